From an optimization exercise on the open Yosys and OpenROAD flow, aimed at small area; shortcuts taken in it are not production practice.
RTL that was checked went through simulation tests only; none was proved equivalent to the original.
Runs are listed by start time; runs that overlapped did not see each other's results, and the first one shown may already differ from the original design.
Not every run is shown, and edits may drop behaviour that the tests do not exercise.
Only the layout flow was run in runs 2 to 9; the RTL was not checked for function there.
No activity file was given, so power comes from the tool's default toggle rates.

==> flow/design.v <==
module sd_i2c_engine #(
    parameter integer Q = 4
) (
    input  wire       clk,
    input  wire       rst_n,
    input  wire       go,         
    input  wire [2:0] op,         
    input  wire [7:0] tx_byte,    
    input  wire       ack_bit,    
    output reg        done,       
    output wire [7:0] rx_byte,    
    output wire       rx_ack,     
    input  wire       scl_i,
    input  wire       sda_i,
    output reg        scl_oe,
    output reg        sda_oe
);
    localparam [2:0] OP_START  = 3'd0;
    localparam [2:0] OP_STOP   = 3'd1;
    localparam [2:0] OP_RSTART = 3'd2;
    localparam [2:0] OP_TX     = 3'd3;
    localparam [2:0] OP_RX     = 3'd4;
    localparam [3:0] E_IDLE = 4'd0,
                     E_S0   = 4'd1,    
                     E_S1   = 4'd2,    
                     E_S2   = 4'd3,    
                     E_P0   = 4'd4,    
                     E_P1   = 4'd5,    
                     E_P2   = 4'd6,    
                     E_R0   = 4'd7,    
                     E_R1   = 4'd8,    
                     E_R2   = 4'd9,    
                     E_R3   = 4'd10,   
                     E_BL1  = 4'd11,   
                     E_BH0  = 4'd12,   
                     E_BH1  = 4'd13,   
                     E_BL0  = 4'd14;   
    localparam integer CW = $clog2(2 * Q);
    reg [3:0]    state;
    reg [CW-1:0] cnt;
    reg [8:0]    sh;       
    reg [3:0]    bitcnt;
    assign rx_byte = sh[8:1];
    assign rx_ack  = sh[0];
    wire cnt_zero = (cnt == {CW{1'b0}});
    always @(posedge clk) begin
        if (!rst_n) begin
            state  <= E_IDLE;
            cnt    <= {CW{1'b0}};
            sh     <= 9'h1FF;
            bitcnt <= 4'd0;
            done   <= 1'b0;
            scl_oe <= 1'b0;
            sda_oe <= 1'b0;
        end else begin
            done <= 1'b0;
            case (state)
                E_IDLE: begin
                    if (go) begin
                        cnt <= Q - 1;
                        case (op)
                            OP_START: begin
                                scl_oe <= 1'b0;
                                sda_oe <= 1'b0;
                                state  <= E_S0;
                            end
                            OP_STOP: begin
                                sda_oe <= 1'b1;
                                state  <= E_P0;
                            end
                            OP_RSTART: begin
                                sda_oe <= 1'b0;
                                state  <= E_R0;
                            end
                            OP_TX: begin
                                sh     <= {tx_byte, 1'b1};
                                sda_oe <= ~tx_byte[7];
                                bitcnt <= 4'd0;
                                state  <= E_BL1;
                            end
                            default: begin  
                                sh     <= {8'hFF, ack_bit};
                                sda_oe <= 1'b0;
                                bitcnt <= 4'd0;
                                state  <= E_BL1;
                            end
                        endcase
                    end
                end
                E_S0: begin
                    if (cnt_zero) begin
                        sda_oe <= 1'b1;
                        cnt    <= 2 * Q - 1;
                        state  <= E_S1;
                    end else cnt <= cnt - 1'b1;
                end
                E_S1: begin
                    if (cnt_zero) begin
                        scl_oe <= 1'b1;
                        cnt    <= Q - 1;
                        state  <= E_S2;
                    end else cnt <= cnt - 1'b1;
                end
                E_S2: begin
                    if (cnt_zero) begin
                        done  <= 1'b1;
                        state <= E_IDLE;
                    end else cnt <= cnt - 1'b1;
                end
                E_P0: begin
                    if (cnt_zero) begin
                        scl_oe <= 1'b0;
                        cnt    <= 2 * Q - 1;
                        state  <= E_P1;
                    end else cnt <= cnt - 1'b1;
                end
                E_P1: begin
                    if (scl_i) begin
                        if (cnt_zero) begin
                            sda_oe <= 1'b0;
                            cnt    <= 2 * Q - 1;
                            state  <= E_P2;
                        end else cnt <= cnt - 1'b1;
                    end
                end
                E_P2: begin
                    if (cnt_zero) begin
                        done  <= 1'b1;
                        state <= E_IDLE;
                    end else cnt <= cnt - 1'b1;
                end
                E_R0: begin
                    if (cnt_zero) begin
                        scl_oe <= 1'b0;
                        cnt    <= 2 * Q - 1;
                        state  <= E_R1;
                    end else cnt <= cnt - 1'b1;
                end
                E_R1: begin
                    if (scl_i) begin
                        if (cnt_zero) begin
                            sda_oe <= 1'b1;
                            cnt    <= 2 * Q - 1;
                            state  <= E_R2;
                        end else cnt <= cnt - 1'b1;
                    end
                end
                E_R2: begin
                    if (cnt_zero) begin
                        scl_oe <= 1'b1;
                        cnt    <= Q - 1;
                        state  <= E_R3;
                    end else cnt <= cnt - 1'b1;
                end
                E_R3: begin
                    if (cnt_zero) begin
                        done  <= 1'b1;
                        state <= E_IDLE;
                    end else cnt <= cnt - 1'b1;
                end
                E_BL1: begin
                    if (cnt_zero) begin
                        scl_oe <= 1'b0;
                        cnt    <= Q - 1;
                        state  <= E_BH0;
                    end else cnt <= cnt - 1'b1;
                end
                E_BH0: begin
                    if (scl_i) begin
                        if (cnt_zero) begin
                            sh    <= {sh[7:0], sda_i};
                            cnt   <= Q - 1;
                            state <= E_BH1;
                        end else cnt <= cnt - 1'b1;
                    end
                end
                E_BH1: begin
                    if (cnt_zero) begin
                        scl_oe <= 1'b1;
                        cnt    <= Q - 1;
                        state  <= E_BL0;
                    end else cnt <= cnt - 1'b1;
                end
                E_BL0: begin
                    if (cnt_zero) begin
                        if (bitcnt == 4'd8) begin
                            done  <= 1'b1;
                            state <= E_IDLE;
                        end else begin
                            bitcnt <= bitcnt + 1'b1;
                            sda_oe <= ~sh[8];
                            cnt    <= Q - 1;
                            state  <= E_BL1;
                        end
                    end else cnt <= cnt - 1'b1;
                end
                default: state <= E_IDLE;
            endcase
        end
    end
endmodule
module sd_core #(
    parameter integer Q          = 4,       
    parameter integer INIT_DELAY = 64       
) (
    input  wire        clk,
    input  wire        rst_n,
    input  wire [4:0]  h_idx,
    input  wire        h_we,
    input  wire        h_re,
    input  wire [31:0] h_wdata,
    output reg  [31:0] h_rdata,
    input  wire        scl_i,
    input  wire        sda_i,
    output wire        scl_oe,
    output wire        sda_oe,
    output wire [7:0]  duty_x,
    output wire [7:0]  duty_y,
    output wire [7:0]  duty_z
);
    localparam [6:0] DEV_ADDR      = 7'h1D;
    localparam [7:0] REG_ID        = 8'h0D;
    localparam [7:0] EXPECTED_ID   = 8'h1A;
    localparam [7:0] REG_CFG       = 8'h2A;
    localparam [7:0] CFG_VALUE     = 8'h05;
    localparam [7:0] REG_DATA_BASE = 8'h01;
    localparam [3:0] SAMPLE_LEN    = 4'd6;
    localparam [3:0] BURST_MAX     = 4'd6;
    localparam integer SRC_MIN    = -4096;
    localparam integer SRC_MAX    = 4095;
    localparam integer DST_MIN    = 0;
    localparam integer DST_MAX    = 255;
    localparam integer SRC_SIZE   = SRC_MAX - SRC_MIN + 1;
    localparam integer DST_SIZE   = DST_MAX - DST_MIN + 1;
    localparam integer RATIO      = SRC_SIZE / DST_SIZE;
    localparam integer SRC_OFFSET = (SRC_MIN < 0) ? -SRC_MIN : 0;
    localparam [3:0] OPC_START  = 4'h1,
                     OPC_STOP   = 4'h2,
                     OPC_RSTART = 4'h3,
                     OPC_WRBYTE = 4'h4,
                     OPC_RDBYTE = 4'h5,
                     OPC_WRREG  = 4'h6,
                     OPC_RDREG  = 4'h7,
                     OPC_BURST  = 4'h8,
                     OPC_INIT   = 4'h9,
                     OPC_SAMPLE = 4'hA,
                     OPC_MAP    = 4'hB,
                     OPC_DCLR   = 4'hC,
                     OPC_RALN   = 4'hD;
    localparam [1:0] BST_IDLE      = 2'd0,
                     BST_STARTED_W = 2'd1,
                     BST_STARTED_R = 2'd2;
    localparam [1:0] IST_NONE = 2'd0,
                     IST_OK   = 2'd1,
                     IST_FAIL = 2'd2;
    localparam [3:0] F_ILLEGAL_OPCODE = 4'd1,
                     F_RESERVED_FIELD = 4'd2,
                     F_BAD_OPERAND    = 4'd3,
                     F_BUS_STATE      = 4'd4;
    localparam [2:0] OP_START  = 3'd0,
                     OP_STOP   = 3'd1,
                     OP_RSTART = 3'd2,
                     OP_TX     = 3'd3,
                     OP_RX     = 3'd4;
    localparam [3:0] Q_IDLE    = 4'd0,
                     Q_START   = 4'd1,    
                     Q_WADDR   = 4'd2,    
                     Q_WREG    = 4'd3,    
                     Q_WDATA   = 4'd4,    
                     Q_RSTART  = 4'd5,    
                     Q_RADDR   = 4'd6,    
                     Q_READ    = 4'd7,    
                     Q_STOP    = 4'd8,    
                     Q_DELAY   = 4'd9,    
                     Q_EXEC    = 4'd10;   
    reg [1:0]  bst;
    reg        mode;       
    reg        txak;       
    reg        rxak;
    reg        tcf;
    reg [7:0]  dr;
    reg        busy;
    reg [31:0] cmdr;
    reg [3:0]  seq;
    reg [2:0]  idx;
    reg        init_cfg;   
    reg [7:0]  res;
    reg [7:0]  buf_r [0:5];
    reg [13:0] s_r   [0:2];
    reg [15:0] mapped_r [0:2];
    reg [7:0]  duty_r [0:2];
    reg        fault;
    reg [3:0]  fcode;
    reg [1:0]  ist;
    reg [6:0]  dcnt;       
    reg        eng_busy;   
    assign duty_x = duty_r[0];
    assign duty_y = duty_r[1];
    assign duty_z = duty_r[2];
    wire [3:0] c_opc   = cmdr[31:28];
    wire [3:0] c_cnt   = cmdr[27:24];
    wire [1:0] c_ax    = cmdr[25:24];
    wire       c_final = cmdr[23];
    wire [6:0] c_dev   = cmdr[22:16];
    wire [7:0] c_reg   = cmdr[15:8];
    wire [7:0] c_data  = cmdr[7:0];
    reg [6:0] x_dev;
    reg [7:0] x_reg;
    reg [7:0] x_data;
    reg [3:0] x_cnt;
    always @(*) begin
        x_dev  = c_dev;
        x_reg  = c_reg;
        x_data = c_data;
        x_cnt  = c_cnt;
        if (c_opc == OPC_INIT) begin
            x_dev  = DEV_ADDR;
            x_reg  = init_cfg ? REG_CFG : REG_ID;
            x_data = CFG_VALUE;
            x_cnt  = 4'd1;
        end else if (c_opc == OPC_SAMPLE) begin
            x_dev = DEV_ADDR;
            x_reg = REG_DATA_BASE;
            x_cnt = SAMPLE_LEN;
        end else if (c_opc == OPC_RDREG) begin
            x_cnt = 4'd1;
        end
    end
    wire [3:0] w_opc = h_wdata[31:28];
    reg [31:0] w_mask;
    always @(*) begin
        case (w_opc)
            OPC_START, OPC_STOP, OPC_RSTART,
            OPC_INIT, OPC_SAMPLE:        w_mask = 32'hFFFFFFFF;
            OPC_WRBYTE:                  w_mask = 32'hFFFFFF00;
            OPC_RDBYTE:                  w_mask = 32'hFF7FFFFF;
            OPC_WRREG:                   w_mask = 32'hFF800000;
            OPC_RDREG:                   w_mask = 32'hFF8000FF;
            OPC_BURST:                   w_mask = 32'hF08000FF;
            OPC_MAP, OPC_DCLR:           w_mask = 32'hFCFFFFFF;
            OPC_RALN:                    w_mask = 32'hFCFF0000;
            default:                     w_mask = 32'hFFFFFFFF;
        endcase
    end
    wire w_opc_ok = (w_opc >= OPC_START) && (w_opc <= OPC_RALN);
    wire w_rsv_ok = ((h_wdata & w_mask) == {w_opc, 28'h0});
    reg  w_opd_ok;
    reg  w_bus_ok;
    always @(*) begin
        w_opd_ok = 1'b1;
        if (w_opc == OPC_BURST)
            w_opd_ok = (h_wdata[27:24] != 4'd0) && (h_wdata[27:24] <= BURST_MAX);
        else if (w_opc == OPC_MAP || w_opc == OPC_DCLR || w_opc == OPC_RALN)
            w_opd_ok = (h_wdata[25:24] != 2'd3);
        case (w_opc)
            OPC_START:  w_bus_ok = (bst == BST_IDLE);
            OPC_STOP:   w_bus_ok = (bst != BST_IDLE);
            OPC_RSTART: w_bus_ok = (bst == BST_STARTED_W);
            OPC_WRBYTE: w_bus_ok = (bst != BST_IDLE) && (mode == 1'b0);
            OPC_RDBYTE: w_bus_ok = (bst == BST_STARTED_R);
            OPC_WRREG, OPC_RDREG, OPC_BURST,
            OPC_INIT, OPC_SAMPLE: w_bus_ok = (bst == BST_IDLE);
            default:    w_bus_ok = 1'b1;
        endcase
    end
    wire       cmd_write = h_we && (h_idx == 5'd0) && !busy;
    reg        w_fault;
    reg [3:0]  w_fcode;
    always @(*) begin
        w_fault = 1'b1;
        if (!w_opc_ok)      w_fcode = F_ILLEGAL_OPCODE;
        else if (!w_rsv_ok) w_fcode = F_RESERVED_FIELD;
        else if (!w_opd_ok) w_fcode = F_BAD_OPERAND;
        else if (!w_bus_ok) w_fcode = F_BUS_STATE;
        else begin
            w_fault = 1'b0;
            w_fcode = 4'd0;
        end
    end
    reg [3:0] w_first;
    always @(*) begin
        case (w_opc)
            OPC_START:  w_first = Q_START;
            OPC_STOP:   w_first = Q_STOP;
            OPC_RSTART: w_first = Q_RSTART;
            OPC_WRBYTE: w_first = Q_WDATA;
            OPC_RDBYTE: w_first = Q_READ;
            OPC_WRREG, OPC_RDREG, OPC_BURST,
            OPC_INIT, OPC_SAMPLE: w_first = Q_START;
            default:    w_first = Q_EXEC;
        endcase
    end
    wire signed [15:0] map_value   = {{2{s_r[c_ax][13]}}, s_r[c_ax]};
    wire signed [15:0] map_shifted = map_value + SRC_OFFSET;
    wire signed [15:0] map_mapped  = (DST_SIZE == SRC_SIZE) ? map_shifted
                                                            : map_shifted / RATIO;
    wire [7:0] map_clamped = (map_mapped < DST_MIN) ? DST_MIN[7:0] :
                             (map_mapped > DST_MAX) ? DST_MAX[7:0] :
                             map_mapped[7:0];
    function [13:0] realign;
        input [7:0] hi;
        input [7:0] lo;
        reg   [15:0] raw;
        begin
            raw     = {hi, lo};
            realign = raw[15:2];
        end
    endfunction
    reg        eng_go;
    reg  [2:0] eng_op;
    reg  [7:0] eng_tx;
    reg        eng_ack;
    wire       eng_done;
    wire [7:0] eng_rx;
    wire       eng_rxack;
    sd_i2c_engine #(.Q(Q)) u_engine (
        .clk     (clk),
        .rst_n   (rst_n),
        .go      (eng_go),
        .op      (eng_op),
        .tx_byte (eng_tx),
        .ack_bit (eng_ack),
        .done    (eng_done),
        .rx_byte (eng_rx),
        .rx_ack  (eng_rxack),
        .scl_i   (scl_i),
        .sda_i   (sda_i),
        .scl_oe  (scl_oe),
        .sda_oe  (sda_oe)
    );
    wire last_read = ({1'b0, idx} == x_cnt - 4'd1);
    always @(*) begin
        eng_go  = busy && !eng_busy && !tcf;
        eng_tx  = x_data;
        eng_ack = 1'b0;
        case (seq)
            Q_START:  eng_op = OP_START;
            Q_STOP:   eng_op = OP_STOP;
            Q_RSTART: eng_op = OP_RSTART;
            Q_WADDR:  begin eng_op = OP_TX; eng_tx = {x_dev, 1'b0}; end
            Q_WREG:   begin eng_op = OP_TX; eng_tx = x_reg; end
            Q_WDATA:  begin eng_op = OP_TX; eng_tx = x_data; end
            Q_RADDR:  begin eng_op = OP_TX; eng_tx = {x_dev, 1'b1}; end
            Q_READ:   begin
                eng_op  = OP_RX;
                eng_ack = (c_opc == OPC_RDBYTE) ? c_final : last_read;
            end
            default:  begin eng_op = OP_START; eng_go = 1'b0; end
        endcase
    end
    integer i;
    always @(posedge clk) begin
        if (!rst_n) begin
            bst      <= BST_IDLE;
            mode     <= 1'b0;
            txak     <= 1'b0;
            rxak     <= 1'b0;
            tcf      <= 1'b0;
            dr       <= 8'h00;
            busy     <= 1'b0;
            cmdr     <= 32'h0;
            seq      <= Q_IDLE;
            idx      <= 3'd0;
            init_cfg <= 1'b0;
            res      <= 8'h00;
            fault    <= 1'b0;
            fcode    <= 4'd0;
            ist      <= IST_NONE;
            dcnt     <= 7'd0;
            eng_busy <= 1'b0;
            for (i = 0; i < 6; i = i + 1) buf_r[i] <= 8'h00;
            for (i = 0; i < 3; i = i + 1) begin
                s_r[i]      <= 14'h0;
                mapped_r[i] <= 16'h0;
                duty_r[i]   <= 8'h00;
            end
        end else if (!busy) begin
            if (cmd_write) begin
                if (w_fault) begin
                    if (!fault) fcode <= w_fcode;
                    fault <= 1'b1;
                end else begin
                    busy     <= 1'b1;
                    cmdr     <= h_wdata;
                    seq      <= w_first;
                    idx      <= 3'd0;
                    init_cfg <= 1'b0;
                end
            end
        end else begin
            if (eng_go) begin
                eng_busy <= 1'b1;
                case (seq)
                    Q_WADDR, Q_WREG, Q_WDATA, Q_RADDR: dr <= eng_tx;
                    Q_READ: begin
                        txak <= eng_ack;
                        mode <= 1'b1;
                    end
                    default: ;
                endcase
            end
            if (eng_done) begin
                eng_busy <= 1'b0;
                case (seq)
                    Q_START: begin
                        mode <= 1'b0;
                        bst  <= BST_STARTED_W;
                        if (c_opc == OPC_START) begin
                            busy <= 1'b0;
                            seq  <= Q_IDLE;
                        end else seq <= Q_WADDR;
                    end
                    Q_STOP: begin
                        bst  <= BST_IDLE;
                        busy <= 1'b0;
                        seq  <= Q_IDLE;
                        if (c_opc == OPC_SAMPLE) begin
                            s_r[0] <= realign(buf_r[0], buf_r[1]);
                            s_r[1] <= realign(buf_r[2], buf_r[3]);
                            s_r[2] <= realign(buf_r[4], buf_r[5]);
                        end else if (c_opc == OPC_INIT) begin
                            if (init_cfg) begin
                                ist <= IST_OK;
                            end else if (res != EXPECTED_ID) begin
                                ist <= IST_FAIL;
                            end else begin
                                init_cfg <= 1'b1;
                                dcnt     <= INIT_DELAY - 1;
                                busy     <= 1'b1;
                                seq      <= Q_DELAY;
                            end
                        end
                    end
                    Q_RSTART: begin
                        bst <= BST_STARTED_R;
                        if (c_opc == OPC_RSTART) begin
                            busy <= 1'b0;
                            seq  <= Q_IDLE;
                        end else seq <= Q_RADDR;
                    end
                    Q_WADDR, Q_WREG, Q_WDATA, Q_RADDR: begin
                        rxak <= eng_rxack;
                        tcf  <= 1'b1;
                    end
                    Q_READ: begin
                        dr  <= eng_rx;
                        tcf <= 1'b1;
                    end
                    default: ;
                endcase
            end
            if (tcf) begin
                tcf <= 1'b0;
                case (seq)
                    Q_WADDR: seq <= Q_WREG;
                    Q_WREG: begin
                        if (c_opc == OPC_WRREG || (c_opc == OPC_INIT && init_cfg))
                            seq <= Q_WDATA;
                        else
                            seq <= Q_RSTART;
                    end
                    Q_WDATA: begin
                        if (c_opc == OPC_WRBYTE) begin
                            busy <= 1'b0;
                            seq  <= Q_IDLE;
                        end else seq <= Q_STOP;
                    end
                    Q_RADDR: seq <= Q_READ;
                    Q_READ: begin
                        res <= dr;
                        if (c_opc == OPC_BURST || c_opc == OPC_SAMPLE)
                            buf_r[idx] <= dr;
                        if (c_opc == OPC_RDBYTE ? c_final : last_read) begin
                            seq <= Q_STOP;
                        end else if (c_opc == OPC_RDBYTE) begin
                            busy <= 1'b0;
                            seq  <= Q_IDLE;
                        end else begin
                            idx <= idx + 1'b1;
                        end
                    end
                    default: ;
                endcase
            end
            case (seq)
                Q_DELAY: begin
                    if (dcnt == 7'd0) seq <= Q_START;
                    else dcnt <= dcnt - 1'b1;
                end
                Q_EXEC: begin
                    case (c_opc)
                        OPC_RALN: s_r[c_ax] <= realign(c_reg, c_data);
                        OPC_MAP: begin
                            mapped_r[c_ax] <= map_mapped;
                            duty_r[c_ax]   <= map_clamped;
                        end
                        OPC_DCLR: duty_r[c_ax] <= 8'h00;
                        default: ;
                    endcase
                    busy <= 1'b0;
                    seq  <= Q_IDLE;
                end
                default: ;
            endcase
        end
    end
    wire [31:0] status = {18'h0, ist, fcode, fault, tcf, rxak, txak, mode, bst, busy};
    reg [31:0] rd_val;
    always @(*) begin
        case (h_idx)
            5'd1:  rd_val = status;
            5'd2:  rd_val = {24'h0, res};
            5'd3:  rd_val = {24'h0, dr};
            5'd4:  rd_val = {24'h0, buf_r[0]};
            5'd5:  rd_val = {24'h0, buf_r[1]};
            5'd6:  rd_val = {24'h0, buf_r[2]};
            5'd7:  rd_val = {24'h0, buf_r[3]};
            5'd8:  rd_val = {24'h0, buf_r[4]};
            5'd9:  rd_val = {24'h0, buf_r[5]};
            5'd10: rd_val = {{18{s_r[0][13]}}, s_r[0]};
            5'd11: rd_val = {{18{s_r[1][13]}}, s_r[1]};
            5'd12: rd_val = {{18{s_r[2][13]}}, s_r[2]};
            5'd13: rd_val = {{16{mapped_r[0][15]}}, mapped_r[0]};
            5'd14: rd_val = {{16{mapped_r[1][15]}}, mapped_r[1]};
            5'd15: rd_val = {{16{mapped_r[2][15]}}, mapped_r[2]};
            5'd16: rd_val = {24'h0, duty_r[0]};
            5'd17: rd_val = {24'h0, duty_r[1]};
            5'd18: rd_val = {24'h0, duty_r[2]};
            default: rd_val = 32'h0;
        endcase
    end
    always @(posedge clk) begin
        if (!rst_n) h_rdata <= 32'h0;
        else        h_rdata <= h_re ? rd_val : 32'h0;
    end
endmodule
==> flow/run.sh <==
#!/bin/bash
# synth_recipe.tcl (not shown) runs the flow's synth.tcl, then flattens the netlist and writes it again
# the make line also repeats each setting of config.mk as NAME=value (left out here)
make -C /OpenROAD-flow-scripts/flow DESIGN_CONFIG=/design/flow/config.mk WORK_HOME=/design/flow/orfs CLKGATE_MAP_FILE= SYNTH_SCRIPT=/design/flow/synth_recipe.tcl finish
==> flow/config.mk <==
export PLATFORM = sky130hd
export DESIGN_NAME = sd_core
export DESIGN_NICKNAME = sd_core
export VERILOG_FILES = /design/flow/design.v
export SDC_FILE = /design/flow/constraint.sdc
export NUM_CORES = 4
export LEC_CHECK = 0
export CAP_MARGIN = 20
export CORE_MARGIN = 2
export CORE_UTILIZATION = 40
export SLEW_MARGIN = 20
==> flow/constraint.sdc <==
create_clock -name core_clock -period 10.0 [get_ports {clk}]
set_input_delay 2.0000 -clock core_clock [delete_from_list [all_inputs] [get_ports {clk}]]
set_output_delay 2.0000 -clock core_clock [all_outputs]
set_load 0.01 [all_outputs]
==> results.json, run 1 <==
{
  "cts_hold_buffers": 0,
  "switching_share": 0.232,
  "yosys.area.top_type": "sky130_fd_sc_hd__edfxtp_1",
  "unrepaired_setup_endpoints_after_global_routing": "no",
  "leading_cell_types_in_the_layout_fill_and_taps_excluded": "sky130_fd_sc_hd__nor2_1 (206), sky130_fd_sc_hd__edfxtp_1 (176), sky130_fd_sc_hd__dfxtp_1 (118), sky130_fd_sc_hd__nand2_1 (109), sky130_fd_sc_hd__clkdlybuf4s50_1 (99)",
  "routedWlPerCell_microns": 24.7,
  "grt_start_max_net_pins": 56,
  "final.period_utilization": 0.500,
  "area_growth_pct": 15.8,
  "postSynthAreaPerCell_sq_um": 10.2,
  "slew_headroom": 0.236,
  "worst_clock_skew_ps": 22.6,
  "preCtsSetupSlack_ps": 4440,
  "insertion_delay_to_the_later_sink_of_the_worst_skew_pair_ps": 590,
  "wirelength_microns": 48500,
  "die_x_microns": 195,
  "post_synth_inst_count": 1424,
  "synth.top_cells.by_area": "sky130_fd_sc_hd__edfxtp_1 (36%), sky130_fd_sc_hd__dfxtp_1 (16%), sky130_fd_sc_hd__nor2_1 (5.4%), sky130_fd_sc_hd__a22o_1 (3.8%), sky130_fd_sc_hd__mux2i_1 (3.4%)",
  "clock-root-buffer": "sky130_fd_sc_hd__clkbuf_16",
  "viasPerCell": 6.22,
  "path_max_fanout": 30,
  "grt_pass1_vias": 11672,
  "syn_nets": 1482,
  "leading_cell_type_in_the_layout_fill_and_taps_excluded": "sky130_fd_sc_hd__nor2_1",
  "min_path_type": "reg2reg",
  "synth.distinct_cells": 80,
  "global_route.usage.total": 0.251,
  "vias": 12208,
  "peakVddDrop_mv": 0.121,
  "drive_gt1_frac": 0.0758,
  "synth_enable_flop_cells": 176,
  "drt_drc_violations_left": 0,
  "hold_viol": 0,
  "type_of_origin_of_the_critical_path": "input port",
  "post-cts-setup-buffer-count": 0,
  "static-leakage-power_nw": 5.60,
  "power.total_w": 0.00263,
  "synth_seq_cells": 294,
  "synth.cell_area_sq_um": 14600,
  "grt_pass1_wl_microns": 72900,
  "grt_remaining_overflow": 0,
  "fmax_mhz": 200,
  "filler_cell_count": 3365,
  "end_kind": "register",
  "ant_nets": 0,
  "synth_seq_area_share": 0.524,
  "report.final.slew_viol_count": 0,
  "top_area_cell_type_share_of_the_netlist_area": 0.362,
  "ys.flop_type": "sky130_fd_sc_hd__edfxtp_1",
  "worst_setup_hold_path_clk_slew_ps": 60,
  "start_util": 0.408,
  "launch_point_of_the_critical_path": "h_wdata[30]",
  "share_clk_of_total_power": 0.439,
  "core_sq_um": 35700,
  "count_of_buffers_inserted_at_the_top_level_ports": 100,
  "detailedPlacementHpwl_microns": 34900,
  "switching_power_total_w": 0.000608,
  "synth.yosys.warnings": 2,
  "hp-start": "cmdr[27]$_SDFFE_PN0P_",
  "finalNetCount": 1536,
  "critPathKind": "in2reg",
  "tritoncts": "built",
  "grt_antenna_before_repair": 0,
  "post_cts_resize_count": 0,
  "worst_slack_ps": 5000,
  "fin_hold_ws_ps": 453,
  "drt_first_pass_iters": 6,
  "critPathArrivalTime_ps": 5440,
  "htreeDepth": 1,
  "async_reset_ff_frac": 0,
  "cts_sinks": 294,
  "finalWeightedCongestion": 0.951,
  "final-setup-viol-count": 0,
  "finalCriticalPeriod_ps": 5000,
  "worstMarginPinSlew_ps": 1140,
  "drt_iter0_drc": 1547,
  "ctsLongestPathBuffers": 3,
  "ios": 101,
  "power.internal_w": 0.00202,
  "power_density_nw_per_um2": 155,
  "antennaDiodeCount": 0,
  "seqPwrFrac": 0.510,
  "power.combinational.fraction": 0.050,
  "die-area_sq_um": 38000,
  "die_y_microns": 195,
  "maxCapViolCount": 0,
  "status": "no timing/DRC/antenna violations",
  "crit_required_ps": 10440,
  "cts-buffers-inserted": 31,
  "timing.setup.tns_ps": 0,
  "core.rowCount": 69
}
power groups by stage:
stage,registers (W),logic [W],clock network [W]
3_3_place_gp,0.00136,0.000129,0
2_1_floorplan,0.00135,0.0000628,0
3_5_place_dp,0.00136,0.000130,0
6_report,0.00134,0.000132,0.00115
5_1_grt,0.00134,0.000140,0.00121
4_1_cts,0.00134,0.000130,0.00116
synthesized netlist by cell type (4+ instances only):
cell                       count
sky130_fd_sc_hd__nor2_1      209
sky130_fd_sc_hd__edfxtp_1    176
sky130_fd_sc_hd__dfxtp_1     118
sky130_fd_sc_hd__nand2_1     109
sky130_fd_sc_hd__a21oi_1      78
sky130_fd_sc_hd__a22o_1       63
sky130_fd_sc_hd__clkbuf_1     61
sky130_fd_sc_hd__o21ai_0      55
sky130_fd_sc_hd__mux2i_1      49
sky130_fd_sc_hd__inv_1        33
sky130_fd_sc_hd__a22oi_1      32
sky130_fd_sc_hd__nor3_1       31
sky130_fd_sc_hd__a222oi_1     24
sky130_fd_sc_hd__a31oi_1      24
sky130_fd_sc_hd__nand3_1      24
sky130_fd_sc_hd__nand2b_1     23
sky130_fd_sc_hd__o22ai_1      23
sky130_fd_sc_hd__buf_4        22
sky130_fd_sc_hd__a221oi_1     20
sky130_fd_sc_hd__nor4_1       19
sky130_fd_sc_hd__buf_2        15
sky130_fd_sc_hd__ha_1         15
sky130_fd_sc_hd__nor2b_1      15
sky130_fd_sc_hd__o211ai_1     13
sky130_fd_sc_hd__and3_1       11
sky130_fd_sc_hd__a211oi_1      9
sky130_fd_sc_hd__mux4_2        9
sky130_fd_sc_hd__nand3b_1      9
sky130_fd_sc_hd__xnor2_1       9
sky130_fd_sc_hd__xor2_1        9
sky130_fd_sc_hd__o31ai_1       8
sky130_fd_sc_hd__a221o_1       6
sky130_fd_sc_hd__and4_1        6
sky130_fd_sc_hd__buf_1         6
sky130_fd_sc_hd__o21a_1        6
sky130_fd_sc_hd__and2_1        5
sky130_fd_sc_hd__nand4_1       5
sky130_fd_sc_hd__o311ai_0      5
sky130_fd_sc_hd__a311oi_1      4
sky130_fd_sc_hd__nor3b_1       4
sky130_fd_sc_hd__or3_1         4
sky130_fd_sc_hd__or4_1         4
metal layers:
metal | track usage | share of wire | vias up
met3 | 0.0321 | 0.086 | 92
li1 | - | - | 5516
met4 | 0.0879 | 0.035 | 0
met1 | 0.362 | 0.44 | 5955
met2 | 0.390 | 0.44 | 645
met5 | 0 | 0 | -
kinds of logic after synthesis:
group,share of synthesized area
adder cells (fa/ha/maj),0.0129
AO/OA/AOI/OAI,0.198
flip-flops,0.524
buffers and inverters,0.0447
multiplexers,0.0483
XOR/XNOR,0.0108
AND/OR/NAND/NOR,0.161
final timing paths:
check | to | slack (ps) | depth (start not counted)
worst max register to register | duty_r[2][6]$_SDFFCE_PN0P_ | 5690 | 10
worst min register to register | cmdr[27]$_SDFFE_PN0P_ | 450 | 2
worst min-delay path | cmdr[27]$_SDFFE_PN0P_ | 450 | 2
worst max-delay path | cmdr[13]$_SDFFE_PN0P_ | 5000 | 9
area by class of cell:
class,count,area [sq um],area share
Clock inverter,17,158,0.00933
Timing Repair Buffer,128,1200,0.0711
Inverter,34,128,0.00755
Sequential cell,294,7650,0.452
Clock buffer,41,853,0.0505
Tap cell,461,577,0.0341
Multi-Input combinational cell,989,6340,0.375
worst max-delay path: stages:
cell and delay (ps):
sky130_fd_sc_hd__clkdlybuf4s50_1 1020, sky130_fd_sc_hd__mux2i_1 270, sky130_fd_sc_hd__a21oi_1 140, sky130_fd_sc_hd__a2111oi_4 430
sky130_fd_sc_hd__o2111ai_4 230, sky130_fd_sc_hd__nor4_4 460, sky130_fd_sc_hd__buf_4 530, sky130_fd_sc_hd__mux2i_1 270
sky130_fd_sc_hd__nor2_1 60
registers in the layout, summed over array words and instances (netlist names), 2 cells and up, named ones only:
name and count:
h_rdata 16, u_engine.bitcnt 4, res 8, mapped_r 48
dr 8, u_engine.sh 9, duty_r 24, ist 2
u_engine.cnt 3, cmdr 32, s_r 56, bst 2
fcode 3, u_engine.state 4, idx 3, seq 4
buf_r 48, dcnt 7
through the flow:
stage | util | instances | area, sq um
detailed placement | 0.444 | 1905 | 15900
global route | 0.473 | 1964 | 16900
finish | 0.473 | 1964 | 16900
floorplan | - | 1424 | 14600
global placement | 0.444 | 1904 | 15900
CTS | 0.473 | 1963 | 16900
==> inputs of run 2 (changes only) <==
==> flow/design.v (replaced) <==
module sd_i2c_engine (
    input  wire       clk,
    input  wire       rst_n,
    input  wire [7:0] c,          
    input  wire       launch,     
    input  wire       f_start,    
    input  wire       f_stop,     
    input  wire       f_rs,       
    input  wire       f_byte,     
    input  wire       tx7,        
    input  wire       rx,         
    input  wire       mode,       
    input  wire [7:0] dr,         
    input  wire       txak,       
    output wire       stall,      
    output reg  [7:0] rsh,        
    input  wire       scl_i,
    input  wire       sda_i,
    output reg        scl_oe,
    output reg        sda_oe
);
    wire [3:0] b = c[7:4];
    wire [3:0] k = c[3:0];
    wire fr_gate = (f_stop | f_rs) & (b == 4'd0) & (c[3] ^ c[2]);
    wire by_gate = f_byte & (c[3:2] == 2'b01);
    assign stall = (fr_gate | by_gate) & ~scl_i;
    reg nbit;
    always @(*) begin
        case (b[2:0])
            3'd0: nbit = mode | dr[6];
            3'd1: nbit = mode | dr[5];
            3'd2: nbit = mode | dr[4];
            3'd3: nbit = mode | dr[3];
            3'd4: nbit = mode | dr[2];
            3'd5: nbit = mode | dr[1];
            3'd6: nbit = mode | dr[0];
            default: nbit = ~mode | txak;
        endcase
    end
    always @(posedge clk) begin
        if (f_byte && k == 4'd7 && scl_i && (!b[3] || !mode))
            rsh <= {rsh[6:0], sda_i};
    end
    always @(posedge clk) begin
        if (!rst_n) begin
            scl_oe <= 1'b0;
            sda_oe <= 1'b0;
        end else if (launch) begin
            if (f_start) scl_oe <= 1'b0;
            if (f_stop)  sda_oe <= 1'b1;
            else if (f_byte) sda_oe <= ~(tx7 | rx);
            else         sda_oe <= 1'b0;
        end else begin
            if (f_start) begin
                if (c == 8'd3)  sda_oe <= 1'b1;
                if (c == 8'd11) scl_oe <= 1'b1;
            end
            if (f_stop) begin
                if (c == 8'd3)            scl_oe <= 1'b0;
                if (c == 8'd11 && !stall) sda_oe <= 1'b0;
            end
            if (f_rs) begin
                if (c == 8'd3)            scl_oe <= 1'b0;
                if (c == 8'd11 && !stall) sda_oe <= 1'b1;
                if (c == 8'd19)           scl_oe <= 1'b1;
            end
            if (f_byte) begin
                if (k == 4'd3)  scl_oe <= 1'b0;
                if (k == 4'd11) scl_oe <= 1'b1;
                if (k == 4'd15 && !b[3]) sda_oe <= ~nbit;
            end
        end
    end
endmodule
module sd_core (
    input  wire        clk,
    input  wire        rst_n,
    input  wire [4:0]  h_idx,
    input  wire        h_we,
    input  wire        h_re,
    input  wire [31:0] h_wdata,
    output wire [31:0] h_rdata,
    input  wire        scl_i,
    input  wire        sda_i,
    output wire        scl_oe,
    output wire        sda_oe,
    output wire [7:0]  duty_x,
    output wire [7:0]  duty_y,
    output wire [7:0]  duty_z
);
    localparam [3:0] OPC_START  = 4'h1,
                     OPC_STOP   = 4'h2,
                     OPC_RSTART = 4'h3,
                     OPC_WRBYTE = 4'h4,
                     OPC_RDBYTE = 4'h5,
                     OPC_WRREG  = 4'h6,
                     OPC_RDREG  = 4'h7,
                     OPC_BURST  = 4'h8,
                     OPC_INIT   = 4'h9,
                     OPC_SAMPLE = 4'hA,
                     OPC_MAP    = 4'hB,
                     OPC_DCLR   = 4'hC,
                     OPC_RALN   = 4'hD;
    localparam [3:0] Q_IDLE   = 4'd0,
                     Q_START  = 4'd1,
                     Q_WADDR  = 4'd2,
                     Q_WREG   = 4'd3,
                     Q_WDATA  = 4'd4,
                     Q_RSTART = 4'd5,
                     Q_RADDR  = 4'd6,
                     Q_READ   = 4'd7,
                     Q_STOP   = 4'd8,
                     Q_EXEC   = 4'd9;
    reg [3:0]  seq;
    reg [7:0]  c;           
    reg [3:0]  op;          
    reg [6:0]  sa;          
    reg [7:0]  sb;          
    reg [7:0]  sc;          
    reg        icfg;        
    reg [1:0]  bst;
    reg        mode;
    reg        txak;
    reg        rxak;
    reg [2:0]  fcode;
    reg [1:0]  ist;
    reg [7:0]  dr;
    reg [7:0]  res;
    reg [7:0]  buf_r [0:5];
    reg [5:0]  bv;
    reg [13:0] s_r [0:2];
    reg [2:0]  sv;
    reg [8:0]  u_r [0:2];   
    reg [2:0]  mv;
    reg [2:0]  clr;         
    reg [14:0] hr;
    wire busy  = (seq != Q_IDLE);
    wire fault = (fcode != 3'd0);
    wire [3:0] w_opc = h_wdata[31:28];
    reg [31:0] w_mask;
    always @(*) begin
        case (w_opc)
            OPC_WRBYTE:                  w_mask = 32'hFFFFFF00;
            OPC_RDBYTE:                  w_mask = 32'hFF7FFFFF;
            OPC_WRREG:                   w_mask = 32'hFF800000;
            OPC_RDREG:                   w_mask = 32'hFF8000FF;
            OPC_BURST:                   w_mask = 32'hF08000FF;
            OPC_MAP, OPC_DCLR:           w_mask = 32'hFCFFFFFF;
            OPC_RALN:                    w_mask = 32'hFCFF0000;
            default:                     w_mask = 32'hFFFFFFFF;
        endcase
    end
    wire w_opc_ok = (w_opc != 4'h0) && (w_opc < 4'hE);
    wire w_rsv_ok = ((h_wdata[27:0] & w_mask[27:0]) == 28'h0);
    reg  w_opd_ok;
    reg  w_bus_ok;
    always @(*) begin
        w_opd_ok = 1'b1;
        if (w_opc == OPC_BURST)
            w_opd_ok = (h_wdata[27:24] != 4'd0) && (h_wdata[27:24] <= 4'd6);
        else if (w_opc == OPC_MAP || w_opc == OPC_DCLR || w_opc == OPC_RALN)
            w_opd_ok = (h_wdata[25:24] != 2'd3);
        case (w_opc)
            OPC_START:  w_bus_ok = (bst == 2'd0);
            OPC_STOP:   w_bus_ok = (bst != 2'd0);
            OPC_RSTART: w_bus_ok = (bst == 2'd1);
            OPC_WRBYTE: w_bus_ok = (bst != 2'd0) && !mode;
            OPC_RDBYTE: w_bus_ok = (bst == 2'd2);
            OPC_WRREG, OPC_RDREG, OPC_BURST,
            OPC_INIT, OPC_SAMPLE: w_bus_ok = (bst == 2'd0);
            default:    w_bus_ok = 1'b1;
        endcase
    end
    wire       cmd_write = h_we && (h_idx == 5'd0) && !busy;
    reg        w_fault;
    reg [2:0]  w_fcode;
    always @(*) begin
        w_fault = 1'b1;
        if (!w_opc_ok)      w_fcode = 3'd1;
        else if (!w_rsv_ok) w_fcode = 3'd2;
        else if (!w_opd_ok) w_fcode = 3'd3;
        else if (!w_bus_ok) w_fcode = 3'd4;
        else begin
            w_fault = 1'b0;
            w_fcode = 3'd0;
        end
    end
    reg [3:0] w_first;
    always @(*) begin
        case (w_opc)
            OPC_START:  w_first = Q_START;
            OPC_STOP:   w_first = Q_STOP;
            OPC_RSTART: w_first = Q_RSTART;
            OPC_WRBYTE: w_first = Q_WDATA;
            OPC_RDBYTE: w_first = Q_READ;
            OPC_WRREG, OPC_RDREG, OPC_BURST,
            OPC_INIT, OPC_SAMPLE: w_first = Q_START;
            default:    w_first = Q_EXEC;
        endcase
    end
    wire w_init   = (w_opc == OPC_INIT);
    wire w_sample = (w_opc == OPC_SAMPLE);
    wire w_fixed  = w_init | w_sample;
    wire [6:0] w_sa = h_wdata[22:16]
                    | {5'b0, h_wdata[25:24] & {2{h_wdata[30] | h_wdata[28]}}}
                    | (w_fixed ? 7'h1D : 7'h00);
    wire [7:0] w_sb = h_wdata[15:8]
                    | (w_init ? 8'h0D : 8'h00)
                    | (w_sample ? 8'h01 : 8'h00);
    wire [7:0] w_sc = h_wdata[7:0]
                    | {h_wdata[26] | w_sample, (h_wdata[25:24] & {2{~h_wdata[28]}}) | {w_sample, 1'b0}, 5'b0}
                    | {4'b0, h_wdata[23], 3'b0}
                    | (w_init ? 8'h05 : 8'h00);
    wire st_start = (seq == Q_START);
    wire st_stop  = (seq == Q_STOP);
    wire st_rs    = (seq == Q_RSTART);
    wire st_read  = (seq == Q_READ);
    wire st_tx    = (seq == Q_WADDR) | (seq == Q_WREG) | (seq == Q_WDATA) | (seq == Q_RADDR);
    wire st_byte  = st_tx | st_read;
    wire st_bus   = st_start | st_stop | st_rs | st_byte;
    wire launch   = st_bus & (c == 8'hFF);
    wire d_start  = st_start & (c == 8'd16);
    wire d_stop   = st_stop  & (c == 8'd20);
    wire d_rs     = st_rs    & (c == 8'd24);
    wire d_byte   = st_byte  & (c == 8'd144);
    wire tcf      = st_byte  & (c == 8'd145);
    wire [1:0] ax   = sa[1:0];
    wire [2:0] idx  = sc[2:0];
    wire [2:0] cntf = sc[7:5];
    wire       fin  = sc[3];
    wire [2:0] idx1 = idx + 3'd1;
    wire last_read  = (cntf == 3'd0) | (idx1 == cntf);
    wire rd_final   = (op == OPC_RDBYTE) ? fin : last_read;
    wire [7:0] tx_reg = {sb[7:6], sb[5] | icfg, sb[4:3], sb[2] & ~icfg, sb[1] | icfg, sb[0] & ~icfg};
    reg  [7:0] tx;
    always @(*) begin
        case (seq)
            Q_WADDR: tx = {sa, 1'b0};
            Q_RADDR: tx = {sa, 1'b1};
            Q_WREG:  tx = tx_reg;
            default: tx = sc;
        endcase
    end
    wire       stall;
    wire [7:0] rsh;
    sd_i2c_engine u_engine (
        .clk      (clk),
        .rst_n    (rst_n),
        .c        (c),
        .launch   (launch),
        .f_start  (st_start),
        .f_stop   (st_stop),
        .f_rs     (st_rs),
        .f_byte   (st_byte),
        .tx7      (tx[7]),
        .rx       (st_read),
        .mode     (mode),
        .dr       (dr),
        .txak     (txak),
        .stall    (stall),
        .rsh      (rsh),
        .scl_i    (scl_i),
        .sda_i    (sda_i),
        .scl_oe   (scl_oe),
        .sda_oe   (sda_oe)
    );
    reg [13:0] s_sel;
    always @(*) begin
        case (ax)
            2'd0:    s_sel = sv[0] ? s_r[0] : 14'h0;
            2'd1:    s_sel = sv[1] ? s_r[1] : 14'h0;
            default: s_sel = sv[2] ? s_r[2] : 14'h0;
        endcase
    end
    wire       m_inc = (s_sel[13:12] == 2'b10) & (s_sel[4:0] != 5'd0);
    wire [8:0] m_u   = {~s_sel[13], s_sel[12:5]} + {8'd0, m_inc};
    function [7:0] duty_of;
        input [8:0] u;
        input       cl;
        begin
            if (cl)                                        duty_of = 8'h00;
            else if (u[8:7] == 2'b11)                      duty_of = 8'hFF;
            else if (!u[8] && (!u[7] || u[6:0] == 7'd0))  duty_of = 8'h00;
            else                                           duty_of = {~u[7], u[6:0]};
        end
    endfunction
    function [15:0] mapped_of;
        input [8:0] u;
        input       v;
        begin
            if (!v) mapped_of = 16'h0;
            else    mapped_of = {{7{u[8:7] == 2'b00}}, ~(u[8] ^ u[7]), ~u[7], u[6:0]};
        end
    endfunction
    wire [7:0] duty0 = duty_of(u_r[0], clr[0]);
    wire [7:0] duty1 = duty_of(u_r[1], clr[1]);
    wire [7:0] duty2 = duty_of(u_r[2], clr[2]);
    assign duty_x = duty0;
    assign duty_y = duty1;
    assign duty_z = duty2;
    always @(posedge clk) begin
        if (!busy) begin
            c <= 8'hFF;
            if (cmd_write && !w_fault) begin
                op   <= w_opc;
                sa   <= w_sa;
                sb   <= w_sb;
                sc   <= w_sc;
            end
        end else begin
            if (!stall) c <= c + 8'd1;
            if (d_start || d_rs || tcf) c <= 8'hFF;
            if (d_stop) c <= 8'd191;    
            if (tcf && st_read && !rd_final && op != OPC_RDBYTE) sc[2:0] <= idx1;
        end
    end
    always @(posedge clk) begin
        if (!rst_n) begin
            seq   <= Q_IDLE;
            icfg  <= 1'b0;
            bst   <= 2'd0;
            mode  <= 1'b0;
            txak  <= 1'b0;
            rxak  <= 1'b0;
            fcode <= 3'd0;
            ist   <= 2'd0;
            dr    <= 8'h00;
            res   <= 8'h00;
            bv    <= 6'd0;
            sv    <= 3'd0;
            mv    <= 3'd0;
            clr   <= 3'b111;
        end else if (!busy) begin
            if (cmd_write) begin
                if (w_fault) begin
                    if (!fault) fcode <= w_fcode;
                end else begin
                    seq  <= w_first;
                    icfg <= 1'b0;
                end
            end
        end else begin
            if (launch) begin
                if (st_tx) dr <= tx;
                if (st_read) begin
                    txak <= rd_final;
                    mode <= 1'b1;
                end
            end
            if (d_start) begin
                mode <= 1'b0;
                bst  <= 2'd1;
                seq  <= (op == OPC_START) ? Q_IDLE : Q_WADDR;
            end
            if (d_stop) begin
                bst <= 2'd0;
                seq <= Q_IDLE;
                if (op == OPC_SAMPLE) sv <= 3'b111;
                if (op == OPC_INIT) begin
                    if (icfg)              ist <= 2'd1;
                    else if (res != 8'h1A) ist <= 2'd2;
                    else begin
                        icfg <= 1'b1;
                        seq  <= Q_START;
                    end
                end
            end
            if (d_rs) begin
                bst <= 2'd2;
                seq <= (op == OPC_RSTART) ? Q_IDLE : Q_RADDR;
            end
            if (d_byte) begin
                if (st_read) dr   <= rsh;
                else         rxak <= rsh[0];
            end
            if (tcf) begin
                case (seq)
                    Q_WADDR: seq <= Q_WREG;
                    Q_WREG:  seq <= (op == OPC_WRREG || icfg) ? Q_WDATA : Q_RSTART;
                    Q_WDATA: seq <= (op == OPC_WRBYTE) ? Q_IDLE : Q_STOP;
                    Q_RADDR: seq <= Q_READ;
                    default: begin  
                        res <= dr;
                        if (op == OPC_BURST || op == OPC_SAMPLE) bv[idx] <= 1'b1;
                        if (rd_final)                seq <= Q_STOP;
                        else if (op == OPC_RDBYTE)   seq <= Q_IDLE;
                    end
                endcase
            end
            if (seq == Q_EXEC) begin
                seq <= Q_IDLE;
                case (op)
                    OPC_RALN: sv[ax] <= 1'b1;
                    OPC_MAP: begin
                        mv[ax]  <= 1'b1;
                        clr[ax] <= 1'b0;
                    end
                    OPC_DCLR: clr[ax] <= 1'b1;
                    default: ;
                endcase
            end
        end
    end
    integer i;
    always @(posedge clk) begin
        if (busy && tcf && st_read && (op == OPC_BURST || op == OPC_SAMPLE))
            buf_r[idx] <= dr;
        if (busy && d_stop && op == OPC_SAMPLE) begin
            s_r[0] <= {buf_r[0], buf_r[1][7:2]};
            s_r[1] <= {buf_r[2], buf_r[3][7:2]};
            s_r[2] <= {buf_r[4], buf_r[5][7:2]};
        end
        if (seq == Q_EXEC && op == OPC_RALN)
            s_r[ax] <= {sb, sc[7:2]};
        if (seq == Q_EXEC && op == OPC_MAP)
            u_r[ax] <= m_u;
    end
    wire [13:0] status = {ist, 1'b0, fcode, fault, tcf, rxak, txak, mode, bst, busy};
    wire [15:0] mp0 = mapped_of(u_r[0], mv[0]);
    wire [15:0] mp1 = mapped_of(u_r[1], mv[1]);
    wire [15:0] mp2 = mapped_of(u_r[2], mv[2]);
    reg [14:0] rd_val;    
    always @(*) begin
        case (h_idx)
            5'd1:  rd_val = {1'b0, status};
            5'd2:  rd_val = {7'h0, res};
            5'd3:  rd_val = {7'h0, dr};
            5'd4:  rd_val = bv[0] ? {7'h0, buf_r[0]} : 15'h0;
            5'd5:  rd_val = bv[1] ? {7'h0, buf_r[1]} : 15'h0;
            5'd6:  rd_val = bv[2] ? {7'h0, buf_r[2]} : 15'h0;
            5'd7:  rd_val = bv[3] ? {7'h0, buf_r[3]} : 15'h0;
            5'd8:  rd_val = bv[4] ? {7'h0, buf_r[4]} : 15'h0;
            5'd9:  rd_val = bv[5] ? {7'h0, buf_r[5]} : 15'h0;
            5'd10: rd_val = sv[0] ? {s_r[0][13], s_r[0]} : 15'h0;
            5'd11: rd_val = sv[1] ? {s_r[1][13], s_r[1]} : 15'h0;
            5'd12: rd_val = sv[2] ? {s_r[2][13], s_r[2]} : 15'h0;
            5'd13: rd_val = mp0[14:0];
            5'd14: rd_val = mp1[14:0];
            5'd15: rd_val = mp2[14:0];
            5'd16: rd_val = {7'h0, duty0};
            5'd17: rd_val = {7'h0, duty1};
            5'd18: rd_val = {7'h0, duty2};
            default: rd_val = 15'h0;
        endcase
    end
    always @(posedge clk) begin
        if (!rst_n) hr <= 15'h0;
        else        hr <= h_re ? rd_val : 15'h0;
    end
    assign h_rdata = {{18{hr[14]}}, hr[13:0]};
endmodule
--- a/flow/config.mk
+++ b/flow/config.mk
@@ -8,4 +8,5 @@
 export CAP_MARGIN = 20
 export CORE_MARGIN = 2
 export CORE_UTILIZATION = 40
+export CTS_BUF_LIST = sky130_fd_sc_hd__clkbuf_2 sky130_fd_sc_hd__clkbuf_4
 export SLEW_MARGIN = 20
==> results.json, run 2 <==
{
  "use_met3": 0.0472,
  "grt_antenna_before_repair": 1,
  "grt_remaining_overflow": 0,
  "drt_drc_violations_left": 0,
  "start_util": 0.407,
  "reg2reg_from": "seq[2]$_SDFFE_PN0P_",
  "seqPwrFrac": 0.528,
  "synth_mux_area_frac": 0.0554,
  "routedWlPerCell_microns": 24.8,
  "peakVddDrop_mv": 0.0669,
  "synth_seq_cells": 223,
  "syn_nets": 1157,
  "synth.yosys.warnings": 2,
  "core_sq_um": 28700,
  "post-cts-setup-buffer-count": 0,
  "leading_cell_type_in_the_layout_fill_and_taps_excluded": "sky130_fd_sc_hd__edfxtp_1",
  "tritoncts": "built",
  "die_x_microns": 175,
  "share_clk_of_total_power": 0.440,
  "finalWeightedCongestion": 0.919,
  "synth.distinct_cells": 86,
  "report.final.slew_viol_count": 0,
  "reg2reg_to": "buf_r[0][0]$_DFFE_PP_",
  "multi_input_area_sq_um": 5170,
  "drt_first_pass_iters": 8,
  "compound_gate_portion_of_the_synthesized_area": 0.167,
  "insertion_delay_to_the_later_sink_of_the_worst_skew_pair_ps": 740,
  "clock-root-buffer": "sky130_fd_sc_hd__clkbuf_4",
  "grt_start_max_net_pins": 49,
  "leading_cell_types_in_the_layout_fill_and_taps_excluded": "sky130_fd_sc_hd__edfxtp_1 (152), sky130_fd_sc_hd__clkdlybuf4s50_1 (100), sky130_fd_sc_hd__clkbuf_4 (92), sky130_fd_sc_hd__nor2_1 (79), sky130_fd_sc_hd__dfxtp_1 (71)",
  "power_density_nw_per_um2": 135,
  "grt.met2_usage": 0.423,
  "min_path_type": "reg2reg",
  "hold_viol": 0,
  "drt_iter0_drc": 1183,
  "grt_pass1_vias": 9604,
  "final.period_utilization": 0.433,
  "async_reset_ff_frac": 0,
  "worst_setup_hold_path_clk_slew_ps": 70,
  "grt_busiest_layer": "met2",
  "count_of_buffers_inserted_at_the_top_level_ports": 100,
  "preCtsSetupSlack_ps": 5010,
  "finish.instance_area_sq_um": 13700,
  "register_area_sq_um": 5990,
  "worstMarginPinSlew_ps": 1080,
  "synth.top_cells.by_area": "sky130_fd_sc_hd__edfxtp_1 (39%), sky130_fd_sc_hd__dfxtp_1 (12%), sky130_fd_sc_hd__mux2_2 (4.1%), sky130_fd_sc_hd__nor2_1 (2.6%), sky130_fd_sc_hd__ha_1 (2.5%)",
  "synth_seq_area_share": 0.512,
  "switching_share": 0.230,
  "cts-buffers-inserted": 60,
  "cts_sinks": 223,
  "grt_pass1_wl_microns": 60300,
  "timing.setup.tns_ps": 0,
  "placed_instance_area_sq_um": 12900,
  "critPathArrivalTime_ps": 2330,
  "die-area_sq_um": 30600,
  "filler_cell_count": 2728,
  "min_delay_worst_endpoint": "u_engine.rsh[2]$_DFFE_PP_",
  "worst_clock_skew_ps": 72.6,
  "top_area_cell_type_share_of_the_netlist_area": 0.391,
  "finalCriticalPeriod_ps": 4330,
  "largest-register": "buf_r",
  "status": "no timing/DRC/antenna violations",
  "yosys.area.top_type": "sky130_fd_sc_hd__edfxtp_1",
  "global_route.usage.total": 0.262,
  "synth.cell_area_sq_um": 11700,
  "maxCapViolCount": 0,
  "worst_hold_path.num_cells": 0,
  "cts_hold_buffers": 0,
  "ys.flop_type": "sky130_fd_sc_hd__edfxtp_1",
  "postSynthAreaPerCell_sq_um": 10.7,
  "drive_gt1_frac": 0.156,
  "slew_headroom": 0.275,
  "synth_fa_ha_area_frac": 0.0246,
  "ff2ff_setup_slack_ps": 6180,
  "power.combinational.fraction": 0.032,
  "ios": 101,
  "synthTopCellsByCount": "sky130_fd_sc_hd__edfxtp_1 (152), sky130_fd_sc_hd__nor2_1 (80), sky130_fd_sc_hd__dfxtp_1 (71)",
  "end_kind": "primary output",
  "dpl.cell_count": 1499,
  "fmax_mhz": 231,
  "ctsLongestPathBuffers": 3,
  "die_y_microns": 175,
  "viasPerCell": 6.13,
  "core.rowCount": 62,
  "crit_required_ps": 8000,
  "post_cts_resize_count": 0,
  "final-setup-viol-count": 0,
  "post_synth_xor_area_fraction": 0.0112,
  "synth_enable_flop_cells": 152,
  "power.internal_w": 0.00142,
  "area_growth_pct": 16.9,
  "path_max_fanout": 7,
  "critPathKind": "reg2out",
  "finalNetCount": 1243,
  "instances_no_fill": 1613,
  "worst_slack_ps": 5670,
  "grt_use_met1": 0.347,
  "post-synth-top-count-cell": "sky130_fd_sc_hd__edfxtp_1",
  "vias": 9882,
  "htreeDepth": 2,
  "yosys.area_share.simple": 0.181,
  "type_of_origin_of_the_critical_path": "register",
  "reg.largest.list": "buf_r: 48 flops, s_r: 42 flops, u_r: 27 flops",
  "hp-start": "u_engine.rsh[1]$_DFFE_PP_",
  "post_synth_inst_count": 1091,
  "ant_nets": 0,
  "reg2reg_depth": 6,
  "wirelength_microns": 40000,
  "number_of_flip_flops_under_the_largest_register_name": 48,
  "detailedPlacementHpwl_microns": 29800,
  "switching_power_total_w": 0.000424,
  "unrepaired_setup_endpoints_after_global_routing": "no",
  "synth_comb_area_leader": "simple AND/OR/NAND/NOR gates",
  "static-leakage-power_nw": 4.68
}
[run 2: cell count changes in the layout (fill, tap and decap cells not counted), sizes merged, moves of 22 or more]
cell,change
a21oi,-25
a22o,-59
clkbuf,+51
dfxtp,-47
edfxtp,-24
mux2,+44
mux2i,-35
nand2,-47
nor2,-127
o21ai,-22
[run 2: layout make-up]
cell class,count,share of cell area
flip-flops and latches,223,0.438
multi-input cells,745,0.379
repair buffers,115,0.0816
clock buffers,92,0.0506
well taps,384,0.0352
inverters,32,0.00880
clock inverters,21,0.00660
diodes,1,0.000183
[run 2: how the worst max path moves through the flow]
stage                                    from               to  slack, ps  depth (start not counted)
final                     u_r[2][7]$_DFFE_PP_        duty_z[5]       5670                          4
after global routing              h_wdata[28]  sc[0]$_DFFE_PP_       5500                         10
after CTS                 u_r[2][7]$_DFFE_PP_        duty_z[6]       5640                          4
after detailed placement          h_wdata[28]  sc[0]$_DFFE_PP_       5010                         10
after global placement            h_wdata[30]  sc[0]$_DFFE_PP_       5060                          8
after floorplan                   h_wdata[28]  sc[0]$_DFFE_PP_       3620                          9
[run 2: kinds of logic after synthesis]
family / count (synthesis)
multiplexers: 59
AO/OA/AOI/OAI: 268
XOR/XNOR: 15
AND/OR/NAND/NOR: 380
adder cells (fa/ha/maj): 23
flip-flops: 223
buffers and inverters: 123
[run 2: power groups by stage]
| stage | logic (W) | clock network, W | registers [W] |
|---|---|---|---|
| 4_1_cts | 0.0000577 | 0.000820 | 0.000975 |
| 5_1_grt | 0.0000632 | 0.000871 | 0.000974 |
| 3_5_place_dp | 0.0000575 | 0 | 0.000995 |
| 2_1_floorplan | 0.0000269 | 0 | 0.000995 |
| 3_3_place_gp | 0.0000574 | 0 | 0.000995 |
| 6_report | 0.0000586 | 0.000813 | 0.000975 |
[run 2: per-stage QoR]
step,hold WS [ps],util,total power (W)
6_report,433,0.476,0.00185
5_1_grt,448,0.476,0.00191
4_1_cts,430,0.475,0.00185
3_5_place_dp,435,0.448,0.00105
3_3_place_gp,427,0.448,0.00105
2_1_floorplan,421,-,0.00102
[run 2: worst max-delay path, cell delays in order (launching register included)]
cell                              delay [ps]
sky130_fd_sc_hd__edfxtp_1                430
sky130_fd_sc_hd__or2_2                   390
sky130_fd_sc_hd__a21oi_1                 240
sky130_fd_sc_hd__nor2_1                   70
sky130_fd_sc_hd__clkdlybuf4s50_1         500
[run 2: layer usage]
| metal | wire (microns) | vias to the layer above | share of wire |
|---|---|---|---|
| met5 | 0 | - | 0 |
| met4 | 1400 | 0 | 0.035 |
| met3 | 3750 | 105 | 0.094 |
| met2 | 18500 | 579 | 0.46 |
| met1 | 16400 | 4796 | 0.41 |
| li1 | - | 4402 | - |
==> inputs of run 3 (changes only) <==
--- a/flow/config.mk
+++ b/flow/config.mk
@@ -8,5 +8,4 @@
 export CAP_MARGIN = 20
 export CORE_MARGIN = 2
 export CORE_UTILIZATION = 40
-export CTS_BUF_LIST = sky130_fd_sc_hd__clkbuf_2 sky130_fd_sc_hd__clkbuf_4
 export SLEW_MARGIN = 20
==> results.json, run 3 <==
{
  "synth_mux_area_frac": 0.0554,
  "finalNetCount": 1207,
  "clock-root-buffer": "sky130_fd_sc_hd__clkbuf_16",
  "reg.largest.list": "buf_r: 48 flops, s_r: 42 flops, u_r: 27 flops",
  "worstSetupEndpoint": "sc[0]$_DFFE_PP_",
  "postSynthAreaPerCell_sq_um": 10.7,
  "maxCapViolCount": 0,
  "critPathArrivalTime_ps": 4720,
  "synth.yosys.warnings": 2,
  "post_cts_resize_count": 0,
  "switching_power_total_w": 0.000393,
  "power_density_nw_per_um2": 139,
  "final_util": 0.475,
  "tritoncts": "built",
  "worst_setup_hold_path_clk_slew_ps": 60,
  "fmax_mhz": 221,
  "report.final.slew_viol_count": 0,
  "post_synth_inst_count": 1091,
  "cts-buffers-inserted": 24,
  "start_util": 0.407,
  "viasPerCell": 6.24,
  "drt_first_pass_iters": 9,
  "reg2reg_depth": 6,
  "grt_start_max_net_pins": 49,
  "leading_cell_types_in_the_layout_fill_and_taps_excluded": "sky130_fd_sc_hd__edfxtp_1 (152), sky130_fd_sc_hd__clkdlybuf4s50_1 (100), sky130_fd_sc_hd__nor2_1 (79), sky130_fd_sc_hd__dfxtp_1 (71), sky130_fd_sc_hd__nand2_1 (62)",
  "antennaDiodeCount": 0,
  "peakVddDrop_mv": 0.106,
  "crit_path_top_delay_cell": "sky130_fd_sc_hd__clkdlybuf4s50_1",
  "grt_pass1_vias": 9253,
  "crit_required_ps": 10200,
  "crit_path_max_incr_delay_ps": 520,
  "die_y_microns": 175,
  "post-synth-top-count-cell": "sky130_fd_sc_hd__edfxtp_1",
  "reg2reg_to": "buf_r[0][4]$_DFFE_PP_",
  "crit_chain": "clkdlybuf4s50_1 > inv_1 > ha_1 > nand3b_1 > o211ai_1 > a221oi_1 > or3_1 > nor4_2 > buf_4 > o21bai_1",
  "critPathKind": "in2reg",
  "finalWeightedCongestion": 0.919,
  "routedWlPerCell_microns": 25.7,
  "ys.flop_type": "sky130_fd_sc_hd__edfxtp_1",
  "reg2reg_from": "seq[2]$_SDFFE_PN0P_",
  "synth.top_cells.by_area": "sky130_fd_sc_hd__edfxtp_1 (39%), sky130_fd_sc_hd__dfxtp_1 (12%), sky130_fd_sc_hd__mux2_2 (4.1%), sky130_fd_sc_hd__nor2_1 (2.6%), sky130_fd_sc_hd__ha_1 (2.5%)",
  "worstMarginPinSlew_ps": 1070,
  "grt_remaining_overflow": 0,
  "unrepaired_setup_endpoints_after_global_routing": "no",
  "end_kind": "register",
  "cts_hold_buffers": 0,
  "detailedPlacementHpwl_microns": 29800,
  "type_of_origin_of_the_critical_path": "input port",
  "largest-register": "buf_r",
  "status": "no timing/DRC/antenna violations",
  "number_of_flip_flops_under_the_largest_register_name": 48,
  "core.rowCount": 62,
  "synth_seq_area_share": 0.512,
  "hold_viol": 0,
  "post_synth_xor_area_fraction": 0.0112,
  "synth_comb_area_leader": "simple AND/OR/NAND/NOR gates",
  "syn_nets": 1157,
  "static-leakage-power_nw": 4.59,
  "worst_clock_skew_ps": 11.8,
  "insertion_delay_to_the_later_sink_of_the_worst_skew_pair_ps": 520,
  "yosys.area.top_type": "sky130_fd_sc_hd__edfxtp_1",
  "power.internal_w": 0.00150,
  "die-area_sq_um": 30600,
  "synthTopCellsByCount": "sky130_fd_sc_hd__edfxtp_1 (152), sky130_fd_sc_hd__nor2_1 (80), sky130_fd_sc_hd__dfxtp_1 (71)",
  "synth.distinct_cells": 86,
  "htreeDepth": 1,
  "timing.setup.tns_ps": 0,
  "count_of_buffers_inserted_at_the_top_level_ports": 100,
  "switching_share": 0.208,
  "power.combinational.fraction": 0.031,
  "synth_enable_flop_cells": 152,
  "die_x_microns": 175,
  "synth.cell_area_sq_um": 11700,
  "final.period_utilization": 0.452,
  "synth_fa_ha_area_frac": 0.0246,
  "path_max_fanout": 9,
  "seqPwrFrac": 0.515,
  "drt_drc_violations_left": 0,
  "leading_cell_type_in_the_layout_fill_and_taps_excluded": "sky130_fd_sc_hd__edfxtp_1",
  "post-cts-setup-buffer-count": 0,
  "core_sq_um": 28700,
  "ctsLongestPathBuffers": 3,
  "drt_iter0_drc": 1222,
  "share_clk_of_total_power": 0.454,
  "min_path_type": "reg2reg",
  "drive_gt1_frac": 0.110,
  "ant_nets": 0,
  "grt_antenna_before_repair": 0,
  "grt_pass1_wl_microns": 59300,
  "vias": 9623,
  "async_reset_ff_frac": 0,
  "launch_point_of_the_critical_path": "h_wdata[29]",
  "compound_gate_portion_of_the_synthesized_area": 0.167,
  "yosys.area_share.simple": 0.181,
  "top_area_cell_type_share_of_the_netlist_area": 0.391,
  "wirelength_microns": 39600,
  "ff2ff_setup_slack_ps": 6230,
  "area_growth_pct": 16.7,
  "final-setup-viol-count": 0,
  "global_route.usage.total": 0.257,
  "finalCriticalPeriod_ps": 4520,
  "synth_seq_cells": 223,
  "ios": 101,
  "slew_headroom": 0.278,
  "hp-start": "ist[1]$_SDFFE_PN0P_",
  "power.total_w": 0.00189,
  "cts_sinks": 223
}
-- run 3: stage by stage --
| stage | hold WS (ps) | std cells | setup slack [ps] | area, sq um |
|---|---|---|---|---|
| floorplan | 421 | 1091 | 3620 | 11700 |
| global placement | 427 | 1499 | 5060 | 12900 |
| detailed placement | 435 | 1499 | 5010 | 12900 |
| CTS | 447 | 1543 | 5530 | 13600 |
| global route | 463 | 1543 | 5290 | 13600 |
| finish | 443 | 1543 | 5480 | 13600 |
-- run 3: area by class of cell --
| type | count | area (sq um) |
|---|---|---|
| fillers | 2689 | 15100 |
| flip-flops and latches | 223 | 5990 |
| multi-input cells | 745 | 5170 |
| repair buffers | 115 | 1110 |
| clock buffers | 38 | 724 |
| well taps | 384 | 480 |
| inverters | 32 | 120 |
| clock inverters | 6 | 36.3 |
-- run 3: layer usage --
metal / wire, microns / GRT usage
met1: 16100 / 0.347
met2: 18200 / 0.420
met3: 3640 / 0.0376
met4: 1600 / 0.0983
met5: 0 / 0
-- run 3: worst max-delay path: cells and delay by family --
| family | cells | cell delay [ps] |
|---|---|---|
| AO/OA/AOI/OAI | 3 | 540 |
| AND/OR/NAND/NOR | 3 | 880 |
| adder cells (fa/ha/maj) | 1 | 370 |
| buffers and inverters | 3 | 940 |
-- run 3: logic make-up after synthesis --
group / count (synthesis)
buffers and inverters: 123
adder cells (fa/ha/maj): 23
XOR/XNOR: 15
multiplexers: 59
AND/OR/NAND/NOR: 380
AO/OA/AOI/OAI: 268
flip-flops: 223
-- run 3: power groups by stage --
stage	sequential, W	combinational [W]	clock, W
after floorplan	0.000995	0.0000269	0
after global placement	0.000995	0.0000574	0
after detailed placement	0.000995	0.0000575	0
after CTS	0.000975	0.0000577	0.000867
after global routing	0.000975	0.0000631	0.000901
final	0.000975	0.0000586	0.000858
-- run 3: worst min path at each step --
stage / endpoint / cells past startpoint
floorplan: u_engine.rsh[4]$_DFFE_PP_ / 0
global placement: u_engine.rsh[2]$_DFFE_PP_ / 0
detailed placement: u_engine.rsh[2]$_DFFE_PP_ / 0
CTS: u_engine.rsh[2]$_DFFE_PP_ / 0
global route: u_engine.rsh[2]$_DFFE_PP_ / 0
finish: ist[1]$_SDFFE_PN0P_ / 2
==> inputs of run 4 (changes only) <==
--- a/flow/design.v
+++ b/flow/design.v
@@ -416,36 +416,32 @@
             u_r[ax] <= m_u;
     end
     wire [13:0] status = {ist, 1'b0, fcode, fault, tcf, rxak, txak, mode, bst, busy};
-    wire [15:0] mp0 = mapped_of(u_r[0], mv[0]);
-    wire [15:0] mp1 = mapped_of(u_r[1], mv[1]);
-    wire [15:0] mp2 = mapped_of(u_r[2], mv[2]);
-    reg [14:0] rd_val;    
-    always @(*) begin
-        case (h_idx)
-            5'd1:  rd_val = {1'b0, status};
-            5'd2:  rd_val = {7'h0, res};
-            5'd3:  rd_val = {7'h0, dr};
-            5'd4:  rd_val = bv[0] ? {7'h0, buf_r[0]} : 15'h0;
-            5'd5:  rd_val = bv[1] ? {7'h0, buf_r[1]} : 15'h0;
-            5'd6:  rd_val = bv[2] ? {7'h0, buf_r[2]} : 15'h0;
-            5'd7:  rd_val = bv[3] ? {7'h0, buf_r[3]} : 15'h0;
-            5'd8:  rd_val = bv[4] ? {7'h0, buf_r[4]} : 15'h0;
-            5'd9:  rd_val = bv[5] ? {7'h0, buf_r[5]} : 15'h0;
-            5'd10: rd_val = sv[0] ? {s_r[0][13], s_r[0]} : 15'h0;
-            5'd11: rd_val = sv[1] ? {s_r[1][13], s_r[1]} : 15'h0;
-            5'd12: rd_val = sv[2] ? {s_r[2][13], s_r[2]} : 15'h0;
-            5'd13: rd_val = mp0[14:0];
-            5'd14: rd_val = mp1[14:0];
-            5'd15: rd_val = mp2[14:0];
-            5'd16: rd_val = {7'h0, duty0};
-            5'd17: rd_val = {7'h0, duty1};
-            5'd18: rd_val = {7'h0, duty2};
-            default: rd_val = 15'h0;
-        endcase
-    end
-    always @(posedge clk) begin
-        if (!rst_n) hr <= 15'h0;
-        else        hr <= h_re ? rd_val : 15'h0;
-    end
+    wire re = h_re & rst_n;
+    wire [31:0] hsel = re ? (32'd1 << h_idx) : 32'd0;
+    wire ux1 = (h_idx == 5'd14) | (h_idx == 5'd17);
+    wire ux2 = (h_idx == 5'd15) | (h_idx == 5'd18);
+    wire [8:0] u_s   = ux2 ? u_r[2] : ux1 ? u_r[1] : u_r[0];
+    wire       mv_s  = ux2 ? mv[2]  : ux1 ? mv[1]  : mv[0];
+    wire       clr_s = ux2 ? clr[2] : ux1 ? clr[1] : clr[0];
+    wire [15:0] mp_s = mapped_of(u_s, 1'b1);
+    wire [7:0]  dt_s = duty_of(u_s, clr_s);
+    wire sel_map  = (hsel[13] | hsel[14] | hsel[15]) & mv_s;
+    wire sel_duty = hsel[16] | hsel[17] | hsel[18];
+    wire [14:0] rd_val =
+          ({15{hsel[1]}}           & {1'b0, status})
+        | ({15{hsel[2]}}           & {7'h0, res})
+        | ({15{hsel[3]}}           & {7'h0, dr})
+        | ({15{hsel[4] & bv[0]}}   & {7'h0, buf_r[0]})
+        | ({15{hsel[5] & bv[1]}}   & {7'h0, buf_r[1]})
+        | ({15{hsel[6] & bv[2]}}   & {7'h0, buf_r[2]})
+        | ({15{hsel[7] & bv[3]}}   & {7'h0, buf_r[3]})
+        | ({15{hsel[8] & bv[4]}}   & {7'h0, buf_r[4]})
+        | ({15{hsel[9] & bv[5]}}   & {7'h0, buf_r[5]})
+        | ({15{hsel[10] & sv[0]}}  & {s_r[0][13], s_r[0]})
+        | ({15{hsel[11] & sv[1]}}  & {s_r[1][13], s_r[1]})
+        | ({15{hsel[12] & sv[2]}}  & {s_r[2][13], s_r[2]})
+        | ({15{sel_map}}           & mp_s[14:0])
+        | ({15{sel_duty}}          & {7'h0, dt_s});
+    always @(posedge clk) hr <= rd_val;
     assign h_rdata = {{18{hr[14]}}, hr[13:0]};
 endmodule
--- a/flow/config.mk
+++ b/flow/config.mk
@@ -7,5 +7,8 @@
 export LEC_CHECK = 0
 export CAP_MARGIN = 20
 export CORE_MARGIN = 2
-export CORE_UTILIZATION = 40
+export CORE_UTILIZATION = 65
+export CTS_BUF_LIST = sky130_fd_sc_hd__clkbuf_8
+export CTS_CLUSTER_DIAMETER = 60
+export CTS_CLUSTER_SIZE = 15
 export SLEW_MARGIN = 20
==> results.json, run 4 <==
{
  "switching_share": 0.218,
  "async_reset_ff_frac": 0,
  "synth.cell_area_sq_um": 11600,
  "wirelength_microns": 33300,
  "insertion_delay_to_the_later_sink_of_the_worst_skew_pair_ps": 550,
  "core.rowCount": 48,
  "power.combinational.fraction": 0.041,
  "cts-buffers-inserted": 19,
  "top_area_cell_type_share_of_the_netlist_area": 0.394,
  "synth.yosys.warnings": 2,
  "critPathArrivalTime_ps": 5250,
  "worst_setup_hold_path_clk_slew_ps": 90,
  "cts_sinks": 223,
  "drt_iter0_drc": 1203,
  "finalWeightedCongestion": 1.00,
  "hold_viol": 0,
  "grt_antenna_before_repair": 0,
  "finalNetCount": 1194,
  "post_cts_resize_count": 0,
  "static-leakage-power_nw": 4.36,
  "detailedPlacementHpwl_microns": 24400,
  "post-synth-top-count-cell": "sky130_fd_sc_hd__edfxtp_1",
  "grt_pass1_vias": 8781,
  "synth.top_cells.by_area": "sky130_fd_sc_hd__edfxtp_1 (39%), sky130_fd_sc_hd__dfxtp_1 (12%), sky130_fd_sc_hd__mux2_2 (4.1%), sky130_fd_sc_hd__a22oi_1 (3.2%), sky130_fd_sc_hd__nand2_1 (2.5%)",
  "drt_first_pass_iters": 5,
  "ys.flop_type": "sky130_fd_sc_hd__edfxtp_1",
  "synthTopCellsByCount": "sky130_fd_sc_hd__edfxtp_1 (152), sky130_fd_sc_hd__nand2_1 (76), sky130_fd_sc_hd__dfxtp_1 (71)",
  "unrepaired_setup_endpoints_after_global_routing": "no",
  "filler_cell_count": 1302,
  "power.internal_w": 0.00121,
  "leading_cell_types_in_the_layout_fill_and_taps_excluded": "sky130_fd_sc_hd__edfxtp_1 (152), sky130_fd_sc_hd__clkdlybuf4s50_1 (100), sky130_fd_sc_hd__nand2_1 (76), sky130_fd_sc_hd__dfxtp_1 (71), sky130_fd_sc_hd__nor2_1 (60)",
  "path_max_fanout": 24,
  "ios": 101,
  "switching_power_total_w": 0.000338,
  "cts_hold_buffers": 0,
  "peakVddDrop_mv": 0.157,
  "yosys.area_share.simple": 0.170,
  "grt_start_max_net_pins": 48,
  "ant_nets": 0,
  "worst_clock_skew_ps": 34.1,
  "fmax_mhz": 196,
  "largest-register": "buf_r",
  "yosys.area.top_type": "sky130_fd_sc_hd__edfxtp_1",
  "routedWlPerCell_microns": 24.3,
  "area_growth_pct": 11.8,
  "number_of_flip_flops_under_the_largest_register_name": 48,
  "final.period_utilization": 0.509,
  "syn_nets": 1142,
  "preCtsSetupSlack_ps": 4440,
  "synth_comb_area_leader": "compound AO/OA/AOI/OAI gates",
  "worst_slack_ps": 4910,
  "clock-root-buffer": "sky130_fd_sc_hd__clkbuf_8",
  "antennaDiodeCount": 0,
  "seqPwrFrac": 0.628,
  "share_clk_of_total_power": 0.331,
  "ctsLongestPathBuffers": 3,
  "tritoncts": "built",
  "reg.largest.list": "buf_r: 48 flops, s_r: 42 flops, u_r: 27 flops",
  "worstMarginPinSlew_ps": 1080,
  "core_sq_um": 17400,
  "type_of_origin_of_the_critical_path": "input port",
  "vias": 9420,
  "grt_remaining_overflow": 0,
  "die_y_microns": 138,
  "post-cts-setup-buffer-count": 0,
  "synth_enable_flop_cells": 152,
  "end_kind": "register",
  "synth_seq_cells": 223,
  "global_route.usage.total": 0.356,
  "maxCapViolCount": 0,
  "count_of_buffers_inserted_at_the_top_level_ports": 100,
  "htreeDepth": 1,
  "die_x_microns": 138,
  "status": "no timing/DRC/antenna violations",
  "postSynthAreaPerCell_sq_um": 10.7,
  "die-area_sq_um": 18900,
  "drt_drc_violations_left": 0,
  "finalCriticalPeriod_ps": 5090,
  "final-setup-viol-count": 0,
  "report.final.slew_viol_count": 0,
  "leading_cell_type_in_the_layout_fill_and_taps_excluded": "sky130_fd_sc_hd__edfxtp_1",
  "slew_headroom": 0.279,
  "grt_pass1_wl_microns": 50400,
  "viasPerCell": 6.87,
  "power_density_nw_per_um2": 120,
  "critPathKind": "in2reg",
  "drive_gt1_frac": 0.0916,
  "synth_seq_area_share": 0.517,
  "start_util": 0.667,
  "post_synth_inst_count": 1081,
  "synth_mux_area_frac": 0.0557,
  "synth_fa_ha_area_frac": 0.0194,
  "synth.distinct_cells": 79,
  "post_synth_xor_area_fraction": 0.0136,
  "compound_gate_portion_of_the_synthesized_area": 0.184,
  "min_path_type": "reg2reg",
  "crit_required_ps": 10150,
  "timing.setup.tns_ps": 0
}
[run 4: critical path: stages]
cell                              delay [ps]
sky130_fd_sc_hd__clkdlybuf4s50_1         540
sky130_fd_sc_hd__inv_1                   210
sky130_fd_sc_hd__ha_1                    380
sky130_fd_sc_hd__nand3b_1                170
sky130_fd_sc_hd__a21boi_0                190
sky130_fd_sc_hd__a21oi_1                 170
sky130_fd_sc_hd__o2111ai_1               190
sky130_fd_sc_hd__nor4b_1                 460
sky130_fd_sc_hd__nand2_1                 150
sky130_fd_sc_hd__inv_1                   770
[run 4: kinds of logic (layout without fill, tap and decap cells)]
logic type	Yosys count	after routing
xor+xnor	18	18
buf+inv	104	169
simple gates	365	365
compound gates	295	295
mux	58	58
flops	223	223
fa+ha+maj	18	18
[run 4: final timing paths]
| path | start | endpoint | slack (ps) | cells past startpoint |
|---|---|---|---|---|
| worst min register to register | u_engine.rsh[5]$_DFFE_PP_ | u_engine.rsh[6]$_DFFE_PP_ | 460 | 0 |
| worst max register to register | c[2]$_SDFFE_PP1P_ | bv[0]$_SDFFE_PN0P_ | 6410 | 8 |
| worst max-delay path | h_wdata[28] | sc[6]$_DFFE_PP_ | 4910 | 10 |
| worst min-delay path | u_engine.rsh[5]$_DFFE_PP_ | u_engine.rsh[6]$_DFFE_PP_ | 460 | 0 |
[run 4: area by class of cell]
cell class | instances | area (sq um) | share of cell area
Tap cell | 225 | 282 | 0.0217
Clock inverter | 15 | 93.8 | 0.00724
Timing Repair Buffer | 113 | 1100 | 0.0846
Multi-Input combinational cell | 754 | 5150 | 0.398
Clock buffer | 19 | 262 | 0.0202
Sequential cell | 223 | 5990 | 0.462
Inverter | 22 | 82.6 | 0.00637
[run 4: per-stage QoR]
stage	area, sq um	hold slack (ps)	std cells	utilization	total power (W)
floorplan	11600	422	1081	-	0.00103
global placement	12600	436	1336	0.726	0.00106
detailed placement	12600	436	1336	0.726	0.00106
CTS	12900	457	1370	0.746	0.00155
global route	13000	463	1371	0.746	0.00159
finish	13000	462	1371	0.746	0.00155
[run 4: metal layers]
layer / vias up / part of all wire / global-route usage / wire, microns
met5: - / 0 / 0 / 0
met2: 610 / 0.46 / 0.579 / 15400
met1: 4479 / 0.38 / 0.464 / 12700
met3: 101 / 0.11 / 0.0740 / 3720
li1: 4230 / - / - / -
met4: 0 / 0.042 / 0.152 / 1400
[run 4: power by group through the flow]
| stage | Sequential, W | Combinational (W) | Clock [W] |
|---|---|---|---|
| floorplan | 0.000995 | 0.0000342 | 0 |
| global placement | 0.000995 | 0.0000616 | 0 |
| detailed placement | 0.000995 | 0.0000624 | 0 |
| CTS | 0.000974 | 0.0000627 | 0.000514 |
| global route | 0.000974 | 0.0000690 | 0.000545 |
| finish | 0.000974 | 0.0000637 | 0.000513 |
==> inputs of run 5 (changes only) <==
--- a/flow/config.mk
+++ b/flow/config.mk
@@ -8,7 +8,7 @@
 export CAP_MARGIN = 20
 export CORE_MARGIN = 2
 export CORE_UTILIZATION = 65
-export CTS_BUF_LIST = sky130_fd_sc_hd__clkbuf_8
-export CTS_CLUSTER_DIAMETER = 60
-export CTS_CLUSTER_SIZE = 15
+export CTS_BUF_LIST = sky130_fd_sc_hd__clkbuf_16
+export CTS_CLUSTER_DIAMETER = 80
+export CTS_CLUSTER_SIZE = 24
 export SLEW_MARGIN = 20
==> results.json, run 5 <==
{
  "status": "no timing/DRC/antenna violations",
  "crit_required_ps": 10110,
  "finalCriticalPeriod_ps": 5100,
  "cpLargestDelayFamily": "buffers and inverters",
  "clock-root-buffer": "sky130_fd_sc_hd__clkbuf_16",
  "routedWlPerCell_microns": 24.5,
  "post_synth_inst_count": 1081,
  "drive_gt1_frac": 0.0899,
  "start_util": 0.667,
  "die_y_microns": 138,
  "synthTopCellsByCount": "sky130_fd_sc_hd__edfxtp_1 (152), sky130_fd_sc_hd__nand2_1 (76), sky130_fd_sc_hd__dfxtp_1 (71)",
  "static-leakage-power_nw": 4.37,
  "timing.setup.tns_ps": 0,
  "yosys.area.top_type": "sky130_fd_sc_hd__edfxtp_1",
  "area_growth_pct": 12.6,
  "hold_viol": 0,
  "cts_hold_buffers": 0,
  "antennaDiodeCount": 0,
  "final_util": 0.752,
  "post_cts_resize_count": 0,
  "ant_nets": 0,
  "crit_path_top_delay_cell": "sky130_fd_sc_hd__inv_1",
  "final-setup-viol-count": 0,
  "drt_iter0_drc": 1210,
  "count_of_buffers_inserted_at_the_top_level_ports": 100,
  "min_path_type": "reg2reg",
  "vias": 9409,
  "multi_input_area_sq_um": 5160,
  "path_max_fanout": 24,
  "crit_chain": "clkdlybuf4s50_1 > inv_1 > ha_1 > nand3b_1 > a21boi_0 > a21oi_1 > o2111ai_1 > nor4b_1 > nand2_1 > inv_1",
  "worstMarginPinSlew_ps": 1080,
  "unrepaired_setup_endpoints_after_global_routing": "no",
  "core.rowCount": 48,
  "post-synth-top-count-cell": "sky130_fd_sc_hd__edfxtp_1",
  "type_of_origin_of_the_critical_path": "input port",
  "ctsLongestPathBuffers": 3,
  "leading_cell_type_in_the_layout_fill_and_taps_excluded": "sky130_fd_sc_hd__edfxtp_1",
  "filler_cell_count": 1266,
  "final.period_utilization": 0.510,
  "cts-buffers-inserted": 14,
  "register_area_sq_um": 5990,
  "synth_seq_area_share": 0.517,
  "maxCapViolCount": 0,
  "synth.cell_area_sq_um": 11600,
  "die-area_sq_um": 18900,
  "worst-path-buf-inv": 3,
  "critPathKind": "in2reg",
  "detailedPlacementHpwl_microns": 24400,
  "end_kind": "register",
  "global_route.usage.total": 0.357,
  "core_sq_um": 17400,
  "grt_pass1_wl_microns": 50700,
  "finalNetCount": 1188,
  "grt_pass1_vias": 8794,
  "fmax_mhz": 196,
  "postSynthAreaPerCell_sq_um": 10.7,
  "syn_nets": 1142,
  "power.total_w": 0.00164,
  "power_density_nw_per_um2": 126,
  "grt_start_max_net_pins": 48,
  "insertion_delay_to_the_later_sink_of_the_worst_skew_pair_ps": 490,
  "viasPerCell": 6.92,
  "finalWeightedCongestion": 1.00,
  "peakVddDrop_mv": 0.164,
  "post-cts-setup-buffer-count": 0,
  "crit_path_frequent_cell": "sky130_fd_sc_hd__inv_1",
  "cts_sinks": 223,
  "synth.yosys.warnings": 2,
  "crit_path_max_incr_delay_ps": 760,
  "die_x_microns": 138,
  "slew_headroom": 0.278,
  "leading_cell_types_in_the_layout_fill_and_taps_excluded": "sky130_fd_sc_hd__edfxtp_1 (152), sky130_fd_sc_hd__clkdlybuf4s50_1 (100), sky130_fd_sc_hd__nand2_1 (76), sky130_fd_sc_hd__dfxtp_1 (71), sky130_fd_sc_hd__nor2_1 (60)",
  "critPathArrivalTime_ps": 5210,
  "worst_clock_skew_ps": 25.1,
  "largest-register": "buf_r",
  "top_area_cell_type_share_of_the_netlist_area": 0.394,
  "ios": 101,
  "synth.top_cells.by_area": "sky130_fd_sc_hd__edfxtp_1 (39%), sky130_fd_sc_hd__dfxtp_1 (12%), sky130_fd_sc_hd__mux2_2 (4.1%), sky130_fd_sc_hd__a22oi_1 (3.2%), sky130_fd_sc_hd__nand2_1 (2.5%)",
  "report.final.slew_viol_count": 0,
  "ys.flop_type": "sky130_fd_sc_hd__edfxtp_1",
  "synth.distinct_cells": 79,
  "htreeDepth": 1,
  "synth_enable_flop_cells": 152,
  "wirelength_microns": 33400,
  "grt_antenna_before_repair": 0,
  "async_reset_ff_frac": 0,
  "number_of_flip_flops_under_the_largest_register_name": 48,
  "synth_seq_cells": 223,
  "tritoncts": "built",
  "reg.largest.list": "buf_r: 48 flops, s_r: 42 flops, u_r: 27 flops",
  "grt_remaining_overflow": 0,
  "drt_drc_violations_left": 0,
  "worst_setup_hold_path_clk_slew_ps": 80,
  "drt_first_pass_iters": 6
}
## run 5: metrics by stage
step / hold WS, ps / cells / setup slack (ps) / cell area, sq um
floorplan: 422 / 1081 / 5600 / 11600
global placement: 436 / 1336 / 4630 / 12600
detailed placement: 436 / 1336 / 4440 / 12600
CTS: 458 / 1360 / 4940 / 13000
global route: 465 / 1360 / 4610 / 13000
finish: 461 / 1360 / 4900 / 13000
## run 5: worst reg2reg max path, delay by kind of cell (launching register included)
kind	cells	cell delay (ps)
DFF	1	340
AOI/OAI and AO/OA	1	110
buffers and inverters	1	150
and+or+nand+nor	5	2570
adders and majority gates	1	310
## run 5: kinds of logic (layout without fill, tap and decap cells)
| family | after synthesis | after routing | share of synthesized area |
|---|---|---|---|
| mux | 58 | 58 | 0.0557 |
| flops | 223 | 223 | 0.517 |
| buf+inv | 104 | 158 | 0.0406 |
| xor+xnor | 18 | 18 | 0.0136 |
| compound gates | 295 | 295 | 0.184 |
| fa+ha+maj | 18 | 18 | 0.0194 |
| simple gates | 365 | 365 | 0.170 |
## run 5: worst paths after layout
check / start / end / slack [ps] / cells after the start
worst max-delay path: h_wdata[28] / sa[3]$_DFFE_PP_ / 4900 / 10
worst min-delay path: u_engine.rsh[5]$_DFFE_PP_ / u_engine.rsh[6]$_DFFE_PP_ / 460 / 0
worst max register to register: c[2]$_SDFFE_PP1P_ / bv[0]$_SDFFE_PN0P_ / 6470 / 8
worst min register to register: u_engine.rsh[5]$_DFFE_PP_ / u_engine.rsh[6]$_DFFE_PP_ / 460 / 0
## run 5: area by class of cell
type | count | area share
Clock buffer | 15 | 0.0288
Clock inverter | 9 | 0.00547
Inverter | 22 | 0.00633
Multi-Input combinational cell | 754 | 0.395
Sequential cell | 223 | 0.459
Tap cell | 225 | 0.0216
Timing Repair Buffer | 112 | 0.0836
## run 5: routing by layer
| metal | part of all wire | global-route usage | vias up |
|---|---|---|---|
| met5 | 0 | 0 | - |
| met4 | 0.044 | 0.152 | 0 |
| met3 | 0.11 | 0.0743 | 98 |
| met2 | 0.47 | 0.584 | 605 |
| met1 | 0.38 | 0.463 | 4485 |
| li1 | - | - | 4221 |
## run 5: power by group
part | switching, W | internal [W]
logic | 0.0000336 | 0.0000302
clock network | 0.000321 | 0.000283
registers | 0.000000219 | 0.000974
==> inputs of run 6 (changes only) <==
==> flow/flow/run.sh (new file) <==
#!/bin/bash
# Standard layout (standard synthesis, ORFS steps) with the port buffers made
# of the smallest buffer cell. Each tool's output is logged by ORFS under
# orfs/logs/; make's own output goes to make_finish.log here.
set -euo pipefail
export BUFFER_PORTS_ARGS="-buffer_cell sky130_fd_sc_hd__buf_1"
bash standard.sh finish > make_finish.log 2>&1
==> flow/standard.sh (new file) <==
#!/bin/bash
# synth_recipe.tcl (not shown) runs the flow's synth.tcl, then flattens the netlist and writes it again
# the make line also repeats each setting of config.mk as NAME=value (left out here)
make -C /OpenROAD-flow-scripts/flow DESIGN_CONFIG=/design/flow/config.mk WORK_HOME=/design/flow/orfs CLKGATE_MAP_FILE= SYNTH_SCRIPT=/design/flow/synth_recipe.tcl "${@:-finish}"
removed: flow/run.sh
==> results.json, run 6 <==
{
  "status": "no timing/DRC/antenna violations",
  "synth_seq_area_share": 0.517,
  "drt_first_pass_iters": 5,
  "post-synth-top-count-cell": "sky130_fd_sc_hd__edfxtp_1",
  "post-cts-setup-buffer-count": 0,
  "hold_viol": 0,
  "synthTopCellsByCount": "sky130_fd_sc_hd__edfxtp_1 (152), sky130_fd_sc_hd__nand2_1 (76), sky130_fd_sc_hd__dfxtp_1 (71)",
  "antennaDiodeCount": 0,
  "worst_clock_skew_ps": 41.3,
  "multi_input_area_sq_um": 5160,
  "largest-register": "buf_r",
  "insertion_delay_to_the_later_sink_of_the_worst_skew_pair_ps": 500,
  "grt_pass1_vias": 8827,
  "timing.setup.tns_ps": 0,
  "final.period_utilization": 0.482,
  "vias": 9360,
  "worstMarginPinSlew_ps": 1040,
  "leading_cell_types_in_the_layout_fill_and_taps_excluded": "sky130_fd_sc_hd__edfxtp_1 (152), sky130_fd_sc_hd__buf_1 (99), sky130_fd_sc_hd__nand2_1 (76), sky130_fd_sc_hd__dfxtp_1 (71), sky130_fd_sc_hd__nor2_1 (60)",
  "core.rowCount": 48,
  "finalWeightedCongestion": 0.992,
  "die-area_sq_um": 18900,
  "final-setup-viol-count": 0,
  "finish.instance_area_sq_um": 12400,
  "postSynthAreaPerCell_sq_um": 10.7,
  "grt_start_max_net_pins": 48,
  "path_max_fanout": 17,
  "drt_drc_violations_left": 0,
  "reg.largest.list": "buf_r: 48 flops, s_r: 42 flops, u_r: 27 flops",
  "ys.flop_type": "sky130_fd_sc_hd__edfxtp_1",
  "filler_cell_count": 1322,
  "grt_remaining_overflow": 0,
  "worst_setup_hold_path_clk_slew_ps": 90,
  "tritoncts": "built",
  "finalCriticalPeriod_ps": 4820,
  "count_of_buffers_inserted_at_the_top_level_ports": 100,
  "top_area_cell_type_share_of_the_netlist_area": 0.394,
  "viasPerCell": 6.89,
  "drt_iter0_drc": 1373,
  "maxCapViolCount": 0,
  "drive_gt1_frac": 0.0891,
  "detailedPlacementHpwl_microns": 24600,
  "cts_sinks": 223,
  "ant_nets": 0,
  "post_cts_resize_count": 0,
  "unrepaired_setup_endpoints_after_global_routing": "no",
  "crit_chain": "buf_1 > nor2b_1 > a221oi_1 > o31ai_1 > inv_1 > ha_1 > and2_1 > or4_1 > a21o_1",
  "static-leakage-power_nw": 4.10,
  "start_util": 0.667,
  "syn_nets": 1142,
  "htreeDepth": 1,
  "synth.distinct_cells": 79,
  "synth.cell_area_sq_um": 11600,
  "slew_headroom": 0.302,
  "leading_cell_type_in_the_layout_fill_and_taps_excluded": "sky130_fd_sc_hd__edfxtp_1",
  "post_synth_inst_count": 1081,
  "number_of_flip_flops_under_the_largest_register_name": 48,
  "crit_required_ps": 10360,
  "ios": 101,
  "critPathArrivalTime_ps": 5180,
  "synth.top_cells.by_area": "sky130_fd_sc_hd__edfxtp_1 (39%), sky130_fd_sc_hd__dfxtp_1 (12%), sky130_fd_sc_hd__mux2_2 (4.1%), sky130_fd_sc_hd__a22oi_1 (3.2%), sky130_fd_sc_hd__nand2_1 (2.5%)",
  "async_reset_ff_frac": 0,
  "yosys.area.top_type": "sky130_fd_sc_hd__edfxtp_1",
  "peakVddDrop_mv": 0.192,
  "critPathKind": "in2reg",
  "end_kind": "register",
  "fmax_mhz": 208,
  "grt_antenna_before_repair": 0,
  "area_growth_pct": 6.63,
  "grt_pass1_wl_microns": 51200,
  "worst-path-buf-inv": 2,
  "clock-root-buffer": "sky130_fd_sc_hd__clkbuf_16",
  "synth_seq_cells": 223,
  "die_y_microns": 138,
  "min_path_type": "reg2reg",
  "ctsLongestPathBuffers": 3,
  "crit_path_max_incr_delay_ps": 680,
  "cpLargestDelayFamily": "simple AND/OR/NAND/NOR gates",
  "synth_enable_flop_cells": 152,
  "core_sq_um": 17400,
  "type_of_origin_of_the_critical_path": "input port",
  "global_route.usage.total": 0.361,
  "report.final.slew_viol_count": 0,
  "placed_instance_area_sq_um": 12000,
  "wirelength_microns": 33800,
  "finalNetCount": 1187,
  "crit_path_top_delay_cell": "sky130_fd_sc_hd__nor2b_1",
  "die_x_microns": 138,
  "routedWlPerCell_microns": 24.9,
  "cts-buffers-inserted": 13,
  "synth.yosys.warnings": 2,
  "power_density_nw_per_um2": 127,
  "register_area_sq_um": 5990,
  "cts_hold_buffers": 0
}
-- run 6: cell counts after synthesis --
No cell type changed its count.
-- run 6: metal layers --
metal  part of all wire  track usage  up-vias
met5                  0            0        -
met4              0.053        0.171        0
met3               0.10       0.0603      127
met2               0.46        0.577      618
met1               0.38        0.483     4400
li1                   -            -     4215
-- run 6: path summary, 6_finish.rpt --
path / depth (start not counted) / slack [ps] / startpoint / end
max: 9 / 5180 / h_idx[1] / hr[0]$_DFF_P_
min: 2 / 460 / ist[1]$_SDFFE_PN0P_ / ist[1]$_SDFFE_PN0P_
max reg2reg: 6 / 6350 / c[2]$_SDFFE_PP1P_ / buf_r[4][4]$_DFFE_PP_
min reg2reg: 2 / 460 / ist[1]$_SDFFE_PN0P_ / ist[1]$_SDFFE_PN0P_
-- run 6: worst reg2reg max path: stages, from the launching register on --
cell	delay (ps)
sky130_fd_sc_hd__dfxtp_1	350
sky130_fd_sc_hd__inv_1	150
sky130_fd_sc_hd__ha_1	340
sky130_fd_sc_hd__nand4_1	300
sky130_fd_sc_hd__nand2b_1	560
sky130_fd_sc_hd__or4_1	690
sky130_fd_sc_hd__nor2_1	850
-- run 6: layout make-up --
type	instances	area share
Sequential cell	223	0.485
Clock inverter	9	0.00436
Clock buffer	13	0.0263
Tap cell	225	0.0228
Multi-Input combinational cell	754	0.418
Inverter	22	0.00668
Timing Repair Buffer	112	0.0378
-- run 6: cell families after synthesis --
logic type	Yosys count	synth area share
flip-flops	223	0.517
AO/OA/AOI/OAI	295	0.184
multiplexers	58	0.0557
XOR/XNOR	18	0.0136
AND/OR/NAND/NOR	365	0.170
adder cells (fa/ha/maj)	18	0.0194
buffers and inverters	104	0.0406
-- run 6: report_power, final --
group	switching, W	total (W)	internal, W
Combinational	0.0000337	0.0000531	0.0000193
Sequential	0.000000218	0.000974	0.000974
Clock	0.000300	0.000544	0.000244
-- run 6: per-stage QoR --
step | std cells | total power, W | hold slack (ps) | util | worst slack [ps]
after floorplan | 1081 | 0.00103 | 422 | - | 5600
after global placement | 1336 | 0.00105 | 435 | 0.690 | 4950
after detailed placement | 1336 | 0.00105 | 440 | 0.690 | 4810
after CTS | 1358 | 0.00157 | 455 | 0.711 | 5280
after global routing | 1358 | 0.00161 | 467 | 0.712 | 5020
final | 1358 | 0.00157 | 460 | 0.712 | 5180
==> inputs of run 7 (changes only) <==
--- a/flow/design.v
+++ b/flow/design.v
@@ -127,7 +127,7 @@
     reg [7:0]  dr;
     reg [7:0]  res;
     reg [7:0]  buf_r [0:5];
-    reg [5:0]  bv;
+    reg [2:0]  bw;          
     reg [13:0] s_r [0:2];
     reg [2:0]  sv;
     reg [8:0]  u_r [0:2];   
@@ -326,7 +326,7 @@
             ist   <= 2'd0;
             dr    <= 8'h00;
             res   <= 8'h00;
-            bv    <= 6'd0;
+            bw    <= 3'd0;
             sv    <= 3'd0;
             mv    <= 3'd0;
             clr   <= 3'b111;
@@ -381,7 +381,7 @@
                     Q_RADDR: seq <= Q_READ;
                     default: begin  
                         res <= dr;
-                        if (op == OPC_BURST || op == OPC_SAMPLE) bv[idx] <= 1'b1;
+                        if ((op == OPC_BURST || op == OPC_SAMPLE) && idx == bw) bw <= idx1;
                         if (rd_final)                seq <= Q_STOP;
                         else if (op == OPC_RDBYTE)   seq <= Q_IDLE;
                     end
@@ -402,16 +402,15 @@
         end
     end
     integer i;
+    wire       s_smp  = busy & d_stop & (op == OPC_SAMPLE);
+    wire [2:0] s_raln = {3{(seq == Q_EXEC) & (op == OPC_RALN)}} & {ax == 2'd2, ax == 2'd1, ax == 2'd0};
     always @(posedge clk) begin
         if (busy && tcf && st_read && (op == OPC_BURST || op == OPC_SAMPLE))
             buf_r[idx] <= dr;
-        if (busy && d_stop && op == OPC_SAMPLE) begin
-            s_r[0] <= {buf_r[0], buf_r[1][7:2]};
-            s_r[1] <= {buf_r[2], buf_r[3][7:2]};
-            s_r[2] <= {buf_r[4], buf_r[5][7:2]};
-        end
-        if (seq == Q_EXEC && op == OPC_RALN)
-            s_r[ax] <= {sb, sc[7:2]};
+        for (i = 0; i < 3; i = i + 1)
+            s_r[i] <= ({14{s_smp}}              & {buf_r[2*i], buf_r[2*i+1][7:2]})
+                    | ({14{s_raln[i]}}          & {sb, sc[7:2]})
+                    | ({14{~s_smp & ~s_raln[i]}} & s_r[i]);
         if (seq == Q_EXEC && op == OPC_MAP)
             u_r[ax] <= m_u;
     end
@@ -431,12 +430,12 @@
           ({15{hsel[1]}}           & {1'b0, status})
         | ({15{hsel[2]}}           & {7'h0, res})
         | ({15{hsel[3]}}           & {7'h0, dr})
-        | ({15{hsel[4] & bv[0]}}   & {7'h0, buf_r[0]})
-        | ({15{hsel[5] & bv[1]}}   & {7'h0, buf_r[1]})
-        | ({15{hsel[6] & bv[2]}}   & {7'h0, buf_r[2]})
-        | ({15{hsel[7] & bv[3]}}   & {7'h0, buf_r[3]})
-        | ({15{hsel[8] & bv[4]}}   & {7'h0, buf_r[4]})
-        | ({15{hsel[9] & bv[5]}}   & {7'h0, buf_r[5]})
+        | ({15{hsel[4] & (bw > 3'd0)}} & {7'h0, buf_r[0]})
+        | ({15{hsel[5] & (bw > 3'd1)}} & {7'h0, buf_r[1]})
+        | ({15{hsel[6] & (bw > 3'd2)}} & {7'h0, buf_r[2]})
+        | ({15{hsel[7] & (bw > 3'd3)}} & {7'h0, buf_r[3]})
+        | ({15{hsel[8] & (bw > 3'd4)}} & {7'h0, buf_r[4]})
+        | ({15{hsel[9] & (bw > 3'd5)}} & {7'h0, buf_r[5]})
         | ({15{hsel[10] & sv[0]}}  & {s_r[0][13], s_r[0]})
         | ({15{hsel[11] & sv[1]}}  & {s_r[1][13], s_r[1]})
         | ({15{hsel[12] & sv[2]}}  & {s_r[2][13], s_r[2]})
==> flow/run.sh (new file) <==
#!/bin/bash
# synth_recipe.tcl (not shown) runs the flow's synth.tcl, then flattens the netlist and writes it again
# the make line also repeats each setting of config.mk as NAME=value (left out here)
make -C /OpenROAD-flow-scripts/flow DESIGN_CONFIG=/design/flow/config.mk WORK_HOME=/design/flow/orfs CLKGATE_MAP_FILE= SYNTH_SCRIPT=/design/flow/synth_recipe.tcl finish
--- a/flow/config.mk
+++ b/flow/config.mk
@@ -8,7 +8,7 @@
 export CAP_MARGIN = 20
 export CORE_MARGIN = 2
 export CORE_UTILIZATION = 65
-export CTS_BUF_LIST = sky130_fd_sc_hd__clkbuf_16
-export CTS_CLUSTER_DIAMETER = 80
-export CTS_CLUSTER_SIZE = 24
+export CTS_BUF_LIST = sky130_fd_sc_hd__clkbuf_8
+export CTS_CLUSTER_DIAMETER = 60
+export CTS_CLUSTER_SIZE = 15
 export SLEW_MARGIN = 20
removed: flow/flow/run.sh
removed: flow/standard.sh
==> results.json, run 7 <==
{
  "async_reset_ff_frac": 0,
  "peakVddDrop_mv": 0.124,
  "worstMarginPinSlew_ps": 1120,
  "grt_pass1_vias": 9240,
  "vias": 9907,
  "ff2ff_setup_slack_ps": 6620,
  "postSynthAreaPerCell_sq_um": 9.69,
  "start_util": 0.658,
  "die_y_microns": 136,
  "multi_input_area_sq_um": 5290,
  "final_util": 0.735,
  "yosys.area.top_type": "sky130_fd_sc_hd__edfxtp_1",
  "synth.yosys.warnings": 3,
  "synth_seq_area_share": 0.489,
  "crit_path_max_incr_delay_ps": 870,
  "drive_gt1_frac": 0.0597,
  "met1Wirelength_microns": 12600,
  "crit_chain": "clkdlybuf4s50_1 > and3b_1 > a21oi_1 > o31ai_1 > nand3_1 > nand2b_1 > nor4b_2 > buf_4 > o21bai_1",
  "path_max_fanout": 20,
  "viasPerCell": 6.84,
  "ctsLongestPathBuffers": 3,
  "fin_hold_ws_ps": 455,
  "hold_viol": 0,
  "synthTopCellsByCount": "sky130_fd_sc_hd__nand2_1 (181), sky130_fd_sc_hd__dfxtp_1 (110), sky130_fd_sc_hd__edfxtp_1 (110)",
  "cts_sinks": 220,
  "top_signal_layer_used": "met4",
  "core_sq_um": 17100,
  "drt_drc_violations_left": 0,
  "grt_remaining_overflow": 0,
  "grt_start_max_net_pins": 49,
  "maxCapViolCount": 0,
  "clock-root-buffer": "sky130_fd_sc_hd__clkbuf_8",
  "drt_iter0_drc": 1223,
  "synth_enable_flop_cells": 110,
  "post_cts_resize_count": 0,
  "crit_path_top_delay_cell": "sky130_fd_sc_hd__clkdlybuf4s50_1",
  "wl_met3_microns": 4060,
  "worst_setup_hold_path_clk_slew_ps": 100,
  "post-cts-setup-buffer-count": 0,
  "insertion_delay_to_the_later_sink_of_the_worst_skew_pair_ps": 530,
  "worst_clock_skew_ps": 23.1,
  "synth.top_cells.by_area": "sky130_fd_sc_hd__edfxtp_1 (29%), sky130_fd_sc_hd__dfxtp_1 (20%), sky130_fd_sc_hd__nand2_1 (6.0%), sky130_fd_sc_hd__a22oi_1 (5.5%), sky130_fd_sc_hd__nor2_1 (1.9%)",
  "reg.largest.list": "buf_r: 48 flops, s_r: 42 flops, u_r: 27 flops",
  "global_route.usage.total": 0.369,
  "tritoncts": "built",
  "grt_antenna_before_repair": 1,
  "routedWlPerCell_microns": 23.7,
  "leading_cell_types_in_the_layout_fill_and_taps_excluded": "sky130_fd_sc_hd__nand2_1 (181), sky130_fd_sc_hd__dfxtp_1 (110), sky130_fd_sc_hd__edfxtp_1 (110), sky130_fd_sc_hd__clkdlybuf4s50_1 (100), sky130_fd_sc_hd__a22oi_1 (83)",
  "wl_met2_microns": 15900,
  "ys.flop_type": "sky130_fd_sc_hd__edfxtp_1",
  "status": "no timing/DRC/antenna violations",
  "cts-buffers-inserted": 19,
  "slew_headroom": 0.252,
  "timing.setup.tns_ps": 0,
  "fmax_mhz": 197,
  "register_area_sq_um": 5510,
  "synth.distinct_cells": 76,
  "htreeDepth": 1,
  "synth.cell_area_sq_um": 11300,
  "power_density_nw_per_um2": 118,
  "type_of_origin_of_the_critical_path": "input port",
  "report.final.slew_viol_count": 0,
  "post_synth_inst_count": 1161,
  "synth_seq_cells": 220,
  "min_path_type": "reg2reg",
  "crit_required_ps": 10220,
  "detailedPlacementHpwl_microns": 25100,
  "post-synth-top-count-cell": "sky130_fd_sc_hd__nand2_1",
  "die_x_microns": 136,
  "syn_nets": 1220,
  "leading_cell_type_in_the_layout_fill_and_taps_excluded": "sky130_fd_sc_hd__nand2_1",
  "final.period_utilization": 0.507,
  "critPathKind": "in2reg",
  "ios": 101,
  "area_growth_pct": 11.8,
  "wirelength_microns": 34300,
  "largest-register": "buf_r",
  "static-leakage-power_nw": 4.55,
  "die-area_sq_um": 18400,
  "top_area_cell_type_share_of_the_netlist_area": 0.293,
  "finalCriticalPeriod_ps": 5070,
  "critPathArrivalTime_ps": 5290,
  "end_kind": "register",
  "number_of_flip_flops_under_the_largest_register_name": 48,
  "core.rowCount": 48,
  "grt_pass1_wl_microns": 51700,
  "drt_first_pass_iters": 6,
  "ant_nets": 0,
  "count_of_buffers_inserted_at_the_top_level_ports": 100,
  "unrepaired_setup_endpoints_after_global_routing": "no",
  "finalWeightedCongestion": 0.990,
  "cts_hold_buffers": 0,
  "filler_cell_count": 1308,
  "finalNetCount": 1269,
  "final-setup-viol-count": 0
}
==> run 7: report_power, final <==
group	internal [W]	switching [W]	leakage, nW
clock	0.000182	0.000303	0.210
sequential	0.000938	0.000000173	1.99
combinational	0.0000299	0.0000320	2.36
total	0.00115	0.000336	4.55
==> run 7: cells by family (layout without fill, tap and decap cells) <==
logic type	count (synthesis)	count (layout)	synth area share
DFF	220	220	0.489
buffers and inverters	106	167	0.0455
xor gates and xnor gates	18	18	0.0140
adders and majority gates	16	16	0.0178
and+or+nand+nor	459	459	0.204
AOI/OAI and AO/OA	328	328	0.215
other	0	1	0
muxes	14	14	0.0140
==> run 7: per-layer routing <==
metal,up-vias,global-route usage
met5,-,0
met3,145,0.0834
met1,4610,0.472
met4,0,0.192
li1,4446,-
met2,706,0.588
==> run 7: final timing paths <==
kind / start / endpoint / depth (start not counted)
worst max register to register: seq[0]$_SDFFE_PN0P_ / buf_r[5][2]$_DFFE_PP_ / 5
worst min-delay path: u_engine.rsh[6]$_DFFE_PP_ / u_engine.rsh[7]$_DFFE_PP_ / 0
worst min register to register: u_engine.rsh[6]$_DFFE_PP_ / u_engine.rsh[7]$_DFFE_PP_ / 0
worst max-delay path: h_wdata[30] / sc[1]$_DFFE_PP_ / 9
==> run 7: final cells by class <==
| type | instances | area share |
|---|---|---|
| clock inverters | 14 | 0.00537 |
| clock buffers | 19 | 0.0208 |
| multi-input cells | 835 | 0.420 |
| well taps | 225 | 0.0224 |
| diodes | 1 | 0.000199 |
| repair buffers | 114 | 0.0879 |
| flip-flops and latches | 220 | 0.437 |
| inverters | 20 | 0.00596 |
==> run 7: through the flow <==
step	power (W)	setup WS (ps)	std cells	cell area, sq um
2_1_floorplan	0.000993	3530	1161	11300
3_3_place_gp	0.00102	4480	1414	12200
3_5_place_dp	0.00102	4370	1414	12200
4_1_cts	0.00148	4930	1447	12600
5_1_grt	0.00152	4640	1447	12600
6_report	0.00149	4930	1448	12600
==> run 7: critical path, delay by kind of cell <==
| family | cells | cell delay, ps |
|---|---|---|
| AO/OA/AOI/OAI | 3 | 620 |
| buffers and inverters | 2 | 1250 |
| AND/OR/NAND/NOR | 4 | 1410 |
==> inputs of run 8 (changes only) <==
--- a/flow/design.v
+++ b/flow/design.v
@@ -137,21 +137,14 @@
     wire busy  = (seq != Q_IDLE);
     wire fault = (fcode != 3'd0);
     wire [3:0] w_opc = h_wdata[31:28];
-    reg [31:0] w_mask;
-    always @(*) begin
-        case (w_opc)
-            OPC_WRBYTE:                  w_mask = 32'hFFFFFF00;
-            OPC_RDBYTE:                  w_mask = 32'hFF7FFFFF;
-            OPC_WRREG:                   w_mask = 32'hFF800000;
-            OPC_RDREG:                   w_mask = 32'hFF8000FF;
-            OPC_BURST:                   w_mask = 32'hF08000FF;
-            OPC_MAP, OPC_DCLR:           w_mask = 32'hFCFFFFFF;
-            OPC_RALN:                    w_mask = 32'hFCFF0000;
-            default:                     w_mask = 32'hFFFFFFFF;
-        endcase
-    end
+    wire [15:0] wo = 16'd1 << w_opc;
+    wire w_rsv_ok = ~((|h_wdata[7:0])   & ~(wo[OPC_WRBYTE] | wo[OPC_WRREG] | wo[OPC_RALN]))
+                  & ~((|h_wdata[15:8])  & ~(wo[OPC_WRREG] | wo[OPC_RDREG] | wo[OPC_BURST] | wo[OPC_RALN]))
+                  & ~((|h_wdata[22:16]) & ~(wo[OPC_WRREG] | wo[OPC_RDREG] | wo[OPC_BURST]))
+                  & ~(h_wdata[23]       & ~wo[OPC_RDBYTE])
+                  & ~((|h_wdata[25:24]) & ~(wo[OPC_BURST] | wo[OPC_MAP] | wo[OPC_DCLR] | wo[OPC_RALN]))
+                  & ~((|h_wdata[27:26]) & ~wo[OPC_BURST]);
     wire w_opc_ok = (w_opc != 4'h0) && (w_opc < 4'hE);
-    wire w_rsv_ok = ((h_wdata[27:0] & w_mask[27:0]) == 28'h0);
     reg  w_opd_ok;
     reg  w_bus_ok;
     always @(*) begin
==> flow/flow/run.sh (new file) <==
#!/bin/bash
# Standard layout (standard synthesis, ORFS steps) with the port buffers made
# of the smallest buffer cell. Each tool's output is logged by ORFS under
# orfs/logs/; make's own output goes to make_finish.log here.
set -euo pipefail
export BUFFER_PORTS_ARGS="-buffer_cell sky130_fd_sc_hd__buf_1"
bash standard.sh finish > make_finish.log 2>&1
==> flow/standard.sh (new file) <==
#!/bin/bash
# synth_recipe.tcl (not shown) runs the flow's synth.tcl, then flattens the netlist and writes it again
# the make line also repeats each setting of config.mk as NAME=value (left out here)
make -C /OpenROAD-flow-scripts/flow DESIGN_CONFIG=/design/flow/config.mk WORK_HOME=/design/flow/orfs CLKGATE_MAP_FILE= SYNTH_SCRIPT=/design/flow/synth_recipe.tcl "${@:-finish}"
removed: flow/run.sh
==> results.json, run 8 <==
{
  "status": "no timing/DRC/antenna violations",
  "yosys.area.top_type": "sky130_fd_sc_hd__edfxtp_1",
  "power.internal_w": 0.00118,
  "core_sq_um": 17200,
  "dpl.cell_count": 1430,
  "peakVddDrop_mv": 0.117,
  "post-cts-setup-buffer-count": 0,
  "post_cts_resize_count": 0,
  "share_clk_of_total_power": 0.352,
  "report.final.slew_viol_count": 0,
  "tritoncts": "built",
  "preCtsSetupSlack_ps": 4990,
  "drive_gt1_frac": 0.0725,
  "detailedPlacementHpwl_microns": 24800,
  "fmax_mhz": 221,
  "hold_viol": 0,
  "antennaDiodeCount": 0,
  "leading_cell_types_in_the_layout_fill_and_taps_excluded": "sky130_fd_sc_hd__nand2_1 (179), sky130_fd_sc_hd__dfxtp_1 (110), sky130_fd_sc_hd__edfxtp_1 (110), sky130_fd_sc_hd__buf_1 (99), sky130_fd_sc_hd__nor2_1 (71)",
  "postSynthAreaPerCell_sq_um": 9.66,
  "viasPerCell": 6.73,
  "static-leakage-power_nw": 4.20,
  "ctsLongestPathBuffers": 3,
  "wirelength_microns": 33600,
  "synth_seq_cells": 220,
  "unrepaired_setup_endpoints_after_global_routing": "no",
  "timing.setup.tns_ps": 0,
  "reg2reg_depth": 10,
  "post_synth_inst_count": 1175,
  "top_area_cell_type_share_of_the_netlist_area": 0.291,
  "vias": 9871,
  "synth_enable_flop_cells": 110,
  "worst_setup_hold_path_clk_slew_ps": 100,
  "type_of_origin_of_the_critical_path": "input port",
  "hp-start": "s_r[2][10]$_DFF_P_",
  "end_kind": "register",
  "instances_no_fill": 1466,
  "worstSetupPathDepth": 9,
  "grt_pass1_wl_microns": 52200,
  "crit_chain": "buf_1 > nand3b_2 > o22ai_2 > o21a_1 > inv_1 > ha_1 > and2_4 > a2111oi_0 > o21ai_0",
  "grt_pass1_vias": 9079,
  "finalWeightedCongestion": 1.00,
  "switching_share": 0.232,
  "final-setup-viol-count": 0,
  "grt_antenna_before_repair": 0,
  "routedWlPerCell_microns": 22.9,
  "clock-root-buffer": "sky130_fd_sc_hd__clkbuf_8",
  "switching_power_total_w": 0.000357,
  "largest-register": "buf_r",
  "synth_seq_area_share": 0.485,
  "area_growth_pct": 7.06,
  "critPathArrivalTime_ps": 4930,
  "drt_iter0_drc": 1236,
  "worstMarginPinSlew_ps": 1130,
  "min_path_type": "reg2reg",
  "final.period_utilization": 0.452,
  "ant_nets": 0,
  "drt_first_pass_iters": 7,
  "synth.top_cells.by_area": "sky130_fd_sc_hd__edfxtp_1 (29%), sky130_fd_sc_hd__dfxtp_1 (19%), sky130_fd_sc_hd__nand2_1 (5.9%), sky130_fd_sc_hd__a22oi_1 (4.3%), sky130_fd_sc_hd__nor2_1 (2.3%)",
  "cts_hold_buffers": 0,
  "power.combinational.fraction": 0.037,
  "global_route.usage.total": 0.367,
  "die-area_sq_um": 18500,
  "drt_drc_violations_left": 0,
  "worst_slack_ps": 5480,
  "cts-buffers-inserted": 20,
  "power_density_nw_per_um2": 127,
  "ff2ff_setup_slack_ps": 6610,
  "finalCriticalPeriod_ps": 4520,
  "grt_start_max_net_pins": 49,
  "synth.distinct_cells": 86,
  "crit_path_max_incr_delay_ps": 660,
  "finalNetCount": 1282,
  "worst_clock_skew_ps": 30.9,
  "async_reset_ff_frac": 0,
  "post-synth-top-count-cell": "sky130_fd_sc_hd__nand2_1",
  "ys.flop_type": "sky130_fd_sc_hd__edfxtp_1",
  "worstSetupEndpoint": "hr[6]$_DFF_P_",
  "slew_headroom": 0.242,
  "synth.cell_area_sq_um": 11400,
  "critPathKind": "in2reg",
  "grt_remaining_overflow": 0,
  "syn_nets": 1230,
  "launch_point_of_the_critical_path": "h_idx[2]",
  "reg2reg_from": "sa[0]$_DFFE_PP_",
  "cpLargestDelayFamily": "compound AO/OA/AOI/OAI gates",
  "synth.yosys.warnings": 3,
  "worst-path-buf-inv": 2,
  "crit_required_ps": 10410,
  "count_of_buffers_inserted_at_the_top_level_ports": 100,
  "number_of_flip_flops_under_the_largest_register_name": 48,
  "reg.largest.list": "buf_r: 48 flops, s_r: 42 flops, u_r: 27 flops",
  "maxCapViolCount": 0,
  "path_max_fanout": 21,
  "ios": 101,
  "die_x_microns": 136,
  "start_util": 0.661,
  "insertion_delay_to_the_later_sink_of_the_worst_skew_pair_ps": 550,
  "leading_cell_type_in_the_layout_fill_and_taps_excluded": "sky130_fd_sc_hd__nand2_1",
  "synthTopCellsByCount": "sky130_fd_sc_hd__nand2_1 (179), sky130_fd_sc_hd__dfxtp_1 (110), sky130_fd_sc_hd__edfxtp_1 (110)",
  "seqPwrFrac": 0.610,
  "reg2reg_to": "u_r[1][8]$_DFFE_PP_",
  "htreeDepth": 1,
  "crit_path_top_delay_cell": "sky130_fd_sc_hd__buf_1",
  "die_y_microns": 136,
  "cts_sinks": 220,
  "core.rowCount": 48
}
-- run 8: changes by cell type after synthesis, sizes merged, moves of 6 or more --
cell,before,now
a22oi,83,65
and2,17,11
nand4,20,13
o221a,0,6
nand2b,20,27
nor2,59,72
a21boi,22,13
a32o,0,7
a2111oi,1,7
a22o,8,15
o21ai,42,51
o21a,27,21
-- run 8: area by class of cell --
cell class / instances / area, sq um
flip-flops and latches: 220 / 5510
clock inverters: 16 / 115
multi-input cells: 845 / 5370
inverters: 19 / 71.3
well taps: 225 / 282
fillers: 1380 / 5020
repair buffers: 121 / 534
clock buffers: 20 / 275
-- run 8: worst min-delay path by stage --
stage,slack [ps],endpoint,cells after the start
3_5_place_dp,440,u_engine.rsh[3]$_DFFE_PP_,0
4_1_cts,460,u_engine.rsh[3]$_DFFE_PP_,0
6_report,460,s_r[2][10]$_DFF_P_,2
2_1_floorplan,420,u_engine.rsh[3]$_DFFE_PP_,0
5_1_grt,460,u_engine.rsh[3]$_DFFE_PP_,0
3_3_place_gp,440,u_engine.rsh[7]$_DFFE_PP_,0
-- run 8: cells by family after synthesis --
group                    count (synthesis)  share of synthesized area
AND/OR/NAND/NOR                        468                      0.210
multiplexers                            20                     0.0187
XOR/XNOR                                21                     0.0162
flip-flops                             220                      0.485
adder cells (fa/ha/maj)                 12                     0.0132
AO/OA/AOI/OAI                          324                      0.211
buffers and inverters                  110                     0.0461
-- run 8: metrics by stage --
step / total power (W) / cell area [sq um] / utilization / hold slack [ps]
finish: 0.00154 / 12200 / 0.707 / 464
detailed placement: 0.00102 / 11800 / 0.685 / 436
global route: 0.00158 / 12200 / 0.707 / 465
CTS: 0.00154 / 12200 / 0.707 / 464
global placement: 0.00102 / 11800 / 0.684 / 438
floorplan: 0.00100 / 11400 / - / 421
-- run 8: worst register-to-register path: cells and delay by family (launching register included) --
kind,cells,cell delay (ps)
adders and majority gates,2,500
AOI/OAI and AO/OA,3,620
xor gates and xnor gates,1,360
and+or+nand+nor,4,1090
DFF,1,620
-- run 8: metal layers --
metal  GRT usage  wire [microns]  up-vias
met1       0.493           13600     4655
li1            -               -     4523
met2       0.579           15200      575
met5           0               0        -
met3      0.0645            3040      118
met4       0.171            1760        0
-- run 8: power groups by stage --
stage	registers, W	clock network [W]	logic, W
3_5_place_dp	0.000960	0	0.0000566
5_1_grt	0.000940	0.000576	0.0000633
6_report	0.000939	0.000543	0.0000577
3_3_place_gp	0.000960	0	0.0000558
4_1_cts	0.000939	0.000546	0.0000568
2_1_floorplan	0.000960	0	0.0000406
==> inputs of run 9 (changes only) <==
==> flow/flow/run.sh (replaced) <==
#!/bin/bash
set -euo pipefail
HERE=$(pwd)
R=$HERE/orfs/results/$FLOW_PLATFORM/sd_core/base
L=$HERE/orfs/logs/$FLOW_PLATFORM/sd_core/base
LIB=$FLOW_HOME/platforms/$FLOW_PLATFORM/lib/sky130_fd_sc_hd__tt_025C_1v80.lib
YOSYS=$(command -v yosys || echo "$FLOW_HOME/../tools/install/yosys/bin/yosys")

export BUFFER_PORTS_ARGS="-buffer_cell sky130_fd_sc_hd__buf_1"

bash standard.sh synth > make_synth.log 2>&1

cp "$R/1_2_yosys.v" std_1_2_yosys.v
DONT_USE=$(grep -o -- "-dont_use [^ ]*" "$L/1_2_yosys.log" | sort -u | tr '\n' ' ')
sed -e "s#@LIB@#$LIB#g" -e "s#@DONT_USE@#$DONT_USE#g" flow/remap.ys > remap.ys
sed -e "s#@LIB@#$LIB#g" flow/equiv.ys > equiv.ys

use_remap=0
if "$YOSYS" -s remap.ys > yosys_remap.log 2>&1 \
   && "$YOSYS" -s equiv.ys > yosys_equiv.log 2>&1; then
    n_std=$(grep -cE "^ *sky130_fd_sc_hd__e?dfxtp_[0-9]+ " std_1_2_yosys.v || true)
    n_new=$(grep -cE "^ *sky130_fd_sc_hd__e?dfxtp_[0-9]+ " remap_1_2_yosys.v || true)
    if [[ "$n_std" == "$n_new" ]] && ! grep -q "assign" remap_1_2_yosys.v; then
        use_remap=1
    fi
fi
echo "use_remap=$use_remap" > remap_status.txt
if [[ $use_remap == 1 ]]; then
    cp remap_1_2_yosys.v "$R/1_2_yosys.v"
    touch "$R/1_2_yosys.v"
fi

bash standard.sh finish > make_finish.log 2>&1
==> flow/flow/area.abc (new file) <==
strash
dc2
resub -K 8
rewrite
resub -K 8 -N 2
refactor
dc2
&get -n
&dch -f
&nf -R 1000
&put
==> flow/flow/equiv.ys (new file) <==
# Prove the re-mapped netlist equivalent to the standard synthesis netlist.
read_liberty -ignore_miss_func @LIB@
read_verilog std_1_2_yosys.v
rename sd_core gold
read_verilog remap_1_2_yosys.v
rename sd_core gate
flatten gold gate
opt_clean
equiv_make gold gate eq
hierarchy -top eq
equiv_simple -seq 3
equiv_induct
equiv_status -assert
==> flow/flow/remap.ys (new file) <==
# Re-map the combinational logic of the standard synthesis netlist; registers stay.
read_liberty -ignore_miss_func @LIB@
setattr -mod -set keep_hierarchy 1 sky130_fd_sc_hd__dfxtp_1 sky130_fd_sc_hd__edfxtp_1
read_verilog std_1_2_yosys.v
hierarchy -top sd_core
flatten sd_core
rename -hide sd_core/w:*.*
opt -purge sd_core
abc -liberty @LIB@ @DONT_USE@ -script flow/area.abc sd_core
opt_clean -purge sd_core
setundef -zero sd_core
splitnets sd_core
opt_clean -purge sd_core
hilomap -singleton -hicell sky130_fd_sc_hd__conb_1 HI -locell sky130_fd_sc_hd__conb_1 LO sd_core
insbuf -buf sky130_fd_sc_hd__buf_4 A X sd_core
opt_clean -purge sd_core
select sd_core
write_verilog -noattr -nohex -nodec -selected remap_1_2_yosys.v
==> results.json, run 9 <==
{
  "preCtsSetupSlack_ps": 5140,
  "type_of_origin_of_the_critical_path": "input port",
  "crit_chain": "buf_1 > nor2_1 > nor2_1 > o211ai_1 > o31ai_1 > clkinv_1 > nand2_1 > nor4_1 > nand2_1 > clkinv_1",
  "largest-register": "buf_r",
  "final.period_utilization": 0.434,
  "reg.largest.list": "buf_r: 48 flops, s_r: 42 flops, u_r: 27 flops",
  "ctsLongestPathBuffers": 3,
  "unrepaired_setup_endpoints_after_global_routing": "no",
  "global_route.usage.total": 0.389,
  "switching_share": 0.226,
  "drive_gt1_frac": 0.0417,
  "min_path_type": "reg2reg",
  "detailedPlacementHpwl_microns": 23400,
  "power_density_nw_per_um2": 132,
  "maxCapViolCount": 0,
  "cts_sinks": 220,
  "post_cts_resize_count": 0,
  "count_of_buffers_inserted_at_the_top_level_ports": 100,
  "status": "no timing/DRC/antenna violations",
  "postSynthAreaPerCell_sq_um": 9.58,
  "post-cts-setup-buffer-count": 0,
  "power.combinational.fraction": 0.028,
  "final_util": 0.736,
  "slew_headroom": 0.314,
  "grt_antenna_before_repair": 0,
  "share_clk_of_total_power": 0.336,
  "seqPwrFrac": 0.636,
  "report.final.slew_viol_count": 0,
  "clock-root-buffer": "sky130_fd_sc_hd__clkbuf_8",
  "worst_hold_path.num_cells": 2,
  "crit_path_top_delay_cell": "sky130_fd_sc_hd__clkinv_1",
  "end_kind": "register",
  "core_sq_um": 15300,
  "ant_nets": 0,
  "routedWlPerCell_microns": 23.0,
  "filler_cell_count": 1186,
  "htreeDepth": 1,
  "grt_pass1_vias": 8706,
  "wirelength_microns": 32400,
  "leading_cell_type_in_the_layout_fill_and_taps_excluded": "sky130_fd_sc_hd__nand2_1",
  "area_growth_pct": 10.3,
  "finish.instance_area_sq_um": 11200,
  "cts-buffers-inserted": 19,
  "timing.setup.tns_ps": 0,
  "power.internal_w": 0.00114,
  "worst_slack_ps": 5660,
  "synth.yosys.warnings": 3,
  "grt_pass1_wl_microns": 49000,
  "static-leakage-power_nw": 3.83,
  "peakVddDrop_mv": 0.110,
  "crit_required_ps": 10040,
  "reg2reg_to": "u_r[0][7]$_DFFE_PP_",
  "fmax_mhz": 231,
  "insertion_delay_to_the_later_sink_of_the_worst_skew_pair_ps": 560,
  "hp-start": "s_r[1][0]$_DFF_P_",
  "start_util": 0.667,
  "path_max_fanout": 24,
  "reg2reg_from": "sa[0]$_DFFE_PP_",
  "worst_setup_hold_path_clk_slew_ps": 90,
  "finalWeightedCongestion": 1.02,
  "number_of_flip_flops_under_the_largest_register_name": 48,
  "die-area_sq_um": 16700,
  "placed_instance_area_sq_um": 10900,
  "drt_iter0_drc": 1431,
  "crit_path_max_incr_delay_ps": 620,
  "min_delay_worst_endpoint": "s_r[1][0]$_DFF_P_",
  "finalCriticalPeriod_ps": 4340,
  "drt_first_pass_iters": 7,
  "drt_drc_violations_left": 0,
  "finalNetCount": 1228,
  "leading_cell_types_in_the_layout_fill_and_taps_excluded": "sky130_fd_sc_hd__nand2_1 (194), sky130_fd_sc_hd__nor2_1 (122), sky130_fd_sc_hd__dfxtp_1 (110), sky130_fd_sc_hd__edfxtp_1 (110), sky130_fd_sc_hd__buf_1 (99)",
  "ios": 101,
  "synth.cell_area_sq_um": 10200,
  "cts_hold_buffers": 0,
  "switching_power_total_w": 0.000334,
  "die_x_microns": 129,
  "grt_start_max_net_pins": 49,
  "core.rowCount": 45,
  "viasPerCell": 6.69,
  "ff2ff_setup_slack_ps": 5830,
  "final-setup-viol-count": 0,
  "syn_nets": 1106,
  "post_synth_inst_count": 1063,
  "die_y_microns": 129,
  "reg2reg_depth": 9,
  "critPathKind": "in2reg",
  "worstMarginPinSlew_ps": 1020,
  "power.total_w": 0.00148,
  "worst_clock_skew_ps": 36.3,
  "hold_viol": 0,
  "grt_remaining_overflow": 0,
  "critPathArrivalTime_ps": 4380,
  "tritoncts": "built",
  "vias": 9427
}
==> run 9: cell types whose count changed in the layout (fill, tap and decap cells not counted), sizes merged, moves of 8 or more <==
cell	previous run	this run
a211oi	15	1
a222oi	10	19
nand2	179	194
clkinv	2	12
a21oi	32	57
ha	12	0
nor2	72	125
and3b	8	0
inv	32	10
a22o	15	4
o211ai	16	5
a21boi	13	1
==> run 9: critical path: cells and delay by family <==
family	cells	cell delay [ps]
buf+inv	3	1030
simple gates	5	740
compound gates	2	610
==> run 9: metrics by stage <==
step / hold WS [ps] / cells
after floorplan: 417 / 1063
after global placement: 434 / 1373
after detailed placement: 440 / 1374
after CTS: 459 / 1408
after global routing: 471 / 1409
final: 462 / 1410
==> run 9: area by class of cell <==
type                    instances  area, sq um  area share
clock inverters                14         71.3     0.00635
repair buffers                118          509      0.0454
clock buffers                  20          275      0.0245
diodes                          1         2.50    0.000223
inverters                       9         33.8     0.00301
flip-flops and latches        220         5510       0.490
multi-input cells             817         4560       0.407
well taps                     211          264      0.0235
==> run 9: routing by layer <==
| layer | track usage | wire (microns) | vias up |
|---|---|---|---|
| met5 | 0 | 0 | - |
| met3 | 0.0801 | 3900 | 165 |
| met1 | 0.509 | 11700 | 4328 |
| li1 | - | - | 4234 |
| met2 | 0.611 | 14600 | 700 |
| met4 | 0.212 | 2180 | 0 |
==> run 9: worst max path at each step <==
| stage | startpoint | to | slack, ps | cells past startpoint |
|---|---|---|---|---|
| after global placement | h_idx[0] | hr[0]$_DFF_P_ | 5250 | 10 |
| after CTS | h_idx[1] | hr[13]$_DFF_P_ | 5690 | 11 |
| final | h_wdata[30] | op[0]$_DFFE_PP_ | 5660 | 10 |
| after floorplan | h_idx[3] | hr[0]$_DFF_P_ | 5490 | 9 |
| after global routing | h_wdata[30] | op[2]$_DFFE_PP_ | 5360 | 12 |
| after detailed placement | h_idx[1] | hr[13]$_DFF_P_ | 5140 | 11 |
==> run 9: power groups by stage <==
stage          clock, W  combinational (W)  sequential (W)
2_1_floorplan         0          0.0000192        0.000960
3_3_place_gp          0          0.0000394        0.000960
3_5_place_dp          0          0.0000401        0.000960
4_1_cts        0.000495          0.0000404        0.000939
5_1_grt        0.000530          0.0000459        0.000939
6_report       0.000497          0.0000413        0.000939
==> inputs of run 10 (changes only) <==
--- a/flow/design.v
+++ b/flow/design.v
@@ -13,7 +13,7 @@
     input  wire [7:0] dr,         
     input  wire       txak,       
     output wire       stall,      
-    output reg  [7:0] rsh,        
+    output wire       sample,     
     input  wire       scl_i,
     input  wire       sda_i,
     output reg        scl_oe,
@@ -37,10 +37,7 @@
             default: nbit = ~mode | txak;
         endcase
     end
-    always @(posedge clk) begin
-        if (f_byte && k == 4'd7 && scl_i && (!b[3] || !mode))
-            rsh <= {rsh[6:0], sda_i};
-    end
+    assign sample = f_byte & (k == 4'd7) & scl_i;
     always @(posedge clk) begin
         if (!rst_n) begin
             scl_oe <= 1'b0;
@@ -224,7 +221,7 @@
     wire [2:0] idx1 = idx + 3'd1;
     wire last_read  = (cntf == 3'd0) | (idx1 == cntf);
     wire rd_final   = (op == OPC_RDBYTE) ? fin : last_read;
-    wire [7:0] tx_reg = {sb[7:6], sb[5] | icfg, sb[4:3], sb[2] & ~icfg, sb[1] | icfg, sb[0] & ~icfg};
+    wire [7:0] tx_reg = {sb[7:6], sb[5] | icfg, sb[4] & ~icfg, sb[3:0]};
     reg  [7:0] tx;
     always @(*) begin
         case (seq)
@@ -235,7 +232,8 @@
         endcase
     end
     wire       stall;
-    wire [7:0] rsh;
+    wire       sample;
+    reg        ackb;        
     sd_i2c_engine u_engine (
         .clk      (clk),
         .rst_n    (rst_n),
@@ -251,7 +249,7 @@
         .dr       (dr),
         .txak     (txak),
         .stall    (stall),
-        .rsh      (rsh),
+        .sample   (sample),
         .scl_i    (scl_i),
         .sda_i    (sda_i),
         .scl_oe   (scl_oe),
@@ -305,6 +303,8 @@
             if (d_start || d_rs || tcf) c <= 8'hFF;
             if (d_stop) c <= 8'd191;    
             if (tcf && st_read && !rd_final && op != OPC_RDBYTE) sc[2:0] <= idx1;
+            if (sample && st_read && c[7:4] != 4'd8) sb <= {sb[6:0], sda_i};
+            if (sample && !st_read && c[7:4] == 4'd8) ackb <= sda_i;
         end
     end
     always @(posedge clk) begin
@@ -363,8 +363,8 @@
                 seq <= (op == OPC_RSTART) ? Q_IDLE : Q_RADDR;
             end
             if (d_byte) begin
-                if (st_read) dr   <= rsh;
-                else         rxak <= rsh[0];
+                if (st_read) dr   <= sb;
+                else         rxak <= ackb;
             end
             if (tcf) begin
                 case (seq)
==> flow/flow/run.sh (replaced) <==
#!/bin/bash
# Standard layout (standard synthesis, ORFS steps) with the port buffers made
# of the smallest buffer cell. Each tool's output is logged by ORFS under
# orfs/logs/; make's own output goes to make_finish.log here.
set -euo pipefail
export BUFFER_PORTS_ARGS="-buffer_cell sky130_fd_sc_hd__buf_1"
bash standard.sh finish > make_finish.log 2>&1
removed: flow/flow/area.abc
removed: flow/flow/equiv.ys
removed: flow/flow/remap.ys
==> results.json, run 10 <==
{
  "status": "no timing/DRC/antenna violations",
  "largest-register": "buf_r",
  "final.period_utilization": 0.464,
  "drive_gt1_frac": 0.0601,
  "count_of_buffers_inserted_at_the_top_level_ports": 100,
  "power.combinational.fraction": 0.035,
  "power.total_w": 0.00149,
  "power.internal_w": 0.00115,
  "type_of_origin_of_the_critical_path": "input port",
  "fmax_mhz": 216,
  "detailedPlacementHpwl_microns": 24700,
  "static-leakage-power_nw": 4.18,
  "leading_cell_type_in_the_layout_fill_and_taps_excluded": "sky130_fd_sc_hd__nand2_1",
  "die-area_sq_um": 18000,
  "yosys.area.top_type": "sky130_fd_sc_hd__edfxtp_1",
  "crit_chain": "buf_1 > nand2b_1 > o22ai_2 > nor2_1 > a21oi_1 > inv_1 > ha_1 > and2_1 > a2111oi_0 > o21ai_1",
  "post_synth_inst_count": 1181,
  "number_of_flip_flops_under_the_largest_register_name": 48,
  "area_growth_pct": 7.21,
  "post-cts-setup-buffer-count": 0,
  "switching_power_total_w": 0.000335,
  "synthTopCellsByCount": "sky130_fd_sc_hd__nand2_1 (188), sky130_fd_sc_hd__dfxtp_1 (110), sky130_fd_sc_hd__edfxtp_1 (103)",
  "drt_first_pass_iters": 8,
  "routedWlPerCell_microns": 23.1,
  "viasPerCell": 6.76,
  "synth.distinct_cells": 87,
  "reg.largest.list": "buf_r: 48 flops, s_r: 42 flops, u_r: 27 flops",
  "grt_remaining_overflow": 0,
  "critPathArrivalTime_ps": 5040,
  "antennaDiodeCount": 0,
  "critPathKind": "in2reg",
  "post_cts_resize_count": 0,
  "worst_clock_skew_ps": 35.1,
  "insertion_delay_to_the_later_sink_of_the_worst_skew_pair_ps": 550,
  "synth.top_cells.by_area": "sky130_fd_sc_hd__edfxtp_1 (28%), sky130_fd_sc_hd__dfxtp_1 (20%), sky130_fd_sc_hd__nand2_1 (6.4%), sky130_fd_sc_hd__a22oi_1 (5.4%), sky130_fd_sc_hd__a21oi_1 (2.8%)",
  "path_max_fanout": 23,
  "grt.met2_usage": 0.588,
  "use_met3": 0.0763,
  "leading_cell_types_in_the_layout_fill_and_taps_excluded": "sky130_fd_sc_hd__nand2_1 (188), sky130_fd_sc_hd__dfxtp_1 (110), sky130_fd_sc_hd__edfxtp_1 (103), sky130_fd_sc_hd__buf_1 (100), sky130_fd_sc_hd__a22oi_1 (80)",
  "switching_share": 0.225,
  "finalNetCount": 1289,
  "ios": 101,
  "fin_hold_ws_ps": 458,
  "global_route.usage.total": 0.372,
  "ctsLongestPathBuffers": 3,
  "die_x_microns": 134,
  "postSynthAreaPerCell_sq_um": 9.35,
  "drt_drc_violations_left": 0,
  "ys.flop_type": "sky130_fd_sc_hd__dfxtp_1",
  "synth_seq_cells": 213,
  "final-setup-viol-count": 0,
  "async_reset_ff_frac": 0,
  "crit_path_max_incr_delay_ps": 640,
  "unrepaired_setup_endpoints_after_global_routing": "no",
  "filler_cell_count": 1362,
  "worstMarginPinSlew_ps": 1030,
  "crit_required_ps": 10410,
  "ant_nets": 0,
  "tritoncts": "built",
  "timing.setup.tns_ps": 0,
  "grt_antenna_before_repair": 0,
  "worst_setup_hold_path_clk_slew_ps": 100,
  "cts-buffers-inserted": 19,
  "top_area_cell_type_share_of_the_netlist_area": 0.280,
  "clock-root-buffer": "sky130_fd_sc_hd__clkbuf_8",
  "htreeDepth": 1,
  "start_util": 0.666,
  "cts_sinks": 213,
  "finalCriticalPeriod_ps": 4640,
  "wirelength_microns": 33900,
  "synth_enable_flop_cells": 103,
  "grt_pass1_wl_microns": 51300,
  "cts_hold_buffers": 0,
  "seqPwrFrac": 0.610,
  "post-synth-top-count-cell": "sky130_fd_sc_hd__nand2_1",
  "synth_seq_area_share": 0.479,
  "syn_nets": 1236,
  "min_path_type": "reg2reg",
  "grt_pass1_vias": 9017,
  "finalWeightedCongestion": 1.04,
  "maxCapViolCount": 0,
  "grt_use_met1": 0.492,
  "vias": 9919,
  "grt_busiest_layer": "met2",
  "power_density_nw_per_um2": 126,
  "core.rowCount": 47,
  "crit_path_top_delay_cell": "sky130_fd_sc_hd__buf_1",
  "share_clk_of_total_power": 0.355,
  "peakVddDrop_mv": 0.110,
  "synth.yosys.warnings": 3,
  "core_sq_um": 16600,
  "drt_iter0_drc": 1431,
  "end_kind": "register",
  "hold_viol": 0,
  "report.final.slew_viol_count": 0,
  "slew_headroom": 0.310,
  "grt_start_max_net_pins": 47,
  "register_area_sq_um": 5300,
  "die_y_microns": 134,
  "synth.cell_area_sq_um": 11000,
  "multi_input_area_sq_um": 5240
}
==> run 10: cell types whose count changed in the layout (fill, tap and decap cells not counted), sizes merged, moves of 9 or more <==
cell / delta
ha: +12
a22oi: +19
clkinv: -10
a222oi: -9
nand3b: +10
a211oi: +10
nor3: +10
nor2: -51
inv: +28
==> run 10: critical path: cells and delay by family <==
kind                       cells  cell delay (ps)
buffers and inverters          2              720
adders and majority gates      1              200
and+or+nand+nor                3              790
AOI/OAI and AO/OA              4             1330
==> run 10: per-layer routing <==
metal,up-vias,part of all wire
li1,4517,-
met1,4632,0.39
met2,641,0.45
met3,129,0.11
met4,0,0.054
met5,-,0
==> run 10: cells by family after synthesis <==
| group | Yosys count | synth area share |
|---|---|---|
| fa+ha+maj | 12 | 0.0136 |
| buf+inv | 116 | 0.0472 |
| xor+xnor | 18 | 0.0143 |
| mux | 12 | 0.0112 |
| simple gates | 480 | 0.218 |
| compound gates | 330 | 0.216 |
| flops | 213 | 0.479 |
==> run 10: power by group through the flow <==
stage / sequential, W / clock (W) / combinational, W
after floorplan: 0.000927 / 0 / 0.0000343
after global placement: 0.000927 / 0 / 0.0000482
after detailed placement: 0.000927 / 0 / 0.0000490
after CTS: 0.000907 / 0.000525 / 0.0000491
after global routing: 0.000907 / 0.000554 / 0.0000565
final: 0.000907 / 0.000528 / 0.0000515
==> run 10: area by class of cell <==
cell class              count  share of cell area
repair buffers            119              0.0454
clock buffers              21              0.0244
well taps                 220              0.0233
multi-input cells         852               0.443
flip-flops and latches    213               0.447
inverters                  29             0.00919
clock inverters            13             0.00782
==> run 10: worst paths after layout <==
path / start / endpoint / slack [ps] / cells past startpoint
max: h_idx[1] / hr[1]$_DFF_P_ / 5360 / 10
min: s_r[0][10]$_DFF_P_ / s_r[0][10]$_DFF_P_ / 460 / 2
max reg2reg: c[4]$_SDFFE_PP1P_ / buf_r[0][2]$_DFFE_PP_ / 6480 / 7
min reg2reg: s_r[0][10]$_DFF_P_ / s_r[0][10]$_DFF_P_ / 460 / 2
==> run 10: stage by stage <==
step,setup slack (ps),utilization,instance area (sq um),instances
floorplan,5540,-,11000,1181
global placement,5040,0.689,11400,1432
detailed placement,4900,0.689,11400,1432
CTS,5460,0.712,11800,1466
global route,5110,0.714,11800,1467
finish,5360,0.714,11800,1467
==> inputs of run 11 (changes only) <==
==> flow/flow/run.sh (replaced) <==
#!/bin/bash
set -euo pipefail
HERE=$(pwd)
R=$HERE/orfs/results/$FLOW_PLATFORM/sd_core/base
L=$HERE/orfs/logs/$FLOW_PLATFORM/sd_core/base
LIB=$FLOW_HOME/platforms/$FLOW_PLATFORM/lib/sky130_fd_sc_hd__tt_025C_1v80.lib
YOSYS=$(command -v yosys || echo "$FLOW_HOME/../tools/install/yosys/bin/yosys")

export BUFFER_PORTS_ARGS="-buffer_cell sky130_fd_sc_hd__buf_1"

bash standard.sh synth > make_synth.log 2>&1

cp "$R/1_2_yosys.v" std_1_2_yosys.v
DONT_USE=$(grep -o -- "-dont_use [^ ]*" "$L/1_2_yosys.log" | sort -u | tr '\n' ' ')
sed -e "s#@LIB@#$LIB#g" -e "s#@DONT_USE@#$DONT_USE#g" flow/remap.ys > remap.ys
sed -e "s#@LIB@#$LIB#g" flow/equiv.ys > equiv.ys

use_remap=0
if "$YOSYS" -s remap.ys > yosys_remap.log 2>&1 \
   && "$YOSYS" -s equiv.ys > yosys_equiv.log 2>&1; then
    n_std=$(grep -cE "^ *sky130_fd_sc_hd__e?dfxtp_[0-9]+ " std_1_2_yosys.v || true)
    n_new=$(grep -cE "^ *sky130_fd_sc_hd__e?dfxtp_[0-9]+ " remap_1_2_yosys.v || true)
    if [[ "$n_std" == "$n_new" ]] && ! grep -q "assign" remap_1_2_yosys.v; then
        use_remap=1
    fi
fi
echo "use_remap=$use_remap" > remap_status.txt
if [[ $use_remap == 1 ]]; then
    cp remap_1_2_yosys.v "$R/1_2_yosys.v"
    touch "$R/1_2_yosys.v"
fi

bash standard.sh finish > make_finish.log 2>&1
==> flow/flow/area.abc (new file) <==
strash
dc2
resub -K 8
rewrite
resub -K 8 -N 2
refactor
dc2
&get -n
&dch -f
&nf -R 1000
&put
==> flow/flow/equiv.ys (new file) <==
# Prove the re-mapped netlist equivalent to the standard synthesis netlist.
read_liberty -ignore_miss_func @LIB@
read_verilog std_1_2_yosys.v
rename sd_core gold
read_verilog remap_1_2_yosys.v
rename sd_core gate
flatten gold gate
opt_clean
equiv_make gold gate eq
hierarchy -top eq
equiv_simple -seq 3
equiv_induct
equiv_status -assert
==> flow/flow/remap.ys (new file) <==
# Re-map the combinational logic of the standard synthesis netlist; registers stay.
read_liberty -ignore_miss_func @LIB@
setattr -mod -set keep_hierarchy 1 sky130_fd_sc_hd__dfxtp_1 sky130_fd_sc_hd__edfxtp_1
read_verilog std_1_2_yosys.v
hierarchy -top sd_core
flatten sd_core
rename -hide sd_core/w:*.*
opt -purge sd_core
abc -liberty @LIB@ @DONT_USE@ -script flow/area.abc sd_core
opt_clean -purge sd_core
setundef -zero sd_core
splitnets sd_core
opt_clean -purge sd_core
hilomap -singleton -hicell sky130_fd_sc_hd__conb_1 HI -locell sky130_fd_sc_hd__conb_1 LO sd_core
insbuf -buf sky130_fd_sc_hd__buf_4 A X sd_core
opt_clean -purge sd_core
select sd_core
write_verilog -noattr -nohex -nodec -selected remap_1_2_yosys.v
==> results.json, run 11 <==
{
  "number_of_flip_flops_under_the_largest_register_name": 48,
  "post_cts_resize_count": 0,
  "top_signal_layer_used": "met4",
  "reg2reg_depth": 7,
  "maxCapViolCount": 0,
  "drt_iter0_drc": 1318,
  "finalWeightedCongestion": 0.980,
  "wl_met3_microns": 4170,
  "largest-register": "buf_r",
  "met1Wirelength_microns": 11600,
  "drive_gt1_frac": 0.0395,
  "crit_path_top_delay_cell": "sky130_fd_sc_hd__a2111oi_0",
  "insertion_delay_to_the_later_sink_of_the_worst_skew_pair_ps": 530,
  "cts_sinks": 213,
  "static-leakage-power_nw": 3.84,
  "grt_pass1_wl_microns": 48700,
  "worst_clock_skew_ps": 20.9,
  "tritoncts": "built",
  "preCtsSetupSlack_ps": 4820,
  "die-area_sq_um": 16300,
  "power_density_nw_per_um2": 131,
  "worst-path-buf-inv": 1,
  "reg.largest.list": "buf_r: 48 flops, s_r: 42 flops, u_r: 27 flops",
  "worst_slack_ps": 5300,
  "ctsLongestPathBuffers": 3,
  "area_growth_pct": 9.82,
  "core_sq_um": 15100,
  "wirelength_microns": 31800,
  "critPathKind": "in2reg",
  "post-cts-setup-buffer-count": 0,
  "fmax_mhz": 213,
  "grt_pass1_vias": 8679,
  "core.rowCount": 45,
  "switching_power_total_w": 0.000320,
  "power.internal_w": 0.00111,
  "power.combinational.fraction": 0.027,
  "global_route.usage.total": 0.386,
  "hold_viol": 0,
  "crit_chain": "buf_1 > or3b_1 > o22ai_1 > a21o_1 > a21oi_1 > a2111oi_0 > nand3_1 > nand2_1 > a21o_1",
  "cpLargestDelayFamily": "compound AO/OA/AOI/OAI gates",
  "ant_nets": 0,
  "multi_input_area_sq_um": 4510,
  "ff2ff_setup_slack_ps": 6150,
  "clock-root-buffer": "sky130_fd_sc_hd__clkbuf_8",
  "die_x_microns": 128,
  "type_of_origin_of_the_critical_path": "input port",
  "htreeDepth": 1,
  "reg2reg_to": "buf_r[1][1]$_DFFE_PP_",
  "count_of_buffers_inserted_at_the_top_level_ports": 100,
  "worstMarginPinSlew_ps": 1010,
  "switching_share": 0.224,
  "synth.yosys.warnings": 3,
  "min_path_type": "reg2reg",
  "antennaDiodeCount": 0,
  "grt_remaining_overflow": 0,
  "min_delay_worst_endpoint": "s_r[2][13]$_DFF_P_",
  "filler_cell_count": 1224,
  "crit_path_frequent_cell": "sky130_fd_sc_hd__a21o_1",
  "report.final.slew_viol_count": 0,
  "crit_required_ps": 10480,
  "path_max_fanout": 11,
  "reg2reg_from": "c[4]$_SDFFE_PP1P_",
  "wl_met2_microns": 14600,
  "share_clk_of_total_power": 0.337,
  "seqPwrFrac": 0.635,
  "status": "no timing/DRC/antenna violations",
  "cts_hold_buffers": 0,
  "die_y_microns": 128,
  "final-setup-viol-count": 0,
  "post_synth_inst_count": 1056,
  "vias": 9383,
  "grt_antenna_before_repair": 0,
  "finalCriticalPeriod_ps": 4700,
  "final.period_utilization": 0.470,
  "drt_first_pass_iters": 9,
  "slew_headroom": 0.317,
  "unrepaired_setup_endpoints_after_global_routing": "no",
  "critPathArrivalTime_ps": 5180,
  "drt_drc_violations_left": 0,
  "postSynthAreaPerCell_sq_um": 9.43,
  "crit_path_max_incr_delay_ps": 870,
  "grt_start_max_net_pins": 46,
  "leading_cell_types_in_the_layout_fill_and_taps_excluded": "sky130_fd_sc_hd__nand2_1 (168), sky130_fd_sc_hd__nor2_1 (132), sky130_fd_sc_hd__dfxtp_1 (110), sky130_fd_sc_hd__edfxtp_1 (103), sky130_fd_sc_hd__buf_1 (99)",
  "synth.cell_area_sq_um": 9960,
  "finalNetCount": 1221,
  "timing.setup.tns_ps": 0,
  "cts-buffers-inserted": 18,
  "end_kind": "register",
  "ios": 101,
  "viasPerCell": 6.81,
  "register_area_sq_um": 5300,
  "leading_cell_type_in_the_layout_fill_and_taps_excluded": "sky130_fd_sc_hd__nand2_1",
  "start_util": 0.660,
  "syn_nets": 1099,
  "peakVddDrop_mv": 0.126,
  "detailedPlacementHpwl_microns": 22900,
  "routedWlPerCell_microns": 23.1,
  "hp-start": "s_r[2][13]$_DFF_P_",
  "worst_hold_path.num_cells": 2,
  "worst_setup_hold_path_clk_slew_ps": 100
}
run 11: final cells by class:
cell class,instances,area share
well taps,188,0.0215
repair buffers,119,0.0475
flip-flops and latches,213,0.484
clock buffers,20,0.0252
multi-input cells,811,0.412
inverters,15,0.00515
clock inverters,12,0.00458
run 11: worst reg2reg max path, cell delays in order (launching register included):
cell and delay, ps:
sky130_fd_sc_hd__dfxtp_1 540, sky130_fd_sc_hd__nand2b_1 190, sky130_fd_sc_hd__nor2_1 180, sky130_fd_sc_hd__nand4b_1 320
sky130_fd_sc_hd__nor2_1 790, sky130_fd_sc_hd__nand2_1 270, sky130_fd_sc_hd__or3_1 400, sky130_fd_sc_hd__nor2_1 790
run 11: worst max-delay path by stage:
stage	slack [ps]	from	cells after the start	endpoint
after floorplan	5170	h_idx[3]	8	hr[8]$_DFF_P_
after global placement	4900	h_idx[3]	9	hr[13]$_DFF_P_
after detailed placement	4820	h_idx[3]	9	hr[13]$_DFF_P_
after CTS	5350	h_idx[3]	9	hr[13]$_DFF_P_
after global routing	4980	h_idx[3]	9	hr[13]$_DFF_P_
final	5300	h_idx[3]	9	hr[13]$_DFF_P_
run 11: through the flow:
step                utilization  instance area [sq um]  std cells  power [W]  hold WS [ps]
finish                    0.725                  10900       1378    0.00143           462
global route              0.725                  10900       1378    0.00146           485
CTS                       0.724                  10900       1378    0.00142           460
detailed placement        0.703                  10600       1346   0.000965           447
global placement          0.702                  10600       1345   0.000965           442
floorplan                     -                   9960       1056   0.000947           421
run 11: power groups by stage:
| stage | sequential (W) | clock [W] | combinational, W |
|---|---|---|---|
| floorplan | 0.000927 | 0 | 0.0000194 |
| global placement | 0.000927 | 0 | 0.0000376 |
| detailed placement | 0.000927 | 0 | 0.0000381 |
| CTS | 0.000907 | 0.000474 | 0.0000383 |
| global route | 0.000907 | 0.000511 | 0.0000436 |
| finish | 0.000907 | 0.000482 | 0.0000389 |
run 11: per-layer routing:
| layer | vias to the layer above | GRT usage |
|---|---|---|
| li1 | 4235 | - |
| met1 | 4323 | 0.506 |
| met2 | 702 | 0.632 |
| met3 | 123 | 0.0772 |
| met4 | 0 | 0.160 |
| met5 | - | 0 |
==> inputs of run 12 (changes only) <==
--- a/flow/config.mk
+++ b/flow/config.mk
@@ -5,10 +5,10 @@
 export SDC_FILE = /design/flow/constraint.sdc
 export NUM_CORES = 4
 export LEC_CHECK = 0
-export CAP_MARGIN = 20
+export CAP_MARGIN = 5
 export CORE_MARGIN = 2
 export CORE_UTILIZATION = 65
 export CTS_BUF_LIST = sky130_fd_sc_hd__clkbuf_8
 export CTS_CLUSTER_DIAMETER = 60
 export CTS_CLUSTER_SIZE = 15
-export SLEW_MARGIN = 20
+export SLEW_MARGIN = 5
==> results.json, run 12 <==
{
  "end_kind": "register",
  "final_util": 0.723,
  "power.combinational.fraction": 0.027,
  "post-cts-setup-buffer-count": 0,
  "tritoncts": "built",
  "leading_cell_type_in_the_layout_fill_and_taps_excluded": "sky130_fd_sc_hd__nand2_1",
  "launch_point_of_the_critical_path": "h_idx[3]",
  "worst_clock_skew_ps": 38.9,
  "start_util": 0.660,
  "filler_cell_count": 1200,
  "crit_chain": "buf_1 > or3b_1 > o22ai_1 > a21o_1 > a21oi_1 > a2111oi_0 > nand3_1 > nand2_1 > a21o_1",
  "crit_path_top_delay_cell": "sky130_fd_sc_hd__a2111oi_0",
  "crit_required_ps": 10470,
  "detailedPlacementHpwl_microns": 22800,
  "hp-start": "s_r[2][13]$_DFF_P_",
  "number_of_flip_flops_under_the_largest_register_name": 48,
  "reg2reg_from": "c[4]$_SDFFE_PP1P_",
  "htreeDepth": 1,
  "grt_pass1_wl_microns": 48400,
  "grt_antenna_before_repair": 0,
  "global_route.usage.total": 0.386,
  "report.final.slew_viol_count": 0,
  "core.rowCount": 45,
  "fmax_mhz": 212,
  "worst-path-buf-inv": 1,
  "cpLargestDelayFamily": "compound AO/OA/AOI/OAI gates",
  "routedWlPerCell_microns": 23.1,
  "grt_remaining_overflow": 0,
  "synth.cell_area_sq_um": 9960,
  "maxCapViolCount": 0,
  "critPathKind": "in2reg",
  "post_cts_resize_count": 0,
  "cts_hold_buffers": 0,
  "type_of_origin_of_the_critical_path": "input port",
  "clock-root-buffer": "sky130_fd_sc_hd__clkbuf_8",
  "syn_nets": 1099,
  "vias": 9341,
  "reg.largest.list": "buf_r: 48 flops, s_r: 42 flops, u_r: 27 flops",
  "preCtsSetupSlack_ps": 4840,
  "finalWeightedCongestion": 0.980,
  "worst_slack_ps": 5290,
  "unrepaired_setup_endpoints_after_global_routing": "no",
  "die-area_sq_um": 16300,
  "switching_share": 0.224,
  "min_path_type": "reg2reg",
  "ctsLongestPathBuffers": 3,
  "slew_headroom": 0.0696,
  "wirelength_microns": 31800,
  "post_synth_inst_count": 1056,
  "switching_power_total_w": 0.000317,
  "antennaDiodeCount": 0,
  "crit_path_frequent_cell": "sky130_fd_sc_hd__a21o_1",
  "drt_iter0_drc": 1455,
  "grt_start_max_net_pins": 46,
  "status": "no timing/DRC/antenna violations",
  "timing.setup.tns_ps": 0,
  "finish.instance_area_sq_um": 10900,
  "final.period_utilization": 0.471,
  "drt_drc_violations_left": 0,
  "postSynthAreaPerCell_sq_um": 9.43,
  "power.total_w": 0.00142,
  "grt_pass1_vias": 8585,
  "drt_first_pass_iters": 7,
  "cts_sinks": 213,
  "static-leakage-power_nw": 3.82,
  "hold_viol": 0,
  "seqPwrFrac": 0.640,
  "finalCriticalPeriod_ps": 4710,
  "worst_setup_hold_path_clk_slew_ps": 100,
  "share_clk_of_total_power": 0.333,
  "leading_cell_types_in_the_layout_fill_and_taps_excluded": "sky130_fd_sc_hd__nand2_1 (168), sky130_fd_sc_hd__nor2_1 (133), sky130_fd_sc_hd__dfxtp_1 (110), sky130_fd_sc_hd__edfxtp_1 (103), sky130_fd_sc_hd__buf_1 (99)",
  "power.internal_w": 0.00110,
  "drive_gt1_frac": 0.0370,
  "final-setup-viol-count": 0,
  "die_x_microns": 128,
  "critPathArrivalTime_ps": 5180,
  "area_growth_pct": 9.61,
  "count_of_buffers_inserted_at_the_top_level_ports": 100,
  "ant_nets": 0,
  "largest-register": "buf_r",
  "core_sq_um": 15100,
  "crit_path_max_incr_delay_ps": 890,
  "cts-buffers-inserted": 18,
  "placed_instance_area_sq_um": 10600,
  "viasPerCell": 6.78,
  "path_max_fanout": 11,
  "worstMarginPinSlew_ps": 1390,
  "finalNetCount": 1220,
  "ios": 101,
  "power_density_nw_per_um2": 130,
  "insertion_delay_to_the_later_sink_of_the_worst_skew_pair_ps": 530,
  "die_y_microns": 128,
  "peakVddDrop_mv": 0.0829,
  "synth.yosys.warnings": 3
}
==> run 12: worst paths after layout <==
kind / to / slack, ps / cells after the start
max: hr[13]$_DFF_P_ / 5290 / 9
min reg2reg: s_r[2][13]$_DFF_P_ / 460 / 2
min: s_r[2][13]$_DFF_P_ / 460 / 2
max reg2reg: buf_r[1][0]$_DFFE_PP_ / 6060 / 7
==> run 12: area by class of cell <==
type	instances	area [sq um]	area share
Sequential cell	213	5300	0.485
Multi-Input combinational cell	811	4500	0.412
Timing Repair Buffer	118	512	0.0469
Clock buffer	19	262	0.0240
Tap cell	188	235	0.0215
Clock inverter	13	57.6	0.00527
Inverter	15	56.3	0.00516
==> run 12: tightest hold or removal path: cells and delay by family, from the launching register on <==
| family | cells | cell delay, ps |
|---|---|---|
| and+or+nand+nor | 2 | 100 |
| DFF | 1 | 330 |
==> run 12: layer usage <==
metal,wire [microns],vias up,track usage
met5,0,-,0
met4,1460,0,0.171
met3,4020,111,0.0843
met2,14800,652,0.628
met1,11400,4333,0.499
li1,-,4245,-
==> run 12: per-stage QoR <==
stage | std cells | hold WS [ps]
2_1_floorplan | 1056 | 421
3_5_place_dp | 1345 | 447
6_report | 1377 | 461
4_1_cts | 1377 | 460
3_3_place_gp | 1345 | 442
5_1_grt | 1377 | 482
==> run 12: power by group through the flow <==
stage / sequential (W) / combinational, W / clock [W]
global route: 0.000907 / 0.0000433 / 0.000502
finish: 0.000907 / 0.0000388 / 0.000472
CTS: 0.000907 / 0.0000382 / 0.000467
global placement: 0.000927 / 0.0000376 / 0
detailed placement: 0.000927 / 0.0000381 / 0
floorplan: 0.000927 / 0.0000194 / 0
==> inputs of run 13 (changes only) <==
==> flow/config.mk (replaced) <==
export PLATFORM = sky130hd
export DESIGN_NAME = sd_core
export DESIGN_NICKNAME = sd_core
export VERILOG_FILES = /design/flow/design.v
export SDC_FILE = /design/flow/constraint.sdc
export NUM_CORES = 4
export LEC_CHECK = 0
export CAP_MARGIN = 20
export CORE_MARGIN = 2
export CORE_UTILIZATION = 65
export CTS_BUF_LIST = sky130_fd_sc_hd__clkbuf_4
export CTS_CLUSTER_DIAMETER = 50
export CTS_CLUSTER_SIZE = 10
export SLEW_MARGIN = 20
==> results.json, run 13 <==
{
  "count_of_buffers_inserted_at_the_top_level_ports": 100,
  "min_path_type": "reg2reg",
  "drt_first_pass_iters": 7,
  "worstMarginPinSlew_ps": 1070,
  "power.combinational.fraction": 0.027,
  "synth.cell_area_sq_um": 9960,
  "area_growth_pct": 10.1,
  "type_of_origin_of_the_critical_path": "input port",
  "worstSetupPathDepth": 9,
  "cts_hold_buffers": 0,
  "status": "no timing/DRC/antenna violations",
  "timing.setup.tns_ps": 0,
  "final-setup-viol-count": 0,
  "post-cts-setup-buffer-count": 0,
  "hold_viol": 0,
  "switching_power_total_w": 0.000329,
  "reg2reg_depth": 7,
  "reg2reg_to": "buf_r[1][0]$_DFFE_PP_",
  "clock-root-buffer": "sky130_fd_sc_hd__clkbuf_4",
  "die-area_sq_um": 16300,
  "crit_chain": "buf_1 > or3b_1 > o22ai_1 > a21o_1 > a21oi_1 > a2111oi_0 > nand3_1 > nand2_1 > a21o_1",
  "drive_gt1_frac": 0.0597,
  "viasPerCell": 6.81,
  "report.final.slew_viol_count": 0,
  "seqPwrFrac": 0.628,
  "cts-buffers-inserted": 26,
  "maxCapViolCount": 0,
  "drt_drc_violations_left": 0,
  "worst-path-buf-inv": 1,
  "end_kind": "register",
  "die_y_microns": 128,
  "insertion_delay_to_the_later_sink_of_the_worst_skew_pair_ps": 700,
  "grt_start_max_net_pins": 46,
  "launch_point_of_the_critical_path": "h_idx[3]",
  "ios": 101,
  "worst_hold_path.num_cells": 2,
  "finalNetCount": 1229,
  "final.period_utilization": 0.452,
  "cts_sinks": 213,
  "number_of_flip_flops_under_the_largest_register_name": 48,
  "drt_iter0_drc": 1457,
  "critPathArrivalTime_ps": 5180,
  "post_synth_inst_count": 1056,
  "peakVddDrop_mv": 0.100,
  "worst_clock_skew_ps": 60.2,
  "core_sq_um": 15100,
  "global_route.usage.total": 0.389,
  "placed_instance_area_sq_um": 10600,
  "grt_remaining_overflow": 0,
  "grt_pass1_wl_microns": 48900,
  "power_density_nw_per_um2": 132,
  "htreeDepth": 1,
  "finalWeightedCongestion": 0.980,
  "static-leakage-power_nw": 3.84,
  "start_util": 0.660,
  "path_max_fanout": 11,
  "detailedPlacementHpwl_microns": 22900,
  "reg2reg_from": "c[4]$_SDFFE_PP1P_",
  "grt_pass1_vias": 8694,
  "unrepaired_setup_endpoints_after_global_routing": "no",
  "postSynthAreaPerCell_sq_um": 9.43,
  "leading_cell_types_in_the_layout_fill_and_taps_excluded": "sky130_fd_sc_hd__nand2_1 (168), sky130_fd_sc_hd__nor2_1 (132), sky130_fd_sc_hd__dfxtp_1 (110), sky130_fd_sc_hd__edfxtp_1 (103), sky130_fd_sc_hd__buf_1 (99)",
  "wirelength_microns": 31900,
  "synth.yosys.warnings": 3,
  "die_x_microns": 128,
  "leading_cell_type_in_the_layout_fill_and_taps_excluded": "sky130_fd_sc_hd__nand2_1",
  "worst_setup_hold_path_clk_slew_ps": 120,
  "power.internal_w": 0.00112,
  "reg.largest.list": "buf_r: 48 flops, s_r: 42 flops, u_r: 27 flops",
  "crit_path_max_incr_delay_ps": 870,
  "critPathKind": "in2reg",
  "crit_path_top_delay_cell": "sky130_fd_sc_hd__a2111oi_0",
  "tritoncts": "built",
  "grt_antenna_before_repair": 1,
  "syn_nets": 1099,
  "slew_headroom": 0.285,
  "worstSetupEndpoint": "hr[13]$_DFF_P_",
  "crit_path_frequent_cell": "sky130_fd_sc_hd__a21o_1",
  "finalCriticalPeriod_ps": 4520,
  "post_cts_resize_count": 0,
  "largest-register": "buf_r",
  "cpLargestDelayFamily": "compound AO/OA/AOI/OAI gates",
  "ctsLongestPathBuffers": 3,
  "routedWlPerCell_microns": 22.9,
  "switching_share": 0.228,
  "ff2ff_setup_slack_ps": 6060,
  "ant_nets": 0,
  "fmax_mhz": 221,
  "crit_required_ps": 10660,
  "core.rowCount": 45,
  "vias": 9506,
  "finish.instance_area_sq_um": 11000,
  "share_clk_of_total_power": 0.345
}
[run 13: cell type report]
class,instances,area [sq um]
antenna,1,2.50
sequential,213,5300
multi-input combinational,811,4510
fill,1213,4130
tap,188,235
clock buffer,43,323
inverter,15,56.3
timing repair buffer,119,519
clock inverter,5,23.8
[run 13: per-layer routing]
metal | wire length, microns | up-vias | global-route usage | share of wire
met5 | 0 | - | 0 | 0
met4 | 1600 | 0 | 0.177 | 0.050
met3 | 3880 | 126 | 0.0768 | 0.12
met2 | 14800 | 704 | 0.632 | 0.46
met1 | 11700 | 4395 | 0.507 | 0.37
li1 | - | 4281 | - | -
[run 13: tightest hold or removal path: stages (launching register included)]
cell and delay [ps]:
sky130_fd_sc_hd__dfxtp_1 340, sky130_fd_sc_hd__nand2_1 60, sky130_fd_sc_hd__nand2_1 40
[run 13: metrics by stage]
step                setup WS, ps  total power, W  hold slack (ps)  std cells   util
floorplan                   5170        0.000947              421       1056      -
global placement            4900        0.000965              442       1345  0.702
detailed placement          4820        0.000965              447       1346  0.703
CTS                         5520         0.00144              461       1394  0.726
global route                5150         0.00148              486       1395  0.726
finish                      5480         0.00145              463       1395  0.726
[run 13: worst min-delay path by stage]
stage	slack [ps]	to	start
global placement	440	s_r[2][13]$_DFF_P_	s_r[2][13]$_DFF_P_
CTS	460	s_r[2][10]$_DFF_P_	s_r[2][10]$_DFF_P_
floorplan	420	hr[13]$_DFF_P_	ist[1]$_SDFFE_PN0P_
finish	460	s_r[1][2]$_DFF_P_	s_r[1][2]$_DFF_P_
detailed placement	450	s_r[2][10]$_DFF_P_	s_r[2][10]$_DFF_P_
global route	490	s_r[2][6]$_DFF_P_	s_r[2][6]$_DFF_P_
[run 13: power groups by stage]
stage / combinational (W) / clock [W] / sequential, W
2_1_floorplan: 0.0000194 / 0 / 0.000927
3_3_place_gp: 0.0000376 / 0 / 0.000927
3_5_place_dp: 0.0000381 / 0 / 0.000927
4_1_cts: 0.0000383 / 0.000493 / 0.000907
5_1_grt: 0.0000435 / 0.000533 / 0.000908
6_report: 0.0000390 / 0.000499 / 0.000907
==> inputs of run 14 (changes only) <==
--- a/flow/design.v
+++ b/flow/design.v
@@ -126,7 +126,6 @@
     reg [7:0]  buf_r [0:5];
     reg [2:0]  bw;          
     reg [13:0] s_r [0:2];
-    reg [2:0]  sv;
     reg [8:0]  u_r [0:2];   
     reg [2:0]  mv;
     reg [2:0]  clr;         
@@ -258,9 +257,9 @@
     reg [13:0] s_sel;
     always @(*) begin
         case (ax)
-            2'd0:    s_sel = sv[0] ? s_r[0] : 14'h0;
-            2'd1:    s_sel = sv[1] ? s_r[1] : 14'h0;
-            default: s_sel = sv[2] ? s_r[2] : 14'h0;
+            2'd0:    s_sel = s_r[0];
+            2'd1:    s_sel = s_r[1];
+            default: s_sel = s_r[2];
         endcase
     end
     wire       m_inc = (s_sel[13:12] == 2'b10) & (s_sel[4:0] != 5'd0);
@@ -320,7 +319,6 @@
             dr    <= 8'h00;
             res   <= 8'h00;
             bw    <= 3'd0;
-            sv    <= 3'd0;
             mv    <= 3'd0;
             clr   <= 3'b111;
         end else if (!busy) begin
@@ -348,7 +346,6 @@
             if (d_stop) begin
                 bst <= 2'd0;
                 seq <= Q_IDLE;
-                if (op == OPC_SAMPLE) sv <= 3'b111;
                 if (op == OPC_INIT) begin
                     if (icfg)              ist <= 2'd1;
                     else if (res != 8'h1A) ist <= 2'd2;
@@ -383,7 +380,6 @@
             if (seq == Q_EXEC) begin
                 seq <= Q_IDLE;
                 case (op)
-                    OPC_RALN: sv[ax] <= 1'b1;
                     OPC_MAP: begin
                         mv[ax]  <= 1'b1;
                         clr[ax] <= 1'b0;
@@ -395,15 +391,16 @@
         end
     end
     integer i;
-    wire       s_smp  = busy & d_stop & (op == OPC_SAMPLE);
-    wire [2:0] s_raln = {3{(seq == Q_EXEC) & (op == OPC_RALN)}} & {ax == 2'd2, ax == 2'd1, ax == 2'd0};
+    wire       s_smp  = rst_n & busy & d_stop & (op == OPC_SAMPLE);
+    wire [2:0] s_raln = {3{rst_n & (seq == Q_EXEC) & (op == OPC_RALN)}} & {ax == 2'd2, ax == 2'd1, ax == 2'd0};
+    wire [2:0] s_hold = {3{rst_n & ~s_smp}} & ~s_raln;
     always @(posedge clk) begin
         if (busy && tcf && st_read && (op == OPC_BURST || op == OPC_SAMPLE))
             buf_r[idx] <= dr;
         for (i = 0; i < 3; i = i + 1)
             s_r[i] <= ({14{s_smp}}              & {buf_r[2*i], buf_r[2*i+1][7:2]})
                     | ({14{s_raln[i]}}          & {sb, sc[7:2]})
-                    | ({14{~s_smp & ~s_raln[i]}} & s_r[i]);
+                    | ({14{s_hold[i]}}          & s_r[i]);
         if (seq == Q_EXEC && op == OPC_MAP)
             u_r[ax] <= m_u;
     end
@@ -429,9 +426,9 @@
         | ({15{hsel[7] & (bw > 3'd3)}} & {7'h0, buf_r[3]})
         | ({15{hsel[8] & (bw > 3'd4)}} & {7'h0, buf_r[4]})
         | ({15{hsel[9] & (bw > 3'd5)}} & {7'h0, buf_r[5]})
-        | ({15{hsel[10] & sv[0]}}  & {s_r[0][13], s_r[0]})
-        | ({15{hsel[11] & sv[1]}}  & {s_r[1][13], s_r[1]})
-        | ({15{hsel[12] & sv[2]}}  & {s_r[2][13], s_r[2]})
+        | ({15{hsel[10]}}          & {s_r[0][13], s_r[0]})
+        | ({15{hsel[11]}}          & {s_r[1][13], s_r[1]})
+        | ({15{hsel[12]}}          & {s_r[2][13], s_r[2]})
         | ({15{sel_map}}           & mp_s[14:0])
         | ({15{sel_duty}}          & {7'h0, dt_s});
     always @(posedge clk) hr <= rd_val;
--- a/flow/config.mk
+++ b/flow/config.mk
@@ -8,7 +8,7 @@
 export CAP_MARGIN = 20
 export CORE_MARGIN = 2
 export CORE_UTILIZATION = 65
-export CTS_BUF_LIST = sky130_fd_sc_hd__clkbuf_4
-export CTS_CLUSTER_DIAMETER = 50
-export CTS_CLUSTER_SIZE = 10
+export CTS_BUF_LIST = sky130_fd_sc_hd__clkbuf_8
+export CTS_CLUSTER_DIAMETER = 60
+export CTS_CLUSTER_SIZE = 15
 export SLEW_MARGIN = 20
==> results.json, run 14 <==
{
  "status": "no timing/DRC/antenna violations",
  "grt_start_max_net_pins": 45,
  "number_of_flip_flops_under_the_largest_register_name": 48,
  "reg2reg_from": "sa[0]$_DFFE_PP_",
  "switching_power_total_w": 0.000319,
  "cts_sinks": 210,
  "power.internal_w": 0.00110,
  "worst_clock_skew_ps": 52.3,
  "crit_path_top_delay_cell": "sky130_fd_sc_hd__a21oi_1",
  "viasPerCell": 6.79,
  "power_density_nw_per_um2": 131,
  "cts_hold_buffers": 0,
  "share_clk_of_total_power": 0.336,
  "min_delay_worst_endpoint": "s_r[1][13]$_DFF_P_",
  "antennaDiodeCount": 0,
  "type_of_origin_of_the_critical_path": "input port",
  "crit_required_ps": 10370,
  "final-setup-viol-count": 0,
  "die-area_sq_um": 16200,
  "switching_share": 0.226,
  "core_sq_um": 15000,
  "area_growth_pct": 9.79,
  "critPathKind": "in2reg",
  "crit_path_max_incr_delay_ps": 710,
  "ctsLongestPathBuffers": 3,
  "path_max_fanout": 11,
  "wirelength_microns": 31400,
  "worstMarginPinSlew_ps": 1150,
  "end_kind": "register",
  "vias": 9300,
  "grt_pass1_wl_microns": 47700,
  "detailedPlacementHpwl_microns": 23000,
  "drt_iter0_drc": 1322,
  "final_util": 0.720,
  "ios": 101,
  "grt_remaining_overflow": 0,
  "global_route.usage.total": 0.382,
  "drt_first_pass_iters": 11,
  "die_y_microns": 127,
  "synth.cell_area_sq_um": 9860,
  "slew_headroom": 0.225,
  "post_synth_inst_count": 1053,
  "report.final.slew_viol_count": 0,
  "hold_viol": 0,
  "grt_antenna_before_repair": 0,
  "grt_pass1_vias": 8533,
  "unrepaired_setup_endpoints_after_global_routing": "no",
  "ff2ff_setup_slack_ps": 6180,
  "reg2reg_to": "u_r[1][7]$_DFFE_PP_",
  "peakVddDrop_mv": 0.0981,
  "htreeDepth": 1,
  "finalWeightedCongestion": 1.05,
  "fmax_mhz": 230,
  "min_path_type": "reg2reg",
  "critPathArrivalTime_ps": 4710,
  "tritoncts": "built",
  "synth.yosys.warnings": 3,
  "seqPwrFrac": 0.632,
  "reg.largest.list": "buf_r: 48 flops, s_r: 42 flops, u_r: 27 flops",
  "syn_nets": 1096,
  "finalCriticalPeriod_ps": 4340,
  "timing.setup.tns_ps": 0,
  "finalNetCount": 1213,
  "largest-register": "buf_r",
  "final.period_utilization": 0.434,
  "static-leakage-power_nw": 3.89,
  "die_x_microns": 127,
  "post_cts_resize_count": 0,
  "maxCapViolCount": 0,
  "worst_setup_hold_path_clk_slew_ps": 110,
  "start_util": 0.656,
  "routedWlPerCell_microns": 22.9,
  "hp-start": "s_r[1][13]$_DFF_P_",
  "cts-buffers-inserted": 18,
  "clock-root-buffer": "sky130_fd_sc_hd__clkbuf_8",
  "filler_cell_count": 1218,
  "crit_chain": "buf_1 > clkinv_1 > nand2_1 > nor2_1 > a21oi_1 > mux2i_1 > a21oi_1 > or4b_1 > a31oi_1 > o2111ai_1",
  "core.rowCount": 45,
  "post-cts-setup-buffer-count": 0,
  "leading_cell_type_in_the_layout_fill_and_taps_excluded": "sky130_fd_sc_hd__nand2_1",
  "worst_hold_path.num_cells": 2,
  "count_of_buffers_inserted_at_the_top_level_ports": 100,
  "crit_path_frequent_cell": "sky130_fd_sc_hd__a21oi_1",
  "drive_gt1_frac": 0.0415,
  "power.combinational.fraction": 0.032,
  "postSynthAreaPerCell_sq_um": 9.36,
  "leading_cell_types_in_the_layout_fill_and_taps_excluded": "sky130_fd_sc_hd__nand2_1 (188), sky130_fd_sc_hd__nor2_1 (125), sky130_fd_sc_hd__dfxtp_1 (107), sky130_fd_sc_hd__edfxtp_1 (103), sky130_fd_sc_hd__buf_1 (99)",
  "drt_drc_violations_left": 0,
  "reg2reg_depth": 9,
  "insertion_delay_to_the_later_sink_of_the_worst_skew_pair_ps": 540,
  "ant_nets": 0
}
## run 14: worst max path at each step
stage / to / startpoint / cells past startpoint
after floorplan: hr[2]$_DFF_P_ / h_idx[0] / 9
final: hr[2]$_DFF_P_ / h_idx[0] / 10
after CTS: hr[2]$_DFF_P_ / h_idx[0] / 10
after global placement: hr[2]$_DFF_P_ / h_idx[0] / 10
after global routing: hr[4]$_DFF_P_ / h_idx[0] / 10
after detailed placement: hr[2]$_DFF_P_ / h_idx[0] / 10
## run 14: critical path, delay by kind of cell
kind / cells / cell delay, ps
AOI/OAI and AO/OA: 4 / 1400
buffers and inverters: 2 / 300
muxes: 1 / 260
and+or+nand+nor: 3 / 760
## run 14: final cells by class
cell class / instances / area (sq um) / share of cell area
clock buffers: 20 / 275 / 0.0254
clock inverters: 12 / 52.6 / 0.00486
inverters: 16 / 60.1 / 0.00555
multi-input cells: 810 / 4480 / 0.414
flip-flops and latches: 210 / 5240 / 0.484
well taps: 188 / 235 / 0.0217
repair buffers: 114 / 482 / 0.0445
## run 14: power by group through the flow
stage	Sequential, W	Clock, W	Combinational (W)
2_1_floorplan	0.000915	0	0.0000222
3_3_place_gp	0.000915	0	0.0000425
3_5_place_dp	0.000915	0	0.0000434
4_1_cts	0.000895	0.000474	0.0000436
5_1_grt	0.000895	0.000503	0.0000500
6_report	0.000895	0.000475	0.0000452
## run 14: metrics by stage
| stage | setup slack [ps] | instances | hold WS (ps) | area [sq um] | power [W] |
|---|---|---|---|---|---|
| CTS | 5770 | 1370 | 460 | 10800 | 0.00141 |
| detailed placement | 5240 | 1338 | 447 | 10500 | 0.000958 |
| finish | 5660 | 1370 | 461 | 10800 | 0.00142 |
| floorplan | 5590 | 1053 | 421 | 9860 | 0.000937 |
| global route | 5460 | 1370 | 476 | 10800 | 0.00145 |
| global placement | 5340 | 1338 | 436 | 10500 | 0.000957 |
## run 14: routing by layer
layer  routed length [microns]  GRT usage
met1                     12000      0.506
met2                     14100      0.609
met3                      3750     0.0858
met4                      1570      0.168
met5                         0          0
==> inputs of run 15 (changes only) <==
--- a/flow/flow/run.sh
+++ b/flow/flow/run.sh
@@ -7,6 +7,7 @@
 YOSYS=$(command -v yosys || echo "$FLOW_HOME/../tools/install/yosys/bin/yosys")
 
 export BUFFER_PORTS_ARGS="-buffer_cell sky130_fd_sc_hd__buf_1"
+export CTS_ARGS="-sink_clustering_enable -repair_clock_nets -sink_clustering_size 15 -sink_clustering_max_diameter 60 -buf_list sky130_fd_sc_hd__clkbuf_8 -dont_use_dummy_load"
 
 bash standard.sh synth > make_synth.log 2>&1
 
==> results.json, run 15 <==
{
  "status": "no timing/DRC/antenna violations",
  "cpLargestDelayFamily": "compound AO/OA/AOI/OAI gates",
  "grt_remaining_overflow": 0,
  "finalNetCount": 1213,
  "path_max_fanout": 11,
  "final.period_utilization": 0.435,
  "worst_clock_skew_ps": 68.5,
  "worst_hold_path.num_cells": 2,
  "viasPerCell": 6.85,
  "postSynthAreaPerCell_sq_um": 9.36,
  "power.internal_w": 0.00107,
  "area_growth_pct": 8.98,
  "post_synth_inst_count": 1053,
  "preCtsSetupSlack_ps": 5240,
  "crit_required_ps": 10370,
  "drt_first_pass_iters": 12,
  "grt_antenna_before_repair": 0,
  "switching_power_total_w": 0.000299,
  "dpl.cell_count": 1338,
  "vias": 9282,
  "insertion_delay_to_the_later_sink_of_the_worst_skew_pair_ps": 550,
  "post-cts-setup-buffer-count": 0,
  "grt_start_max_net_pins": 45,
  "die-area_sq_um": 16200,
  "count_of_buffers_inserted_at_the_top_level_ports": 100,
  "crit_path_frequent_cell": "sky130_fd_sc_hd__a21oi_1",
  "peakVddDrop_mv": 0.0938,
  "crit_chain": "buf_1 > clkinv_1 > nand2_1 > nor2_1 > a21oi_1 > mux2i_1 > a21oi_1 > or4b_1 > a31oi_1 > o2111ai_1",
  "routedWlPerCell_microns": 23.2,
  "report.final.slew_viol_count": 0,
  "tritoncts": "built",
  "core_sq_um": 15000,
  "antennaDiodeCount": 0,
  "critPathKind": "in2reg",
  "core.rowCount": 45,
  "finalWeightedCongestion": 1.05,
  "share_clk_of_total_power": 0.314,
  "die_x_microns": 127,
  "drive_gt1_frac": 0.0377,
  "worst_slack_ps": 5650,
  "leading_cell_type_in_the_layout_fill_and_taps_excluded": "sky130_fd_sc_hd__nand2_1",
  "crit_path_top_delay_cell": "sky130_fd_sc_hd__a21oi_1",
  "multi_input_area_sq_um": 4480,
  "filler_cell_count": 1225,
  "hold_viol": 0,
  "register_area_sq_um": 5240,
  "unrepaired_setup_endpoints_after_global_routing": "no",
  "number_of_flip_flops_under_the_largest_register_name": 48,
  "type_of_origin_of_the_critical_path": "input port",
  "start_util": 0.656,
  "cts_hold_buffers": 0,
  "switching_share": 0.218,
  "worst-path-buf-inv": 2,
  "finalCriticalPeriod_ps": 4350,
  "power_density_nw_per_um2": 128,
  "crit_path_max_incr_delay_ps": 700,
  "maxCapViolCount": 0,
  "reg2reg_depth": 7,
  "ios": 101,
  "synth.yosys.warnings": 3,
  "slew_headroom": 0.230,
  "end_kind": "register",
  "ctsLongestPathBuffers": 3,
  "min_path_type": "reg2reg",
  "fmax_mhz": 230,
  "worst_setup_hold_path_clk_slew_ps": 100,
  "cts-buffers-inserted": 18,
  "critPathArrivalTime_ps": 4710,
  "syn_nets": 1096,
  "static-leakage-power_nw": 3.82,
  "cts_sinks": 210,
  "drt_drc_violations_left": 0,
  "final-setup-viol-count": 0,
  "htreeDepth": 1,
  "reg.largest.list": "buf_r: 48 flops, s_r: 42 flops, u_r: 27 flops",
  "timing.setup.tns_ps": 0,
  "leading_cell_types_in_the_layout_fill_and_taps_excluded": "sky130_fd_sc_hd__nand2_1 (188), sky130_fd_sc_hd__nor2_1 (125), sky130_fd_sc_hd__dfxtp_1 (107), sky130_fd_sc_hd__edfxtp_1 (103), sky130_fd_sc_hd__buf_1 (99)",
  "instances_no_fill": 1356,
  "grt_pass1_wl_microns": 47600,
  "worstMarginPinSlew_ps": 1150,
  "seqPwrFrac": 0.653,
  "synth.cell_area_sq_um": 9860,
  "drt_iter0_drc": 1249,
  "wirelength_microns": 31400,
  "largest-register": "buf_r",
  "global_route.usage.total": 0.382,
  "ant_nets": 0,
  "clock-root-buffer": "sky130_fd_sc_hd__clkbuf_8",
  "detailedPlacementHpwl_microns": 23000,
  "post_cts_resize_count": 0,
  "grt_pass1_vias": 8515,
  "worstSetupPathDepth": 10,
  "power.combinational.fraction": 0.033,
  "die_y_microns": 127
}
-- run 15: final timing paths --
path	slack (ps)	endpoint	from
hold / removal	460	s_r[1][13]$_DFF_P_	s_r[1][13]$_DFF_P_
setup reg to reg	6170	buf_r[2][5]$_DFFE_PP_	seq[0]$_SDFFE_PN0P_
setup / recovery	5650	hr[2]$_DFF_P_	h_idx[0]
hold reg to reg	460	s_r[1][13]$_DFF_P_	s_r[1][13]$_DFF_P_
-- run 15: worst min-delay path: stages, from the launching register on --
cell and delay, ps:
sky130_fd_sc_hd__dfxtp_1 330, sky130_fd_sc_hd__nand2_1 60, sky130_fd_sc_hd__nand2_1 40
-- run 15: layout make-up --
class / instances / area share
inverters: 16 / 0.00559
well taps: 188 / 0.0219
flip-flops and latches: 210 / 0.487
multi-input cells: 810 / 0.417
repair buffers: 114 / 0.0449
clock buffers: 18 / 0.0231
-- run 15: metal layers --
metal | global-route usage | part of all wire
met4 | 0.169 | 0.052
met2 | 0.610 | 0.45
met5 | 0 | 0
met3 | 0.0925 | 0.12
met1 | 0.501 | 0.38
-- run 15: power groups by stage --
stage                     Clock, W  Sequential (W)  Combinational, W
after global routing      0.000455        0.000895         0.0000500
after detailed placement         0        0.000915         0.0000434
after global placement           0        0.000915         0.0000425
after floorplan                  0        0.000915         0.0000222
after CTS                 0.000428        0.000895         0.0000436
final                     0.000430        0.000895         0.0000451
-- run 15: stage by stage --
stage	util	total power (W)	instance area [sq um]	hold slack [ps]
after floorplan	-	0.000937	9860	421
after global routing	0.714	0.00140	10700	476
after CTS	0.713	0.00137	10700	460
after global placement	0.696	0.000957	10500	436
final	0.714	0.00137	10700	462
after detailed placement	0.697	0.000958	10500	447
==> inputs of run 16 (changes only) <==
--- a/flow/design.v
+++ b/flow/design.v
@@ -21,7 +21,7 @@
 );
     wire [3:0] b = c[7:4];
     wire [3:0] k = c[3:0];
-    wire fr_gate = (f_stop | f_rs) & (b == 4'd0) & (c[3] ^ c[2]);
+    wire fr_gate = (f_stop | f_rs) & ~c[4] & ~c[7] & (c[3] ^ c[2]);
     wire by_gate = f_byte & (c[3:2] == 2'b01);
     assign stall = (fr_gate | by_gate) & ~scl_i;
     reg nbit;
@@ -48,18 +48,18 @@
             else if (f_byte) sda_oe <= ~(tx7 | rx);
             else         sda_oe <= 1'b0;
         end else begin
-            if (f_start) begin
-                if (c == 8'd3)  sda_oe <= 1'b1;
-                if (c == 8'd11) scl_oe <= 1'b1;
+            if (f_start && !c[7]) begin
+                if (k == 4'd3)  sda_oe <= 1'b1;
+                if (k == 4'd11) scl_oe <= 1'b1;
             end
             if (f_stop) begin
-                if (c == 8'd3)            scl_oe <= 1'b0;
-                if (c == 8'd11 && !stall) sda_oe <= 1'b0;
+                if (c[4:0] == 5'd3)            scl_oe <= 1'b0;
+                if (c[4:0] == 5'd11 && !stall) sda_oe <= 1'b0;
             end
             if (f_rs) begin
-                if (c == 8'd3)            scl_oe <= 1'b0;
-                if (c == 8'd11 && !stall) sda_oe <= 1'b1;
-                if (c == 8'd19)           scl_oe <= 1'b1;
+                if (c[4:0] == 5'd3)            scl_oe <= 1'b0;
+                if (c[4:0] == 5'd11 && !stall) sda_oe <= 1'b1;
+                if (c[4:0] == 5'd19)           scl_oe <= 1'b1;
             end
             if (f_byte) begin
                 if (k == 4'd3)  scl_oe <= 1'b0;
@@ -207,12 +207,12 @@
     wire st_tx    = (seq == Q_WADDR) | (seq == Q_WREG) | (seq == Q_WDATA) | (seq == Q_RADDR);
     wire st_byte  = st_tx | st_read;
     wire st_bus   = st_start | st_stop | st_rs | st_byte;
-    wire launch   = st_bus & (c == 8'hFF);
-    wire d_start  = st_start & (c == 8'd16);
-    wire d_stop   = st_stop  & (c == 8'd20);
-    wire d_rs     = st_rs    & (c == 8'd24);
-    wire d_byte   = st_byte  & (c == 8'd144);
-    wire tcf      = st_byte  & (c == 8'd145);
+    wire launch   = st_bus & c[7] & c[6] & (~st_start | (c[5:0] == 6'h3F));    
+    wire d_start  = st_start & c[4] & ~c[7];                   
+    wire d_stop   = st_stop  & c[4] & c[2] & ~c[7];            
+    wire d_rs     = st_rs    & c[4] & c[3] & ~c[7];            
+    wire d_byte   = st_byte  & c[7] & c[4] & ~c[5] & ~c[0];    
+    wire tcf      = st_byte  & c[7] & c[4] & ~c[5] & c[0];     
     wire [1:0] ax   = sa[1:0];
     wire [2:0] idx  = sc[2:0];
     wire [2:0] cntf = sc[7:5];
==> results.json, run 16 <==
{
  "use_met3": 0.0759,
  "drt_first_pass_iters": 11,
  "number_of_flip_flops_under_the_largest_register_name": 48,
  "start_util": 0.670,
  "largest-register": "buf_r",
  "clock-root-buffer": "sky130_fd_sc_hd__clkbuf_8",
  "global_route.usage.total": 0.389,
  "finalWeightedCongestion": 1.01,
  "drt_drc_violations_left": 0,
  "static-leakage-power_nw": 3.80,
  "path_max_fanout": 12,
  "insertion_delay_to_the_later_sink_of_the_worst_skew_pair_ps": 540,
  "synth.cell_area_sq_um": 9810,
  "crit_required_ps": 10430,
  "maxCapViolCount": 0,
  "routedWlPerCell_microns": 23.6,
  "end_kind": "register",
  "htreeDepth": 1,
  "cts_sinks": 210,
  "grt_pass1_vias": 8559,
  "worst_setup_hold_path_clk_slew_ps": 90,
  "post-cts-setup-buffer-count": 0,
  "preCtsSetupSlack_ps": 5040,
  "critPathArrivalTime_ps": 4950,
  "final.period_utilization": 0.452,
  "wirelength_microns": 31400,
  "die-area_sq_um": 16100,
  "worst_slack_ps": 5480,
  "grt_use_met1": 0.514,
  "peakVddDrop_mv": 0.102,
  "cts_hold_buffers": 0,
  "worstMarginPinSlew_ps": 1160,
  "report.final.slew_viol_count": 0,
  "core.rowCount": 44,
  "drt_iter0_drc": 1614,
  "finalCriticalPeriod_ps": 4520,
  "fmax_mhz": 221,
  "finalNetCount": 1195,
  "drive_gt1_frac": 0.0374,
  "area_growth_pct": 9.05,
  "grt_remaining_overflow": 0,
  "grt_busiest_layer": "met2",
  "viasPerCell": 6.94,
  "post_cts_resize_count": 0,
  "die_y_microns": 127,
  "vias": 9263,
  "grt_start_max_net_pins": 49,
  "final-setup-viol-count": 0,
  "timing.setup.tns_ps": 0,
  "antennaDiodeCount": 0,
  "grt.met2_usage": 0.614,
  "power_density_nw_per_um2": 128,
  "tritoncts": "built",
  "post_synth_inst_count": 1033,
  "reg.largest.list": "buf_r: 48 flops, s_r: 42 flops, u_r: 27 flops",
  "cts-buffers-inserted": 18,
  "die_x_microns": 127,
  "leading_cell_type_in_the_layout_fill_and_taps_excluded": "sky130_fd_sc_hd__nand2_1",
  "ant_nets": 0,
  "worst_clock_skew_ps": 75.1,
  "core_sq_um": 14600,
  "hold_viol": 0,
  "grt_pass1_wl_microns": 48300,
  "postSynthAreaPerCell_sq_um": 9.49,
  "ctsLongestPathBuffers": 3,
  "ios": 101,
  "critPathKind": "in2reg",
  "type_of_origin_of_the_critical_path": "input port",
  "status": "no timing/DRC/antenna violations",
  "detailedPlacementHpwl_microns": 22500,
  "synth.yosys.warnings": 3,
  "syn_nets": 1076,
  "count_of_buffers_inserted_at_the_top_level_ports": 100,
  "grt_antenna_before_repair": 0,
  "unrepaired_setup_endpoints_after_global_routing": "no",
  "leading_cell_types_in_the_layout_fill_and_taps_excluded": "sky130_fd_sc_hd__nand2_1 (184), sky130_fd_sc_hd__nor2_1 (124), sky130_fd_sc_hd__dfxtp_1 (107), sky130_fd_sc_hd__edfxtp_1 (103), sky130_fd_sc_hd__buf_1 (99)",
  "slew_headroom": 0.225,
  "min_path_type": "reg2reg"
}
[run 16: cell count changes in the layout (fill, tap and decap cells not counted), moves of 5 or more]
cell,change
sky130_fd_sc_hd__a22oi_1,-13
sky130_fd_sc_hd__nand3_1,+5
sky130_fd_sc_hd__a21boi_0,+6
sky130_fd_sc_hd__xor2_1,+6
sky130_fd_sc_hd__nor3_1,-17
sky130_fd_sc_hd__o221ai_1,+5
sky130_fd_sc_hd__or3_1,+5
sky130_fd_sc_hd__a222oi_1,+9
sky130_fd_sc_hd__o21a_1,+5
sky130_fd_sc_hd__a22o_1,-8
[run 16: layer usage]
layer | vias to the layer above | wire [microns]
met5 | - | 0
met4 | 0 | 1860
met3 | 154 | 3980
met2 | 722 | 14100
met1 | 4268 | 11400
li1 | 4119 | -
[run 16: final timing paths]
kind,slack (ps),cells after the start,startpoint,endpoint
worst min-delay path,460,2,s_r[0][9]$_DFF_P_,s_r[0][9]$_DFF_P_
worst max register to register,5560,9,sa[1]$_DFFE_PP_,u_r[0][7]$_DFFE_PP_
worst max-delay path,5480,11,h_idx[3],hr[4]$_DFF_P_
worst min register to register,460,2,s_r[0][9]$_DFF_P_,s_r[0][9]$_DFF_P_
[run 16: cell type report]
cell class / count / area [sq um]
Multi-Input combinational cell: 794 / 4440
Timing Repair Buffer: 116 / 497
Sequential cell: 210 / 5240
Tap cell: 184 / 230
Clock buffer: 18 / 248
Fill cell: 1158 / 3950
Inverter: 12 / 45.0
[run 16: metrics by stage]
stage	area, sq um	util	std cells	hold WS, ps	power, W
2_1_floorplan	9810	-	1033	418	0.000936
3_3_place_gp	10400	0.711	1315	441	0.000957
3_5_place_dp	10400	0.712	1316	447	0.000958
4_1_cts	10700	0.729	1334	460	0.00137
5_1_grt	10700	0.730	1334	478	0.00141
6_report	10700	0.730	1334	460	0.00137
[run 16: worst max-delay path, cell delays in order]
cell and delay (ps):
sky130_fd_sc_hd__buf_1 130, sky130_fd_sc_hd__or3b_1 440, sky130_fd_sc_hd__o22ai_1 710, sky130_fd_sc_hd__a21oi_1 170, sky130_fd_sc_hd__nor4_1 600, sky130_fd_sc_hd__nand2_1 150
sky130_fd_sc_hd__nor2_1 420, sky130_fd_sc_hd__a221oi_1 110, sky130_fd_sc_hd__nand2_1 100, sky130_fd_sc_hd__nor2_1 40, sky130_fd_sc_hd__o21ai_0 80
[run 16: where the power goes]
group          switching (W)  leakage [nW]  total [W]  internal, W
clock               0.000272         0.129   0.000434     0.000162
sequential       0.000000146          1.82   0.000895     0.000895
combinational      0.0000302          1.85  0.0000447    0.0000144
total               0.000302          3.80    0.00137      0.00107
==> inputs of run 17 (changes only) <==
--- a/flow/config.mk
+++ b/flow/config.mk
@@ -7,7 +7,7 @@
 export LEC_CHECK = 0
 export CAP_MARGIN = 20
 export CORE_MARGIN = 2
-export CORE_UTILIZATION = 65
+export CORE_UTILIZATION = 78
 export CTS_BUF_LIST = sky130_fd_sc_hd__clkbuf_8
 export CTS_CLUSTER_DIAMETER = 60
 export CTS_CLUSTER_SIZE = 15
==> results.json, run 17 <==
{
  "unrepaired_setup_endpoints_after_global_routing": "no",
  "post-cts-setup-buffer-count": 0,
  "grt_pass1_wl_microns": 47700,
  "ant_nets": 0,
  "cts_sinks": 210,
  "finalCriticalPeriod_ps": 4320,
  "power.total_w": 0.00136,
  "largest-register": "buf_r",
  "crit_chain": "buf_1 > or3b_1 > o22ai_1 > a21oi_1 > nor4_1 > nand2_1 > nor2_1 > a221oi_1 > nand2_1 > nor2_1 > o21ai_0",
  "end_kind": "register",
  "core_sq_um": 12200,
  "number_of_flip_flops_under_the_largest_register_name": 48,
  "crit_required_ps": 10450,
  "final-setup-viol-count": 0,
  "count_of_buffers_inserted_at_the_top_level_ports": 100,
  "global_route.usage.total": 0.470,
  "finalWeightedCongestion": 1.05,
  "cpLargestDelayFamily": "simple AND/OR/NAND/NOR gates",
  "cts-buffers-inserted": 17,
  "grt_start_max_net_pins": 49,
  "area_growth_pct": 8.41,
  "register_area_sq_um": 5240,
  "static-leakage-power_nw": 3.77,
  "crit_path_top_delay_cell": "sky130_fd_sc_hd__o22ai_1",
  "ios": 101,
  "finalNetCount": 1191,
  "postSynthAreaPerCell_sq_um": 9.49,
  "syn_nets": 1076,
  "grt_remaining_overflow": 0,
  "die-area_sq_um": 13500,
  "clock-root-buffer": "sky130_fd_sc_hd__clkbuf_8",
  "filler_cell_count": 673,
  "peakVddDrop_mv": 0.126,
  "worstMarginPinSlew_ps": 1190,
  "die_x_microns": 116,
  "grt_pass1_vias": 8865,
  "tritoncts": "built",
  "slew_headroom": 0.203,
  "start_util": 0.806,
  "critPathKind": "in2reg",
  "reg.largest.list": "buf_r: 48 flops, s_r: 42 flops, u_r: 27 flops",
  "power_density_nw_per_um2": 128,
  "final.period_utilization": 0.432,
  "leading_cell_type_in_the_layout_fill_and_taps_excluded": "sky130_fd_sc_hd__nand2_1",
  "min_path_type": "reg2reg",
  "ctsLongestPathBuffers": 3,
  "worst-path-buf-inv": 1,
  "htreeDepth": 1,
  "drive_gt1_frac": 0.0349,
  "vias": 9775,
  "drt_first_pass_iters": 13,
  "report.final.slew_viol_count": 0,
  "type_of_origin_of_the_critical_path": "input port",
  "synth.yosys.warnings": 3,
  "detailedPlacementHpwl_microns": 22200,
  "fmax_mhz": 231,
  "hold_viol": 0,
  "synth.cell_area_sq_um": 9810,
  "wirelength_microns": 31700,
  "drt_iter0_drc": 1783,
  "post_cts_resize_count": 0,
  "worst_setup_hold_path_clk_slew_ps": 90,
  "antennaDiodeCount": 0,
  "path_max_fanout": 12,
  "drt_drc_violations_left": 0,
  "cts_hold_buffers": 0,
  "multi_input_area_sq_um": 4430,
  "maxCapViolCount": 0,
  "timing.setup.tns_ps": 0,
  "die_y_microns": 116,
  "post_synth_inst_count": 1033,
  "insertion_delay_to_the_later_sink_of_the_worst_skew_pair_ps": 520,
  "crit_path_max_incr_delay_ps": 670,
  "routedWlPerCell_microns": 24.1,
  "grt_antenna_before_repair": 1,
  "core.rowCount": 40,
  "status": "no timing/DRC/antenna violations",
  "viasPerCell": 7.44,
  "worst_clock_skew_ps": 25.8,
  "critPathArrivalTime_ps": 4770,
  "leading_cell_types_in_the_layout_fill_and_taps_excluded": "sky130_fd_sc_hd__nand2_1 (184), sky130_fd_sc_hd__nor2_1 (120), sky130_fd_sc_hd__dfxtp_1 (107), sky130_fd_sc_hd__edfxtp_1 (103), sky130_fd_sc_hd__buf_1 (99)"
}
run 17: cell types whose count changed in the layout (fill, tap and decap cells not counted):
cell                       delta
sky130_fd_sc_hd__buf_4        -3
sky130_fd_sc_hd__nor3_1       +2
sky130_fd_sc_hd__nor3_2       -2
sky130_fd_sc_hd__nor4_1       +1
sky130_fd_sc_hd__nor2_2       +4
sky130_fd_sc_hd__nor4_2       -1
sky130_fd_sc_hd__clkbuf_8     -1
sky130_fd_sc_hd__nor2_1       -4
run 17: power breakdown:
group	internal, W	leakage, nW	switching, W
clock network	0.000154	0.122	0.000266
logic	0.0000140	1.83	0.0000304
registers	0.000895	1.82	0.000000154
total	0.00106	3.77	0.000297
run 17: metrics by stage:
stage                     cell area (sq um)  std cells  utilization  hold WS, ps  worst slack (ps)
after CTS                             10600       1314        0.873          454              5760
after detailed placement              10400       1297        0.854          450              5260
after global placement                10400       1297        0.853          438              5350
after global routing                  10600       1314        0.874          472              5410
final                                 10600       1314        0.874          464              5680
after floorplan                        9810       1033            -          418              4930
run 17: worst min-delay path, cell delays in order (launching register included):
cell                       delay (ps)
sky130_fd_sc_hd__edfxtp_1         350
sky130_fd_sc_hd__nand2_1           60
sky130_fd_sc_hd__nand2_1           50
run 17: layout make-up:
class | instances | area share
inverters | 12 | 0.00424
multi-input cells | 794 | 0.417
clock buffers | 17 | 0.0220
repair buffers | 113 | 0.0446
flip-flops and latches | 210 | 0.492
well taps | 168 | 0.0198
run 17: path summary, 6_finish.rpt:
path | startpoint | end | depth (start not counted) | slack [ps]
worst max register to register | sa[1]$_DFFE_PP_ | u_r[1][7]$_DFFE_PP_ | 9 | 5730
worst max-delay path | h_idx[3] | hr[4]$_DFF_P_ | 11 | 5680
worst min register to register | buf_r[4][0]$_DFFE_PP_ | s_r[2][6]$_DFF_P_ | 2 | 460
worst min-delay path | buf_r[4][0]$_DFFE_PP_ | s_r[2][6]$_DFF_P_ | 2 | 460
run 17: routing by layer:
metal / wire length (microns) / vias up / track usage
li1: - / 4114 / -
met4: 2600 / 2 / 0.290
met3: 5170 / 297 / 0.144
met5: 5 / - / 0
met1: 10100 / 4352 / 0.577
met2: 13800 / 1010 / 0.734
==> inputs of run 18 (changes only) <==
--- a/flow/flow/run.sh
+++ b/flow/flow/run.sh
@@ -7,7 +7,7 @@
 YOSYS=$(command -v yosys || echo "$FLOW_HOME/../tools/install/yosys/bin/yosys")
 
 export BUFFER_PORTS_ARGS="-buffer_cell sky130_fd_sc_hd__buf_1"
-export CTS_ARGS="-sink_clustering_enable -repair_clock_nets -sink_clustering_size 15 -sink_clustering_max_diameter 60 -buf_list sky130_fd_sc_hd__clkbuf_8 -dont_use_dummy_load"
+export CTS_ARGS="-sink_clustering_enable -repair_clock_nets -sink_clustering_size 18 -sink_clustering_max_diameter 50 -buf_list sky130_fd_sc_hd__clkbuf_8 -dont_use_dummy_load"
 
 bash standard.sh synth > make_synth.log 2>&1
 
==> results.json, run 18 <==
{
  "fmax_mhz": 229,
  "post_cts_resize_count": 0,
  "ff2ff_setup_slack_ps": 5630,
  "viasPerCell": 7.43,
  "grt_start_max_net_pins": 49,
  "slew_headroom": 0.181,
  "number_of_flip_flops_under_the_largest_register_name": 48,
  "reg2reg_to": "u_r[0][7]$_DFFE_PP_",
  "finalNetCount": 1191,
  "hold_viol": 0,
  "vias": 9765,
  "worst_slack_ps": 5630,
  "maxCapViolCount": 0,
  "ant_nets": 0,
  "worstSetupEndpoint": "u_r[0][7]$_DFFE_PP_",
  "critPathArrivalTime_ps": 4660,
  "die_y_microns": 116,
  "start_util": 0.806,
  "cts_sinks": 210,
  "routedWlPerCell_microns": 23.7,
  "reg2reg_depth": 9,
  "peakVddDrop_mv": 0.115,
  "drive_gt1_frac": 0.0332,
  "post-cts-setup-buffer-count": 0,
  "htreeDepth": 1,
  "filler_cell_count": 673,
  "grt_antenna_before_repair": 1,
  "unrepaired_setup_endpoints_after_global_routing": "no",
  "synth.yosys.warnings": 3,
  "min_path_type": "reg2reg",
  "synth.cell_area_sq_um": 9810,
  "postSynthAreaPerCell_sq_um": 9.49,
  "launch_point_of_the_critical_path": "sa[1]$_DFFE_PP_",
  "ctsLongestPathBuffers": 3,
  "ios": 101,
  "grt_pass1_vias": 8788,
  "leading_cell_types_in_the_layout_fill_and_taps_excluded": "sky130_fd_sc_hd__nand2_1 (184), sky130_fd_sc_hd__nor2_1 (122), sky130_fd_sc_hd__dfxtp_1 (107), sky130_fd_sc_hd__edfxtp_1 (103), sky130_fd_sc_hd__buf_1 (99)",
  "timing.setup.tns_ps": 0,
  "area_growth_pct": 8.36,
  "die-area_sq_um": 13500,
  "insertion_delay_to_the_later_sink_of_the_worst_skew_pair_ps": 520,
  "cts_hold_buffers": 0,
  "critPathKind": "reg2reg",
  "tritoncts": "built",
  "reg2reg_from": "sa[1]$_DFFE_PP_",
  "finalWeightedCongestion": 1.05,
  "core_sq_um": 12200,
  "detailedPlacementHpwl_microns": 22200,
  "preCtsSetupSlack_ps": 5260,
  "final.period_utilization": 0.437,
  "leading_cell_type_in_the_layout_fill_and_taps_excluded": "sky130_fd_sc_hd__nand2_1",
  "antennaDiodeCount": 0,
  "grt_pass1_wl_microns": 46900,
  "clock-root-buffer": "sky130_fd_sc_hd__clkbuf_8",
  "reg.largest.list": "buf_r: 48 flops, s_r: 42 flops, u_r: 27 flops",
  "core.rowCount": 40,
  "wirelength_microns": 31200,
  "worst_clock_skew_ps": 43.2,
  "post_synth_inst_count": 1033,
  "count_of_buffers_inserted_at_the_top_level_ports": 100,
  "die_x_microns": 116,
  "type_of_origin_of_the_critical_path": "register",
  "cts-buffers-inserted": 17,
  "drt_first_pass_iters": 17,
  "crit_required_ps": 10290,
  "largest-register": "buf_r",
  "status": "no timing/DRC/antenna violations",
  "syn_nets": 1076,
  "drt_drc_violations_left": 0,
  "path_max_fanout": 16,
  "global_route.usage.total": 0.462,
  "worst_setup_hold_path_clk_slew_ps": 100,
  "report.final.slew_viol_count": 0,
  "power_density_nw_per_um2": 128,
  "static-leakage-power_nw": 3.77,
  "final-setup-viol-count": 0,
  "grt_remaining_overflow": 0,
  "drt_iter0_drc": 1852,
  "end_kind": "register",
  "worstMarginPinSlew_ps": 1220,
  "finalCriticalPeriod_ps": 4370
}
## run 18: final cells by class
type                       instances  area (sq um)  share of cell area
tap                              168           210              0.0198
inverter                          12          45.0             0.00424
sequential                       210          5240               0.493
clock buffer                      17           234              0.0220
multi-input combinational        794          4430               0.417
timing repair buffer             113           474              0.0446
## run 18: metal layers
metal / vias up / track usage / routed length (microns)
met4: 2 / 0.298 / 2770
li1: 4103 / - / -
met3: 303 / 0.147 / 4690
met2: 994 / 0.719 / 13700
met1: 4363 / 0.560 / 10100
met5: - / 0 / 13
## run 18: metrics by stage
stage	hold slack (ps)	utilization	area [sq um]	power, W	std cells
finish	466	0.874	10600	0.00136	1314
global route	481	0.874	10600	0.00138	1314
CTS	464	0.873	10600	0.00134	1314
detailed placement	450	0.854	10400	0.000957	1297
global placement	438	0.853	10400	0.000955	1297
floorplan	418	-	9810	0.000936	1033
## run 18: power breakdown
group          internal [W]  switching [W]
registers          0.000895    0.000000149
logic             0.0000139      0.0000302
clock network      0.000154       0.000262
## run 18: how the worst min path moves through the flow
stage / depth (start not counted) / startpoint / to
after floorplan: 2 / rxak$_SDFFE_PN0P_ / rxak$_SDFFE_PN0P_
after global placement: 2 / s_r[0][9]$_DFF_P_ / s_r[0][9]$_DFF_P_
after detailed placement: 1 / mv[0]$_SDFFE_PN0P_ / mv[0]$_SDFFE_PN0P_
after CTS: 2 / s_r[1][7]$_DFF_P_ / s_r[1][7]$_DFF_P_
after global routing: 1 / mv[0]$_SDFFE_PN0P_ / mv[0]$_SDFFE_PN0P_
final: 2 / buf_r[2][7]$_DFFE_PP_ / s_r[1][13]$_DFF_P_
## run 18: worst max-delay path: stages, from the launching register on
cell and delay (ps):
sky130_fd_sc_hd__edfxtp_1 720, sky130_fd_sc_hd__nor2b_1 640, sky130_fd_sc_hd__a222oi_1 380, sky130_fd_sc_hd__nor4_1 520
sky130_fd_sc_hd__nand2_1 180, sky130_fd_sc_hd__or2_0 340, sky130_fd_sc_hd__nor4_1 500, sky130_fd_sc_hd__nand2b_1 230
sky130_fd_sc_hd__or2_0 290, sky130_fd_sc_hd__o21bai_1 330

-- separate check: timing with driven ports --
No port has a modelled driver above. Below, the same layouts with a new extraction and two added sets of constraints.
Step 1 (the two cells are an assumption about what drives the block):
set clk [get_ports {clk}]
set_driving_cell -lib_cell sky130_fd_sc_hd__clkbuf_16 $clk
set_driving_cell -lib_cell sky130_fd_sc_hd__buf_2 [delete_from_list [all_inputs] $clk]
Step 2, shift: input delay + t, output delay - t, t = (earliest + latest rising clock arrival at the registers) / 2. This alone moves slack from input paths to output paths.
a / b / c = no drivers / after step 1 / after step 2; a / b = the first two.
| run | t (ns) | setup slack, ns | worst setup path at the end | worst register clock-pin slew, ns |
|---|---|---|---|---|
| run 1 | 0.627 | 4.998 / 5.015 / 4.388 | input to register | 0.06 / 0.06 |
| run 2 | 0.748 | 5.667 / 5.621 / 5.018 | input to register | 0.08 / 0.08 |
| run 3 | 0.568 | 5.478 / 5.494 / 4.927 | input to register | 0.06 / 0.06 |
| run 4 | 0.575 | 4.905 / 4.931 / 4.356 | input to register | 0.11 / 0.11 |
| run 5 | 0.528 | 4.897 / 4.923 / 4.395 | input to register | 0.10 / 0.10 |
| run 6 | 0.527 | 5.185 / 5.202 / 4.675 | input to register | 0.10 / 0.10 |
| run 7 | 0.568 | 4.931 / 4.949 / 4.382 | input to register | 0.10 / 0.10 |
| run 8 | 0.575 | 5.483 / 5.492 / 4.917 | input to register | 0.10 / 0.10 |
| run 9 | 0.578 | 5.663 / 5.666 / 5.088 | input to register | 0.12 / 0.12 |
| run 10 | 0.574 | 5.364 / 5.372 / 4.799 | input to register | 0.10 / 0.10 |
| run 11 | 0.561 | 5.297 / 5.315 / 4.754 | input to register | 0.11 / 0.11 |
| run 12 | 0.548 | 5.291 / 5.311 / 4.762 | input to register | 0.11 / 0.11 |
| run 13 | 0.714 | 5.482 / 5.500 / 4.787 | input to register | 0.12 / 0.12 |
| run 14 | 0.555 | 5.656 / 5.672 / 5.117 | input to register | 0.11 / 0.11 |
| run 15 | 0.552 | 5.653 / 5.669 / 5.117 | input to register | 0.10 / 0.10 |
| run 16 | 0.540 | 5.484 / 5.504 / 4.963 | input to register | 0.10 / 0.10 |
| run 17 | 0.544 | 5.678 / 5.694 / 5.150 | input to register | 0.10 / 0.10 |
| run 18 | 0.542 | 5.629 / 5.629 / 5.203 | input to register | 0.11 / 0.11 |
After both steps every run listed still meets setup and hold. For run 13, which loses most, drivers alone change the setup slack by +0.018 ns; drivers and shift together by -0.695 ns.
